From an optimization exercise on the open Yosys and OpenROAD flow, aimed at small area, a short achievable clock period and few clock cycles; shortcuts taken in it are not production practice. In this exercise RTL edits were held to simulation tests only and were not proved equivalent to the original. Runs are listed by start time; runs that overlapped did not see each other's results, and the first one shown may already differ from the original design. Some runs may be left out. An edit can pass the tests and still lose a function that they never use. Power figures rest on the tool's default switching activity, not on a simulated workload.

$ cat flow/design.v
module sympack (
    input  wire        clk,
    input  wire        rst,           
    input  wire        cmd_valid,
    output wire        cmd_ready,
    input  wire [10:0] cmd,           
    output reg         rsp_valid,
    output reg  [1:0]  rsp_status,    
    output reg  [7:0]  rsp_bytes,     
    output reg  [7:0]  rsp_terr,      
    output wire        tx_valid,
    input  wire        tx_ready,
    output wire [7:0]  tx_data,
    output wire        tx_last,
    input  wire        ta_valid,
    input  wire        ta_err,
    input  wire [7:0]  ta_code
);
    localparam CAP = 130;                  
    localparam [1:0] OP_PACK  = 2'b00;
    localparam [1:0] OP_FLUSH = 2'b01;
    localparam [1:0] OP_RESET = 2'b10;
    localparam [1:0] ST_OK   = 2'd0;
    localparam [1:0] ST_OVF  = 2'd1;
    localparam [1:0] ST_TERR = 2'd2;
    localparam [1:0] ST_ILL  = 2'd3;
    localparam [1:0] S_IDLE = 2'd0;
    localparam [1:0] S_SEND = 2'd1;
    localparam [1:0] S_WAIT = 2'd2;
    reg  [1:0]       state;
    reg  [6:0]       n;                    
    reg              ovf;                  
    reg  [7:0]       idx;                  
    reg  [7:0]       flen;                 
    reg  [8*CAP-1:0] buf_q;                
    wire [2:0] o      = n[2:0];                        
    wire [7:0] i      = {1'b0, n} + {4'b0, n[6:3]};    
    wire [7:0] len    = i + {7'b0, (o != 3'd0)};       
    wire [4:0] groups = ({1'b0, n[6:3]}) + {4'b0, (o != 3'd0)};
    wire [8:0] plen   = {groups, 3'b000} + {4'b0, groups};  
    wire pack_fits  = ({1'b0, i} + 9'd2) <= CAP;
    wire flush_fits = plen <= CAP;
    wire [15:0] win = {7'b0, cmd[8:0]} << (3'd7 - o);
    wire [1:0] op     = cmd[10:9];
    wire       accept = cmd_valid && cmd_ready;
    wire       do_pack = accept && (op == OP_PACK) && !ovf && pack_fits;
    assign cmd_ready = (state == S_IDLE);
    assign tx_valid = (state == S_SEND);
    assign tx_data  = (idx < len) ? buf_q[8*idx +: 8] : 8'h00;
    assign tx_last  = (idx == flen - 8'd1);
    always @(posedge clk) begin
        if (rst) begin
            state      <= S_IDLE;
            n          <= 7'd0;
            ovf        <= 1'b0;
            idx        <= 8'd0;
            flen       <= 8'd0;
            rsp_valid  <= 1'b0;
            rsp_status <= ST_OK;
            rsp_bytes  <= 8'd0;
            rsp_terr   <= 8'd0;
        end else begin
            rsp_valid <= 1'b0;
            case (state)
                S_IDLE: begin
                    if (accept) begin
                        rsp_valid  <= 1'b1;
                        rsp_status <= ST_OK;
                        rsp_bytes  <= 8'd0;
                        rsp_terr   <= 8'd0;
                        case (op)
                            OP_PACK: begin
                                if (ovf) begin
                                    rsp_status <= ST_OVF;
                                end else if (!pack_fits) begin
                                    rsp_status <= ST_OVF;
                                    ovf        <= 1'b1;
                                end else begin
                                    n <= n + 7'd1;
                                end
                            end
                            OP_FLUSH: begin
                                if (ovf) begin
                                    rsp_status <= ST_OVF;
                                end else if (!flush_fits) begin
                                    rsp_status <= ST_OVF;
                                    ovf        <= 1'b1;
                                end else if (n != 7'd0) begin
                                    rsp_valid <= 1'b0;
                                    state     <= S_SEND;
                                    idx       <= 8'd0;
                                    flen      <= plen[7:0];
                                end
                            end
                            OP_RESET: begin
                                n   <= 7'd0;
                                ovf <= 1'b0;
                            end
                            default: begin
                                rsp_status <= ST_ILL;
                            end
                        endcase
                    end
                end
                S_SEND: begin
                    if (tx_ready) begin
                        idx <= idx + 8'd1;
                        if (tx_last)
                            state <= S_WAIT;
                    end
                end
                S_WAIT: begin
                    if (ta_valid) begin
                        state     <= S_IDLE;
                        n         <= 7'd0;
                        rsp_valid <= 1'b1;
                        if (ta_err) begin
                            rsp_status <= ST_TERR;
                            rsp_terr   <= ta_code;
                        end else begin
                            rsp_status <= ST_OK;
                            rsp_bytes  <= flen;
                        end
                    end
                end
                default: state <= S_IDLE;
            endcase
        end
    end
    integer j;
    always @(posedge clk) begin
        if (do_pack) begin
            for (j = 0; j < CAP; j = j + 1) begin
                if (j == i)
                    buf_q[8*j +: 8] <= ((o == 3'd0) ? 8'h00 : buf_q[8*j +: 8]) | win[15:8];
                else if (j == i + 8'd1)
                    buf_q[8*j +: 8] <= win[7:0];
            end
        end
    end
endmodule
$ cat flow/run.sh
#!/bin/bash
# synth_recipe.tcl (not shown) runs the flow's synth.tcl, then flattens the netlist and writes it again
# the make line also repeats each setting of config.mk as NAME=value (left out here)
make -C /OpenROAD-flow-scripts/flow DESIGN_CONFIG=/design/flow/config.mk WORK_HOME=/design/flow/orfs CLKGATE_MAP_FILE= SYNTH_SCRIPT=/design/flow/synth_recipe.tcl finish
$ cat flow/config.mk
export PLATFORM = sky130hd
export DESIGN_NAME = sympack
export DESIGN_NICKNAME = sympack
export VERILOG_FILES = /design/flow/design.v
export SDC_FILE = /design/flow/constraint.sdc
export NUM_CORES = 4
export LEC_CHECK = 0
export CAP_MARGIN = 20
export CORE_MARGIN = 2
export CORE_UTILIZATION = 40
export SETUP_SLACK_MARGIN = 0.2
export SLEW_MARGIN = 20
$ cat flow/constraint.sdc
create_clock -name core_clock -period 6.0 [get_ports {clk}]
set_input_delay 1.2000 -clock core_clock [delete_from_list [all_inputs] [get_ports {clk}]]
set_output_delay 1.2000 -clock core_clock [all_outputs]
set_load 0.01 [all_outputs]
==> flow_summary.toml, run 1 <==
[cells_and_area]
fillers = 13700
layout-drive-gt1-share_pct = 12.91
final_nets = 5137
multiInputGateArea_um2 = 25660
regArea_um2 = 32150
final_util_pct = 44.69
area_delta_synth_final_pct = 11.27
stdcell_count = 7133

[clocking]
cts_buffers = 118
htreeDepth = 3
path_clk_slew_ps = 60
cts_hold_buf = 0
cts_tree = "built"
clock-sinks = 1085
root_buffer = "clkbuf_16"
cts_max_path_buffers = 3
clk_latency_ps = 790

[die]
die_height_um = 391.1
die_w_um = 391.1
io_pins = 55
core-area_um2 = 149200
rows = 142
initial_core_util_pct = 40.17
dieArea_um2 = 153000

[sta]
fmax_ghz = 0.1714
slew_headroom_pct = 11.30
rsz0062_at_grt = "yes"
maxSlewViolCount = 0
fin_crit_ps = 5835
worstMarginPinSlew_ps = 1331
finalHoldViolCount = 0
setup_viol_count_final = 0
period_share_pct = 97.25
tns_ps = 0
skew_ps = 65.80

[global_routing]
antenna_found_initial = 6
grt.overflow.total = 0
grt_util_all_layers_pct = 26.99
grt_pass1_vias = 46570
grt_max_degree = 229
grt_pass1_wl_mm = 314.1

[synth]
synth_area_per_cell_um2 = 11.22
synth.top_cells.by_count = "a21oi_1, edfxtp_1, a211oi_1, clkbuf_1, nand2_1"
ys_seq_elements = 1085
yosysTopAreaCell = "edfxtp_1"
synth_warnings = 1
synth_edf_count = 1040
yosys_most_used_dff = "edfxtp_1"
synth_cells = 5341
synth.distinct_cells = 76
ys_top_cells_by_area = "edfxtp_1, a211oi_1, a21oi_1"
syn_area_um2 = 59950
synth_most_common_cell = "a21oi_1"
yosysSeqAreaShare_pct = 53.60
synth_fp_nets = 5394
synthDominantCellAreaShare_pct = 52.10
async_reset_ff_share_pct = 0

[worst_setup_path]
crit_required_ps = 4800
cp-start-kind = "flip-flop"
worstSetupPathType = "flip-flop to output pin"
critical_path.max_stage_delay_ps = 620
reg2reg_slack_ps = 910
arrival_ps = 4630
cp_common_cell = "buf_4"
path_max_fanout = 27
crit_path_end_kind = "output pin"
crit_slowest_cell = "dfxtp_4"
path_cells = "buf_4 > nor2b_2 > buf_4 > a31oi_1 > nand3_1 > o22ai_1 > o31ai_1 > buf_4 > a31oi_1 > clkdlybuf4s50_1"

[drt]
drt_iter0_markers = 6678
wl_per_cell_um = 29.81
finalWirelength_mm = 212.6
vias_per_cell = 6.878
drt_first_pass_iters = 6
ant_nets = 0
route.detailed.drc = 0
dr_total_vias = 49060

[run]
cap_violations = 0

[placed_design]
place_congestion = 0.9346
hpwl_mm = 125.6
io_buffers = 54
place_inst = 6891

[worst_hold_path]
hp-class = "flip-flop to flip-flop"

[power]
powerDensity_nw_per_um2 = 245.1
power_w = 0.01635
p_leak_nw = 19.94
vdd_ir_drop_max_mv = 0.2604

[run_status]
outcome = "no timing/DRC/antenna violations"
[cells in the final DEF, fill, tap and decap left out, types with 8 or more instances in the layout]
| cell | instances |
|---|---|
| mux2i_1 | 113 |
| or3_1 | 11 |
| a21o_1 | 8 |
| o22ai_1 | 53 |
| clkinv_1 | 33 |
| buf_4 | 173 |
| nor2b_1 | 12 |
| o221ai_1 | 58 |
| o21ai_0 | 76 |
| inv_1 | 17 |
| nor3_2 | 14 |
| clkinv_2 | 15 |
| clkdlybuf4s50_1 | 50 |
| buf_12 | 34 |
| a21oi_1 | 1278 |
| a221oi_1 | 11 |
| nor3_1 | 22 |
| xor2_1 | 11 |
| dfxtp_1 | 39 |
| nor2_1 | 155 |
| clkbuf_1 | 27 |
| xnor2_1 | 20 |
| ha_1 | 24 |
| clkbuf_16 | 119 |
| a211oi_1 | 1010 |
| and3_1 | 8 |
| o31ai_1 | 11 |
| o211ai_1 | 18 |
| mux4_2 | 196 |
| a211o_1 | 11 |
| nand3_1 | 53 |
| bufinv_16 | 9 |
| edfxtp_1 | 1040 |
| a31oi_1 | 13 |
| mux2_2 | 20 |
| nand2_1 | 254 |
[power by group]
group	switching, W	total [W]	internal, W	leakage (nW)
clock	0.00326	0.00736	0.00410	1.84
combinational	0.000613	0.000773	0.000160	8.29
sequential	0.00000391	0.00822	0.00821	9.81
[worst paths after layout]
path / start / cells past startpoint / end
setup / recovery: idx[3] / 10 / tx_data[3]
hold / removal: rsp_bytes[5] / 2 / rsp_bytes[5]
setup reg to reg: n[0] / 10 / buf_q[626]
hold reg to reg: rsp_bytes[5] / 2 / rsp_bytes[5]
[through the flow]
stage          hold slack, ps  cell area (um^2)  setup WS [ps]
6_report                450.1             66700          165.3
2_1_floorplan           473.5             59950          624.4
4_1_cts                 452.4             66530          125.7
5_1_grt                 469.6             66690          75.79
3_3_place_gp            438.1             62600          287.5
3_5_place_dp            443.8             62610          746.5
[what timing repair did]
action,4_1_cts,5_1_grt
setup buffers,7,8
setup endpoints to repair,8,8
pin swaps,1,6
gates cloned,1,0
gates resized for setup,14,20
[state kept, by name, indices dropped and copies added, names as in the netlist]
register and flops:
rsp_status 2, flen 8, ovf 1, buf_q 1040, state 2, idx 8
rsp_terr 8, n 7, rsp_valid 1, rsp_bytes 8
[cell families after synthesis]
group	after synthesis	synth area share (%)
AOI/OAI and AO/OA	2618	27.26
DFF	1085	53.60
buffers and inverters	662	4.185
and+or+nand+nor	587	4.262
muxes	329	9.626
xor gates and xnor gates	32	0.4675
adders and majority gates	28	0.5969
[worst max-delay path: cells and delay by family, from the launching register on]
family | cells | cell delay [ps]
compound gates | 4 | 790
buf+inv | 4 | 1630
flops | 1 | 620
simple gates | 2 | 810
[area by class of cell]
| cell class | instances | share of cell area, % |
|---|---|---|
| multi-input cells | 3595 | 38.47 |
| flip-flops and latches | 1085 | 48.19 |
| repair buffers | 264 | 3.866 |
| diodes | 7 | 0.02626 |
| clock buffers | 152 | 4.740 |
| well taps | 1944 | 3.647 |
| clock inverters | 66 | 0.9473 |
| inverters | 20 | 0.1144 |
[metal layers]
metal  vias up  global-route usage (%)  wire [um]  share of wire, %
met3       473                   6.931      24630                12
met2      3077                   40.19      93690                44
met1     24430                   37.80      85740                40
met4         4                   10.14       8552               4.0
li1      21080                       -          -                 -
met5         -                       0         24             0.011
Testbench counts, summed over its fixed seeds: cycles 22,994.
==> inputs of run 2 (changes only) <==
==> flow/design.v (replaced) <==
module sympack (
    input  wire        clk,
    input  wire        rst,           
    input  wire        cmd_valid,
    output wire        cmd_ready,
    input  wire [10:0] cmd,           
    output reg         rsp_valid,
    output reg  [1:0]  rsp_status,    
    output reg  [7:0]  rsp_bytes,     
    output reg  [7:0]  rsp_terr,      
    output reg         tx_valid,
    input  wire        tx_ready,
    output reg  [7:0]  tx_data,
    output reg         tx_last,
    input  wire        ta_valid,
    input  wire        ta_err,
    input  wire [7:0]  ta_code
);
    localparam NSLOT = 112;                
    localparam NBYTE = 126;                
    reg        rdy;                        
    reg  [6:0] n;                          
    reg        ovf;                        
    reg  [3:0] pg;                         
    reg  [3:0] pr;                         
    reg  [9*NSLOT-1:0] sb;
    assign cmd_ready = rdy;
    wire [1:0] op      = cmd[10:9];
    wire       accept  = cmd_valid && rdy;
    wire       n115    = (n == 7'd115);
    wire       nbig    = (n >= 7'd113);
    wire       nzero   = (n == 7'd0);
    wire       acc_pack  = accept && (op == 2'b00);
    wire       acc_flush = accept && (op == 2'b01);
    wire       acc_send  = acc_flush && !ovf && !nbig && !nzero;
    wire       take    = tx_valid && tx_ready;
    wire       waiting = !rdy && !tx_valid;
    wire       answer  = waiting && ta_valid;
    wire [6:0] nm1   = n - 7'd1;
    wire [3:0] glast = nm1[6:3];                                   
    wire [3:0] grps  = n[6:3] + {3'b0, (n[2:0] != 3'd0)};          
    wire [7:0] flen  = {1'b0, grps, 3'b000} + {4'b0, grps};        
    wire [8:0] wdata = cmd[9] ? 9'd0 : cmd[8:0];
    reg  [7:0] pos_sel;
    reg  [13:0] grp_hit;
    integer p, g;
    always @(*) begin
        for (p = 0; p < 8; p = p + 1)
            pos_sel[p] = (acc_pack && (n[2:0] == p)) || (acc_flush && (n[2:0] <= p));
        for (g = 0; g < 14; g = g + 1)
            grp_hit[g] = (n[6:3] == g);
    end
    integer m, t;
    always @(posedge clk) begin
        for (m = 0; m < NSLOT; m = m + 1)
            if (grp_hit[m / 8] && pos_sel[m % 8])
                for (t = 0; t < 9; t = t + 1)
                    sb[9*m + t] <= wdata[8 - t];
    end
    reg  [13:0] rg_hit;
    reg  [8:0]  rr_hit;
    reg  [7:0]  rd_byte;
    integer k, i;
    always @(*) begin
        for (g = 0; g < 14; g = g + 1) rg_hit[g] = (pg == g);
        for (p = 0; p < 9; p = p + 1)  rr_hit[p] = (pr == p);
        rd_byte = 8'd0;
        for (k = 0; k < NBYTE; k = k + 1)
            for (i = 0; i < 8; i = i + 1)
                rd_byte[7 - i] = rd_byte[7 - i] | (rg_hit[k / 9] & rr_hit[k % 9] & sb[8*k + i]);
    end
    wire last_next = (pg == glast) && (pr == 4'd8);
    always @(posedge clk) begin
        if (!tx_valid || tx_ready) begin
            tx_data <= rd_byte;
            tx_last <= last_next && tx_valid;
        end
    end
    always @(posedge clk) begin
        if (rst) begin
            rdy       <= 1'b1;
            n         <= 7'd0;
            ovf       <= 1'b0;
            pg        <= 4'd0;
            pr        <= 4'd0;
            tx_valid  <= 1'b0;
            rsp_valid <= 1'b0;
        end else begin
            rsp_valid <= (accept && !acc_send) || answer;
            if (acc_send) begin
                rdy      <= 1'b0;
                tx_valid <= 1'b1;
                pr       <= 4'd1;
            end
            if (take) begin
                if (tx_last) begin
                    tx_valid <= 1'b0;
                    pg <= 4'd0;
                    pr <= 4'd0;
                end else if (pr == 4'd8) begin
                    pg <= pg + 4'd1;
                    pr <= 4'd0;
                end else begin
                    pr <= pr + 4'd1;
                end
            end
            if (answer) begin
                rdy <= 1'b1;
                n   <= 7'd0;
            end
            if (accept) begin
                case (op)
                    2'b00: begin
                        if (!ovf) begin
                            if (n115) ovf <= 1'b1;
                            else      n   <= n + 7'd1;
                        end
                    end
                    2'b01: begin
                        if (!ovf && nbig) ovf <= 1'b1;
                    end
                    2'b10: begin
                        n   <= 7'd0;
                        ovf <= 1'b0;
                    end
                    default: ;
                endcase
            end
        end
    end
    always @(posedge clk) begin
        if (answer) begin
            rsp_status <= ta_err ? 2'd2 : 2'd0;
            rsp_bytes  <= ta_err ? 8'd0 : flen;
            rsp_terr   <= ta_err ? ta_code : 8'd0;
        end else begin
            case (op)
                2'b00:   rsp_status <= (ovf || n115) ? 2'd1 : 2'd0;
                2'b01:   rsp_status <= (ovf || nbig) ? 2'd1 : 2'd0;
                2'b10:   rsp_status <= 2'd0;
                default: rsp_status <= 2'd3;
            endcase
            rsp_bytes <= 8'd0;
            rsp_terr  <= 8'd0;
        end
    end
endmodule
==> run 2 against run 1 <==
Still clean on timing, DRC and antenna. Non-clock buffer count shrank 1. Die area shrank 31%. Worst hold slack gained 81 ps. Critical path depth is the same. Global-route usage grew 19 points. First-iteration DRC count grew 10%. Critical endpoint is now tx_data[2].
==> flow_summary.toml, run 2 <==
[run_status]
outcome = "no timing/DRC/antenna violations"

[sta]
hold_ws_ps = 530.9
fmax_ghz = 0.2052
setup_viol_count_final = 0
fin_crit_ps = 4873
tns_ps = 0
finalHoldViolCount = 0
worstMarginPinSlew_ps = 1293
skew_ps = 40.34
maxSlewViolCount = 0
period_share_pct = 81.21
setup_ws_ps = 1127
slew_headroom_pct = 13.83
rsz0062_at_grt = "no"

[cells_and_area]
fillers = 9019
top_register = "sb"
final_common_cell = "edfxtp_1"
area_delta_synth_final_pct = 17.74
regArea_um2 = 31280
layout-drive-gt1-share_pct = 15.57
multiInputGateArea_um2 = 9593
stdcell_count = 4388
layout_common_cells = "edfxtp_1, nand3_1, buf_4, nor2_1, clkbuf_16"
final_nets = 2944
largest_register_ffs = 1008

[synth]
synth.top_cells.by_count = "edfxtp_1, nand3_1, clkbuf_1, nor2_1, nand4_1"
syn_area_um2 = 41390
synthDominantCellAreaShare_pct = 73.78
ys_seq_elements = 1054
yosysSeqAreaShare_pct = 75.57
synth_fp_nets = 2774
async_reset_ff_share_pct = 0
synth_cells = 2727
yosys_most_used_dff = "edfxtp_1"
synth_area_per_cell_um2 = 15.18
synth_warnings = 1
yosysTopAreaCell = "edfxtp_1"
synth_most_common_cell = "edfxtp_1"
synth_edf_count = 1017
ys_top_cells_by_area = "edfxtp_1, nand3_1, a32oi_1"
synth.distinct_cells = 68

[worst_setup_path]
path_max_fanout = 26
rr_worst_depth = 10
arrival_ps = 5340
reg2reg_slack_ps = 1130
worstSetupPathType = "flip-flop to flip-flop"
r2r-start = "pg[0]"
r2r-end = "tx_data[2]"
crit_required_ps = 6470
crit_path_end_kind = "flip-flop"
startpoint = "pg[0]"
critPathCapture = "tx_data[2]"
cp-start-kind = "flip-flop"

[global_routing]
antenna_found_initial = 43
grt_pass1_vias = 28960
grt_pass1_wl_mm = 314.3
grt_util_all_layers_pct = 46.20
grt_max_degree = 113
grt.overflow.total = 0

[placed_design]
post-place-ws_ps = 1181
hpwl_mm = 169.5
place_inst = 4162
place_congestion = 1.082
io_buffers = 54

[power]
switchingPower_w = 0.003402
p_clk_share_pct = 46.0
vdd_ir_drop_max_mv = 0.2296
p_leak_nw = 15.03
p_sw_share_pct = 21.71
seqPwrFrac_pct = 51.7
powerDensity_nw_per_um2 = 321.6
p_comb_share_pct = 2.3
internal_power_w = 0.01227

[clocking]
cts_buffers = 112
root_buffer = "clkbuf_16"
cts_max_path_buffers = 3
cts_tree = "built"
clk_latency_ps = 740
path_clk_slew_ps = 60
cts_hold_buf = 0
clock-sinks = 1054
cts-resized-gates = 0
postCtsSetupBuffers = 0
htreeDepth = 3

[drt]
finalWirelength_mm = 248.8
route.detailed.drc = 0
dr_total_vias = 32450
drt_first_pass_iters = 6
wl_per_cell_um = 56.70
drt_iter0_markers = 7364
ant_nets = 0
vias_per_cell = 7.395

[die]
io_pins = 55
initial_core_util_pct = 40.16
die_height_um = 325.7
rows = 118
die_w_um = 325.7
dieArea_um2 = 106100
core-area_um2 = 103100

[run]
cap_violations = 0

[worst_hold_path]
hp-class = "flip-flop to flip-flop"
==> run 2: worst min-delay path by stage <==
| stage | startpoint | endpoint | slack [ps] | depth (start not counted) |
|---|---|---|---|---|
| floorplan | ovf | ovf | 470 | 2 |
| global placement | ovf | ovf | 490 | 2 |
| detailed placement | ovf | ovf | 520 | 2 |
| CTS | ovf | ovf | 520 | 2 |
| global route | ovf | ovf | 550 | 2 |
| finish | ovf | ovf | 530 | 2 |
==> run 2: layout make-up <==
class / count / area share, %
inverter: 10 / 0.07702
sequential: 1054 / 64.19
timing repair buffer: 263 / 4.816
multi-input combinational: 1456 / 19.68
antenna: 16 / 0.08215
tap: 1380 / 3.543
clock inverter: 78 / 1.517
clock buffer: 131 / 6.090
==> run 2: cells by family (layout without fill, tap and decap cells) <==
| kind of cell | after synthesis | after routing | share of synthesized area [%] |
|---|---|---|---|
| DFF | 1054 | 1054 | 75.57 |
| and+or+nand+nor | 942 | 942 | 12.20 |
| AOI/OAI and AO/OA | 459 | 459 | 8.709 |
| buffers and inverters | 217 | 482 | 2.077 |
| adders and majority gates | 22 | 22 | 0.6650 |
| muxes | 22 | 22 | 0.5441 |
| xor gates and xnor gates | 11 | 11 | 0.2328 |
| other | 0 | 16 | 0 |
==> run 2: metrics by stage <==
stage / cell area [um^2] / power [W] / utilization (%)
after floorplan: 41390 / 0.008373 / -
after detailed placement: 44950 / 0.008597 / 43.62
final: 48740 / 0.01567 / 47.29
after global placement: 44810 / 0.008593 / 43.48
after global routing: 48700 / 0.01589 / 47.25
after CTS: 48660 / 0.01561 / 47.22
==> run 2: power by group through the flow <==
stage               sequential, W  clock, W  combinational, W
floorplan                 0.00826         0          0.000110
global placement          0.00826         0          0.000336
detailed placement        0.00826         0          0.000340
CTS                       0.00810   0.00717          0.000339
global route              0.00810   0.00744          0.000349
finish                    0.00810   0.00722          0.000354
==> run 2: worst max-delay path, stage by stage, from the launching register on <==
cell and delay [ps]:
dfxtp_1 480, inv_1 110, ha_1 330, buf_4 260
and3_2 650, buf_4 410, nand3_1 420, nand4_1 590
nor4_1 590, nand4_1 180, or4_1 560
==> run 2: layer usage <==
metal / vias to the layer above / wire (um) / part of all wire (%) / global-route usage, %
li1: 11420 / - / - / -
met1: 16710 / 88000 / 35 / 58.72
met2: 3531 / 100600 / 40 / 63.84
met3: 760 / 38950 / 16 / 20.01
met4: 32 / 20980 / 8.4 / 30.76
met5: - / 230 / 0.092 / 0
Testbench counts for the RTL of run 2, summed over its fixed seeds: cycles 22,994.
==> inputs of run 3 (changes only) <==
--- a/flow/design.v
+++ b/flow/design.v
@@ -21,8 +21,8 @@
     reg        rdy;                        
     reg  [6:0] n;                          
     reg        ovf;                        
-    reg  [3:0] pg;                         
-    reg  [3:0] pr;                         
+    reg  [13:0] rg;                        
+    reg  [8:0]  rr;                        
     reg  [9*NSLOT-1:0] sb;
     assign cmd_ready = rdy;
     wire [1:0] op      = cmd[10:9];
@@ -57,19 +57,24 @@
                 for (t = 0; t < 9; t = t + 1)
                     sb[9*m + t] <= wdata[8 - t];
     end
-    reg  [13:0] rg_hit;
-    reg  [8:0]  rr_hit;
+    reg  [7:0]  gbyte [0:13];
     reg  [7:0]  rd_byte;
+    reg  [13:0] glast_hit;
     integer k, i;
     always @(*) begin
-        for (g = 0; g < 14; g = g + 1) rg_hit[g] = (pg == g);
-        for (p = 0; p < 9; p = p + 1)  rr_hit[p] = (pr == p);
+        for (g = 0; g < 14; g = g + 1) begin
+            gbyte[g] = 8'd0;
+            for (p = 0; p < 9; p = p + 1)
+                for (i = 0; i < 8; i = i + 1)
+                    gbyte[g][7 - i] = gbyte[g][7 - i] | (rr[p] & sb[8*(9*g + p) + i]);
+        end
         rd_byte = 8'd0;
-        for (k = 0; k < NBYTE; k = k + 1)
-            for (i = 0; i < 8; i = i + 1)
-                rd_byte[7 - i] = rd_byte[7 - i] | (rg_hit[k / 9] & rr_hit[k % 9] & sb[8*k + i]);
+        for (g = 0; g < 14; g = g + 1)
+            rd_byte = rd_byte | ({8{rg[g]}} & gbyte[g]);
+        for (g = 0; g < 14; g = g + 1)
+            glast_hit[g] = rg[g] && (glast == g);
     end
-    wire last_next = (pg == glast) && (pr == 4'd8);
+    wire last_next = rr[8] && (glast_hit != 14'd0);
     always @(posedge clk) begin
         if (!tx_valid || tx_ready) begin
             tx_data <= rd_byte;
@@ -81,8 +86,8 @@
             rdy       <= 1'b1;
             n         <= 7'd0;
             ovf       <= 1'b0;
-            pg        <= 4'd0;
-            pr        <= 4'd0;
+            rg        <= 14'd1;
+            rr        <= 9'd1;
             tx_valid  <= 1'b0;
             rsp_valid <= 1'b0;
         end else begin
@@ -90,18 +95,18 @@
             if (acc_send) begin
                 rdy      <= 1'b0;
                 tx_valid <= 1'b1;
-                pr       <= 4'd1;
+                rr       <= 9'd2;
             end
             if (take) begin
                 if (tx_last) begin
                     tx_valid <= 1'b0;
-                    pg <= 4'd0;
-                    pr <= 4'd0;
-                end else if (pr == 4'd8) begin
-                    pg <= pg + 4'd1;
-                    pr <= 4'd0;
+                    rg <= 14'd1;
+                    rr <= 9'd1;
+                end else if (rr[8]) begin
+                    rg <= {rg[12:0], 1'b0};
+                    rr <= 9'd1;
                 end else begin
-                    pr <= pr + 4'd1;
+                    rr <= {rr[7:0], 1'b0};
                 end
             end
             if (answer) begin
--- a/flow/config.mk
+++ b/flow/config.mk
@@ -8,5 +8,7 @@
 export CAP_MARGIN = 20
 export CORE_MARGIN = 2
 export CORE_UTILIZATION = 40
-export SETUP_SLACK_MARGIN = 0.2
+export CTS_CLUSTER_DIAMETER = 60
+export CTS_CLUSTER_SIZE = 20
+export SETUP_SLACK_MARGIN = 3.5
 export SLEW_MARGIN = 20
==> run 3 against run 2 <==
Still clean on timing, DRC and antenna. Final area down 1.8%. Largest cell class unchanged. Sequential power rose by 1%. Clock power decreased by 32%. Synthesized area shrank 5.6%. Die area fell by 5.5%. Fmax rose by 84%. Utilization rose by 2.2 points.
==> flow_summary.toml, run 3 <==
[power]
p_clk_share_pct = 36.2
internal_power_w = 0.01067
seqPwrFrac_pct = 60.4
power_w = 0.01355
powerDensity_nw_per_um2 = 283.3
vdd_ir_drop_max_mv = 0.1864
p_leak_nw = 14.53
p_sw_share_pct = 21.28
p_comb_share_pct = 3.4
switchingPower_w = 0.002884

[drt]
finalWirelength_mm = 132.2
route.detailed.drc = 0
ant_nets = 0
wl_per_cell_um = 35.92
vias_per_cell = 6.707
drt_iter0_markers = 4774
drt_first_pass_iters = 9
dr_total_vias = 24680

[sta]
tns_ps = 0
skew_ps = 23.06
period_share_pct = 44.24
fmax_ghz = 0.3767
worstMarginPinSlew_ps = 982.7
rsz0062_at_grt = "yes"
finalHoldViolCount = 0
fin_crit_ps = 2655
maxSlewViolCount = 0
setup_viol_count_final = 0
hold_ws_ps = 525.8
slew_headroom_pct = 34.19

[worst_hold_path]
hold_start = "rg[3]"
hp-class = "flip-flop to flip-flop"

[placed_design]
hpwl_mm = 67.96
place_inst = 3417
place_congestion = 0.8903
io_buffers = 54

[synth]
yosys_most_used_dff = "edfxtp_1"
synthDominantCellAreaShare_pct = 78.16
synth_fp_nets = 2221
ys_seq_elements = 1069
synth.top_cells.by_count = "edfxtp_1, nor2_1, a22o_1, a22oi_1, a221oi_1"
async_reset_ff_share_pct = 0
ys_top_cells_by_area = "edfxtp_1, a222oi_1, a22o_1"
yosysTopAreaCell = "edfxtp_1"
synth.distinct_cells = 63
synth_most_common_cell = "edfxtp_1"
synth_warnings = 2
synth_edf_count = 1017
syn_area_um2 = 39070
yosysSeqAreaShare_pct = 80.83
synth_cells = 2182
synth_area_per_cell_um2 = 17.91

[cells_and_area]
final_util_pct = 49.47
final_nets = 2406
area_delta_synth_final_pct = 22.44
reg.largest.list = "sb: 1008 flops, rg: 14 flops, rr: 9 flops"
largest_register_ffs = 1008
stdcell_count = 3679
top_register = "sb"
final_common_cell = "edfxtp_1"
layout_common_cells = "edfxtp_1, a22o_1, nor2_4, a22oi_1, a222oi_1"
layout-drive-gt1-share_pct = 25.85

[die]
core-area_um2 = 96710
io_pins = 55
dieArea_um2 = 100200
die_w_um = 316.5
rows = 114
initial_core_util_pct = 40.40
die_height_um = 316.5

[global_routing]
grt_pass1_wl_mm = 185.4
met3_usage_pct = 6.593
grt_max_degree = 113
grt_pass1_vias = 23920
grt.overflow.total = 0
grt_util_all_layers_pct = 26.07
grt_use_met1_pct = 35.98
busiest_layer = "met2"
antenna_found_initial = 5
use_met2_pct = 38.92

[worst_setup_path]
crit_path_end_kind = "flip-flop"
cp_common_cell = "buf_12"
critical_path.max_stage_delay_ps = 500
reg2reg_slack_ps = 3350
rr_worst_depth = 7
crit_slowest_cell = "nor4_4"
crit_required_ps = 6280
startpoint = "rr[1]"
critPathCapture = "tx_data[3]"
path_cells = "buf_12 > buf_12 > a22o_4 > a221oi_4 > a31oi_4 > nor4_4 > nand4_1"
r2r-end = "tx_data[3]"
path_max_fanout = 12
arrival_ps = 2930
r2r-start = "rr[1]"
worstSetupPathType = "flip-flop to flip-flop"
cp-start-kind = "flip-flop"

[clocking]
htreeDepth = 3
clk_latency_ps = 630
path_clk_slew_ps = 90
cts_hold_buf = 0
root_buffer = "clkbuf_16"
cts_tree = "built"
cts_max_path_buffers = 3
cts_buffers = 71
clock-sinks = 1069

[run]
cap_violations = 0

[run_status]
outcome = "no timing/DRC/antenna violations"
## run 3: changes by cell type in the layout (fill, tap and decap cells not counted), moves of 93 or more
cell | before | now
buf_4 | 187 | 75
nand3_1 | 316 | 16
nor2_4 | 3 | 123
nor2_1 | 130 | 24
nand4_1 | 102 | 9
a222oi_1 | 12 | 112
## run 3: worst min path at each step
stage | depth (start not counted) | slack (ps) | to
after floorplan | 1 | 470 | rg[4]
after global placement | 1 | 480 | rg[4]
after detailed placement | 1 | 490 | rg[4]
after CTS | 1 | 530 | rg[3]
after global routing | 1 | 540 | rg[3]
final | 1 | 530 | rg[3]
## run 3: metrics by stage
step	instance area, um^2	setup WS, ps
final	47840	3345
after global routing	47840	3352
after CTS	47230	3403
after detailed placement	42120	1556
after global placement	42080	1584
after floorplan	40070	3101
## run 3: area by class of cell
type	count	area, um^2
antenna	1	2.502
clock buffer	83	1874
clock inverter	25	261.5
fill	7813	48870
inverter	25	117.6
multi-input combinational	965	9163
sequential	1069	31630
tap	1276	1597
timing repair buffer	235	3191
## run 3: layer usage
layer  routed length [um]  part of all wire, %  up-vias
met3                17150                   13      320
met1                49720                   38    12550
li1                     -                    -     9702
met4                 6636                  5.0        6
met2                58610                   44     2095
met5                   45                0.034        -
## run 3: power groups by stage
stage	clock network [W]	registers, W	logic [W]
floorplan	0	0.00836	0.000171
global placement	0	0.00836	0.000372
detailed placement	0	0.00836	0.000377
CTS	0.00492	0.00818	0.000448
global route	0.00517	0.00819	0.000479
finish	0.00490	0.00819	0.000467
## run 3: cell families after synthesis
kind of cell,after synthesis,synth area share [%]
AOI/OAI and AO/OA,638,13.35
xor gates and xnor gates,6,0.1345
adders and majority gates,14,0.4483
buffers and inverters,169,1.748
DFF,1069,80.83
muxes,2,0.05124
and+or+nand+nor,284,3.439
## run 3: worst max-delay path: cells and delay by family (launching register included)
kind	cells	cell delay, ps
AOI/OAI and AO/OA	3	730
DFF	1	380
and+or+nand+nor	2	860
buffers and inverters	2	310
## run 3: timing repair
| item | in CTS | in global routing |
|---|---|---|
| endpoints found under the setup margin | 1319 | 497 |
| pin swaps | 85 | 47 |
| gates cloned | 28 | 7 |
| setup buffers | 105 | 13 |
| resized for setup | 290 | 88 |
Testbench counts for the RTL of run 3, summed over its fixed seeds: cycles 22,994.
==> inputs of run 4 (changes only) <==
--- a/flow/design.v
+++ b/flow/design.v
@@ -17,66 +17,72 @@
     input  wire [7:0]  ta_code
 );
     localparam NSLOT = 112;                
-    localparam NBYTE = 126;                
-    reg        rdy;                        
-    reg  [6:0] n;                          
-    reg        ovf;                        
+    localparam NGRP  = 14;                 
+    reg         rdy;                       
+    reg  [14:0] ng;                        
+    reg  [7:0]  np;                        
+    reg         ovf;                       
     reg  [13:0] rg;                        
     reg  [8:0]  rr;                        
     reg  [9*NSLOT-1:0] sb;
     assign cmd_ready = rdy;
     wire [1:0] op      = cmd[10:9];
     wire       accept  = cmd_valid && rdy;
-    wire       n115    = (n == 7'd115);
-    wire       nbig    = (n >= 7'd113);
-    wire       nzero   = (n == 7'd0);
+    wire       n115    = ng[14] && np[3];
+    wire       nbig    = ng[14] && !np[0];              
+    wire       nzero   = ng[0] && np[0];
     wire       acc_pack  = accept && (op == 2'b00);
     wire       acc_flush = accept && (op == 2'b01);
     wire       acc_send  = acc_flush && !ovf && !nbig && !nzero;
     wire       take    = tx_valid && tx_ready;
     wire       waiting = !rdy && !tx_valid;
     wire       answer  = waiting && ta_valid;
-    wire [6:0] nm1   = n - 7'd1;
-    wire [3:0] glast = nm1[6:3];                                   
-    wire [3:0] grps  = n[6:3] + {3'b0, (n[2:0] != 3'd0)};          
-    wire [7:0] flen  = {1'b0, grps, 3'b000} + {4'b0, grps};        
+    wire [14:0] gup   = np[0] ? ng : {ng[13:0], 1'b0};   
+    wire [13:0] glast = np[0] ? ng[14:1] : ng[13:0];     
+    reg  [7:0]  flen;                                    
+    integer g, p;
+    always @(*) begin
+        flen = 8'd0;
+        for (g = 1; g < 15; g = g + 1)
+            flen = flen | ({8{gup[g]}} & (9 * g));
+    end
     wire [8:0] wdata = cmd[9] ? 9'd0 : cmd[8:0];
     reg  [7:0] pos_sel;
-    reg  [13:0] grp_hit;
-    integer p, g;
+    reg        thr;
     always @(*) begin
-        for (p = 0; p < 8; p = p + 1)
-            pos_sel[p] = (acc_pack && (n[2:0] == p)) || (acc_flush && (n[2:0] <= p));
-        for (g = 0; g < 14; g = g + 1)
-            grp_hit[g] = (n[6:3] == g);
+        thr = 1'b0;
+        for (p = 0; p < 8; p = p + 1) begin
+            thr = thr | np[p];                            
+            pos_sel[p] = (acc_pack && np[p]) || (acc_flush && thr);
+        end
     end
     integer m, t;
     always @(posedge clk) begin
         for (m = 0; m < NSLOT; m = m + 1)
-            if (grp_hit[m / 8] && pos_sel[m % 8])
+            if (ng[m / 8] && pos_sel[m % 8])
                 for (t = 0; t < 9; t = t + 1)
                     sb[9*m + t] <= wdata[8 - t];
     end
-    reg  [7:0]  gbyte [0:13];
+    reg  [7:0]  gbyte [0:NGRP-1];
     reg  [7:0]  rd_byte;
-    reg  [13:0] glast_hit;
-    integer k, i;
+    integer i;
     always @(*) begin
-        for (g = 0; g < 14; g = g + 1) begin
+        for (g = 0; g < NGRP; g = g + 1) begin
             gbyte[g] = 8'd0;
             for (p = 0; p < 9; p = p + 1)
                 for (i = 0; i < 8; i = i + 1)
                     gbyte[g][7 - i] = gbyte[g][7 - i] | (rr[p] & sb[8*(9*g + p) + i]);
         end
         rd_byte = 8'd0;
-        for (g = 0; g < 14; g = g + 1)
+        for (g = 0; g < NGRP; g = g + 1)
             rd_byte = rd_byte | ({8{rg[g]}} & gbyte[g]);
-        for (g = 0; g < 14; g = g + 1)
-            glast_hit[g] = rg[g] && (glast == g);
     end
-    wire last_next = rr[8] && (glast_hit != 14'd0);
+    wire last_next = rr[8] && ((rg & glast) != 14'd0);
     always @(posedge clk) begin
-        if (!tx_valid || tx_ready) begin
+        if (rst) begin
+            tx_data <= 8'd0;
+            tx_last <= 1'b0;
+        end else if (!tx_valid || tx_ready) begin
             tx_data <= rd_byte;
             tx_last <= last_next && tx_valid;
         end
@@ -84,7 +90,8 @@
     always @(posedge clk) begin
         if (rst) begin
             rdy       <= 1'b1;
-            n         <= 7'd0;
+            ng        <= 15'd1;
+            np        <= 8'd1;
             ovf       <= 1'b0;
             rg        <= 14'd1;
             rr        <= 9'd1;
@@ -111,21 +118,27 @@
             end
             if (answer) begin
                 rdy <= 1'b1;
-                n   <= 7'd0;
+                ng  <= 15'd1;
+                np  <= 8'd1;
             end
             if (accept) begin
                 case (op)
                     2'b00: begin
                         if (!ovf) begin
-                            if (n115) ovf <= 1'b1;
-                            else      n   <= n + 7'd1;
+                            if (n115) begin
+                                ovf <= 1'b1;
+                            end else begin
+                                np <= {np[6:0], np[7]};
+                                if (np[7]) ng <= {ng[13:0], 1'b0};
+                            end
                         end
                     end
                     2'b01: begin
                         if (!ovf && nbig) ovf <= 1'b1;
                     end
                     2'b10: begin
-                        n   <= 7'd0;
+                        ng  <= 15'd1;
+                        np  <= 8'd1;
                         ovf <= 1'b0;
                     end
                     default: ;
==> run 4 against run 3 <==
Register-to-register slack gained 70 ps. Critical path type is now input port to flip-flop. Worst hold slack lost 14 ps. Combinational power grew 16%. Largest cell class unchanged. Fmax grew 2.7%.
==> flow_summary.toml, run 4 <==
[run_status]
outcome = "no timing/DRC/antenna violations"

[sta]
tns_ps = 0
period_share_pct = 43.09
maxSlewViolCount = 0
skew_ps = 26.85
slew_headroom_pct = 24.47
setup_viol_count_final = 0
worstMarginPinSlew_ps = 1128
fmax_ghz = 0.3868
rsz0062_at_grt = "yes"
fin_crit_ps = 2585
setup_ws_ps = 3415
finalHoldViolCount = 0

[worst_hold_path]
hold_depth = 2
hp-class = "flip-flop to flip-flop"

[die]
core-area_um2 = 98560
rows = 115
dieArea_um2 = 102300
initial_core_util_pct = 40.49
die_w_um = 319.9
io_pins = 55
die_height_um = 319.9

[worst_setup_path]
path_max_fanout = 12
crit_family = "simple AND/OR/NAND/NOR gates"
crit_slowest_cell = "nor2b_2"
cp-start-kind = "input port"
crit_required_ps = 6280
rr_worst_depth = 6
crit_path_end_kind = "flip-flop"
path_depth = 2
worstSetupPathType = "input port to flip-flop"
path_cells = "clkdlybuf4s50_1 > nor2b_2"
arrival_ps = 2870
critical_path.max_stage_delay_ps = 970
critPathBufInv = 1

[drt]
drt_iter0_markers = 5047
dr_total_vias = 25140
route.detailed.drc = 0
drt_first_pass_iters = 9
ant_nets = 0
vias_per_cell = 6.671
finalWirelength_mm = 135.5
wl_per_cell_um = 35.96

[cells_and_area]
regArea_um2 = 31850
final_common_cell = "edfxtp_1"
layout_common_cells = "edfxtp_1, a22oi_1, a22o_1, a222oi_1, and2_4"
largest_register_ffs = 1008
fillers = 7983
top_register = "sb"
multiInputGateArea_um2 = 8412
stdcell_count = 3769
final_nets = 2463
reg.largest.list = "sb: 1008 flops, ng: 15 flops, rg: 14 flops"
area_delta_synth_final_pct = 18.03
layout-drive-gt1-share_pct = 21.49

[clocking]
cts_buffers = 73
cts_hold_buf = 0
path_clk_slew_ps = 80
root_buffer = "clkbuf_16"
clock-sinks = 1084
htreeDepth = 3
clk_latency_ps = 660
cts_tree = "built"
cts_max_path_buffers = 3

[placed_design]
place_inst = 3499
hpwl_mm = 69.04
place_congestion = 0.8739
post-place-ws_ps = 1571
io_buffers = 53

[power]
vdd_ir_drop_max_mv = 0.2135
powerDensity_nw_per_um2 = 298.4
p_leak_nw = 14.03

[synth]
synth_cells = 2288
ys_top_cells_by_area = "edfxtp_1, dfxtp_1, a22oi_1"
synthDominantCellAreaShare_pct = 75.85
synth.distinct_cells = 52
synth_warnings = 2
synth_most_common_cell = "edfxtp_1"
ys_seq_elements = 1084
yosysTopAreaCell = "edfxtp_1"
syn_area_um2 = 39900
synth_area_per_cell_um2 = 17.44
synth.top_cells.by_count = "edfxtp_1, a22oi_1, a22o_1, a222oi_1, nand3_1"
yosys_most_used_dff = "edfxtp_1"
yosysSeqAreaShare_pct = 79.67
async_reset_ff_share_pct = 0
synth_fp_nets = 2317
synth_edf_count = 1008

[global_routing]
grt_pass1_vias = 24060
grt_pass1_wl_mm = 187.6
grt_util_all_layers_pct = 25.66
antenna_found_initial = 4
grt_max_degree = 113
grt.overflow.total = 0

[run]
cap_violations = 0
[run 4: cell count changes after synthesis, moves of 13 or more]
cell	delta
inv_1	-17
clkbuf_1	-13
dfxtp_1	+24
buf_2	+45
nand3_1	+85
and3_1	+15
a31oi_1	-99
o21ai_0	+41
nand2_1	+14
and2_1	+93
a22oi_1	+42
nor2_1	-101
nor4_1	-24
[run 4: metrics by stage]
| step | power (W) | util (%) | hold WS (ps) | cell area (um^2) |
|---|---|---|---|---|
| final | 0.01405 | 47.78 | 512.1 | 47100 |
| after global routing | 0.01435 | 47.78 | 535.9 | 47090 |
| after CTS | 0.01403 | 47.16 | 530.2 | 46480 |
| after detailed placement | 0.008876 | 42.91 | 518.4 | 42300 |
| after global placement | 0.008876 | 42.91 | 516.5 | 42300 |
| after floorplan | 0.008638 | - | 487.3 | 40450 |
[run 4: layout make-up]
type | instances | share of cell area, %
flip-flops and latches | 1084 | 67.63
multi-input cells | 1048 | 17.86
repair buffers | 220 | 5.980
clock buffers | 87 | 4.078
well taps | 1287 | 3.419
clock inverters | 34 | 0.9378
inverters | 7 | 0.07970
diodes | 2 | 0.01063
[run 4: what timing repair did]
item	4_1_cts	5_1_grt
gates resized for setup	173	60
endpoints found under the hold margin	0	0
endpoints found under the setup margin	1727	425
setup buffers	91	17
cloned	27	12
pin swaps	27	29
[run 4: worst paths after layout]
check               from  slack, ps          to
setup / recovery  cmd[8]       3410       sb[9]
hold / removal       rdy        510         rdy
setup reg to reg   rr[2]       3420  tx_data[1]
hold reg to reg      rdy        510         rdy
[run 4: per-layer routing]
layer	global-route usage, %	up-vias	part of all wire (%)	routed length, um
li1	-	9900	-	-
met1	34.42	12800	37	49580
met2	40.02	2103	46	62910
met3	5.743	338	12	16620
met4	11.73	2	4.7	6393
met5	0	-	0.015	20
[run 4: cells by family (layout without fill, tap and decap cells)]
kind of cell	count (synthesis)	count (layout)	synth area share, %
flip-flops	1084	1084	79.67
AO/OA/AOI/OAI	640	640	13.08
AND/OR/NAND/NOR	362	388	4.779
multiplexers	15	15	0.4139
other	1	3	0.009397
adder cells (fa/ha/maj)	4	4	0.1254
buffers and inverters	182	348	1.925
[run 4: report_power, final]
group	internal [W]	switching, W	leakage (nW)
Combinational	0.000162	0.000378	4.15
Sequential	0.00826	0.0000171	8.72
Clock	0.00258	0.00266	1.15
Total	0.0110	0.00305	14.0
Testbench counts for the RTL of run 4, summed over its fixed seeds: cycles 22,994.
==> inputs of run 5 (changes only) <==
--- a/flow/design.v
+++ b/flow/design.v
@@ -46,23 +46,24 @@
         for (g = 1; g < 15; g = g + 1)
             flen = flen | ({8{gup[g]}} & (9 * g));
     end
-    wire [8:0] wdata = cmd[9] ? 9'd0 : cmd[8:0];
-    reg  [7:0] pos_sel;
-    reg        thr;
-    always @(*) begin
-        thr = 1'b0;
-        for (p = 0; p < 8; p = p + 1) begin
-            thr = thr | np[p];                            
-            pos_sel[p] = (acc_pack && np[p]) || (acc_flush && thr);
-        end
+    reg        wk;                                       
+    reg  [8:0] wq;                                       
+    wire [7:0] wp = {np[0], np[7:1]};                    
+    wire [8:0] wq_b = wp[0] ? 9'd0 : wq;                 
+    always @(posedge clk) begin
+        wq <= cmd[8:0];
+        if (rst) wk <= 1'b0;
+        else     wk <= acc_pack && !ovf && !n115;
     end
     integer m, t;
     always @(posedge clk) begin
         for (m = 0; m < NSLOT; m = m + 1)
-            if (ng[m / 8] && pos_sel[m % 8])
+            if (wk && glast[m / 8] && (wp[m % 8] || (m % 8 != 0 && wp[0])))
                 for (t = 0; t < 9; t = t + 1)
-                    sb[9*m + t] <= wdata[8 - t];
+                    sb[9*m + t] <= (m % 8 == 0) ? wq[8 - t] : wq_b[8 - t];
     end
+    wire       byp = wk && glast[0] && wp[0];
+    wire [7:0] byte0 = byp ? wq[8:1] : {sb[0], sb[1], sb[2], sb[3], sb[4], sb[5], sb[6], sb[7]};
     reg  [7:0]  gbyte [0:NGRP-1];
     reg  [7:0]  rd_byte;
     integer i;
@@ -71,7 +72,7 @@
             gbyte[g] = 8'd0;
             for (p = 0; p < 9; p = p + 1)
                 for (i = 0; i < 8; i = i + 1)
-                    gbyte[g][7 - i] = gbyte[g][7 - i] | (rr[p] & sb[8*(9*g + p) + i]);
+                    gbyte[g][7 - i] = gbyte[g][7 - i] | (rr[p] & ((g == 0 && p == 0) ? byte0[7 - i] : sb[8*(9*g + p) + i]));
         end
         rd_byte = 8'd0;
         for (g = 0; g < NGRP; g = g + 1)
==> run 5 against run 4 <==
Final area is 3.4% lower. Synthesized area is 0.25% higher. Fmax shrank 2.2%. Non-clock buffer count fell by 98. Clock power about the same. Largest power group unchanged. Highest routed layer unchanged.
==> flow_summary.toml, run 5 <==
[run_status]
outcome = "no timing/DRC/antenna violations"

[power]
p_leak_nw = 13.76
vdd_ir_drop_max_mv = 0.1762
powerDensity_nw_per_um2 = 310.1

[clocking]
htreeDepth = 3
clock-sinks = 1094
cts_tree = "built"
cts_hold_buf = 0
clk_latency_ps = 660
cts_buffers = 77
path_clk_slew_ps = 90
root_buffer = "clkbuf_16"
cts_max_path_buffers = 3

[worst_setup_path]
critPathBufInv = 1
cp-start-kind = "flip-flop"
crit_required_ps = 6520
critical_path.max_stage_delay_ps = 510
crit_family = "compound AO/OA/AOI/OAI gates"
path_max_fanout = 38
path_cells = "buf_8 > a22o_1 > a221oi_1 > nand3_1 > a22o_1 > a221oi_1 > a31oi_1"
worstSetupPathType = "flip-flop to flip-flop"
crit_slowest_cell = "a221oi_1"
arrival_ps = 3160
crit_path_end_kind = "flip-flop"

[drt]
route.detailed.drc = 0
drt_first_pass_iters = 6
finalWirelength_mm = 122.8
dr_total_vias = 24160
vias_per_cell = 6.557
wl_per_cell_um = 33.33
drt_iter0_markers = 4350
ant_nets = 0

[cells_and_area]
top_register = "sb"
regArea_um2 = 32060
fillers = 8383
layout_common_cells = "edfxtp_1, a22oi_1, a22o_1, a222oi_1, nor2_2"
area_delta_synth_final_pct = 13.73
multiInputGateArea_um2 = 7931
layout-drive-gt1-share_pct = 17.64
final_common_cell = "edfxtp_1"
final_nets = 2364
largest_register_ffs = 1008
reg.largest.list = "sb: 1008 flops, ng: 15 flops, rg: 14 flops"
antenna_cells = 0
final_util_pct = 45.70

[die]
core-area_um2 = 99570
io_pins = 55
die_height_um = 320.2
initial_core_util_pct = 40.18
die_w_um = 320.2
dieArea_um2 = 102600
rows = 116

[synth]
async_reset_ff_share_pct = 0
synth_cells = 2286
synth_most_common_cell = "edfxtp_1"
synth_edf_count = 1008
ys_top_cells_by_area = "edfxtp_1, dfxtp_1, a22oi_1"
synthDominantCellAreaShare_pct = 75.66
yosys_most_used_dff = "edfxtp_1"
ys_seq_elements = 1094
synth.top_cells.by_count = "edfxtp_1, a22oi_1, nor2_1, a22o_1, a221oi_1"
yosysTopAreaCell = "edfxtp_1"
synth_fp_nets = 2315
synth_warnings = 2
synth.distinct_cells = 48
syn_area_um2 = 40000
synth_area_per_cell_um2 = 17.50
yosysSeqAreaShare_pct = 79.97

[placed_design]
place_congestion = 0.8861
hpwl_mm = 63.69
post-place-ws_ps = 2361
io_buffers = 53

[global_routing]
grt_pass1_wl_mm = 172.2
grt_max_degree = 115
grt.overflow.total = 0
antenna_found_initial = 3
grt_util_all_layers_pct = 23.19
grt_pass1_vias = 23150

[sta]
setup_ws_ps = 3357
maxSlewViolCount = 0
skew_ps = 31.58
fmax_ghz = 0.3784
finalHoldViolCount = 0
worstMarginPinSlew_ps = 1181
slew_headroom_pct = 21.07
rsz0062_at_grt = "yes"
tns_ps = 0
period_share_pct = 44.05
setup_viol_count_final = 0
fin_crit_ps = 2643

[worst_hold_path]
hp-class = "flip-flop to flip-flop"

[run]
cap_violations = 0
==> run 5: cell count changes in the layout (fill, tap and decap cells not counted), moves of 11 or more <==
cell	before	now
a221oi_2	20	32
buf_6	13	2
nor2_4	3	21
a222oi_1	120	104
and2_4	111	0
nor2_2	4	97
nand3_1	105	78
a22oi_1	162	179
buf_4	85	34
buf_12	43	20
a31oi_1	10	40
==> run 5: kinds of logic after synthesis <==
family                   after synthesis  synth area share [%]
other                                  1              0.009374
AO/OA/AOI/OAI                        650                 13.22
flip-flops                          1094                 79.97
buffers and inverters                164                 2.189
adder cells (fa/ha/maj)                4                0.1251
AND/OR/NAND/NOR                      359                 4.097
multiplexers                          14                0.3941
==> run 5: final timing paths <==
path / slack (ps) / from / cells after the start / end
setup / recovery: 3360 / rr[3] / 7 / tx_data[0]
hold / removal: 520 / rdy / 2 / rdy
setup reg to reg: 3360 / rr[3] / 7 / tx_data[0]
hold reg to reg: 520 / rdy / 2 / rdy
==> run 5: metrics by stage <==
step                hold WS [ps]  cells  power [W]  area (um^2)
floorplan                  474.8   2286   0.008709        40030
global placement           530.2   3521   0.008971        41870
detailed placement         531.3   3523   0.008978        41910
CTS                        526.3   3667    0.01411        45000
global route               565.2   3684    0.01440        45500
finish                     517.5   3684    0.01411        45500
==> run 5: timing repair <==
item                       in CTS  in global routing
setup buffers                  11                 17
setup endpoints to repair    1154                529
cloned                          3                  0
pin swaps                       6                 12
resized for setup             181                 98
==> run 5: metal layers <==
layer	share of wire [%]	track usage, %	vias up
li1	-	-	9675
met4	3.4	8.096	2
met5	0.0065	0	-
met3	12	4.995	259
met2	46	35.53	1867
met1	39	32.84	12350
==> run 5: where the power goes <==
| group | leakage [nW] | internal, W | switching [W] |
|---|---|---|---|
| logic | 2.80 | 0.0000990 | 0.000379 |
| registers | 9.79 | 0.00835 | 0.0000149 |
| clock network | 1.17 | 0.00251 | 0.00275 |
==> run 5: tightest hold or removal path, stage by stage, from the launching register on <==
cell	delay, ps
dfxtp_4	370
inv_1	50
o21ai_0	60
==> run 5: cell type report <==
cell class / count / area share [%]
Sequential cell: 1094 / 70.46
Clock buffer: 92 / 4.452
Multi-Input combinational cell: 1030 / 17.43
Tap cell: 1298 / 3.570
Clock inverter: 38 / 0.8388
Inverter: 10 / 0.09075
Timing Repair Buffer: 122 / 3.152
Testbench counts for the RTL of run 5, summed over its fixed seeds: cycles 22,994.
==> inputs of run 6 (changes only) <==
--- a/flow/design.v
+++ b/flow/design.v
@@ -35,6 +35,7 @@
     wire       acc_flush = accept && (op == 2'b01);
     wire       acc_send  = acc_flush && !ovf && !nbig && !nzero;
     wire       take    = tx_valid && tx_ready;
+    wire       hold    = tx_valid && !tx_ready;
     wire       waiting = !rdy && !tx_valid;
     wire       answer  = waiting && ta_valid;
     wire [14:0] gup   = np[0] ? ng : {ng[13:0], 1'b0};   
@@ -74,19 +75,17 @@
                 for (i = 0; i < 8; i = i + 1)
                     gbyte[g][7 - i] = gbyte[g][7 - i] | (rr[p] & ((g == 0 && p == 0) ? byte0[7 - i] : sb[8*(9*g + p) + i]));
         end
-        rd_byte = 8'd0;
+        rd_byte = {8{hold}} & tx_data;
         for (g = 0; g < NGRP; g = g + 1)
-            rd_byte = rd_byte | ({8{rg[g]}} & gbyte[g]);
+            rd_byte = rd_byte | ({8{rg[g] & !hold}} & gbyte[g]);
     end
     wire last_next = rr[8] && ((rg & glast) != 14'd0);
     always @(posedge clk) begin
-        if (rst) begin
-            tx_data <= 8'd0;
+        tx_data <= rd_byte;
+        if (rst)
             tx_last <= 1'b0;
-        end else if (!tx_valid || tx_ready) begin
-            tx_data <= rd_byte;
+        else if (!hold)
             tx_last <= last_next && tx_valid;
-        end
     end
     always @(posedge clk) begin
         if (rst) begin
==> run 6 against run 5 <==
Critical endpoint is now tx_data[3]. Critical path type unchanged. Largest power group unchanged. Utilization up 0.28 points. Synthesized cell count down 1.9%. Largest cell class unchanged. Worst hold slack worse by 3.2 ps. Flip-flop and latch count unchanged. Die area down 0.41%. Global-route usage up 1.8 points. Non-clock buffer count unchanged. Routed wire length up 6.4%. First-iteration DRC count down 0.37%. Count of clock-buffer cells in the layout down 3. Final cell count down 1.3%. Combinational power down 7.7%.
==> flow_summary.toml, run 6 <==
[run_status]
outcome = "no timing/DRC/antenna violations"

[die]
initial_core_util_pct = 40.42
dieArea_um2 = 102100
rows = 115
core-area_um2 = 98560
die_height_um = 319.6
io_pins = 55
die_w_um = 319.6

[drt]
finalWirelength_mm = 130.7
vias_per_cell = 6.558
drt_iter0_markers = 4334
drt_first_pass_iters = 8
dr_total_vias = 23840
wl_per_cell_um = 35.95
ant_nets = 0
route.detailed.drc = 0

[global_routing]
grt_util_all_layers_pct = 25.03
grt_pass1_wl_mm = 182.0
grt_pass1_vias = 22670
grt.overflow.total = 0
antenna_found_initial = 10
grt_max_degree = 65

[synth]
synth.top_cells.by_count = "edfxtp_1, a22oi_1, nor2_1, a22o_1, a31oi_1"
async_reset_ff_share_pct = 0
yosysTopAreaCell = "edfxtp_1"
yosys_most_used_dff = "edfxtp_1"
yosysSeqAreaShare_pct = 80.30
synth_edf_count = 1008
synthDominantCellAreaShare_pct = 75.98
syn_area_um2 = 39840
synth_most_common_cell = "edfxtp_1"
synth_warnings = 2
synth.distinct_cells = 53
ys_top_cells_by_area = "edfxtp_1, dfxtp_1, a22oi_1"
synth_fp_nets = 2272
synth_cells = 2243
synth_area_per_cell_um2 = 17.76
ys_seq_elements = 1094

[cells_and_area]
largest_register_ffs = 1008
reg.largest.list = "sb: 1008 flops, ng: 15 flops, rg: 14 flops"
final_nets = 2325
area_delta_synth_final_pct = 13.74
final_common_cell = "edfxtp_1"
top_register = "sb"
layout_common_cells = "edfxtp_1, a22oi_1, a22o_1, a222oi_1, a31oi_1"
layout-drive-gt1-share_pct = 17.41

[clocking]
path_clk_slew_ps = 80
cts_tree = "built"
clock-sinks = 1094
cts_buffers = 74
root_buffer = "clkbuf_16"
cts_max_path_buffers = 3
clk_latency_ps = 680
htreeDepth = 3

[sta]
tns_ps = 0
setup_ws_ps = 3328
period_share_pct = 44.53
slew_headroom_pct = 25.69
worstMarginPinSlew_ps = 1112
maxSlewViolCount = 0
skew_ps = 55.49
fmax_ghz = 0.3743
rsz0062_at_grt = "yes"
setup_viol_count_final = 0
fin_crit_ps = 2672
finalHoldViolCount = 0

[power]
vdd_ir_drop_max_mv = 0.2058
powerDensity_nw_per_um2 = 309.8
p_leak_nw = 13.62

[run]
cap_violations = 0

[worst_setup_path]
path_max_fanout = 49
crit_path_end_kind = "flip-flop"
cp-start-kind = "flip-flop"
crit_required_ps = 6520
r2r-start = "rr[5]"
worstSetupPathType = "flip-flop to flip-flop"
arrival_ps = 3200
startpoint = "rr[5]"

[placed_design]
hpwl_mm = 76.36
post-place-ws_ps = 2074
place_congestion = 0.9529
io_buffers = 53

[worst_hold_path]
hp-class = "flip-flop to flip-flop"
hold_start = "sb[6]"
==> run 6: changes by cell type in the layout (fill, tap and decap cells not counted), moves of 23 or more <==
cell and delta:
a31oi_1 +64, nor2_2 -46, nor2_1 +39, a221oi_2 +30, nand3_1 -70, a22oi_1 -23, a221oi_1 -46
==> run 6: critical path, cell delays in order (launching register included) <==
cell and delay [ps]:
dfxtp_4 430, buf_4 340, a22o_1 290, a221oi_1 560
a31oi_1 230, nor4_1 530, nand4_1 130
==> run 6: final cells by class <==
class	count	area, um^2
fill	8085	53250
sequential	1094	32070
multi-input combinational	996	8020
clock buffer	89	1972
tap	1287	1610
timing repair buffer	122	1197
clock inverter	34	397.9
inverter	8	33.78
antenna	5	12.51
==> run 6: logic make-up after synthesis <==
logic type / share of synthesized area, %
AOI/OAI and AO/OA: 13.97
adders and majority gates: 0.1256
buffers and inverters: 1.862
DFF: 80.30
muxes: 0.4491
other: 0.009413
and+or+nand+nor: 3.282
==> run 6: through the flow <==
stage / utilization (%) / total power (W) / hold slack (ps) / cell area, um^2 / cells
finish: 45.97 / 0.01404 / 514.3 / 45310 / 3635
global route: 45.96 / 0.01435 / 536.4 / 45300 / 3630
CTS: 45.57 / 0.01406 / 515.1 / 44910 / 3623
detailed placement: 42.43 / 0.008960 / 503.3 / 41820 / 3487
global placement: 42.43 / 0.008960 / 474.3 / 41820 / 3487
floorplan: - / 0.008696 / 448.6 / 39860 / 2243
==> run 6: report_power, final <==
group / total (W) / switching (W) / internal [W] / leakage, nW
clock: 0.00523 / 0.00268 / 0.00255 / 1.15
combinational: 0.000441 / 0.000358 / 0.0000827 / 2.69
sequential: 0.00837 / 0.0000212 / 0.00834 / 9.78
==> run 6: layer usage <==
layer  part of all wire, %  wire length, um  vias up  track usage [%]
met5                     0                0        -                0
met4                   4.8             6270        0            10.53
met3                    11            14930      289            4.629
met2                    46            60240     1761            39.38
met1                    38            49240    12190            34.31
li1                      -                -     9602                -
==> run 6: final timing paths <==
path / to / slack [ps] / cells past startpoint
worst max register to register: tx_data[3] / 3330 / 6
worst min register to register: tx_data[1] / 510 / 2
worst max-delay path: tx_data[3] / 3330 / 6
worst min-delay path: tx_data[1] / 510 / 2
==> run 6: repair_timing <==
action | 4_1_cts | 5_1_grt
setup buffers | 11 | 6
hold buffers | 0 | 0
gates resized for setup | 205 | 70
pin swaps | 11 | 16
setup endpoints to repair | 981 | 235
cloned | 2 | 1
Testbench counts for the RTL of run 6, summed over its fixed seeds: cycles 22,994.
==> inputs of run 7 (changes only) <==
==> flow/design.v (replaced) <==
module sympack (
    input  wire        clk,
    input  wire        rst,           
    input  wire        cmd_valid,
    output reg         cmd_ready,
    input  wire [10:0] cmd,           
    output reg         rsp_valid,
    output reg  [1:0]  rsp_status,    
    output reg  [7:0]  rsp_bytes,     
    output reg  [7:0]  rsp_terr,      
    output reg         tx_valid,
    input  wire        tx_ready,
    output reg  [7:0]  tx_data,
    output reg         tx_last,
    input  wire        ta_valid,
    input  wire        ta_err,
    input  wire [7:0]  ta_code
);
    localparam NSLOT = 112;                
    localparam NGRP  = 14;                 
    reg         rdy;                       
    reg  [14:0] ng;                        
    reg  [7:0]  np;                        
    reg         ovf;                       
    reg  [13:0] rg;                        
    reg  [8:0]  rr;                        
    reg  [9*NSLOT-1:0] ring;
    reg  [6:0]  gap;                       
    reg  [13:0] qg;                        
    reg  [7:0]  qp;                        
    reg  [8:0]  sa;                        
    reg  [8:0]  sb;
    reg  [6:0]  left;                      
    reg         lv;                        
    wire [1:0] op      = cmd[10:9];
    wire       accept  = cmd_valid && cmd_ready;
    wire       n115    = ng[14] && np[3];
    wire       nbig    = ng[14] && !np[0];              
    wire       nzero   = ng[0] && np[0];
    wire       nge2    = !(ng[0] && (np[0] || np[1]));
    wire       acc_pack  = accept && (op == 2'b00);
    wire       acc_flush = accept && (op == 2'b01);
    wire       acc_send  = acc_flush && !ovf && !nbig && !nzero;
    wire       ins     = acc_pack && !ovf && !ng[14];   
    wire       take    = tx_valid && tx_ready;
    wire       hold    = tx_valid && !tx_ready;
    wire       waiting = !rdy && !tx_valid;
    wire       answer  = waiting && ta_valid;
    wire       fetch   = take && !tx_last && !rr[8];    
    wire [14:0] gup   = np[0] ? ng : {ng[13:0], 1'b0};   
    wire [13:0] glast = np[0] ? ng[14:1] : ng[13:0];     
    reg  [7:0]  flen;                                    
    reg  [3:0]  ngb;                                     
    reg  [2:0]  npb;                                     
    integer g, p, i;
    always @(*) begin
        flen = 8'd0;
        ngb  = 4'd0;
        npb  = 3'd0;
        for (g = 1; g < 15; g = g + 1) begin
            flen = flen | ({8{gup[g]}} & (9 * g));
            ngb  = ngb | ({4{ng[g]}} & g);
        end
        for (p = 1; p < 8; p = p + 1)
            npb = npb | ({3{np[p]}} & p);
    end
    wire [6:0] nm2 = {ngb, npb} - 7'd2;
    integer j;
    always @(posedge clk) begin
        for (j = 1; j < NSLOT; j = j + 1)
            ring[9*j +: 9] <= ring[9*(j-1) +: 9];
        ring[8:0] <= ins ? cmd[8:0] : ring[9*NSLOT-1 -: 9];
    end
    wire       sv = tx_valid ? lv : nge2;
    reg  [8:0] gsym [0:NGRP-1];
    reg  [8:0] rsym;
    always @(*) begin
        for (g = 0; g < NGRP; g = g + 1) begin
            gsym[g] = 9'd0;
            for (p = 0; p < 8; p = p + 1)
                gsym[g] = gsym[g] | ({9{qp[p]}} & ring[9*(8*g + p) +: 9]);
        end
        rsym = 9'd0;
        for (g = 0; g < NGRP; g = g + 1)
            rsym = rsym | ({9{qg[g] & sv}} & gsym[g]);
    end
    reg  [7:0] gear;
    integer r;
    always @(*) begin
        gear = 8'd0;
        for (r = 0; r < 9; r = r + 1)
            for (i = 0; i < 8; i = i + 1)
                gear[7 - i] = gear[7 - i] | (rr[r] & ((i < r) ? sa[r - i - 1] : sb[8 - i + r]));
    end
    wire last_next = rr[8] && ((rg & glast) != 14'd0);
    always @(posedge clk) begin
        tx_data <= hold ? tx_data : (tx_valid ? gear : sa[8:1]);
        if (rst)
            tx_last <= 1'b0;
        else if (!hold)
            tx_last <= last_next && tx_valid;
    end
    always @(posedge clk) begin
        if (fetch)
            sa <= sb;
        else if (ins && nzero)
            sa <= cmd[8:0];
        if (fetch || (rdy && !tx_valid))
            sb <= rsym;
    end
    always @(posedge clk) begin
        if (rst) begin
            qg <= 14'd1;
            qp <= 8'd1;
        end else if (ins && nzero) begin
            qg <= 14'b10000000000000;
            qp <= 8'b10000000;
        end else if (!(acc_send || fetch)) begin
            qp <= {qp[6:0], qp[7]};
            if (qp[7]) qg <= {qg[12:0], qg[13]};
        end
    end
    always @(posedge clk) begin
        if (acc_send) begin
            left <= nm2;
            lv   <= !ng[0] || np[3] || np[4] || np[5] || np[6] || np[7];   
        end else if (fetch && lv) begin
            left <= left - 7'd1;
            lv   <= (left[6:1] != 6'd0);
        end
    end
    wire [6:0] gap_inc = (gap == 7'd111) ? 7'd0 : gap + 7'd1;
    reg        rdy_n, ovf_n;
    reg [14:0] ng_n;
    reg [7:0]  np_n;
    always @(*) begin
        rdy_n = rdy;
        ovf_n = ovf;
        ng_n  = ng;
        np_n  = np;
        if (acc_send) rdy_n = 1'b0;
        if (answer) begin
            rdy_n = 1'b1;
            ng_n  = 15'd1;
            np_n  = 8'd1;
        end
        if (accept) begin
            case (op)
                2'b00: begin
                    if (!ovf) begin
                        if (n115) begin
                            ovf_n = 1'b1;
                        end else begin
                            np_n = {np[6:0], np[7]};
                            if (np[7]) ng_n = {ng[13:0], 1'b0};
                        end
                    end
                end
                2'b01: begin
                    if (!ovf && nbig) ovf_n = 1'b1;
                end
                2'b10: begin
                    ng_n  = 15'd1;
                    np_n  = 8'd1;
                    ovf_n = 1'b0;
                end
                default: ;
            endcase
        end
    end
    wire gap_n0 = ins || (gap == 7'd111);
    always @(posedge clk) begin
        if (rst) begin
            rdy       <= 1'b1;
            cmd_ready <= 1'b1;
            ng        <= 15'd1;
            np        <= 8'd1;
            ovf       <= 1'b0;
            gap       <= 7'd0;
            rg        <= 14'd1;
            rr        <= 9'd1;
            tx_valid  <= 1'b0;
            rsp_valid <= 1'b0;
        end else begin
            rdy       <= rdy_n;
            ng        <= ng_n;
            np        <= np_n;
            ovf       <= ovf_n;
            gap       <= ins ? 7'd0 : gap_inc;
            cmd_ready <= rdy_n && ((ng_n[0] && np_n[0]) || gap_n0 || ng_n[14] || ovf_n);
            rsp_valid <= (accept && !acc_send) || answer;
            if (acc_send) begin
                tx_valid <= 1'b1;
                rr       <= 9'd2;
            end
            if (take) begin
                if (tx_last) begin
                    tx_valid <= 1'b0;
                    rg <= 14'd1;
                    rr <= 9'd1;
                end else if (rr[8]) begin
                    rg <= {rg[12:0], 1'b0};
                    rr <= 9'd1;
                end else begin
                    rr <= {rr[7:0], 1'b0};
                end
            end
        end
    end
    always @(posedge clk) begin
        if (answer) begin
            rsp_status <= ta_err ? 2'd2 : 2'd0;
            rsp_bytes  <= ta_err ? 8'd0 : flen;
            rsp_terr   <= ta_err ? ta_code : 8'd0;
        end else begin
            case (op)
                2'b00:   rsp_status <= (ovf || n115) ? 2'd1 : 2'd0;
                2'b01:   rsp_status <= (ovf || nbig) ? 2'd1 : 2'd0;
                2'b10:   rsp_status <= 2'd0;
                default: rsp_status <= 2'd3;
            endcase
            rsp_bytes <= 8'd0;
            rsp_terr  <= 8'd0;
        end
    end
endmodule
==> run 7 against run 6 <==
Synthesized cell count rose by 12%. Register-to-register slack gained 190 ps. Largest power group unchanged. Power fell by 8.3%. Die area decreased by 19%. Via count is 12% lower.
==> flow_summary.toml, run 7 <==
[die]
die_height_um = 286.8
core-area_um2 = 79130
io_pins = 55
die_w_um = 286.8
initial_core_util_pct = 40.42
dieArea_um2 = 82230
rows = 103

[cells_and_area]
multiInputGateArea_um2 = 8318
layout-drive-gt1-share_pct = 9.225
largest_register_ffs = 1008
reg.largest.list = "ring: 1008 flops, ng: 15 flops"
layout_common_cells = "dfxtp_1, a22oi_1, nand4_1, nand2_1"
area_delta_synth_final_pct = 14.06
fillers = 6981
regArea_um2 = 23200
antenna_cells = 0
top_register = "ring"
final_nets = 2571
final_common_cell = "dfxtp_1"

[clocking]
cts_max_path_buffers = 3
path_clk_slew_ps = 90
clock-sinks = 1140
clk_latency_ps = 640
htreeDepth = 3
cts_tree = "built"
cts_hold_buf = 0
root_buffer = "clkbuf_16"
cts_buffers = 70

[synth]
synth.top_cells.by_count = "dfxtp_1, a22oi_1, nand4_1, nand2_1, clkbuf_1"
synth_cells = 2513
ys_seq_elements = 1140
yosys-mux-area-fraction_pct = 0.9194
syn_area_um2 = 31980
synth_edf_count = 34
ys_top_cells_by_area = "dfxtp_1, a22oi_1, edfxtp_1"
synth_simple_gate_area_share_pct = 6.565
synth_comb_area_leader = "compound AO/OA/AOI/OAI gates"
synth.distinct_cells = 62
synth_fp_nets = 2541
synthXorXnorAreaFrac_pct = 0.3834
synth_area_per_cell_um2 = 12.73
yosysSeqAreaShare_pct = 72.43
synth_most_common_cell = "dfxtp_1"
yosysTopAreaCell = "dfxtp_1"
async_reset_ff_share_pct = 0
synth_warnings = 2
synthDominantCellAreaShare_pct = 69.23
synth_compound_area_share_pct = 17.21
synthAdderAreaFrac_pct = 0.1174
yosys_most_used_dff = "dfxtp_1"

[drt]
drt_first_pass_iters = 9
drt_iter0_markers = 2031
vias_per_cell = 5.779
finalWirelength_mm = 85.21
route.detailed.drc = 0
wl_per_cell_um = 23.54
dr_total_vias = 20920
ant_nets = 0

[sta]
tns_ps = 0
hold_ws_ps = 341.3
fmax_ghz = 0.4032
period_share_pct = 41.34
maxSlewViolCount = 0
fin_crit_ps = 2480
rsz0062_at_grt = "yes"
skew_ps = 27.88
setup_viol_count_final = 0
finalHoldViolCount = 0
worstMarginPinSlew_ps = 789.4
slew_headroom_pct = 47.21

[power]
vdd_ir_drop_max_mv = 0.1782
switchingPower_w = 0.002794
p_sw_share_pct = 21.71
powerDensity_nw_per_um2 = 352.8
seqPwrFrac_pct = 60.4
p_comb_share_pct = 2.5
p_clk_share_pct = 37.1
internal_power_w = 0.01008
p_leak_nw = 13.32

[worst_setup_path]
reg2reg_slack_ps = 3520
crit_required_ps = 6390
worstSetupPathType = "flip-flop to flip-flop"
path_max_fanout = 64
arrival_ps = 2870
cp-start-kind = "flip-flop"
crit_path_end_kind = "flip-flop"

[global_routing]
grt.overflow.total = 0
grt_max_degree = 129
antenna_found_initial = 1
grt_pass1_wl_mm = 128.1
grt_pass1_vias = 20990
grt_util_all_layers_pct = 20.00

[run_status]
outcome = "no timing/DRC/antenna violations"

[run]
cap_violations = 0

[placed_design]
place_congestion = 0.8545
hpwl_mm = 46.72
io_buffers = 53

[worst_hold_path]
hp-class = "flip-flop to flip-flop"
-- run 7: through the flow --
stage / util, % / total power, W / area, um^2 / setup slack (ps) / instances
global route: 46.10 / 0.01328 / 36480 / 3452 / 3619
finish: 46.10 / 0.01287 / 36480 / 3520 / 3619
CTS: 45.73 / 0.01295 / 36180 / 3479 / 3603
global placement: 42.44 / 0.008215 / 33590 / 2196 / 3477
detailed placement: 42.44 / 0.008218 / 33590 / 2152 / 3477
floorplan: - / 0.008073 / 32030 / 3466 / 2513
-- run 7: metal layers --
layer	vias up	GRT usage, %	part of all wire [%]
met3	151	4.404	7.5
met5	-	0	0.011
met2	812	32.17	46
met1	10530	26.62	43
li1	9422	-	-
met4	2	6.875	2.8
-- run 7: cell type report --
cell class	instances	area share (%)
Multi-Input combinational cell	1184	22.80
Clock inverter	17	0.5625
Clock buffer	81	5.056
Inverter	22	0.2332
Sequential cell	1140	63.61
Tap cell	1050	3.602
Timing Repair Buffer	125	4.137
-- run 7: cell families (layout without fill, tap and decap cells) --
kind of cell,after synthesis,count (layout)
flops,1140,1140
compound gates,732,732
simple gates,404,406
buf+inv,191,245
mux,28,28
xor+xnor,14,14
fa+ha+maj,3,3
other cells,1,1
-- run 7: what timing repair did --
item	in CTS	in global routing
gates cloned	5	3
resized for setup	71	27
setup endpoints to repair	123	85
endpoints found under the hold margin	0	0
pin swaps	2	5
setup buffers	23	13
-- run 7: worst max-delay path: stages (launching register included) --
cell,delay [ps]
dfxtp_4,390
buf_16,180
a22oi_1,270
nand4_1,300
a32oi_1,290
nand4_1,120
or4_1,530
-- run 7: power groups by stage --
stage | logic [W] | clock network, W | registers [W]
finish | 0.000326 | 0.00478 | 0.00777
CTS | 0.000300 | 0.00488 | 0.00777
global placement | 0.000250 | 0 | 0.00796
detailed placement | 0.000250 | 0 | 0.00797
global route | 0.000342 | 0.00516 | 0.00778
floorplan | 0.000160 | 0 | 0.00791
-- run 7: path summary, 6_finish.rpt --
path,end,cells after the start,start
worst max register to register,sb[8],6,qp[1]
worst min register to register,ring[197],0,ring[188]
worst max-delay path,sb[8],6,qp[1]
worst min-delay path,ring[197],0,ring[188]
Testbench counts for the RTL of run 7, summed over its fixed seeds: cycles 22,994.
==> inputs of run 8 (changes only) <==
--- a/flow/design.v
+++ b/flow/design.v
@@ -19,10 +19,9 @@
     localparam NSLOT = 112;                
     localparam NGRP  = 14;                 
     reg         rdy;                       
-    reg  [14:0] ng;                        
-    reg  [7:0]  np;                        
+    reg  [6:0]  n;                         
     reg         ovf;                       
-    reg  [13:0] rg;                        
+    reg  [3:0]  rg;                        
     reg  [8:0]  rr;                        
     reg  [9*NSLOT-1:0] ring;
     reg  [6:0]  gap;                       
@@ -34,37 +33,25 @@
     reg         lv;                        
     wire [1:0] op      = cmd[10:9];
     wire       accept  = cmd_valid && cmd_ready;
-    wire       n115    = ng[14] && np[3];
-    wire       nbig    = ng[14] && !np[0];              
-    wire       nzero   = ng[0] && np[0];
-    wire       nge2    = !(ng[0] && (np[0] || np[1]));
+    wire       n112    = (n[6:4] == 3'b111);            
+    wire       n115    = n112 && (n[3:0] == 4'd3);
+    wire       nbig    = n112 && (n[3:0] != 4'd0);      
+    wire       nzero   = (n == 7'd0);
+    wire       nge2    = (n[6:1] != 6'd0);
+    wire       nge3    = nge2 && !(n == 7'd2);
     wire       acc_pack  = accept && (op == 2'b00);
     wire       acc_flush = accept && (op == 2'b01);
     wire       acc_send  = acc_flush && !ovf && !nbig && !nzero;
-    wire       ins     = acc_pack && !ovf && !ng[14];   
+    wire       ins     = acc_pack && !ovf && !n112;     
     wire       take    = tx_valid && tx_ready;
     wire       hold    = tx_valid && !tx_ready;
     wire       waiting = !rdy && !tx_valid;
     wire       answer  = waiting && ta_valid;
     wire       fetch   = take && !tx_last && !rr[8];    
-    wire [14:0] gup   = np[0] ? ng : {ng[13:0], 1'b0};   
-    wire [13:0] glast = np[0] ? ng[14:1] : ng[13:0];     
-    reg  [7:0]  flen;                                    
-    reg  [3:0]  ngb;                                     
-    reg  [2:0]  npb;                                     
+    wire [3:0] grps  = n[6:3] + {3'b0, (n[2:0] != 3'd0)};        
+    wire [3:0] glast = grps - 4'd1;
+    wire [7:0] flen  = {1'b0, grps, 3'b000} + {4'b0, grps};      
     integer g, p, i;
-    always @(*) begin
-        flen = 8'd0;
-        ngb  = 4'd0;
-        npb  = 3'd0;
-        for (g = 1; g < 15; g = g + 1) begin
-            flen = flen | ({8{gup[g]}} & (9 * g));
-            ngb  = ngb | ({4{ng[g]}} & g);
-        end
-        for (p = 1; p < 8; p = p + 1)
-            npb = npb | ({3{np[p]}} & p);
-    end
-    wire [6:0] nm2 = {ngb, npb} - 7'd2;
     integer j;
     always @(posedge clk) begin
         for (j = 1; j < NSLOT; j = j + 1)
@@ -92,7 +79,7 @@
             for (i = 0; i < 8; i = i + 1)
                 gear[7 - i] = gear[7 - i] | (rr[r] & ((i < r) ? sa[r - i - 1] : sb[8 - i + r]));
     end
-    wire last_next = rr[8] && ((rg & glast) != 14'd0);
+    wire last_next = rr[8] && (rg == glast);
     always @(posedge clk) begin
         tx_data <= hold ? tx_data : (tx_valid ? gear : sa[8:1]);
         if (rst)
@@ -122,8 +109,8 @@
     end
     always @(posedge clk) begin
         if (acc_send) begin
-            left <= nm2;
-            lv   <= !ng[0] || np[3] || np[4] || np[5] || np[6] || np[7];   
+            left <= n - 7'd2;
+            lv   <= nge3;
         end else if (fetch && lv) begin
             left <= left - 7'd1;
             lv   <= (left[6:1] != 6'd0);
@@ -131,37 +118,29 @@
     end
     wire [6:0] gap_inc = (gap == 7'd111) ? 7'd0 : gap + 7'd1;
     reg        rdy_n, ovf_n;
-    reg [14:0] ng_n;
-    reg [7:0]  np_n;
+    reg [6:0]  n_n;
     always @(*) begin
         rdy_n = rdy;
         ovf_n = ovf;
-        ng_n  = ng;
-        np_n  = np;
+        n_n   = n;
         if (acc_send) rdy_n = 1'b0;
         if (answer) begin
             rdy_n = 1'b1;
-            ng_n  = 15'd1;
-            np_n  = 8'd1;
+            n_n   = 7'd0;
         end
         if (accept) begin
             case (op)
                 2'b00: begin
                     if (!ovf) begin
-                        if (n115) begin
-                            ovf_n = 1'b1;
-                        end else begin
-                            np_n = {np[6:0], np[7]};
-                            if (np[7]) ng_n = {ng[13:0], 1'b0};
-                        end
+                        if (n115) ovf_n = 1'b1;
+                        else      n_n   = n + 7'd1;
                     end
                 end
                 2'b01: begin
                     if (!ovf && nbig) ovf_n = 1'b1;
                 end
                 2'b10: begin
-                    ng_n  = 15'd1;
-                    np_n  = 8'd1;
+                    n_n   = 7'd0;
                     ovf_n = 1'b0;
                 end
                 default: ;
@@ -173,21 +152,19 @@
         if (rst) begin
             rdy       <= 1'b1;
             cmd_ready <= 1'b1;
-            ng        <= 15'd1;
-            np        <= 8'd1;
+            n         <= 7'd0;
             ovf       <= 1'b0;
             gap       <= 7'd0;
-            rg        <= 14'd1;
+            rg        <= 4'd0;
             rr        <= 9'd1;
             tx_valid  <= 1'b0;
             rsp_valid <= 1'b0;
         end else begin
             rdy       <= rdy_n;
-            ng        <= ng_n;
-            np        <= np_n;
+            n         <= n_n;
             ovf       <= ovf_n;
             gap       <= ins ? 7'd0 : gap_inc;
-            cmd_ready <= rdy_n && ((ng_n[0] && np_n[0]) || gap_n0 || ng_n[14] || ovf_n);
+            cmd_ready <= rdy_n && ((n_n == 7'd0) || gap_n0 || (n_n[6:4] == 3'b111) || ovf_n);
             rsp_valid <= (accept && !acc_send) || answer;
             if (acc_send) begin
                 tx_valid <= 1'b1;
@@ -196,10 +173,10 @@
             if (take) begin
                 if (tx_last) begin
                     tx_valid <= 1'b0;
-                    rg <= 14'd1;
+                    rg <= 4'd0;
                     rr <= 9'd1;
                 end else if (rr[8]) begin
-                    rg <= {rg[12:0], 1'b0};
+                    rg <= rg + 4'd1;
                     rr <= 9'd1;
                 end else begin
                     rr <= {rr[7:0], 1'b0};
==> run 8 against run 7 <==
Global-route usage down 0.81 points. Worst hold slack got worse by 7.1 ps. Combinational power shrank 5%. Worst setup slack worse by 45 ps. Synthesized area down 2.9%. Non-clock buffer count is 28 lower. Critical path depth unchanged. Flip-flop and latch count down 25. Count of clock-buffer cells in the layout shrank 5. Critical path type is now input port to flip-flop. Largest cell class unchanged.
==> flow_summary.toml, run 8 <==
[sta]
finalHoldViolCount = 0
period_share_pct = 42.09
setup_ws_ps = 3474
fin_crit_ps = 2526
fmax_ghz = 0.3959
maxSlewViolCount = 0
setup_viol_count_final = 0
rsz0062_at_grt = "yes"
skew_ps = 24.63
slew_headroom_pct = 17.98
tns_ps = 0
worstMarginPinSlew_ps = 1229

[placed_design]
hpwl_mm = 41.49
place_congestion = 0.8132
post-place-ws_ps = 1646
io_buffers = 54

[synth]
synth_fp_nets = 2442
synth_warnings = 2
syn_area_um2 = 31040
synthDominantCellAreaShare_pct = 69.71
synth.top_cells.by_count = "dfxtp_1, a22oi_1, clkbuf_1, nand4_1, nor2_1"
synth_edf_count = 34
synth_cells = 2403
async_reset_ff_share_pct = 0
synth.distinct_cells = 60
synth_most_common_cell = "dfxtp_1"
synth_area_per_cell_um2 = 12.92
yosys_most_used_dff = "dfxtp_1"
yosysTopAreaCell = "dfxtp_1"
ys_top_cells_by_area = "dfxtp_1, a22oi_1, edfxtp_1"
ys_seq_elements = 1115
yosysSeqAreaShare_pct = 73.00

[cells_and_area]
layout_common_cells = "dfxtp_1, a22oi_1, nand4_1, nor2_1, clkbuf_16"
largest_register_ffs = 1008
final_nets = 2443
final_common_cell = "dfxtp_1"
reg.largest.list = "ring: 1008 flops, qg: 14 flops"
fillers = 6863
layout-drive-gt1-share_pct = 8.254
area_delta_synth_final_pct = 12.39
top_register = "ring"
antenna_cells = 0

[clocking]
clk_latency_ps = 620
clock-sinks = 1115
cts_tree = "built"
cts_max_path_buffers = 3
htreeDepth = 3
cts_hold_buf = 0
path_clk_slew_ps = 80
root_buffer = "clkbuf_16"
cts_buffers = 68

[global_routing]
grt_util_all_layers_pct = 19.18
grt_max_degree = 129
grt.overflow.total = 0
antenna_found_initial = 1
grt_pass1_wl_mm = 120.0
grt_pass1_vias = 20170

[drt]
wl_per_cell_um = 22.25
dr_total_vias = 19480
drt_iter0_markers = 1846
vias_per_cell = 5.626
finalWirelength_mm = 77.07
top_layer = "met4"
wl_met2_mm = 35.81
met3_length_mm = 4.185
wl_met1_mm = 35.61
drt_first_pass_iters = 8
route.detailed.drc = 0
ant_nets = 0

[worst_setup_path]
cp-start-kind = "input port"
crit_required_ps = 6520
arrival_ps = 3050
path_max_fanout = 4
worstSetupPathType = "input port to flip-flop"
crit_path_end_kind = "flip-flop"

[worst_hold_path]
hp-class = "flip-flop to flip-flop"

[die]
die_height_um = 282.6
io_pins = 55
rows = 102
core-area_um2 = 77080
dieArea_um2 = 79860
die_w_um = 282.6
initial_core_util_pct = 40.27

[run_status]
outcome = "no timing/DRC/antenna violations"

[power]
powerDensity_nw_per_um2 = 356.9
vdd_ir_drop_max_mv = 0.1921
p_leak_nw = 12.77

[run]
cap_violations = 0
-- run 8: cell count changes in the layout (fill, tap and decap cells not counted), sizes merged, moves of 14 or more --
cell	before	now
nor2	75	89
a22o	30	1
a22oi	556	592
nand2	115	51
a32oi	19	0
buf	66	43
inv	34	16
dfxtp	1106	1081
-- run 8: what timing repair did --
item                       in CTS  in global routing
resized for setup              84                 39
setup buffers                  13                  8
setup endpoints to repair     124                 52
cloned                          2                  0
pin swaps                       2                  2
-- run 8: critical path, cell delays in order --
cell and delay, ps:
clkdlybuf4s50_1 470, or3b_4 410, a31o_2 280, a2111oi_2 340, nand4_1 150, o211ai_1 200
-- run 8: path summary, 6_finish.rpt --
check,end,slack (ps),startpoint,cells past startpoint
setup / recovery,cmd_ready,3470,ta_valid,6
hold / removal,ring[74],330,ring[65],0
setup reg to reg,tx_last,3540,n[1],11
hold reg to reg,ring[74],330,ring[65],0
-- run 8: kinds of logic after synthesis --
| group | count (synthesis) | synth area share, % |
|---|---|---|
| compound gates | 671 | 16.05 |
| fa+ha+maj | 14 | 0.5642 |
| simple gates | 367 | 6.291 |
| buf+inv | 177 | 2.245 |
| xor+xnor | 26 | 0.7335 |
| flops | 1115 | 73.00 |
| mux | 33 | 1.120 |
-- run 8: metal layers --
metal	up-vias	global-route usage (%)
met5	-	0
met4	0	5.250
met3	106	2.717
met2	617	31.10
met1	9839	26.79
li1	8921	-
-- run 8: power by group --
part           internal, W  switching, W
clock              0.00213       0.00238
combinational     0.000106      0.000205
sequential         0.00754     0.0000974
-- run 8: stage by stage --
step / cells / hold slack (ps) / area (um^2) / total power (W) / utilization (%)
2_1_floorplan: 2403 / 331.4 / 31110 / 0.007942 / -
3_3_place_gp: 3351 / 332.5 / 32490 / 0.008086 / 42.15
3_5_place_dp: 3351 / 336.2 / 32490 / 0.008091 / 42.15
4_1_cts: 3455 / 329.2 / 34710 / 0.01254 / 45.03
5_1_grt: 3463 / 334.2 / 34890 / 0.01286 / 45.26
6_report: 3463 / 334.1 / 34890 / 0.01245 / 45.26
-- run 8: cell type report --
class                   instances  area, um^2  share of cell area (%)
well taps                    1040        1301                   3.729
clock buffers                  76        1763                   5.053
clock inverters                13       137.6                  0.3945
multi-input cells            1112        7894                   22.62
repair buffers                 97        1042                   2.987
inverters                      10       41.29                  0.1183
flip-flops and latches       1115       22710                   65.09
Testbench counts for the RTL of run 8, summed over its fixed seeds: cycles 22,994.
==> inputs of run 9 (changes only) <==
--- a/flow/design.v
+++ b/flow/design.v
@@ -20,6 +20,9 @@
     localparam NGRP  = 14;                 
     reg         rdy;                       
     reg  [6:0]  n;                         
+    reg         nz;                        
+    reg         n112;                      
+    reg  [3:0]  glast;                     
     reg         ovf;                       
     reg  [3:0]  rg;                        
     reg  [8:0]  rr;                        
@@ -33,10 +36,9 @@
     reg         lv;                        
     wire [1:0] op      = cmd[10:9];
     wire       accept  = cmd_valid && cmd_ready;
-    wire       n112    = (n[6:4] == 3'b111);            
     wire       n115    = n112 && (n[3:0] == 4'd3);
     wire       nbig    = n112 && (n[3:0] != 4'd0);      
-    wire       nzero   = (n == 7'd0);
+    wire       nzero   = nz;
     wire       nge2    = (n[6:1] != 6'd0);
     wire       nge3    = nge2 && !(n == 7'd2);
     wire       acc_pack  = accept && (op == 2'b00);
@@ -49,7 +51,6 @@
     wire       answer  = waiting && ta_valid;
     wire       fetch   = take && !tx_last && !rr[8];    
     wire [3:0] grps  = n[6:3] + {3'b0, (n[2:0] != 3'd0)};        
-    wire [3:0] glast = grps - 4'd1;
     wire [7:0] flen  = {1'b0, grps, 3'b000} + {4'b0, grps};      
     integer g, p, i;
     integer j;
@@ -148,11 +149,16 @@
         end
     end
     wire gap_n0 = ins || (gap == 7'd111);
+    wire ring_ok = nz || (gap == 7'd111) || n112 || ovf;
+    wire pack_go = acc_pack && !ovf && !n115;            
+    wire clr_n   = answer || (accept && op == 2'b10);
     always @(posedge clk) begin
         if (rst) begin
             rdy       <= 1'b1;
             cmd_ready <= 1'b1;
             n         <= 7'd0;
+            nz        <= 1'b1;
+            n112      <= 1'b0;
             ovf       <= 1'b0;
             gap       <= 7'd0;
             rg        <= 4'd0;
@@ -162,9 +168,12 @@
         end else begin
             rdy       <= rdy_n;
             n         <= n_n;
+            nz        <= clr_n || (nz && !pack_go);
+            n112      <= !clr_n && (n112 || (pack_go && n == 7'd111));
+            glast     <= grps - 4'd1;
             ovf       <= ovf_n;
             gap       <= ins ? 7'd0 : gap_inc;
-            cmd_ready <= rdy_n && ((n_n == 7'd0) || gap_n0 || (n_n[6:4] == 3'b111) || ovf_n);
+            cmd_ready <= answer || (rdy && !acc_send && (ring_ok || (accept && op != 2'b11)));
             rsp_valid <= (accept && !acc_send) || answer;
             if (acc_send) begin
                 tx_valid <= 1'b1;
==> run 9 against run 8 <==
Still clean on timing, DRC and antenna. Largest cell class unchanged. Global-route usage is 0.45 points higher. Critical path type is now flip-flop to flip-flop. Fmax is 2.7% higher. Die area is 0.70% higher. Non-clock buffer count is 20 higher.
==> flow_summary.toml, run 9 <==
[sta]
tns_ps = 0
worstMarginPinSlew_ps = 662.7
maxSlewViolCount = 0
setup_viol_count_final = 0
slew_headroom_pct = 55.76
setup_ws_ps = 3541
rsz0062_at_grt = "yes"
fmax_ghz = 0.4067
skew_ps = 21.18
fin_crit_ps = 2459
period_share_pct = 40.98
finalHoldViolCount = 0

[synth]
synth_compound_area_share_pct = 16.55
synth_fp_nets = 2478
synth_warnings = 2
synth_cells = 2435
yosysTopAreaCell = "dfxtp_1"
synth_simple_gate_area_share_pct = 6.303
synthDominantCellAreaShare_pct = 69.34
synth_edf_count = 38
synth_comb_area_leader = "compound AO/OA/AOI/OAI gates"
synthXorXnorAreaFrac_pct = 0.6723
synth.top_cells.by_count = "dfxtp_1, a22oi_1, nand4_1, clkbuf_1, nand2_1"
yosys_most_used_dff = "dfxtp_1"
synth.distinct_cells = 54
yosys-mux-area-fraction_pct = 0.3882
syn_area_um2 = 31270
synth_most_common_cell = "dfxtp_1"
async_reset_ff_share_pct = 0
ys_seq_elements = 1121
ys_top_cells_by_area = "dfxtp_1, a22oi_1, edfxtp_1"
synthAdderAreaFrac_pct = 0.7203
synth_area_per_cell_um2 = 12.84
yosysSeqAreaShare_pct = 72.99

[die]
initial_core_util_pct = 40.36
die_w_um = 283.6
rows = 102
core-area_um2 = 77470
dieArea_um2 = 80420
io_pins = 55
die_height_um = 283.6

[run]
cap_violations = 0

[worst_setup_path]
path_cells = "buf_4 > a22oi_1 > nand4_1 > a22o_1 > a221oi_1 > a31oi_2"
worstSetupPathType = "flip-flop to flip-flop"
crit_path_end_kind = "flip-flop"
rr_worst_depth = 6
crit_slowest_cell = "dfxtp_4"
critical_path.max_stage_delay_ps = 630
arrival_ps = 2820
crit_required_ps = 6360
cp-start-kind = "flip-flop"
path_max_fanout = 27

[power]
p_leak_nw = 12.88
internal_power_w = 0.009947
p_clk_share_pct = 37.3
p_sw_share_pct = 21.36
power_w = 0.01265
powerDensity_nw_per_um2 = 357.1
p_comb_share_pct = 2.2
switchingPower_w = 0.002701
seqPwrFrac_pct = 60.5
vdd_ir_drop_max_mv = 0.2148

[cells_and_area]
largest_register_ffs = 1008
final_nets = 2501
area_delta_synth_final_pct = 13.29
layout_common_cells = "dfxtp_1, a22oi_1, nand4_1, nand2_1, clkbuf_16"
final_common_cell = "dfxtp_1"
fillers = 6789
final_util_pct = 45.72
layout-drive-gt1-share_pct = 8.115
stdcell_count = 3518
reg.largest.list = "ring: 1008 flops, qg: 14 flops"
top_register = "ring"

[global_routing]
grt_util_all_layers_pct = 19.63
grt.overflow.total = 0
grt_pass1_wl_mm = 124.6
grt_max_degree = 85
grt_pass1_vias = 20380
antenna_found_initial = 0

[drt]
ant_nets = 0
route.detailed.drc = 0
drt_first_pass_iters = 8
vias_per_cell = 5.738
drt_iter0_markers = 2099
finalWirelength_mm = 81.32
wl_per_cell_um = 23.12
dr_total_vias = 20190

[clocking]
cts_max_path_buffers = 3
clock-sinks = 1121
cts_tree = "built"
htreeDepth = 3
root_buffer = "clkbuf_16"
clk_latency_ps = 640
path_clk_slew_ps = 80
cts_buffers = 69

[placed_design]
place_inst = 3399
io_buffers = 54
place_congestion = 0.8264
post-place-ws_ps = 2357
hpwl_mm = 43.41

[worst_hold_path]
hold_depth = 0
hp-class = "flip-flop to flip-flop"

[run_status]
outcome = "no timing/DRC/antenna violations"
[run 9: per-stage QoR]
stage	cell area, um^2	hold slack [ps]
floorplan	31330	331.4
global placement	32840	332.9
detailed placement	32840	336.7
CTS	35260	338.6
global route	35420	339.2
finish	35420	337.3
[run 9: power groups by stage]
stage | Clock (W) | Sequential, W | Combinational, W
after floorplan | 0 | 0.00779 | 0.000149
after global placement | 0 | 0.00785 | 0.000213
after detailed placement | 0 | 0.00785 | 0.000215
after CTS | 0.00479 | 0.00765 | 0.000265
after global routing | 0.00505 | 0.00767 | 0.000290
final | 0.00472 | 0.00765 | 0.000274
[run 9: what timing repair did]
item                                    4_1_cts  5_1_grt
hold buffers                                  0        0
pin swaps                                     3        2
endpoints found under the setup margin      124       45
gates resized for setup                      68       19
setup buffers                                21        6
cloned                                        0        1
[run 9: cell type report]
type                       count  area [um^2]  area share, %
antenna                        1        2.502       0.007065
clock buffer                  80         1874          5.291
clock inverter                10        136.4         0.3850
inverter                      18        67.56         0.1907
multi-input combinational   1131         7904          22.31
sequential                  1121        22860          64.55
tap                         1040         1301          3.674
timing repair buffer         117         1272          3.592
[run 9: worst paths after layout]
kind	startpoint	slack (ps)	endpoint
setup reg to reg	qp[5]	3540	sb[7]
setup / recovery	qp[5]	3540	sb[7]
hold reg to reg	ring[862]	340	ring[871]
hold / removal	ring[862]	340	ring[871]
[run 9: logic make-up (layout without fill, tap and decap cells)]
kind of cell             count (synthesis)  after routing
AO/OA/AOI/OAI                          701            701
multiplexers                            11             11
adder cells (fa/ha/maj)                 18             18
XOR/XNOR                                24             24
buffers and inverters                  183            225
other                                    0              1
flip-flops                            1121           1121
AND/OR/NAND/NOR                        377            377
[run 9: worst max-delay path, delay by kind of cell, from the launching register on]
| kind | cells | cell delay (ps) |
|---|---|---|
| buf+inv | 1 | 460 |
| simple gates | 1 | 150 |
| flops | 1 | 630 |
| compound gates | 4 | 930 |
[run 9: layer usage]
layer	track usage [%]	vias up	wire length [um]
met5	0	-	0
met4	6.574	0	2500
met3	3.014	157	4720
met2	32.08	764	37950
met1	26.63	10200	36150
li1	-	9069	-
Testbench counts for the RTL of run 9, summed over its fixed seeds: cycles 22,994.
==> inputs of run 10 (changes only) <==
--- a/flow/design.v
+++ b/flow/design.v
@@ -16,11 +16,12 @@
     input  wire        ta_err,
     input  wire [7:0]  ta_code
 );
-    localparam NSLOT = 112;                
+    localparam NSLOT = 111;                
     localparam NGRP  = 14;                 
     reg         rdy;                       
     reg  [6:0]  n;                         
     reg         nz;                        
+    reg         n1;                        
     reg         n112;                      
     reg  [3:0]  glast;                     
     reg         ovf;                       
@@ -44,7 +45,7 @@
     wire       acc_pack  = accept && (op == 2'b00);
     wire       acc_flush = accept && (op == 2'b01);
     wire       acc_send  = acc_flush && !ovf && !nbig && !nzero;
-    wire       ins     = acc_pack && !ovf && !n112;     
+    wire       ins     = acc_pack && !ovf && !n112 && !nz;   
     wire       take    = tx_valid && tx_ready;
     wire       hold    = tx_valid && !tx_ready;
     wire       waiting = !rdy && !tx_valid;
@@ -66,7 +67,8 @@
         for (g = 0; g < NGRP; g = g + 1) begin
             gsym[g] = 9'd0;
             for (p = 0; p < 8; p = p + 1)
-                gsym[g] = gsym[g] | ({9{qp[p]}} & ring[9*(8*g + p) +: 9]);
+                if (8*g + p < NSLOT)
+                    gsym[g] = gsym[g] | ({9{qp[p]}} & ring[9*(8*g + p) +: 9]);
         end
         rsym = 9'd0;
         for (g = 0; g < NGRP; g = g + 1)
@@ -91,21 +93,23 @@
     always @(posedge clk) begin
         if (fetch)
             sa <= sb;
-        else if (ins && nzero)
+        else if (acc_pack && nz)
             sa <= cmd[8:0];
         if (fetch || (rdy && !tx_valid))
             sb <= rsym;
     end
     always @(posedge clk) begin
-        if (rst) begin
+        if (rst || (ins && n1)) begin
             qg <= 14'd1;
             qp <= 8'd1;
-        end else if (ins && nzero) begin
-            qg <= 14'b10000000000000;
-            qp <= 8'b10000000;
         end else if (!(acc_send || fetch)) begin
-            qp <= {qp[6:0], qp[7]};
-            if (qp[7]) qg <= {qg[12:0], qg[13]};
+            if (qg[13] && qp[6]) begin                   
+                qg <= 14'd1;
+                qp <= 8'd1;
+            end else begin
+                qp <= {qp[6:0], qp[7]};
+                if (qp[7]) qg <= {qg[12:0], qg[13]};
+            end
         end
     end
     always @(posedge clk) begin
@@ -117,7 +121,7 @@
             lv   <= (left[6:1] != 6'd0);
         end
     end
-    wire [6:0] gap_inc = (gap == 7'd111) ? 7'd0 : gap + 7'd1;
+    wire [6:0] gap_inc = (gap == 7'd110) ? 7'd0 : gap + 7'd1;
     reg        rdy_n, ovf_n;
     reg [6:0]  n_n;
     always @(*) begin
@@ -148,8 +152,8 @@
             endcase
         end
     end
-    wire gap_n0 = ins || (gap == 7'd111);
-    wire ring_ok = nz || (gap == 7'd111) || n112 || ovf;
+    wire gap_n0 = ins || (gap == 7'd110);
+    wire ring_ok = nz || n1 || (gap == 7'd110) || n112 || ovf;
     wire pack_go = acc_pack && !ovf && !n115;            
     wire clr_n   = answer || (accept && op == 2'b10);
     always @(posedge clk) begin
@@ -158,6 +162,7 @@
             cmd_ready <= 1'b1;
             n         <= 7'd0;
             nz        <= 1'b1;
+            n1        <= 1'b0;
             n112      <= 1'b0;
             ovf       <= 1'b0;
             gap       <= 7'd0;
@@ -169,6 +174,7 @@
             rdy       <= rdy_n;
             n         <= n_n;
             nz        <= clr_n || (nz && !pack_go);
+            n1        <= !clr_n && (n1 ? !pack_go : (nz && pack_go));
             n112      <= !clr_n && (n112 || (pack_go && n == 7'd111));
             glast     <= grps - 4'd1;
             ovf       <= ovf_n;
==> run 10 against run 9 <==
Still clean on timing, DRC and antenna. Clock power shrank 4%. Final cell count shrank 0.65%. Synthesized area shrank 0.60%. Worst hold slack lost 3.9 ps. Non-clock buffer count shrank 11.
==> flow_summary.toml, run 10 <==
[worst_setup_path]
r2r-end = "sb[8]"
crit_path_end_kind = "flip-flop"
crit_family = "compound AO/OA/AOI/OAI gates"
crit_required_ps = 6360
r2r-start = "qp[5]"
worstSetupPathType = "flip-flop to flip-flop"
critical_path.max_stage_delay_ps = 480
rr_worst_depth = 6
critPathBufInv = 1
crit_slowest_cell = "buf_12"
cp-start-kind = "flip-flop"
reg2reg_slack_ps = 3480
path_cells = "buf_12 > a22oi_1 > nand4_1 > a22oi_1 > and3_1 > a31oi_1"
path_max_fanout = 128
cp_common_cell = "a22oi_1"
arrival_ps = 2870

[power]
vdd_ir_drop_max_mv = 0.1840
p_leak_nw = 12.69
powerDensity_nw_per_um2 = 348.7

[synth]
synth_cells = 2426
synth.distinct_cells = 49
synth_warnings = 2
yosysTopAreaCell = "dfxtp_1"
synthDominantCellAreaShare_pct = 69.25
yosysSeqAreaShare_pct = 72.92
syn_area_um2 = 31080
yosys_most_used_dff = "dfxtp_1"
synth_area_per_cell_um2 = 12.81
async_reset_ff_share_pct = 0
synth_fp_nets = 2470
ys_seq_elements = 1113
ys_top_cells_by_area = "dfxtp_1, a22oi_1, edfxtp_1"
synth_edf_count = 38
synth_most_common_cell = "dfxtp_1"
synth.top_cells.by_count = "dfxtp_1, a22oi_1, clkbuf_1, nand4_1, nand2_1"

[drt]
drt_iter0_markers = 1764
dr_total_vias = 19950
route.detailed.drc = 0
finalWirelength_mm = 79.16
ant_nets = 0
drt_first_pass_iters = 9
wl_per_cell_um = 22.65
vias_per_cell = 5.707

[cells_and_area]
area_delta_synth_final_pct = 12.86
layout-drive-gt1-share_pct = 7.658
reg.largest.list = "ring: 999 flops, qg: 14 flops"
final_util_pct = 45.43
antenna_cells = 0
final_nets = 2478
layout_common_cells = "dfxtp_1, a22oi_1, nand4_1, nand2_1, clkbuf_16"
largest_register_ffs = 999
final_common_cell = "dfxtp_1"
fillers = 6714
design_area_um2 = 35070
top_register = "ring"

[clocking]
clock-sinks = 1113
root_buffer = "clkbuf_16"
clk_latency_ps = 630
cts_tree = "built"
path_clk_slew_ps = 90
htreeDepth = 3
cts_max_path_buffers = 3
cts_hold_buf = 0
cts_buffers = 67

[sta]
skew_ps = 26.19
worstMarginPinSlew_ps = 984.8
rsz0062_at_grt = "no"
fin_crit_ps = 2516
setup_ws_ps = 3484
fmax_ghz = 0.3975
period_share_pct = 41.93
setup_viol_count_final = 0
hold_ws_ps = 333.4
finalHoldViolCount = 0
slew_headroom_pct = 34.25
maxSlewViolCount = 0
tns_ps = 0

[worst_hold_path]
hp-class = "flip-flop to flip-flop"
hold_depth = 0
hold_start = "ring[549]"
hold_path_end = "ring[558]"

[global_routing]
grt.overflow.total = 0
grt_pass1_wl_mm = 120.5
grt_max_degree = 129
grt_pass1_vias = 20050
antenna_found_initial = 0
grt_util_all_layers_pct = 19.44

[die]
io_pins = 55
initial_core_util_pct = 40.25
die_height_um = 282.7
die_w_um = 282.7
core-area_um2 = 77210
dieArea_um2 = 79940
rows = 102

[placed_design]
placed_cell_area_um2 = 32630
post-place-ws_ps = 1917
hpwl_mm = 41.11
place_congestion = 0.8424
io_buffers = 54

[run_status]
outcome = "no timing/DRC/antenna violations"

[run]
cap_violations = 0
[run 10: cell types whose count changed after synthesis, sizes merged, moves of 4 or more]
cell    change
nor2b       -4
a22oi      -11
nand3      +27
a21o        -4
nor2       +13
buf        -15
clkbuf     +19
dfxtp       -8
a222oi      +9
nand2      -39
a21oi       +7
[run 10: kinds of logic (layout without fill, tap and decap cells)]
logic type / Yosys count / after routing / synth area share [%]
xor+xnor: 23 / 23 / 0.6482
compound gates: 698 / 699 / 16.60
simple gates: 374 / 375 / 6.325
mux: 11 / 11 / 0.3905
buf+inv: 188 / 215 / 2.351
flops: 1113 / 1113 / 72.92
fa+ha+maj: 19 / 19 / 0.7650
[run 10: final cells by class]
type | count | area, um^2 | area share [%]
Clock buffer | 79 | 1785 | 5.091
Clock inverter | 11 | 135.1 | 0.3853
Inverter | 19 | 73.82 | 0.2105
Multi-Input combinational cell | 1127 | 7880 | 22.47
Sequential cell | 1113 | 22710 | 64.74
Tap cell | 1040 | 1301 | 3.710
Timing Repair Buffer | 106 | 1192 | 3.400
[run 10: per-stage QoR]
step / instances / power (W)
floorplan: 2426 / 0.007743
global placement: 3378 / 0.007835
detailed placement: 3378 / 0.007835
CTS: 3492 / 0.01232
finish: 3495 / 0.01223
global route: 3495 / 0.01260
[run 10: layer usage]
layer | wire, um | up-vias | global-route usage, %
met3 | 4769 | 170 | 3.516
li1 | - | 9037 | -
met4 | 2330 | 0 | 6.281
met5 | 0 | - | 0
met2 | 36020 | 692 | 31.01
met1 | 36040 | 10050 | 26.76
[run 10: worst max path at each step]
| stage | startpoint | endpoint | depth (start not counted) | slack, ps |
|---|---|---|---|---|
| finish | qp[5] | sb[8] | 6 | 3480 |
| global route | tx_data[5] | tx_data[5] | 1 | 3500 |
| CTS | tx_ready | sb[6] | 4 | 3500 |
| detailed placement | cmd[10] | qg[4] | 8 | 1920 |
| global placement | cmd[10] | qg[11] | 8 | 2050 |
| floorplan | cmd[9] | ring[0] | 6 | 3490 |
[run 10: power breakdown]
part	internal [W]	leakage [nW]	switching [W]
clock network	0.00218	0.942	0.00236
registers	0.00744	9.05	0.0000411
logic	0.0000642	2.70	0.000137
total	0.00969	12.7	0.00254
[run 10: timing repair]
item / CTS / global route
pin swaps: 4 / 2
setup buffers: 21 / 1
endpoints found under the hold margin: 0 / 0
gates cloned: 3 / 2
gates resized for setup: 76 / 12
endpoints found under the setup margin: 115 / 64
Testbench counts for the RTL of run 10, summed over its fixed seeds: cycles 22,994.
==> inputs of run 11 (changes only) <==
--- a/flow/design.v
+++ b/flow/design.v
@@ -61,18 +61,18 @@
         ring[8:0] <= ins ? cmd[8:0] : ring[9*NSLOT-1 -: 9];
     end
     wire       sv = tx_valid ? lv : nge2;
-    reg  [8:0] gsym [0:NGRP-1];
+    reg  [8:0] psym [0:7];
     reg  [8:0] rsym;
     always @(*) begin
-        for (g = 0; g < NGRP; g = g + 1) begin
-            gsym[g] = 9'd0;
-            for (p = 0; p < 8; p = p + 1)
+        for (p = 0; p < 8; p = p + 1) begin
+            psym[p] = 9'd0;
+            for (g = 0; g < NGRP; g = g + 1)
                 if (8*g + p < NSLOT)
-                    gsym[g] = gsym[g] | ({9{qp[p]}} & ring[9*(8*g + p) +: 9]);
+                    psym[p] = psym[p] | ({9{qg[g]}} & ring[9*(8*g + p) +: 9]);
         end
         rsym = 9'd0;
-        for (g = 0; g < NGRP; g = g + 1)
-            rsym = rsym | ({9{qg[g] & sv}} & gsym[g]);
+        for (p = 0; p < 8; p = p + 1)
+            rsym = rsym | ({9{qp[p] & sv}} & psym[p]);
     end
     reg  [7:0] gear;
     integer r;
@@ -156,6 +156,8 @@
     wire ring_ok = nz || n1 || (gap == 7'd110) || n112 || ovf;
     wire pack_go = acc_pack && !ovf && !n115;            
     wire clr_n   = answer || (accept && op == 2'b10);
+    always @(posedge clk)
+        glast <= grps - 4'd1;
     always @(posedge clk) begin
         if (rst) begin
             rdy       <= 1'b1;
@@ -176,7 +178,6 @@
             nz        <= clr_n || (nz && !pack_go);
             n1        <= !clr_n && (n1 ? !pack_go : (nz && pack_go));
             n112      <= !clr_n && (n112 || (pack_go && n == 7'd111));
-            glast     <= grps - 4'd1;
             ovf       <= ovf_n;
             gap       <= ins ? 7'd0 : gap_inc;
             cmd_ready <= answer || (rdy && !acc_send && (ring_ok || (accept && op != 2'b11)));
==> run 11 against run 10 <==
Still clean. Final cell count rose by 1.6%. Utilization barely moved. Clock skew rose by 3.5 ps. Non-clock buffer count fell by 10. Critical endpoint is now sb[3]. Highest routed layer unchanged.
==> flow_summary.toml, run 11 <==
[drt]
ant_nets = 0
vias_per_cell = 5.705
drt_iter0_markers = 2486
wl_per_cell_um = 23.87
dr_total_vias = 20250
route.detailed.drc = 0
finalWirelength_mm = 84.73
drt_first_pass_iters = 6

[clocking]
path_clk_slew_ps = 90
htreeDepth = 3
cts_max_path_buffers = 3
cts_buffers = 68
root_buffer = "clkbuf_16"
clk_latency_ps = 630
cts_tree = "built"
cts_hold_buf = 0
clock-sinks = 1113

[global_routing]
grt_pass1_vias = 20260
grt_max_degree = 65
use_met2_pct = 31.72
grt.overflow.total = 0
grt_pass1_wl_mm = 125.7
grt_use_met1_pct = 29.15
grt_util_all_layers_pct = 20.45
busiest_layer = "met2"
antenna_found_initial = 1
met3_usage_pct = 3.559

[power]
p_clk_share_pct = 37.4
p_sw_share_pct = 20.34
internal_power_w = 0.009650
powerDensity_nw_per_um2 = 345.1
p_leak_nw = 13.48
p_comb_share_pct = 1.0
seqPwrFrac_pct = 61.6
switchingPower_w = 0.002464
vdd_ir_drop_max_mv = 0.1879

[synth]
synth_cells = 2478
synth_warnings = 2
synth_fp_nets = 2522
synth.distinct_cells = 57
synth_edf_count = 34
syn_area_um2 = 31130
synthDominantCellAreaShare_pct = 69.38
synth.top_cells.by_count = "dfxtp_1, a22oi_1, nand2_1, clkbuf_1, nand3_1"
synth_most_common_cell = "dfxtp_1"
ys_seq_elements = 1113
ys_top_cells_by_area = "dfxtp_1, a22oi_1, edfxtp_1"
synth_area_per_cell_um2 = 12.56
yosys_most_used_dff = "dfxtp_1"
yosysSeqAreaShare_pct = 72.66
yosysTopAreaCell = "dfxtp_1"
async_reset_ff_share_pct = 0

[cells_and_area]
largest_register_ffs = 999
fillers = 6877
final_common_cell = "dfxtp_1"
top_register = "ring"
layout_common_cells = "dfxtp_1, a22oi_1, nand2_1, nand3_1, clkbuf_16"
antenna_cells = 0
layout-drive-gt1-share_pct = 7.649
final_nets = 2532
design_area_um2 = 35110
reg.largest.list = "ring: 999 flops, qg: 14 flops"
area_delta_synth_final_pct = 12.76

[sta]
fin_crit_ps = 2482
skew_ps = 29.72
tns_ps = 0
finalHoldViolCount = 0
worstMarginPinSlew_ps = 743.0
setup_viol_count_final = 0
maxSlewViolCount = 0
fmax_ghz = 0.4030
rsz0062_at_grt = "yes"
hold_ws_ps = 332.6
slew_headroom_pct = 50.46
period_share_pct = 41.36

[placed_design]
place_congestion = 0.8809
io_buffers = 54
placed_cell_area_um2 = 32710
hpwl_mm = 53.23

[die]
die_height_um = 283.0
dieArea_um2 = 80080
die_w_um = 283.0
core-area_um2 = 77210
io_pins = 55
initial_core_util_pct = 40.32
rows = 102

[run]
cap_violations = 0

[run_status]
outcome = "no timing/DRC/antenna violations"

[worst_setup_path]
crit_path_end_kind = "flip-flop"
cp-start-kind = "input port"
worstSetupPathType = "input port to flip-flop"
crit_required_ps = 6330
critical_path.max_stage_delay_ps = 540
crit_slowest_cell = "clkdlybuf4s50_1"
path_max_fanout = 20
arrival_ps = 2810
path_cells = "clkdlybuf4s50_1 > and2_1 > nand2_4 > o21ai_2 > buf_8"

[worst_hold_path]
hp-class = "flip-flop to flip-flop"
## run 11: cells by family (layout without fill, tap and decap cells)
kind of cell,count (synthesis),count (layout),synth area share (%)
mux,11,11,0.3899
flops,1113,1113,72.66
xor+xnor,25,25,0.7033
simple gates,444,444,6.635
fa+ha+maj,19,19,0.7636
compound gates,688,689,16.63
buf+inv,178,209,2.218
## run 11: final timing paths
path / start / end / slack, ps / depth (start not counted)
setup / recovery: tx_ready / sb[3] / 3520 / 5
hold / removal: ring[104] / ring[113] / 330 / 0
setup reg to reg: qg[12] / sb[6] / 3530 / 6
hold reg to reg: ring[104] / ring[113] / 330 / 0
## run 11: power by group through the flow
stage               Combinational (W)  Sequential (W)  Clock (W)
finish                       0.000116         0.00746    0.00453
global route                 0.000125         0.00747    0.00487
CTS                          0.000113         0.00746    0.00461
detailed placement           0.000109         0.00764          0
global placement             0.000107         0.00764          0
floorplan                   0.0000599         0.00763          0
## run 11: metal layers
layer | share of wire (%) | wire [um]
met1 | 45 | 38370
met2 | 45 | 37860
met3 | 7.5 | 6363
met4 | 2.5 | 2137
met5 | 0 | 0
## run 11: area by class of cell
class	count	area, um^2	area share, %
flip-flops and latches	1113	22680	64.62
well taps	1040	1301	3.707
clock inverters	10	95.09	0.2709
inverters	21	96.34	0.2744
clock buffers	82	1818	5.179
multi-input cells	1188	8115	23.12
repair buffers	96	996.0	2.837
## run 11: worst max-delay path, delay by kind of cell
kind	cells	cell delay, ps
buffers and inverters	2	770
AOI/OAI and AO/OA	1	280
and+or+nand+nor	2	550
## run 11: repair_timing
action / in CTS / in global routing
resized for setup: 81 / 38
endpoints found under the setup margin: 96 / 37
setup buffers: 12 / 8
gates cloned: 1 / 0
pin swaps: 4 / 4
## run 11: through the flow
step	setup WS (ps)	std cells	util (%)	power (W)
finish	3518	3550	45.47	0.01211
global route	3462	3550	45.47	0.01247
CTS	3348	3542	45.19	0.01219
detailed placement	1935	3437	42.36	0.007748
global placement	1825	3436	42.33	0.007745
floorplan	3381	2478	-	0.007693
Testbench counts for the RTL of run 11, summed over its fixed seeds: cycles 22,994.
==> inputs of run 12 (changes only) <==
--- a/flow/config.mk
+++ b/flow/config.mk
@@ -10,5 +10,5 @@
 export CORE_UTILIZATION = 40
 export CTS_CLUSTER_DIAMETER = 60
 export CTS_CLUSTER_SIZE = 20
-export SETUP_SLACK_MARGIN = 3.5
+export SETUP_SLACK_MARGIN = 3.7
 export SLEW_MARGIN = 20
==> run 12 against run 11 <==
Still clean on timing, DRC and antenna. Via count increased by 2.7%. Utilization grew 1.2 points. Final cell count up 1.5%. Worst setup slack better by 160 ps. Global-route usage increased by 0.65 points. First-iteration DRC count increased by 15%. Die area is the same.
==> flow_summary.toml, run 12 <==
[synth]
synth_cells = 2478
syn_area_um2 = 31130
synth.top_cells.by_count = "dfxtp_1, a22oi_1, nand2_1, clkbuf_1, nand3_1"
synth_warnings = 2
synth_most_common_cell = "dfxtp_1"
synth.distinct_cells = 57
ys_top_cells_by_area = "dfxtp_1, a22oi_1, edfxtp_1"
yosysSeqAreaShare_pct = 72.66
synthDominantCellAreaShare_pct = 69.38
yosysTopAreaCell = "dfxtp_1"
synth_edf_count = 34
async_reset_ff_share_pct = 0
yosys_most_used_dff = "dfxtp_1"
synth_fp_nets = 2522
synth_area_per_cell_um2 = 12.56
ys_seq_elements = 1113

[sta]
period_share_pct = 38.74
slew_headroom_pct = 52.75
rsz0062_at_grt = "yes"
maxSlewViolCount = 0
fmax_ghz = 0.4302
setup_viol_count_final = 0
skew_ps = 33.07
fin_crit_ps = 2325
tns_ps = 0
worstMarginPinSlew_ps = 708.7
finalHoldViolCount = 0

[cells_and_area]
largest_register_ffs = 999
reg.largest.list = "ring: 999 flops, qg: 14 flops"
area_delta_synth_final_pct = 15.78
design_area_um2 = 36040
stdcell_count = 3602
final_nets = 2583
layout-drive-gt1-share_pct = 11.72
top_register = "ring"
layout_common_cells = "dfxtp_1, a22oi_1, nand2_1, nand3_1, clkbuf_16"
final_common_cell = "dfxtp_1"

[drt]
route.detailed.drc = 0
wl_per_cell_um = 25.41
drt_iter0_markers = 2847
dr_total_vias = 20790
drt_first_pass_iters = 9
ant_nets = 0
vias_per_cell = 5.773
finalWirelength_mm = 91.52

[die]
die_height_um = 283.0
dieArea_um2 = 80080
io_pins = 55
core-area_um2 = 77210
die_w_um = 283.0
initial_core_util_pct = 40.32
rows = 102

[clocking]
cts_buffers = 68
cts_max_path_buffers = 3
clock-sinks = 1113
cts_hold_buf = 0
htreeDepth = 3
cts_tree = "built"
path_clk_slew_ps = 80
clk_latency_ps = 620
root_buffer = "clkbuf_16"

[power]
vdd_ir_drop_max_mv = 0.2096
powerDensity_nw_per_um2 = 337.1
p_leak_nw = 13.89

[worst_setup_path]
arrival_ps = 1120
path_cells = "buf_2"
crit_required_ps = 4800
crit_family = "flip-flops"
path_max_fanout = 1
critical_path.max_stage_delay_ps = 370
critPathBufInv = 1
cp-start-kind = "flip-flop"
worstSetupPathType = "flip-flop to output pin"
crit_path_end_kind = "output pin"
crit_slowest_cell = "edfxtp_1"

[placed_design]
place_congestion = 0.8760
io_buffers = 54
hpwl_mm = 52.21
place_inst = 3434
placed_cell_area_um2 = 32660

[global_routing]
grt_max_degree = 75
grt_pass1_vias = 20420
antenna_found_initial = 1
grt_pass1_wl_mm = 129.3
grt_util_all_layers_pct = 21.11
grt.overflow.total = 0

[run_status]
outcome = "no timing/DRC/antenna violations"

[run]
cap_violations = 0

[worst_hold_path]
hp-class = "flip-flop to flip-flop"
## run 12: cell counts after synthesis
Identical to the previous run, type by type.
## run 12: per-layer routing
layer / GRT usage [%] / wire (um) / up-vias
met1: 28.90 / 39320 / 10300
met5: 0 / 0 / -
met4: 7.566 / 2965 / 0
met3: 4.026 / 7710 / 200
li1: - / - / 9202
met2: 33.31 / 41530 / 1087
## run 12: kinds of logic (layout without fill, tap and decap cells)
logic type	Yosys count	after routing	synth area share (%)
flops	1113	1113	72.66
compound gates	688	689	16.63
simple gates	444	446	6.635
buf+inv	178	257	2.218
xor+xnor	25	25	0.7033
fa+ha+maj	19	19	0.7636
mux	11	11	0.3899
other cells	0	2	0
## run 12: layout make-up
| type | instances | area, um^2 |
|---|---|---|
| antenna | 2 | 5.005 |
| clock buffer | 80 | 1799 |
| clock inverter | 11 | 121.4 |
| fill | 6742 | 41170 |
| inverter | 21 | 101.3 |
| multi-input combinational | 1190 | 8237 |
| sequential | 1113 | 22700 |
| tap | 1040 | 1301 |
| timing repair buffer | 145 | 1775 |
## run 12: worst reg2reg max path, delay by kind of cell (launching register included)
kind	cells	cell delay [ps]
AO/OA/AOI/OAI	3	880
buffers and inverters	1	220
flip-flops	1	340
AND/OR/NAND/NOR	2	570
## run 12: power breakdown
| part | leakage (nW) | total, W | switching (W) | internal (W) |
|---|---|---|---|---|
| Combinational | 3.89 | 0.000120 | 0.0000682 | 0.0000521 |
| Clock | 0.943 | 0.00457 | 0.00238 | 0.00219 |
| Sequential | 9.06 | 0.00746 | 0.0000279 | 0.00743 |
## run 12: metrics by stage
step / hold WS [ps] / utilization [%] / total power [W] / setup slack [ps]
2_1_floorplan: 330.4 / - / 0.007694 / 3459
3_3_place_gp: 332.6 / 42.30 / 0.007744 / 2051
3_5_place_dp: 335.9 / 42.30 / 0.007747 / 2076
4_1_cts: 340.1 / 45.82 / 0.01219 / 3652
5_1_grt: 347.5 / 46.68 / 0.01248 / 3633
6_report: 337.4 / 46.68 / 0.01215 / 3675
## run 12: timing repair
item,4_1_cts,5_1_grt
resized for setup,222,54
setup endpoints to repair,142,80
setup buffers,38,28
pin swaps,17,15
gates cloned,3,6
## run 12: worst paths after layout
check | start | end | slack, ps | cells after the start
max reg2reg | qg[8] | sb[4] | 3730 | 6
min reg2reg | ring[325] | ring[334] | 340 | 0
min | ring[325] | ring[334] | 340 | 0
max | tx_data[2] | tx_data[2] | 3680 | 1
==> inputs of run 13 (changes only) <==
--- a/flow/config.mk
+++ b/flow/config.mk
@@ -10,5 +10,5 @@
 export CORE_UTILIZATION = 40
 export CTS_CLUSTER_DIAMETER = 60
 export CTS_CLUSTER_SIZE = 20
-export SETUP_SLACK_MARGIN = 3.7
+export SETUP_SLACK_MARGIN = 3.8
 export SLEW_MARGIN = 20
==> run 13 against run 12 <==
Still clean on timing, DRC and antenna. Via count grew 3.1%. Count of clock-buffer cells in the layout increased by 2. Clock skew increased by 3.1 ps.
==> flow_summary.toml, run 13 <==
[clocking]
root_buffer = "clkbuf_16"
cts_buffers = 68
clock-sinks = 1113
cts_max_path_buffers = 3
htreeDepth = 3
path_clk_slew_ps = 80
cts_tree = "built"
clk_latency_ps = 630

[cells_and_area]
fillers = 6644
largest_register_ffs = 999
final_nets = 2618
layout_common_cells = "dfxtp_1, a22oi_1, nand2_1, nand3_1, clkbuf_16"
layout-drive-gt1-share_pct = 14.76
top_register = "ring"
area_delta_synth_final_pct = 19.19
reg.largest.list = "ring: 999 flops, qg: 14 flops"
final_util_pct = 48.06
final_common_cell = "dfxtp_1"
design_area_um2 = 37110

[drt]
dr_total_vias = 21440
drt_first_pass_iters = 7
route.detailed.drc = 0
finalWirelength_mm = 101.5
drt_iter0_markers = 2769
wl_per_cell_um = 27.90
ant_nets = 0
vias_per_cell = 5.895

[worst_setup_path]
startpoint = "tx_valid"
crit_required_ps = 4800
critical_path.max_stage_delay_ps = 360
path_max_fanout = 2
reg2reg_slack_ps = 3730
r2r-end = "sb[0]"
arrival_ps = 1190
crit_family = "flip-flops"
r2r-start = "qg[3]"
rr_worst_depth = 7
crit_slowest_cell = "dfxtp_4"
worstSetupPathType = "flip-flop to output pin"
crit_path_end_kind = "output pin"
critPathBufInv = 2
cp-start-kind = "flip-flop"
path_cells = "buf_12 > buf_6"

[synth]
yosysSeqAreaShare_pct = 72.66
synth_area_per_cell_um2 = 12.56
async_reset_ff_share_pct = 0
yosysTopAreaCell = "dfxtp_1"
yosys_most_used_dff = "dfxtp_1"
ys_seq_elements = 1113
synth_fp_nets = 2522
syn_area_um2 = 31130
synth.distinct_cells = 57
synth.top_cells.by_count = "dfxtp_1, a22oi_1, nand2_1, clkbuf_1, nand3_1"
synth_warnings = 2
synth_cells = 2478
synthDominantCellAreaShare_pct = 69.38
synth_most_common_cell = "dfxtp_1"
ys_top_cells_by_area = "dfxtp_1, a22oi_1, edfxtp_1"
synth_edf_count = 34

[placed_design]
place_congestion = 0.8591
io_buffers = 54
placed_cell_area_um2 = 32640
hpwl_mm = 51.10

[power]
power_w = 0.01221
p_leak_nw = 14.16
vdd_ir_drop_max_mv = 0.1896
powerDensity_nw_per_um2 = 329.1

[sta]
period_share_pct = 39.86
skew_ps = 36.18
fin_crit_ps = 2391
finalHoldViolCount = 0
setup_viol_count_final = 0
tns_ps = 0
maxSlewViolCount = 0
worstMarginPinSlew_ps = 657.1
rsz0062_at_grt = "yes"
slew_headroom_pct = 56.13
hold_ws_ps = 341.2
fmax_ghz = 0.4182

[die]
initial_core_util_pct = 40.32
core-area_um2 = 77210
io_pins = 55
rows = 102
die_height_um = 283.0
dieArea_um2 = 80080
die_w_um = 283.0

[worst_hold_path]
hold_path_end = "ring[13]"
hp-class = "flip-flop to flip-flop"
hold_depth = 0
hold_start = "ring[4]"

[global_routing]
grt_max_degree = 75
grt.overflow.total = 0
antenna_found_initial = 4
grt_pass1_wl_mm = 142.0
grt_pass1_vias = 20980
grt_util_all_layers_pct = 23.94

[run_status]
outcome = "no timing/DRC/antenna violations"

[run]
cap_violations = 0
## run 13: layout make-up
cell class	instances	area (um^2)	share of cell area, %
Sequential cell	1113	22720	61.23
Multi-Input combinational cell	1190	8566	23.08
Timing Repair Buffer	180	2479	6.680
Clock buffer	82	1861	5.014
Tap cell	1040	1301	3.507
Inverter	21	101.3	0.2731
Clock inverter	8	72.57	0.1956
Antenna cell	3	7.507	0.02023
## run 13: worst max path at each step
stage                          end  slack, ps  depth (start not counted)
after detailed placement     qg[0]       2030                          8
final                     tx_valid       3610                          2
after CTS                 tx_valid       3590                          2
after global routing      tx_valid       3570                          2
after floorplan            ring[1]       3460                          6
after global placement       qg[0]       2080                          8
## run 13: power by group
part	leakage (nW)	internal (W)	switching (W)
logic	4.15	0.0000594	0.0000705
clock network	0.943	0.00221	0.00241
registers	9.06	0.00743	0.0000302
## run 13: worst reg2reg max path, cell delays in order, from the launching register on
cell and delay, ps:
dfxtp_4 410, buf_16 180, buf_6 180, a22oi_2 240, nand3_2 170, o31ai_4 240, o2111ai_1 140, or4_1 440
## run 13: cells by family after synthesis
group / Yosys count / synth area share, %
simple gates: 444 / 6.635
fa+ha+maj: 19 / 0.7636
xor+xnor: 25 / 0.7033
mux: 11 / 0.3899
buf+inv: 178 / 2.218
flops: 1113 / 72.66
compound gates: 688 / 16.63
## run 13: stage by stage
step	setup WS, ps	cells
after floorplan	3459	2478
after global placement	2081	3429
after detailed placement	2034	3429
after CTS	3586	3606
after global routing	3567	3634
final	3609	3637
## run 13: metal layers
layer	track usage, %	vias up	wire length, um	part of all wire, %
li1	-	9264	-	-
met1	32.01	10650	41150	41
met2	37.46	1286	45730	45
met3	5.878	242	10630	10
met4	9.056	0	3951	3.9
met5	0	-	0	0
## run 13: what timing repair did
item / CTS / global route
pin swaps: 18 / 38
setup endpoints to repair: 148 / 105
gates cloned: 9 / 4
gates resized for setup: 236 / 104
setup buffers: 78 / 24
hold buffers: 0 / 0
==> inputs of run 14 (changes only) <==
--- a/flow/design.v
+++ b/flow/design.v
@@ -84,11 +84,13 @@
     end
     wire last_next = rr[8] && (rg == glast);
     always @(posedge clk) begin
-        tx_data <= hold ? tx_data : (tx_valid ? gear : sa[8:1]);
-        if (rst)
+        if (rst) begin
+            tx_data <= 8'd0;
             tx_last <= 1'b0;
-        else if (!hold)
+        end else if (!hold) begin
+            tx_data <= tx_valid ? gear : sa[8:1];
             tx_last <= last_next && tx_valid;
+        end
     end
     always @(posedge clk) begin
         if (fetch)
--- a/flow/config.mk
+++ b/flow/config.mk
@@ -10,5 +10,5 @@
 export CORE_UTILIZATION = 40
 export CTS_CLUSTER_DIAMETER = 60
 export CTS_CLUSTER_SIZE = 20
-export SETUP_SLACK_MARGIN = 3.8
+export SETUP_SLACK_MARGIN = 3.7
 export SLEW_MARGIN = 20
==> run 14 against run 13 <==
Synthesized cell count shrank 0.40%. Die area about the same. Worst hold slack lost 4.6 ps. Sequential share of layout area is 0.53 points higher. Synthesized area hardly changed. Register-to-register slack worse by 80 ps. Via count fell by 2.9%. Final area fell by 1.2%. Clock skew down 2.6 ps. Critical path type is now flip-flop to flip-flop. Largest cell class unchanged. Largest power group unchanged.
==> flow_summary.toml, run 14 <==
[sta]
maxSlewViolCount = 0
finalHoldViolCount = 0
setup_ws_ps = 3652
skew_ps = 33.55
fin_crit_ps = 2348
tns_ps = 0
period_share_pct = 39.13
slew_headroom_pct = 58.47
setup_viol_count_final = 0
fmax_ghz = 0.4259
rsz0062_at_grt = "yes"
worstMarginPinSlew_ps = 622.2
hold_ws_ps = 336.6

[cells_and_area]
final_nets = 2601
antenna_cells = 0
layout_common_cells = "dfxtp_1, a22oi_1, nand2_1, nand3_1, clkbuf_16"
area_delta_synth_final_pct = 17.73
regArea_um2 = 22640
multiInputGateArea_um2 = 8402
design_area_um2 = 36660
largest_register_ffs = 999
stdcell_count = 3625
layout-drive-gt1-share_pct = 14.85
reg.largest.list = "ring: 999 flops, qg: 14 flops"
top_register = "ring"
fillers = 6665
final_common_cell = "dfxtp_1"

[synth]
synth_cells = 2468
yosys_most_used_dff = "dfxtp_1"
syn_area_um2 = 31140
async_reset_ff_share_pct = 0
synth_edf_count = 26
synth_most_common_cell = "dfxtp_1"
ys_top_cells_by_area = "dfxtp_1, a22oi_1, edfxtp_1"
synth.top_cells.by_count = "dfxtp_1, a22oi_1, nand2_1, clkbuf_1, nand3_1"
synth.distinct_cells = 58
synth_area_per_cell_um2 = 12.62
synth_fp_nets = 2512
yosysTopAreaCell = "dfxtp_1"
yosysSeqAreaShare_pct = 72.40
synth_warnings = 2
synthDominantCellAreaShare_pct = 69.89
ys_seq_elements = 1113

[die]
die_height_um = 283
core-area_um2 = 77210
dieArea_um2 = 80090
initial_core_util_pct = 40.33
io_pins = 55
die_w_um = 283
rows = 102

[worst_setup_path]
cp-start-kind = "flip-flop"
crit_required_ps = 6360
path_cells = "inv_1 > ha_1 > or3b_4 > a2111o_2 > buf_6 > nor3b_1 > a31oi_1"
critical_path.max_stage_delay_ps = 530
rr_worst_depth = 7
worstSetupPathType = "flip-flop to flip-flop"
crit_slowest_cell = "a2111o_2"
critPathBufInv = 2
crit_path_end_kind = "flip-flop"
path_depth = 7
crit_family = "simple AND/OR/NAND/NOR gates"
path_max_fanout = 9
reg2reg_slack_ps = 3650
arrival_ps = 2710

[drt]
drt_iter0_markers = 2370
vias_per_cell = 5.740
finalWirelength_mm = 91.39
dr_total_vias = 20810
route.detailed.drc = 0
drt_first_pass_iters = 8
ant_nets = 0
wl_per_cell_um = 25.21

[clocking]
cts_buffers = 70
path_clk_slew_ps = 90
htreeDepth = 3
cts_tree = "built"
root_buffer = "clkbuf_16"
cts_max_path_buffers = 3
clk_latency_ps = 630
clock-sinks = 1113

[placed_design]
hpwl_mm = 52.38
placed_cell_area_um2 = 32660
post-place-ws_ps = 1480
place_congestion = 0.8740
io_buffers = 54
place_inst = 3426

[global_routing]
antenna_found_initial = 1
grt.overflow.total = 0
grt_pass1_wl_mm = 132.3
grt_pass1_vias = 20630
grt_max_degree = 43
grt_util_all_layers_pct = 21.75

[run]
cap_violations = 0

[worst_hold_path]
hold_depth = 0
hp-class = "flip-flop to flip-flop"

[run_status]
outcome = "no timing/DRC/antenna violations"

[power]
p_leak_nw = 14.17
vdd_ir_drop_max_mv = 0.1700
powerDensity_nw_per_um2 = 338.6
==> run 14: cell types whose count changed in the layout (fill, tap and decap cells not counted), moves of 9 or more <==
| cell | change |
|---|---|
| a21oi_1 | -9 |
| a22o_1 | +21 |
| buf_12 | -18 |
| buf_4 | +14 |
| mux2_2 | +10 |
| nand2_1 | -12 |
| nand3_1 | -12 |
| nand4_1 | +9 |
==> run 14: layout make-up <==
class | count | share of cell area (%)
timing repair buffer | 174 | 5.762
clock inverter | 17 | 0.5939
multi-input combinational | 1178 | 22.92
inverter | 20 | 0.2765
clock buffer | 83 | 5.137
tap | 1040 | 3.550
sequential | 1113 | 61.76
==> run 14: stage by stage <==
step / utilization, % / total power [W]
floorplan: - / 0.007696
global placement: 42.30 / 0.007748
detailed placement: 42.30 / 0.007751
CTS: 46.83 / 0.01246
global route: 47.48 / 0.01275
finish: 47.48 / 0.01241
==> run 14: final timing paths <==
kind / start / endpoint
worst max-delay path: n[0] / lv
worst min-delay path: ring[187] / ring[196]
worst max register to register: n[0] / lv
worst min register to register: ring[187] / ring[196]
==> run 14: worst reg2reg max path, delay by kind of cell (launching register included) <==
kind                       cells  cell delay (ps)
AOI/OAI and AO/OA              2              600
and+or+nand+nor                2              670
buffers and inverters          2              270
DFF                            1              380
adders and majority gates      1              180
==> run 14: repair_timing <==
| item | 4_1_cts | 5_1_grt |
|---|---|---|
| setup endpoints to repair | 148 | 45 |
| setup buffers | 62 | 24 |
| pin swaps | 23 | 27 |
| resized for setup | 289 | 57 |
| hold buffers | 0 | 0 |
| cloned | 9 | 4 |
==> run 14: layer usage <==
layer	wire, um	vias to the layer above	track usage [%]
met5	0	-	0
met4	2829	0	7.580
met3	7370	177	3.808
met2	41760	969	34.76
met1	39430	10430	29.72
li1	-	9233	-
==> run 14: cells by family (layout without fill, tap and decap cells) <==
| logic type | after synthesis | count (layout) | synth area share, % |
|---|---|---|---|
| buf+inv | 179 | 294 | 2.238 |
| flops | 1113 | 1113 | 72.40 |
| mux | 11 | 11 | 0.3938 |
| fa+ha+maj | 19 | 19 | 0.7635 |
| xor+xnor | 25 | 25 | 0.7032 |
| compound gates | 703 | 704 | 17.21 |
| simple gates | 418 | 419 | 6.293 |
==> run 14: power by group <==
part	leakage (nW)	switching, W	total [W]	internal (W)
Sequential	9.04	0.0000284	0.00746	0.00743
Clock	1.03	0.00247	0.00482	0.00235
Combinational	4.10	0.0000744	0.000134	0.0000598
Testbench counts for the RTL of run 14, summed over its fixed seeds: cycles 22,994.
==> inputs of run 15 (changes only) <==
--- a/flow/design.v
+++ b/flow/design.v
@@ -84,13 +84,11 @@
     end
     wire last_next = rr[8] && (rg == glast);
     always @(posedge clk) begin
-        if (rst) begin
-            tx_data <= 8'd0;
+        tx_data <= hold ? tx_data : (tx_valid ? gear : sa[8:1]);
+        if (rst)
             tx_last <= 1'b0;
-        end else if (!hold) begin
-            tx_data <= tx_valid ? gear : sa[8:1];
+        else if (!hold)
             tx_last <= last_next && tx_valid;
-        end
     end
     always @(posedge clk) begin
         if (fetch)
--- a/flow/config.mk
+++ b/flow/config.mk
@@ -10,5 +10,6 @@
 export CORE_UTILIZATION = 40
 export CTS_CLUSTER_DIAMETER = 60
 export CTS_CLUSTER_SIZE = 20
+export PLACE_DENSITY = 0.8
 export SETUP_SLACK_MARGIN = 3.7
 export SLEW_MARGIN = 20
==> run 15 against run 14 <==
Highest routed layer is now met5. Combinational power down 5%. Fmax down 5.4%. Worst hold slack better by 4.8 ps. Largest power group unchanged. Routed wire length up 2.5%. Utilization down 0.77 points. Flip-flop and latch count unchanged. Clock power down 6.6%. Final cell count down 0.69%. Sequential share of layout area up 1.2 points. Register-to-register slack worse by 130 ps. Final area down 1.6%. Synthesized cell count up 0.41%.
==> flow_summary.toml, run 15 <==
[run_status]
outcome = "no timing/DRC/antenna violations"

[placed_design]
io_buffers = 54
placed_cell_area_um2 = 32630
hpwl_mm = 47.97
place_congestion = 0.8731

[clocking]
clk_latency_ps = 630
htreeDepth = 3
cts_max_path_buffers = 3
cts_hold_buf = 0
root_buffer = "clkbuf_16"
clock-sinks = 1113
cts_tree = "built"
path_clk_slew_ps = 90
cts_buffers = 67

[cells_and_area]
layout_common_cells = "dfxtp_1, a22oi_1, nand2_1, nand3_1, clkbuf_16"
reg.largest.list = "ring: 999 flops, qg: 14 flops"
layout-drive-gt1-share_pct = 11.85
largest_register_ffs = 999
final_util_pct = 46.71
area_delta_synth_final_pct = 15.83
final_common_cell = "dfxtp_1"
final_nets = 2580
design_area_um2 = 36060
top_register = "ring"

[synth]
yosysSeqAreaShare_pct = 72.66
synth_area_per_cell_um2 = 12.56
synth.top_cells.by_count = "dfxtp_1, a22oi_1, nand2_1, clkbuf_1, nand3_1"
syn_area_um2 = 31130
async_reset_ff_share_pct = 0
synth_fp_nets = 2522
ys_top_cells_by_area = "dfxtp_1, a22oi_1, edfxtp_1"
ys_seq_elements = 1113
yosys_most_used_dff = "dfxtp_1"
synth_edf_count = 34
synthDominantCellAreaShare_pct = 69.38
synth.distinct_cells = 57
yosysTopAreaCell = "dfxtp_1"
synth_warnings = 2
synth_cells = 2478
synth_most_common_cell = "dfxtp_1"

[global_routing]
grt_pass1_wl_mm = 123.7
grt.overflow.total = 0
antenna_found_initial = 3
grt_util_all_layers_pct = 19.92
grt_pass1_vias = 20500
grt_max_degree = 75

[worst_setup_path]
crit_required_ps = 6360
worstSetupPathType = "flip-flop to flip-flop"
cp-start-kind = "flip-flop"
crit_path_end_kind = "flip-flop"
path_max_fanout = 28
rr_worst_depth = 7
arrival_ps = 2840

[drt]
drt_first_pass_iters = 10
wl_per_cell_um = 26.02
vias_per_cell = 6.078
route.detailed.drc = 0
ant_nets = 0
drt_iter0_markers = 3554
dr_total_vias = 21880
finalWirelength_mm = 93.69

[sta]
setup_viol_count_final = 0
period_share_pct = 41.36
worstMarginPinSlew_ps = 680.5
maxSlewViolCount = 0
skew_ps = 24.78
tns_ps = 0
fmax_ghz = 0.4030
rsz0062_at_grt = "yes"
finalHoldViolCount = 0
fin_crit_ps = 2481
hold_ws_ps = 341.3
slew_headroom_pct = 54.57

[die]
dieArea_um2 = 80080
die_height_um = 283.0
rows = 102
io_pins = 55
die_w_um = 283.0
initial_core_util_pct = 40.32
core-area_um2 = 77210

[worst_hold_path]
hp-class = "flip-flop to flip-flop"
hold_depth = 0

[power]
vdd_ir_drop_max_mv = 0.1926
p_leak_nw = 13.75
powerDensity_nw_per_um2 = 335.2

[run]
cap_violations = 0
[run 15: per-layer routing]
metal  GRT usage (%)  up-vias  wire [um]
li1                -     9182          -
met1           26.45    10640      35790
met2           30.99     1713      41190
met3           5.016      345      11960
met4           8.218        2       4723
met5               0        -         14
[run 15: what timing repair did]
item                                    CTS  global route
gates resized for setup                 206            90
cloned                                    5             8
endpoints found under the setup margin  139            79
setup buffers                            26            37
pin swaps                                11            16
[run 15: where the power goes]
group          internal (W)  switching, W  leakage [nW]
logic             0.0000551     0.0000715          3.78
clock network       0.00214       0.00236         0.912
registers           0.00743     0.0000310          9.06
[run 15: metrics by stage]
step	setup slack, ps	std cells	power [W]
finish	3519	3600	0.01209
global route	3575	3598	0.01237
CTS	3540	3553	0.01204
detailed placement	2075	3431	0.007746
global placement	2119	3431	0.007742
floorplan	3459	2478	0.007694
[run 15: logic make-up after synthesis]
group                      after synthesis  synth area share, %
AOI/OAI and AO/OA                      688                16.63
DFF                                   1113                72.66
buffers and inverters                  178                2.218
adders and majority gates               19               0.7636
muxes                                   11               0.3899
and+or+nand+nor                        444                6.635
xor gates and xnor gates                25               0.7033
[run 15: worst max-delay path, stage by stage, from the launching register on]
cell       delay (ps)
dfxtp_4           400
buf_12            160
bufbuf_16         330
a22oi_1           200
nand2_1           110
nor3_1            290
o22ai_1           170
or4_1             550
[run 15: cell type report]
type                            count  area [um^2]
Sequential cell                  1113        22710
Tap cell                         1040         1301
Antenna cell                        2        5.005
Timing Repair Buffer              141         1718
Multi-Input combinational cell   1192         8356
Fill cell                        6383        41150
Inverter                           21        101.3
Clock buffer                       84         1803
Clock inverter                      7        72.57
[run 15: worst paths after layout]
check | start | to | slack (ps)
worst max-delay path | qg[3] | sb[3] | 3520
worst min-delay path | ring[9] | ring[18] | 340
worst max register to register | qg[3] | sb[3] | 3520
worst min register to register | ring[9] | ring[18] | 340
Testbench counts for the RTL of run 15, summed over its fixed seeds: cycles 22,994.
==> inputs of run 16 (changes only) <==
--- a/flow/design.v
+++ b/flow/design.v
@@ -84,11 +84,13 @@
     end
     wire last_next = rr[8] && (rg == glast);
     always @(posedge clk) begin
-        tx_data <= hold ? tx_data : (tx_valid ? gear : sa[8:1]);
-        if (rst)
+        if (rst) begin
+            tx_data <= 8'd0;
             tx_last <= 1'b0;
-        else if (!hold)
+        end else if (!hold) begin
+            tx_data <= tx_valid ? gear : sa[8:1];
             tx_last <= last_next && tx_valid;
+        end
     end
     always @(posedge clk) begin
         if (fetch)
==> run 16 against run 15 <==
Register-to-register slack barely moved. Critical endpoint is now sb[8]. Worst setup slack got worse by 1.6 ps. Highest routed layer is now met4. Utilization rose by 0.43 points. Non-clock buffer count rose by 20. Critical path type unchanged. Worst hold slack got worse by 10 ps. Flip-flop and latch count did not move. Sequential share of layout area fell by 0.78 points.
==> flow_summary.toml, run 16 <==
[run_status]
outcome = "no timing/DRC/antenna violations"

[cells_and_area]
largest_register_ffs = 999
regArea_um2 = 22630
final_nets = 2589
antenna_cells = 0
reg.largest.list = "ring: 999 flops, qg: 14 flops"
top_register = "ring"
design_area_um2 = 36400
multiInputGateArea_um2 = 8496
fillers = 6343
final_common_cell = "dfxtp_1"
area_delta_synth_final_pct = 16.90
layout-drive-gt1-share_pct = 14.18
layout_common_cells = "dfxtp_1, a22oi_1, nand2_1, nand3_1, clkbuf_16"

[clocking]
cts_buffers = 68
htreeDepth = 3
clock-sinks = 1113
cts_tree = "built"
path_clk_slew_ps = 90
root_buffer = "clkbuf_16"
clk_latency_ps = 630
cts_max_path_buffers = 3
cts_hold_buf = 0

[sta]
skew_ps = 21.14
slew_headroom_pct = 52.01
setup_viol_count_final = 0
tns_ps = 0
rsz0062_at_grt = "yes"
fin_crit_ps = 2483
fmax_ghz = 0.4027
worstMarginPinSlew_ps = 717.6
finalHoldViolCount = 0
maxSlewViolCount = 0
period_share_pct = 41.38

[synth]
synth.distinct_cells = 58
yosysTopAreaCell = "dfxtp_1"
synthDominantCellAreaShare_pct = 69.89
synth_cells = 2468
synth_area_per_cell_um2 = 12.62
async_reset_ff_share_pct = 0
synth.top_cells.by_count = "dfxtp_1, a22oi_1, nand2_1, clkbuf_1, nand3_1"
synth_edf_count = 26
synth_warnings = 2
synth_fp_nets = 2512
ys_seq_elements = 1113
yosysSeqAreaShare_pct = 72.40
yosys_most_used_dff = "dfxtp_1"
syn_area_um2 = 31140
ys_top_cells_by_area = "dfxtp_1, a22oi_1, edfxtp_1"
synth_most_common_cell = "dfxtp_1"

[worst_setup_path]
critical_path.max_stage_delay_ps = 540
crit_required_ps = 6360
crit_path_end_kind = "flip-flop"
startpoint = "qg[2]"
cp-start-kind = "flip-flop"
path_cells = "buf_4 > clkbuf_16 > a22oi_1 > nand2_1 > nor3_1 > o22ai_2 > or4_4"
arrival_ps = 2840
r2r-start = "qg[2]"
path_max_fanout = 10
worstSetupPathType = "flip-flop to flip-flop"
crit_slowest_cell = "or4_4"

[drt]
finalWirelength_mm = 95.87
vias_per_cell = 6.127
drt_iter0_markers = 3453
dr_total_vias = 22100
ant_nets = 0
route.detailed.drc = 0
wl_per_cell_um = 26.58
drt_first_pass_iters = 9

[worst_hold_path]
hold_start = "ring[196]"
hp-class = "flip-flop to flip-flop"

[placed_design]
hpwl_mm = 46.90
io_buffers = 54
place_congestion = 0.8528
placed_cell_area_um2 = 32650

[global_routing]
grt.overflow.total = 0
grt_pass1_vias = 20880
grt_util_all_layers_pct = 21.30
grt_pass1_wl_mm = 130.4
grt_max_degree = 75
antenna_found_initial = 1

[power]
power_w = 0.01219
powerDensity_nw_per_um2 = 334.9
p_leak_nw = 13.98
vdd_ir_drop_max_mv = 0.1995

[die]
io_pins = 55
dieArea_um2 = 80090
die_w_um = 283
core-area_um2 = 77210
die_height_um = 283
rows = 102
initial_core_util_pct = 40.33

[run]
cap_violations = 0
-- run 16: cell type report --
class,instances,area share (%)
sequential,1113,62.18
timing repair buffer,161,5.284
inverter,20,0.2784
multi-input combinational,1181,23.34
clock buffer,77,4.885
tap,1040,3.575
clock inverter,15,0.4538
-- run 16: through the flow --
step | worst slack (ps) | cells | util [%] | hold WS (ps)
final | 3517 | 3607 | 47.14 | 331.3
after global routing | 3502 | 3607 | 47.14 | 348.6
after CTS | 3626 | 3565 | 45.99 | 341.5
after detailed placement | 1903 | 3421 | 42.28 | 335.9
after global placement | 1576 | 3421 | 42.27 | 332.6
after floorplan | 3251 | 2468 | - | 330.4
-- run 16: cells by family after synthesis --
family,count (synthesis),synth area share (%)
buffers and inverters,179,2.238
multiplexers,11,0.3938
flip-flops,1113,72.40
AO/OA/AOI/OAI,703,17.21
XOR/XNOR,25,0.7032
AND/OR/NAND/NOR,418,6.293
adder cells (fa/ha/maj),19,0.7635
-- run 16: metal layers --
layer	global-route usage (%)	up-vias	wire (um)
met2	32.82	1802	42320
li1	-	9202	-
met1	27.92	10680	35320
met4	9.960	0	5260
met5	0	-	0
met3	5.644	412	12970
-- run 16: final timing paths --
kind	to	slack [ps]	cells after the start
worst min register to register	ring[205]	330	0
worst max register to register	sb[8]	3520	7
worst max-delay path	sb[8]	3520	7
worst min-delay path	ring[205]	330	0
-- run 16: repair_timing --
item	4_1_cts	5_1_grt
resized for setup	234	95
cloned	5	6
hold endpoints to repair	0	0
pin swaps	15	35
endpoints found under the setup margin	146	66
setup buffers	47	36
-- run 16: critical path: cells and delay by family, from the launching register on --
family,cells,cell delay (ps)
flip-flops,1,430
AND/OR/NAND/NOR,3,1030
AO/OA/AOI/OAI,2,370
buffers and inverters,2,400
-- run 16: power by group --
group	internal [W]	total [W]	switching (W)	leakage, nW
Combinational	0.0000615	0.000144	0.0000822	3.99
Sequential	0.00743	0.00746	0.0000309	9.04
Clock	0.00219	0.00459	0.00240	0.950
Testbench counts for the RTL of run 16, summed over its fixed seeds: cycles 22,994.
==> inputs of run 17 (changes only) <==
--- a/flow/design.v
+++ b/flow/design.v
@@ -33,15 +33,12 @@
     reg  [7:0]  qp;                        
     reg  [8:0]  sa;                        
     reg  [8:0]  sb;
-    reg  [6:0]  left;                      
-    reg         lv;                        
     wire [1:0] op      = cmd[10:9];
     wire       accept  = cmd_valid && cmd_ready;
     wire       n115    = n112 && (n[3:0] == 4'd3);
     wire       nbig    = n112 && (n[3:0] != 4'd0);      
     wire       nzero   = nz;
     wire       nge2    = (n[6:1] != 6'd0);
-    wire       nge3    = nge2 && !(n == 7'd2);
     wire       acc_pack  = accept && (op == 2'b00);
     wire       acc_flush = accept && (op == 2'b01);
     wire       acc_send  = acc_flush && !ovf && !nbig && !nzero;
@@ -54,13 +51,15 @@
     wire [3:0] grps  = n[6:3] + {3'b0, (n[2:0] != 3'd0)};        
     wire [7:0] flen  = {1'b0, grps, 3'b000} + {4'b0, grps};      
     integer g, p, i;
+    wire [7:0] gap_n = {1'b0, gap} + {1'b0, n};
+    wire       zfill = (gap_n <= 8'd111);
     integer j;
     always @(posedge clk) begin
         for (j = 1; j < NSLOT; j = j + 1)
             ring[9*j +: 9] <= ring[9*(j-1) +: 9];
-        ring[8:0] <= ins ? cmd[8:0] : ring[9*NSLOT-1 -: 9];
-    end
-    wire       sv = tx_valid ? lv : nge2;
+        ring[8:0] <= ins ? cmd[8:0] : (zfill ? 9'd0 : ring[9*NSLOT-1 -: 9]);
+    end
+    wire       sv = nge2;
     reg  [8:0] psym [0:7];
     reg  [8:0] rsym;
     always @(*) begin
@@ -84,13 +83,11 @@
     end
     wire last_next = rr[8] && (rg == glast);
     always @(posedge clk) begin
-        if (rst) begin
-            tx_data <= 8'd0;
+        tx_data <= hold ? tx_data : (tx_valid ? gear : sa[8:1]);
+        if (rst)
             tx_last <= 1'b0;
-        end else if (!hold) begin
-            tx_data <= tx_valid ? gear : sa[8:1];
+        else if (!hold)
             tx_last <= last_next && tx_valid;
-        end
     end
     always @(posedge clk) begin
         if (fetch)
@@ -112,15 +109,6 @@
                 qp <= {qp[6:0], qp[7]};
                 if (qp[7]) qg <= {qg[12:0], qg[13]};
             end
-        end
-    end
-    always @(posedge clk) begin
-        if (acc_send) begin
-            left <= n - 7'd2;
-            lv   <= nge3;
-        end else if (fetch && lv) begin
-            left <= left - 7'd1;
-            lv   <= (left[6:1] != 6'd0);
         end
     end
     wire [6:0] gap_inc = (gap == 7'd110) ? 7'd0 : gap + 7'd1;
--- a/flow/config.mk
+++ b/flow/config.mk
@@ -10,6 +10,5 @@
 export CORE_UTILIZATION = 40
 export CTS_CLUSTER_DIAMETER = 60
 export CTS_CLUSTER_SIZE = 20
-export PLACE_DENSITY = 0.8
 export SETUP_SLACK_MARGIN = 3.7
 export SLEW_MARGIN = 20
==> run 17 against run 16 <==
Register-to-register slack better by 130 ps. Routed wire length is 9.5% lower. Power is 0.53% higher. Clock skew is 2.8 ps higher.
==> flow_summary.toml, run 17 <==
[run_status]
outcome = "no timing/DRC/antenna violations"

[drt]
wl_met1_mm = 38.08
wl_met2_mm = 39.71
route.detailed.drc = 0
drt_first_pass_iters = 8
ant_nets = 0
top_layer = "met5"
wl_per_cell_um = 25.05
met3_length_mm = 6.545
drt_iter0_markers = 2550
vias_per_cell = 5.801
finalWirelength_mm = 86.77
dr_total_vias = 20100

[worst_setup_path]
crit_required_ps = 6210
worstSetupPathType = "flip-flop to flip-flop"
crit_path_end_kind = "flip-flop"
critical_path.max_stage_delay_ps = 420
crit_slowest_cell = "nand4_1"
arrival_ps = 2560
cp-start-kind = "flip-flop"
path_max_fanout = 9
crit_family = "simple AND/OR/NAND/NOR gates"
path_cells = "nor4_4 > buf_6 > a21boi_1 > buf_4 > a22oi_1 > nand4_1"
critPathBufInv = 2

[synth]
async_reset_ff_share_pct = 0
synth_warnings = 2
synthDominantCellAreaShare_pct = 70.06
synth_edf_count = 26
yosysTopAreaCell = "dfxtp_1"
synth_fp_nets = 2409
yosys_most_used_dff = "dfxtp_1"
ys_seq_elements = 1105
synth.distinct_cells = 63
ys_top_cells_by_area = "dfxtp_1, a22oi_1, edfxtp_1"
synth_area_per_cell_um2 = 13.05
synth_most_common_cell = "dfxtp_1"
synth.top_cells.by_count = "dfxtp_1, a22oi_1, and3_1, a221oi_1, nand4_1"
syn_area_um2 = 30830
yosysSeqAreaShare_pct = 72.60
synth_cells = 2362

[clocking]
htreeDepth = 3
root_buffer = "clkbuf_16"
clk_latency_ps = 630
path_clk_slew_ps = 80
cts_max_path_buffers = 3
cts_hold_buf = 0
clock-sinks = 1105
cts_buffers = 69
cts_tree = "built"

[cells_and_area]
design_area_um2 = 35270
stdcell_count = 3464
final_util_pct = 46.36
layout_common_cells = "dfxtp_1, a22oi_1, and3_1, a221oi_1, clkbuf_16"
layout-drive-gt1-share_pct = 11.02
final_nets = 2458
largest_register_ffs = 999
reg.largest.list = "ring: 999 flops, qg: 14 flops"
top_register = "ring"
area_delta_synth_final_pct = 14.40
final_common_cell = "dfxtp_1"

[die]
die_w_um = 281.6
rows = 101
core-area_um2 = 76080
initial_core_util_pct = 40.52
die_height_um = 281.6
dieArea_um2 = 79310
io_pins = 55

[sta]
skew_ps = 23.93
tns_ps = 0
rsz0062_at_grt = "yes"
slew_headroom_pct = 53.57
fin_crit_ps = 2350
finalHoldViolCount = 0
setup_ws_ps = 3650
maxSlewViolCount = 0
fmax_ghz = 0.4255
setup_viol_count_final = 0
period_share_pct = 39.17
worstMarginPinSlew_ps = 695.4

[run]
cap_violations = 0

[placed_design]
post-place-ws_ps = 2457
place_congestion = 0.8620
place_inst = 3322
placed_cell_area_um2 = 32290
hpwl_mm = 52.28
io_buffers = 54

[power]
powerDensity_nw_per_um2 = 347.4
vdd_ir_drop_max_mv = 0.1905
p_leak_nw = 12.87

[global_routing]
grt_max_degree = 62
grt_pass1_vias = 19700
grt_pass1_wl_mm = 125.4
grt.overflow.total = 0
grt_util_all_layers_pct = 20.93
antenna_found_initial = 2

[worst_hold_path]
hp-class = "flip-flop to flip-flop"
[run 17: changes by cell type after synthesis, moves of 10 or more]
| cell | change |
|---|---|
| buf_2 | +60 |
| a31oi_1 | -21 |
| nand2_1 | -108 |
| nand3_1 | -36 |
| clkbuf_1 | -45 |
| buf_1 | -27 |
| nand4_1 | +56 |
| a22oi_1 | -14 |
| a221oi_1 | +19 |
| o31ai_1 | -36 |
| a22o_1 | +15 |
| and3_1 | +75 |
| mux2_2 | -10 |
[run 17: routing by layer]
metal / vias up / GRT usage, %
met5: - / 0
met4: 2 / 5.974
met3: 163 / 3.431
met2: 978 / 33.23
met1: 10030 / 29.47
li1: 8923 / -
[run 17: report_power, final]
group | internal (W) | switching (W) | leakage (nW)
Sequential | 0.00736 | 0.0000193 | 8.98
Clock | 0.00232 | 0.00244 | 1.01
Combinational | 0.0000459 | 0.0000656 | 2.89
Total | 0.00973 | 0.00252 | 12.9
[run 17: worst reg2reg max path, stage by stage, from the launching register on]
cell and delay [ps]:
dfxtp_4 390, nor4_4 350, buf_6 220, a21boi_1 90, buf_4 260, a22oi_1 210, nand4_1 420
[run 17: path summary, 6_finish.rpt]
check | start | to | slack (ps) | cells after the start
hold / removal | ring[794] | ring[803] | 340 | 0
setup / recovery | n[6] | sb[0] | 3650 | 6
hold reg to reg | ring[794] | ring[803] | 340 | 0
setup reg to reg | n[6] | sb[0] | 3650 | 6
[run 17: through the flow]
step	power (W)	hold WS, ps
2_1_floorplan	0.007617	330.4
3_3_place_gp	0.007667	332.3
3_5_place_dp	0.007669	336.1
4_1_cts	0.01230	339.3
5_1_grt	0.01260	347.3
6_report	0.01225	339.3
[run 17: timing repair]
action | 4_1_cts | 5_1_grt
pin swaps | 6 | 9
cloned | 4 | 6
setup buffers | 13 | 25
setup endpoints to repair | 115 | 92
resized for setup | 193 | 49
[run 17: cells by family (layout without fill, tap and decap cells)]
group           after synthesis  after routing  share of synthesized area, %
flops                      1105           1105                         72.60
fa+ha+maj                    22             22                        0.9172
xor+xnor                     19             19                        0.5398
compound gates              667            668                         16.63
mux                          10             10                        0.3247
other cells                   0              1                             0
buf+inv                     162            231                         2.346
simple gates                377            378                         6.644
[run 17: cell type report]
class,count,area [um^2]
fill,6680,40810
sequential,1105,22450
multi-input combinational,1097,7953
clock buffer,77,1851
timing repair buffer,125,1449
tap,1030,1289
clock inverter,16,203.9
inverter,13,68.82
antenna,1,2.502
Testbench counts for the RTL of run 17, summed over its fixed seeds: cycles 22,994.
==> inputs of run 18 (changes only) <==
--- a/flow/config.mk
+++ b/flow/config.mk
@@ -10,5 +10,5 @@
 export CORE_UTILIZATION = 40
 export CTS_CLUSTER_DIAMETER = 60
 export CTS_CLUSTER_SIZE = 20
-export SETUP_SLACK_MARGIN = 3.7
+export SETUP_SLACK_MARGIN = 3.65
 export SLEW_MARGIN = 20
==> run 18 against run 17 <==
First-iteration DRC count shrank 15%. Power shrank 0.70%. Die area is the same. Final cell count shrank 0.14%. Highest routed layer unchanged. Largest cell class unchanged. Non-clock buffer count shrank 7. Critical endpoint is now qg[4]. Still clean. Global-route usage shrank 0.52 points. Sequential power is essentially flat.
==> flow_summary.toml, run 18 <==
[run_status]
outcome = "no timing/DRC/antenna violations"

[worst_setup_path]
reg2reg_slack_ps = 3720
crit_slowest_cell = "clkdlybuf4s50_1"
critPathCapture = "qg[4]"
crit_path_end_kind = "flip-flop"
r2r-end = "sb[3]"
worstSetupPathType = "input port to flip-flop"
cp-start-kind = "input port"
critical_path.max_stage_delay_ps = 530
startpoint = "cmd_valid"
path_max_fanout = 14
r2r-start = "qg[9]"
crit_required_ps = 6490
arrival_ps = 2840
rr_worst_depth = 6
path_cells = "clkdlybuf4s50_1 > and2_2 > o2111ai_2 > and3_4 > nand3_1 > a21oi_1"

[sta]
rsz0062_at_grt = "yes"
setup_viol_count_final = 0
tns_ps = 0
maxSlewViolCount = 0
fmax_ghz = 0.4270
finalHoldViolCount = 0
worstMarginPinSlew_ps = 989.0
skew_ps = 31.05
period_share_pct = 39.03
fin_crit_ps = 2342
slew_headroom_pct = 34.06

[power]
vdd_ir_drop_max_mv = 0.1856
powerDensity_nw_per_um2 = 348.3
p_leak_nw = 12.73
power_w = 0.01217

[placed_design]
place_congestion = 0.8568
hpwl_mm = 53.27
placed_cell_area_um2 = 32280
io_buffers = 54

[cells_and_area]
multiInputGateArea_um2 = 7905
layout-drive-gt1-share_pct = 10.30
reg.largest.list = "ring: 999 flops, qg: 14 flops"
layout_common_cells = "dfxtp_1, a22oi_1, and3_1, a221oi_1, nand4_1"
largest_register_ffs = 999
final_common_cell = "dfxtp_1"
regArea_um2 = 22440
fillers = 6806
area_delta_synth_final_pct = 13.31
design_area_um2 = 34930
final_nets = 2449
top_register = "ring"
final_util_pct = 45.92

[clocking]
htreeDepth = 3
cts_hold_buf = 0
clock-sinks = 1105
path_clk_slew_ps = 80
clk_latency_ps = 640
cts_tree = "built"
root_buffer = "clkbuf_16"
cts_max_path_buffers = 3
cts_buffers = 68

[synth]
synthDominantCellAreaShare_pct = 70.06
ys_seq_elements = 1105
synth_warnings = 2
yosys_most_used_dff = "dfxtp_1"
synth_area_per_cell_um2 = 13.05
ys_top_cells_by_area = "dfxtp_1, a22oi_1, edfxtp_1"
yosysTopAreaCell = "dfxtp_1"
synth_fp_nets = 2409
synth_most_common_cell = "dfxtp_1"
synth_edf_count = 26
synth.top_cells.by_count = "dfxtp_1, a22oi_1, and3_1, a221oi_1, nand4_1"
synth_cells = 2362
syn_area_um2 = 30830
yosysSeqAreaShare_pct = 72.60
synth.distinct_cells = 63
async_reset_ff_share_pct = 0

[worst_hold_path]
hp-class = "flip-flop to flip-flop"

[die]
io_pins = 55
die_height_um = 281.6
core-area_um2 = 76080
dieArea_um2 = 79310
rows = 101
die_w_um = 281.6
initial_core_util_pct = 40.52

[global_routing]
grt_max_degree = 57
grt_util_all_layers_pct = 20.41
antenna_found_initial = 5
grt_pass1_vias = 19450
grt.overflow.total = 0
grt_pass1_wl_mm = 122.6

[drt]
ant_nets = 0
route.detailed.drc = 0
drt_first_pass_iters = 7
finalWirelength_mm = 84.92
wl_per_cell_um = 24.55
drt_iter0_markers = 2175
dr_total_vias = 19930
vias_per_cell = 5.761

[run]
cap_violations = 0
run 18: layer usage:
layer	GRT usage [%]	up-vias	part of all wire (%)
met1	29.37	9969	46
met3	3.356	158	7.6
li1	-	8906	-
met2	31.53	888	44
met5	0	-	0.041
met4	6.015	6	2.7
run 18: per-stage QoR:
stage               hold WS, ps  instances  setup WS, ps
CTS                       334.4       3430          3580
global placement          333.4       3325          2519
global route              341.4       3458          3598
detailed placement        335.8       3325          2416
floorplan                 330.4       2362          3392
finish                    333.8       3459          3658
run 18: repair_timing:
item / CTS / global route
gates resized for setup: 182 / 33
pin swaps: 4 / 7
gates cloned: 0 / 3
endpoints found under the setup margin: 114 / 74
setup buffers: 9 / 25
run 18: worst min-delay path by stage:
stage / slack (ps) / cells past startpoint / from / endpoint
final: 330 / 0 / ring[27] / ring[36]
after global routing: 340 / 0 / ring[450] / ring[459]
after CTS: 330 / 0 / ring[450] / ring[459]
after detailed placement: 340 / 0 / ring[63] / ring[72]
after global placement: 330 / 0 / ring[967] / ring[976]
after floorplan: 330 / 0 / ring[135] / ring[144]
run 18: worst max-delay path: cells and delay by family:
| family | cells | cell delay [ps] |
|---|---|---|
| AOI/OAI and AO/OA | 2 | 390 |
| and+or+nand+nor | 3 | 710 |
| buffers and inverters | 1 | 530 |
run 18: area by class of cell:
cell class	instances	area share, %
Timing Repair Buffer	118	3.446
Sequential cell	1105	64.25
Tap cell	1030	3.689
Antenna cell	1	0.007164
Inverter	13	0.1970
Multi-Input combinational cell	1096	22.63
Clock buffer	82	5.323
Clock inverter	14	0.4585
run 18: kinds of logic (layout without fill, tap and decap cells):
kind of cell	after synthesis	after routing	share of synthesized area, %
flops	1105	1105	72.60
compound gates	667	668	16.63
simple gates	377	377	6.644
buf+inv	162	227	2.346
fa+ha+maj	22	22	0.9172
xor+xnor	19	19	0.5398
mux	10	10	0.3247
other cells	0	1	0
run 18: power by group:
part,internal (W),switching [W]
registers,0.00736,0.0000187
clock network,0.00227,0.00241
logic,0.0000453,0.0000624
total,0.00968,0.00249
==> inputs of run 19 (changes only) <==
--- a/flow/config.mk
+++ b/flow/config.mk
@@ -10,5 +10,5 @@
 export CORE_UTILIZATION = 40
 export CTS_CLUSTER_DIAMETER = 60
 export CTS_CLUSTER_SIZE = 20
-export SETUP_SLACK_MARGIN = 3.65
+export SETUP_SLACK_MARGIN = 3.75
 export SLEW_MARGIN = 20
==> run 19 against run 18 <==
Clock power about the same. Synthesized cell count unchanged. Via count up 1.1%. Final area up 1.8%. Sequential share of layout area down 1.1 points. Non-clock buffer count up 30. Critical path type is now flip-flop to output pin. Critical endpoint is now tx_data[7]. Largest cell class unchanged. Highest routed layer is now met4.
==> flow_summary.toml, run 19 <==
[cells_and_area]
final_util_pct = 46.74
multiInputGateArea_um2 = 8003
top_register = "ring"
final_common_cell = "dfxtp_1"
final_nets = 2480
regArea_um2 = 22470
stdcell_count = 3483
antenna_cells = 0
layout-drive-gt1-share_pct = 12.15
area_delta_synth_final_pct = 15.35
largest_register_ffs = 999
fillers = 6701
reg.largest.list = "ring: 999 flops, qg: 14 flops"
layout_common_cells = "dfxtp_1, a22oi_1, and3_1, clkbuf_16, nand4_1"

[drt]
vias_per_cell = 5.782
wl_per_cell_um = 25.45
dr_total_vias = 20140
ant_nets = 0
route.detailed.drc = 0
drt_iter0_markers = 2398
drt_first_pass_iters = 6
finalWirelength_mm = 88.63

[worst_setup_path]
crit_required_ps = 4800
critPathBufInv = 1
crit_slowest_cell = "edfxtp_1"
crit_path_end_kind = "output pin"
cp-start-kind = "flip-flop"
critical_path.max_stage_delay_ps = 380
worstSetupPathType = "flip-flop to output pin"
startpoint = "tx_data[7]"
arrival_ps = 1150
crit_family = "flip-flops"
path_max_fanout = 1
path_cells = "buf_2"
r2r-start = "n[4]"

[die]
initial_core_util_pct = 40.52
rows = 101
io_pins = 55
die_height_um = 281.6
die_w_um = 281.6
dieArea_um2 = 79310
core-area_um2 = 76080

[synth]
synth.distinct_cells = 63
synth.top_cells.by_count = "dfxtp_1, a22oi_1, and3_1, a221oi_1, nand4_1"
synth_most_common_cell = "dfxtp_1"
synth_edf_count = 26
synthDominantCellAreaShare_pct = 70.06
yosys_most_used_dff = "dfxtp_1"
yosysSeqAreaShare_pct = 72.60
syn_area_um2 = 30830
synth_cells = 2362
synth_warnings = 2
ys_top_cells_by_area = "dfxtp_1, a22oi_1, edfxtp_1"
synth_fp_nets = 2409
ys_seq_elements = 1105
synth_area_per_cell_um2 = 13.05
yosysTopAreaCell = "dfxtp_1"
async_reset_ff_share_pct = 0

[sta]
hold_ws_ps = 342.0
worstMarginPinSlew_ps = 675.5
rsz0062_at_grt = "yes"
tns_ps = 0
slew_headroom_pct = 54.88
setup_viol_count_final = 0
finalHoldViolCount = 0
period_share_pct = 39.12
fmax_ghz = 0.4260
maxSlewViolCount = 0
skew_ps = 28.90
fin_crit_ps = 2347

[clocking]
htreeDepth = 3
cts_buffers = 68
clock-sinks = 1105
root_buffer = "clkbuf_16"
cts_max_path_buffers = 3
clk_latency_ps = 630
path_clk_slew_ps = 80
cts_tree = "built"

[power]
p_leak_nw = 13.01
powerDensity_nw_per_um2 = 342.6
vdd_ir_drop_max_mv = 0.2058
power_w = 0.01218

[global_routing]
grt.overflow.total = 0
use_met2_pct = 33.86
grt_use_met1_pct = 30.62
grt_pass1_vias = 19750
grt_util_all_layers_pct = 21.59
antenna_found_initial = 0
grt_max_degree = 54
busiest_layer = "met2"
met3_usage_pct = 3.240
grt_pass1_wl_mm = 127.9

[placed_design]
place_inst = 3324
place_congestion = 0.8454
hpwl_mm = 52.84
io_buffers = 54

[run_status]
outcome = "no timing/DRC/antenna violations"

[run]
cap_violations = 0

[worst_hold_path]
hold_start = "ring[187]"
hp-class = "flip-flop to flip-flop"
-- run 19: cell counts after synthesis --
No cell type changed its count.
-- run 19: layout make-up --
| type | count | share of cell area [%] |
|---|---|---|
| Clock inverter | 9 | 0.3096 |
| Clock buffer | 81 | 5.338 |
| Inverter | 13 | 0.1935 |
| Sequential cell | 1105 | 63.18 |
| Multi-Input combinational cell | 1097 | 22.50 |
| Timing Repair Buffer | 148 | 4.856 |
| Tap cell | 1030 | 3.624 |
-- run 19: timing repair --
item                       CTS  global route
pin swaps                    9            13
hold buffers                 0             0
gates cloned                 5             2
setup endpoints to repair  122            90
gates resized for setup    210            45
setup buffers               36            26
-- run 19: worst reg2reg max path, delay by kind of cell, from the launching register on --
family | cells | cell delay (ps)
buffers and inverters | 2 | 430
flip-flops | 1 | 400
AND/OR/NAND/NOR | 2 | 670
AO/OA/AOI/OAI | 2 | 360
-- run 19: per-stage QoR --
stage / instance area (um^2) / worst slack [ps]
after detailed placement: 32320 / 2578
after CTS: 35110 / 3534
after floorplan: 30890 / 3392
after global placement: 32320 / 2662
after global routing: 35560 / 3609
final: 35560 / 3653
-- run 19: power by group --
part | total [W] | switching [W] | leakage [nW] | internal (W)
sequential | 0.00738 | 0.0000198 | 8.99 | 0.00736
clock | 0.00469 | 0.00239 | 0.989 | 0.00230
combinational | 0.000114 | 0.0000653 | 3.03 | 0.0000486
-- run 19: worst paths after layout --
| path | cells past startpoint | endpoint | slack (ps) |
|---|---|---|---|
| hold / removal | 0 | ring[196] | 340 |
| hold reg to reg | 0 | ring[196] | 340 |
| setup reg to reg | 6 | sb[3] | 3760 |
| setup / recovery | 1 | tx_data[7] | 3650 |
-- run 19: per-layer routing --
layer / vias up / share of wire, %
li1: 8960 / -
met1: 10050 / 44
met2: 982 / 45
met3: 149 / 7.9
met4: 0 / 3.1
met5: - / 0
-- run 19: logic make-up after synthesis --
family	after synthesis	synth area share, %
buf+inv	162	2.346
mux	10	0.3247
xor+xnor	19	0.5398
simple gates	377	6.644
fa+ha+maj	22	0.9172
compound gates	667	16.63
flops	1105	72.60

## afterwards: timing with drivers on the ports
Ports are ideal in the flow. The routed layouts listed here were re-timed in OpenROAD. Step 1 sets driving cells, clkbuf_16 on the clock port and buf_2 on the other inputs (assumed; they add their load-dependent delay and slew). Step 2 adds t to the input delays and takes it off the output delays; t is the mean of the earliest and latest rising clock arrival at the registers after step 1. Input paths then give back, and output paths get back, about the clock's delay inside the block. Slacks: ideal ports / drivers / drivers and shift; pairs: ideal ports / drivers.
| run | t (ns) | setup WS [ns] | worst hold slack (ns) |
|---|---|---|---|
| run 1 | 0.838 | 0.165 / 0.082 / 0.909 | 0.450 / 0.450 / 0.450 |
| run 2 | 0.800 | 1.127 / 1.127 / 1.127 | 0.531 / 0.531 / 0.531 |
| run 3 | 0.691 | 3.345 / 3.345 / 2.845 | 0.526 / 0.526 / 0.526 |
| run 4 | 0.710 | 3.415 / 3.418 / 2.745 | 0.512 / 0.512 / 0.512 |
| run 5 | 0.716 | 3.357 / 3.357 / 2.787 | 0.518 / 0.518 / 0.518 |
| run 6 | 0.712 | 3.328 / 3.328 / 2.856 | 0.514 / 0.514 / 0.514 |
| run 7 | 0.697 | 3.520 / 3.466 / 2.922 | 0.341 / 0.341 / 0.341 |
| run 8 | 0.674 | 3.474 / 3.487 / 2.839 | 0.334 / 0.334 / 0.334 |
| run 9 | 0.690 | 3.541 / 3.479 / 2.950 | 0.337 / 0.337 / 0.337 |
| run 10 | 0.674 | 3.484 / 3.484 / 2.987 | 0.333 / 0.333 / 0.333 |
| run 11 | 0.680 | 3.518 / 3.483 / 2.865 | 0.333 / 0.333 / 0.333 |
| run 12 | 0.671 | 3.675 / 3.613 / 3.144 | 0.337 / 0.337 / 0.337 |
| run 13 | 0.679 | 3.609 / 3.543 / 3.180 | 0.341 / 0.341 / 0.341 |
| run 14 | 0.679 | 3.652 / 3.633 / 3.036 | 0.337 / 0.337 / 0.337 |
| run 15 | 0.684 | 3.519 / 3.519 / 3.051 | 0.341 / 0.341 / 0.341 |
| run 16 | 0.668 | 3.517 / 3.517 / 3.024 | 0.331 / 0.331 / 0.331 |
| run 17 | 0.682 | 3.650 / 3.599 / 3.113 | 0.339 / 0.339 / 0.339 |
| run 18 | 0.681 | 3.658 / 3.604 / 3.014 | 0.334 / 0.334 / 0.334 |
| run 19 | 0.677 | 3.653 / 3.591 / 3.107 | 0.342 / 0.342 / 0.342 |
After both steps setup and hold are still met in every run listed. For run 4, which loses most, drivers alone change the setup slack by +0.003 ns; drivers and shift together by -0.670 ns.
